Source: an optimization exercise on an open RTL-to-GDS flow (aim: small area). Production flows keep margins and buffers that such runs may drop.
RTL that was checked went through simulation tests only; none was proved equivalent to the original.
Runs are listed by start time; runs that overlapped did not see each other's results, and the first one shown may already differ from the original design.
Some runs may be left out. An edit can pass the tests and still lose a function that they never use.
For run 3, only the layout was checked, not whether the RTL still works.
Power figures rest on the tool's default switching activity, not on a simulated workload.

`flow/run.sh`:
```
#!/bin/bash
# synth_recipe.tcl (not shown) runs the flow's synth.tcl, then flattens the netlist and writes it again
# the make line also repeats each setting of config.mk as NAME=value (left out here)
make -C /OpenROAD-flow-scripts/flow DESIGN_CONFIG=/design/flow/config.mk WORK_HOME=/design/flow/orfs CLKGATE_MAP_FILE= SYNTH_SCRIPT=/design/flow/synth_recipe.tcl finish
```
`flow/design.v`:
```
module icsp_phy #(
    parameter integer D_SET         = 2,
    parameter integer D_HOLD        = 2,
    parameter integer D_INTER       = 3,
    parameter integer D_SAMPLE_HOLD = 2,
    parameter integer D_SETTLE      = 4,
    parameter integer D_VPP_RAISE   = 5,
    parameter integer D_PWR_STAB    = 6
) (
    input  wire        clk,
    input  wire        rst,
    input  wire        start,
    input  wire [2:0]  op,
    input  wire [5:0]  code,
    input  wire [15:0] data,
    output reg         done,      
    output reg  [15:0] frame,     
    input  wire        dat_i,
    output reg  [1:0]  rst_lvl,
    output reg         pwr,
    output reg         dat_o,
    output reg         dat_oe,
    output reg         clk_o,
    output reg         clk_oe
);
    localparam [2:0] OP_ENTER  = 3'd0,
                     OP_EXIT   = 3'd1,
                     OP_CMD    = 3'd2,
                     OP_SIMPLE = 3'd3,
                     OP_WRITE  = 3'd4,
                     OP_READ   = 3'd5;
    localparam [1:0] RST_LOW = 2'd0,
                     RST_VPP = 2'd2;
    localparam [2:0] P_IDLE  = 3'd0,
                     P_PM    = 3'd1,    
                     P_TX    = 3'd2,    
                     P_INTER = 3'd3,    
                     P_RDPRE = 3'd4,    
                     P_RX    = 3'd5,    
                     P_RDEND = 3'd6;    
    reg [2:0]  pst;
    reg [2:0]  kind;
    reg [3:0]  step;
    reg [3:0]  wcnt;
    reg [4:0]  bcnt;
    reg [15:0] sh;
    reg [15:0] dword;
    reg        in_data;    
    reg        inter_last;  
    reg        inter_rx;    
    wire [4:0] nbits = in_data ? 5'd16 : 5'd6;
    always @(posedge clk) begin
        done <= 1'b0;
        if (rst) begin
            pst        <= P_IDLE;
            kind       <= OP_ENTER;
            step       <= 4'd0;
            wcnt       <= 4'd0;
            bcnt       <= 5'd0;
            in_data    <= 1'b0;
            inter_last <= 1'b0;
            inter_rx   <= 1'b0;
            rst_lvl    <= RST_LOW;
            pwr        <= 1'b0;
            dat_o      <= 1'b0;
            dat_oe     <= 1'b0;
            clk_o      <= 1'b0;
            clk_oe     <= 1'b0;
            frame      <= 16'd0;
        end else begin
            case (pst)
            P_IDLE: begin
                if (start) begin
                    kind    <= op;
                    step    <= 4'd0;
                    wcnt    <= 4'd0;
                    bcnt    <= 5'd0;
                    in_data <= 1'b0;
                    sh      <= {10'd0, code};
                    dword   <= data;
                    if (op == OP_ENTER || op == OP_EXIT)
                        pst <= P_PM;
                    else
                        pst <= P_TX;
                end
            end
            P_PM: begin
                if (kind == OP_ENTER) begin
                    case (step)
                    4'd0: begin rst_lvl <= RST_LOW; step <= 4'd1; end
                    4'd1: begin pwr <= 1'b0; step <= 4'd2; end
                    4'd2: begin dat_o <= 1'b0; step <= 4'd3; end
                    4'd3: begin clk_o <= 1'b0; step <= 4'd4; end
                    4'd4: begin
                        if (wcnt == D_SETTLE - 1) begin wcnt <= 4'd0; step <= 4'd5; end
                        else wcnt <= wcnt + 4'd1;
                    end
                    4'd5: begin dat_oe <= 1'b1; step <= 4'd6; end
                    4'd6: begin clk_oe <= 1'b1; step <= 4'd7; end
                    4'd7: begin rst_lvl <= RST_VPP; step <= 4'd8; end
                    4'd8: begin
                        if (wcnt == D_VPP_RAISE - 1) begin wcnt <= 4'd0; step <= 4'd9; end
                        else wcnt <= wcnt + 4'd1;
                    end
                    4'd9: begin pwr <= 1'b1; step <= 4'd10; end
                    default: begin
                        if (wcnt == D_PWR_STAB - 1) begin
                            wcnt <= 4'd0;
                            done <= 1'b1;
                            pst  <= P_IDLE;
                        end else
                            wcnt <= wcnt + 4'd1;
                    end
                    endcase
                end else begin
                    case (step)
                    4'd0: begin rst_lvl <= RST_LOW; step <= 4'd1; end
                    4'd1: begin pwr <= 1'b0; step <= 4'd2; end
                    4'd2: begin dat_o <= 1'b0; step <= 4'd3; end
                    4'd3: begin clk_o <= 1'b0; step <= 4'd4; end
                    4'd4: begin dat_oe <= 1'b0; step <= 4'd5; end
                    default: begin
                        clk_oe <= 1'b0;
                        done   <= 1'b1;
                        pst    <= P_IDLE;
                    end
                    endcase
                end
            end
            P_TX: begin
                case (step)
                4'd0: begin clk_o <= 1'b1; step <= 4'd1; end
                4'd1: begin dat_o <= sh[0]; step <= 4'd2; end
                4'd2: begin
                    if (wcnt == D_SET - 1) begin wcnt <= 4'd0; step <= 4'd3; end
                    else wcnt <= wcnt + 4'd1;
                end
                4'd3: begin clk_o <= 1'b0; step <= 4'd4; end
                default: begin
                    if (wcnt == D_HOLD - 1) begin
                        wcnt <= 4'd0;
                        step <= 4'd0;
                        sh   <= sh >> 1;
                        if (bcnt == nbits - 5'd1) begin
                            bcnt <= 5'd0;
                            if (in_data) begin
                                inter_last <= 1'b1;
                                inter_rx   <= 1'b0;
                                pst        <= P_INTER;
                            end else begin
                                case (kind)
                                OP_CMD: begin
                                    done <= 1'b1;
                                    pst  <= P_IDLE;
                                end
                                OP_SIMPLE: begin
                                    inter_last <= 1'b1;
                                    inter_rx   <= 1'b0;
                                    pst        <= P_INTER;
                                end
                                OP_WRITE: begin
                                    inter_last <= 1'b0;
                                    inter_rx   <= 1'b0;
                                    pst        <= P_INTER;
                                end
                                default: pst <= P_RDPRE;
                                endcase
                            end
                        end else
                            bcnt <= bcnt + 5'd1;
                    end else
                        wcnt <= wcnt + 4'd1;
                end
                endcase
            end
            P_INTER: begin
                if (wcnt == D_INTER - 1) begin
                    wcnt <= 4'd0;
                    if (inter_last) begin
                        done <= 1'b1;
                        pst  <= P_IDLE;
                    end else if (inter_rx) begin
                        step <= 4'd0;
                        bcnt <= 5'd0;
                        pst  <= P_RX;
                    end else begin
                        sh      <= dword;
                        in_data <= 1'b1;
                        step    <= 4'd0;
                        bcnt    <= 5'd0;
                        pst     <= P_TX;
                    end
                end else
                    wcnt <= wcnt + 4'd1;
            end
            P_RDPRE: begin
                if (step == 4'd0) begin
                    dat_o <= 1'b0;
                    step  <= 4'd1;
                end else begin
                    dat_oe     <= 1'b0;
                    frame      <= 16'd0;
                    inter_last <= 1'b0;
                    inter_rx   <= 1'b1;
                    step       <= 4'd0;
                    pst        <= P_INTER;
                end
            end
            P_RX: begin
                case (step)
                4'd0: begin clk_o <= 1'b1; step <= 4'd1; end
                4'd1: begin
                    if (wcnt == D_SAMPLE_HOLD - 1) begin wcnt <= 4'd0; step <= 4'd2; end
                    else wcnt <= wcnt + 4'd1;
                end
                4'd2: begin frame <= {dat_i, frame[15:1]}; step <= 4'd3; end
                4'd3: begin clk_o <= 1'b0; step <= 4'd4; end
                default: begin
                    if (wcnt == D_HOLD - 1) begin
                        wcnt <= 4'd0;
                        step <= 4'd0;
                        if (bcnt == 5'd15) begin
                            bcnt <= 5'd0;
                            pst  <= P_RDEND;
                        end else
                            bcnt <= bcnt + 5'd1;
                    end else
                        wcnt <= wcnt + 4'd1;
                end
                endcase
            end
            P_RDEND: begin
                dat_oe     <= 1'b1;
                inter_last <= 1'b1;
                inter_rx   <= 1'b0;
                pst        <= P_INTER;
            end
            default: pst <= P_IDLE;
            endcase
        end
    end
endmodule
module icsp_core (
    input  wire        clk,
    input  wire        rst,
    input  wire        host_we,
    input  wire [3:0]  host_addr,
    input  wire [31:0] host_wdata,
    output reg  [31:0] host_rdata,
    output wire        busy,
    output wire [1:0]  rst_lvl,
    output wire        pwr,
    output wire        dat_o,
    output wire        dat_oe,
    input  wire        dat_i,
    output wire        clk_o,
    output wire        clk_oe,
    output reg         act,
    output reg  [15:0] reg_idx,
    input  wire        reg_end,
    input  wire [15:0] reg_id,
    input  wire [31:0] reg_prog_size,
    input  wire [31:0] reg_cfg_start,
    input  wire [31:0] reg_cfg_size,
    input  wire [31:0] reg_data_start,
    input  wire [31:0] reg_data_size,
    input  wire [31:0] reg_rsv_words,
    input  wire [15:0] reg_cfg_save,
    input  wire [7:0]  reg_prog_ftype,
    input  wire [7:0]  reg_data_ftype,
    output reg         resp_valid,
    input  wire        resp_ready,
    output reg  [31:0] resp_data,
    output reg         resp_last,
    output reg         resp_done
);
    localparam [5:0]  CODE_LOAD_CONFIG = 6'h00;
    localparam [5:0]  CODE_INC_ADDR    = 6'h06;
    localparam [5:0]  CODE_READ_PROG   = 6'h04;
    localparam [5:0]  CODE_READ_DATA   = 6'h05;
    localparam [15:0] ERASE_CFG_FRAME  = 16'h7FFE;
    localparam [15:0] DEVID_MASK       = 16'h3FE0;
    localparam [15:0] DEVID_ALL_ONES   = 16'h3FFF;
    localparam [31:0] DEF_PROG_END   = 32'h0000_07FF;
    localparam [31:0] DEF_CFG_START  = 32'h0000_2000;
    localparam [31:0] DEF_CFG_END    = 32'h0000_2007;
    localparam [31:0] DEF_DATA_START = 32'h0000_2100;
    localparam [31:0] DEF_DATA_END   = 32'h0000_217F;
    localparam [31:0] DEF_RSV_START  = 32'h0000_0800;
    localparam [31:0] DEF_RSV_END    = 32'h0000_07FF;
    localparam [15:0] DEF_CFG_SAVE   = 16'h0000;
    localparam [7:0]  DEF_PROG_FTYPE = 8'h00;
    localparam [7:0]  DEF_DATA_FTYPE = 8'h00;
    localparam [1:0] M_OFF = 2'd0, M_PROG = 2'd1, M_CFG = 2'd2;
    localparam [1:0] DOM_PROG = 2'd0, DOM_DATA = 2'd1, DOM_CFG = 2'd2;
    localparam [2:0] CST_OK = 3'd1, CST_ILLEGAL = 3'd2, CST_IDENT = 3'd3, CST_NOTDET = 3'd4;
    localparam [1:0] DET_IDENT = 2'd1, DET_NOTPRES = 2'd2, DET_UNID = 2'd3;
    localparam [2:0] OP_ENTER = 3'd0, OP_EXIT = 3'd1, OP_CMD = 3'd2,
                     OP_SIMPLE = 3'd3, OP_WRITE = 3'd4, OP_READ = 3'd5;
    localparam [5:0]
        S_IDLE       = 6'd0,
        S_DECODE     = 6'd1,
        S_END        = 6'd2,
        S_RAW_W      = 6'd3,
        S_PM_W       = 6'd4,
        S_ER_ENTER   = 6'd5,
        S_ER_EXIT_W  = 6'd6,
        S_ER_ENTER_W = 6'd7,
        S_ER_LOAD    = 6'd8,
        S_ER_LOAD_W  = 6'd9,
        S_SP_START   = 6'd10,
        S_SP_EXIT_W  = 6'd11,
        S_SP_ENTER   = 6'd12,
        S_SP_ENTER_W = 6'd13,
        S_SP_LOAD    = 6'd14,
        S_SP_LOAD_W  = 6'd15,
        S_SP_ADV     = 6'd16,
        S_SP_INC_W   = 6'd17,
        S_SP_READ_W  = 6'd18,
        S_RW_DONE    = 6'd19,
        S_RR_CHECK   = 6'd20,
        S_RR_BEAT    = 6'd21,
        S_RR_ACT     = 6'd22,
        S_RR_DONE    = 6'd23,
        S_DT_EXIT_W  = 6'd24,
        S_DT_CFG     = 6'd25,
        S_DT_STORE   = 6'd26,
        S_DT_EVAL    = 6'd27,
        S_DT_SCAN    = 6'd28,
        S_DT_SCAN_ST = 6'd29,
        S_DT_NP_W    = 6'd30,
        S_LK         = 6'd31,
        S_DT_FIN     = 6'd32,
        S_DT_FIN_W   = 6'd33;
    reg [1:0]  mode;
    reg [31:0] pc;
    reg [31:0] arg0, arg1;
    reg [15:0] result;
    reg [2:0]  cst;
    reg [1:0]  det;
    reg        dev_valid;
    reg [15:0] dev_idx;
    reg [31:0] map_prog_end, map_cfg_start, map_cfg_end;
    reg [31:0] map_data_start, map_data_end, map_rsv_start, map_rsv_end;
    reg [15:0] map_cfg_save;
    reg [7:0]  map_prog_ftype, map_data_ftype;
    reg [5:0]  state;
    reg [5:0]  ret_state;       
    reg [31:0] cmdw;
    reg [2:0]  end_cst;
    reg [1:0]  sp_dom;
    reg [31:0] sp_off;
    reg        sp_read;         
    reg        sp_load;         
    reg [15:0] rd_val;          
    reg [2:0]  dt_k;
    reg [4:0]  scan_k;
    reg [15:0] u0, u1, u2, u3, devid, cfgw;
    reg [15:0] w;
    reg [31:0] rr_addr;
    reg [31:0] rr_n;
    reg        phy_start;
    reg [2:0]  phy_op;
    reg [5:0]  phy_code;
    reg [15:0] phy_data;
    wire       phy_done;
    wire [15:0] phy_frame;
    icsp_phy u_phy (
        .clk     (clk),
        .rst     (rst),
        .start   (phy_start),
        .op      (phy_op),
        .code    (phy_code),
        .data    (phy_data),
        .done    (phy_done),
        .frame   (phy_frame),
        .dat_i   (dat_i),
        .rst_lvl (rst_lvl),
        .pwr     (pwr),
        .dat_o   (dat_o),
        .dat_oe  (dat_oe),
        .clk_o   (clk_o),
        .clk_oe  (clk_oe)
    );
    assign busy = (state != S_IDLE);
    wire [3:0] op_f   = cmdw[3:0];
    wire [5:0] code_f = cmdw[9:4];
    wire [5:0] rsvd_f = cmdw[15:10];
    wire [15:0] data_f = cmdw[31:16];
    wire [31:0] cls_addr = (op_f == 4'hB) ? rr_addr : arg0;
    wire in_data = (map_data_start <= cls_addr) && (cls_addr <= map_data_end);
    wire in_cfg  = (map_cfg_start  <= cls_addr) && (cls_addr <= map_cfg_end);
    wire [1:0]  cls_dom = in_data ? DOM_DATA : (in_cfg ? DOM_CFG : DOM_PROG);
    wire [31:0] cls_off = in_data ? (cls_addr - map_data_start) :
                          (in_cfg ? (cls_addr - map_cfg_start) : cls_addr);
    reg [31:0] cfg_off;
    always @(*) begin
        case (dt_k)
        3'd0: cfg_off = 32'd0;
        3'd1: cfg_off = 32'd1;
        3'd2: cfg_off = 32'd2;
        3'd3: cfg_off = 32'd3;
        3'd4: cfg_off = 32'd6;
        default: cfg_off = 32'd7;
        endcase
    end
    wire [15:0] strip_prog = {2'b00, phy_frame[14:1]};
    wire [15:0] strip_data = {8'h00, phy_frame[8:1]};
    wire        reg_match  = ((reg_id & DEVID_MASK) == (devid & DEVID_MASK));
    always @(*) begin
        case (host_addr)
        4'h0: host_rdata = 32'd0;
        4'h1: host_rdata = arg0;
        4'h2: host_rdata = arg1;
        4'h3: host_rdata = {23'd0, act, mode, det, cst, busy};
        4'h4: host_rdata = {16'd0, result};
        4'h5: host_rdata = pc;
        4'h6: host_rdata = {dev_valid, 15'd0, dev_idx};
        4'h7: host_rdata = map_prog_end;
        4'h8: host_rdata = map_cfg_start;
        4'h9: host_rdata = map_cfg_end;
        4'hA: host_rdata = map_data_start;
        4'hB: host_rdata = map_data_end;
        4'hC: host_rdata = map_rsv_start;
        4'hD: host_rdata = map_rsv_end;
        4'hE: host_rdata = {16'd0, map_cfg_save};
        default: host_rdata = {16'd0, map_data_ftype, map_prog_ftype};
        endcase
    end
    task set_default_map;
        begin
            map_prog_end   <= DEF_PROG_END;
            map_cfg_start  <= DEF_CFG_START;
            map_cfg_end    <= DEF_CFG_END;
            map_data_start <= DEF_DATA_START;
            map_data_end   <= DEF_DATA_END;
            map_rsv_start  <= DEF_RSV_START;
            map_rsv_end    <= DEF_RSV_END;
            map_cfg_save   <= DEF_CFG_SAVE;
            map_prog_ftype <= DEF_PROG_FTYPE;
            map_data_ftype <= DEF_DATA_FTYPE;
        end
    endtask
    task phy_go;
        input [2:0]  o;
        input [5:0]  c;
        input [15:0] d;
        begin
            phy_start <= 1'b1;
            phy_op    <= o;
            phy_code  <= c;
            phy_data  <= d;
        end
    endtask
    always @(posedge clk) begin
        phy_start <= 1'b0;
        if (rst) begin
            state      <= S_IDLE;
            ret_state  <= S_END;
            mode       <= M_OFF;
            pc         <= 32'd0;
            arg0       <= 32'd0;
            arg1       <= 32'd0;
            result     <= 16'd0;
            cst        <= 3'd0;
            det        <= 2'd0;
            dev_valid  <= 1'b0;
            dev_idx    <= 16'd0;
            act        <= 1'b0;
            reg_idx    <= 16'd0;
            resp_valid <= 1'b0;
            resp_data  <= 32'd0;
            resp_last  <= 1'b0;
            resp_done  <= 1'b0;
            cmdw       <= 32'd0;
            end_cst    <= CST_OK;
            phy_op     <= OP_ENTER;
            phy_code   <= 6'd0;
            phy_data   <= 16'd0;
            set_default_map;
        end else begin
            case (state)
            S_IDLE: begin
                if (host_we) begin
                    case (host_addr)
                    4'h0: begin
                        cmdw  <= host_wdata;
                        state <= S_DECODE;
                    end
                    4'h1: arg0 <= host_wdata;
                    4'h2: arg1 <= host_wdata;
                    default: ;
                    endcase
                end
            end
            S_DECODE: begin
                end_cst <= CST_OK;
                if (rsvd_f != 6'd0) begin
                    end_cst <= CST_ILLEGAL;
                    state   <= S_END;
                end else begin
                    case (op_f)
                    4'h1, 4'h2, 4'h3, 4'h4: begin
                        if (mode == M_OFF) begin
                            end_cst <= CST_ILLEGAL;
                            state   <= S_END;
                        end else begin
                            case (op_f)
                            4'h1:    phy_go(OP_CMD,    code_f, data_f);
                            4'h2:    phy_go(OP_SIMPLE, code_f, data_f);
                            4'h3:    phy_go(OP_WRITE,  code_f, data_f);
                            default: phy_go(OP_READ,   code_f, data_f);
                            endcase
                            state <= S_RAW_W;
                        end
                    end
                    4'h5: begin
                        if (mode == M_OFF) begin
                            phy_go(OP_ENTER, 6'd0, 16'd0);
                            state <= S_PM_W;
                        end else
                            state <= S_END;
                    end
                    4'h6: begin
                        if (mode != M_OFF) begin
                            phy_go(OP_EXIT, 6'd0, 16'd0);
                            state <= S_PM_W;
                        end else
                            state <= S_END;
                    end
                    4'h7, 4'h9: begin
                        sp_dom    <= cls_dom;
                        sp_off    <= cls_off;
                        sp_read   <= (op_f == 4'h9);
                        ret_state <= (op_f == 4'h9) ? S_RW_DONE : S_END;
                        state     <= S_SP_START;
                    end
                    4'h8: begin
                        if (mode != M_OFF) begin
                            phy_go(OP_EXIT, 6'd0, 16'd0);
                            state <= S_ER_EXIT_W;
                        end else
                            state <= S_ER_ENTER;
                    end
                    4'hA: begin
                        dt_k <= 3'd0;
                        if (mode != M_OFF) begin
                            phy_go(OP_EXIT, 6'd0, 16'd0);
                            state <= S_DT_EXIT_W;
                        end else
                            state <= S_DT_CFG;
                    end
                    4'hB: begin
                        rr_addr <= arg0;
                        rr_n    <= 32'd0;
                        state   <= S_RR_CHECK;
                    end
                    default: begin
                        end_cst <= CST_ILLEGAL;
                        state   <= S_END;
                    end
                    endcase
                end
            end
            S_END: begin
                cst   <= end_cst;
                state <= S_IDLE;
            end
            S_RAW_W: begin
                if (phy_done) begin
                    if (op_f == 4'h4)
                        result <= phy_frame;
                    state <= S_END;
                end
            end
            S_PM_W: begin
                if (phy_done) begin
                    mode  <= (op_f == 4'h5) ? M_PROG : M_OFF;
                    pc    <= 32'd0;
                    state <= S_END;
                end
            end
            S_ER_EXIT_W: begin
                if (phy_done) begin
                    mode  <= M_OFF;
                    pc    <= 32'd0;
                    state <= S_ER_ENTER;
                end
            end
            S_ER_ENTER: begin
                phy_go(OP_ENTER, 6'd0, 16'd0);
                state <= S_ER_ENTER_W;
            end
            S_ER_ENTER_W: begin
                if (phy_done) begin
                    mode  <= M_PROG;
                    pc    <= 32'd0;
                    state <= S_ER_LOAD;
                end
            end
            S_ER_LOAD: begin
                phy_go(OP_WRITE, CODE_LOAD_CONFIG, ERASE_CFG_FRAME);
                state <= S_ER_LOAD_W;
            end
            S_ER_LOAD_W: begin
                if (phy_done) begin
                    mode  <= M_CFG;
                    state <= S_END;
                end
            end
            S_SP_START: begin
                if (sp_dom == DOM_CFG) begin
                    if (mode == M_OFF) begin
                        sp_load <= 1'b1;
                        state   <= S_SP_ENTER;
                    end else if (mode == M_PROG) begin
                        state <= S_SP_LOAD;
                    end else if (sp_off < pc) begin
                        sp_load <= 1'b1;
                        phy_go(OP_EXIT, 6'd0, 16'd0);
                        state <= S_SP_EXIT_W;
                    end else
                        state <= S_SP_ADV;
                end else begin
                    sp_load <= 1'b0;
                    if (mode == M_OFF)
                        state <= S_SP_ENTER;
                    else if (mode != M_PROG || sp_off < pc) begin
                        phy_go(OP_EXIT, 6'd0, 16'd0);
                        state <= S_SP_EXIT_W;
                    end else
                        state <= S_SP_ADV;
                end
            end
            S_SP_EXIT_W: begin
                if (phy_done) begin
                    mode  <= M_OFF;
                    pc    <= 32'd0;
                    state <= S_SP_ENTER;
                end
            end
            S_SP_ENTER: begin
                phy_go(OP_ENTER, 6'd0, 16'd0);
                state <= S_SP_ENTER_W;
            end
            S_SP_ENTER_W: begin
                if (phy_done) begin
                    mode  <= M_PROG;
                    pc    <= 32'd0;
                    state <= sp_load ? S_SP_LOAD : S_SP_ADV;
                end
            end
            S_SP_LOAD: begin
                phy_go(OP_WRITE, CODE_LOAD_CONFIG, 16'h0000);
                state <= S_SP_LOAD_W;
            end
            S_SP_LOAD_W: begin
                if (phy_done) begin
                    mode  <= M_CFG;
                    pc    <= 32'd0;
                    state <= S_SP_ADV;
                end
            end
            S_SP_ADV: begin
                if (pc < sp_off) begin
                    phy_go(OP_SIMPLE, CODE_INC_ADDR, 16'h0000);
                    state <= S_SP_INC_W;
                end else if (sp_read) begin
                    phy_go(OP_READ, (sp_dom == DOM_DATA) ? CODE_READ_DATA : CODE_READ_PROG, 16'h0000);
                    state <= S_SP_READ_W;
                end else
                    state <= ret_state;
            end
            S_SP_INC_W: begin
                if (phy_done) begin
                    pc    <= pc + 32'd1;
                    state <= S_SP_ADV;
                end
            end
            S_SP_READ_W: begin
                if (phy_done) begin
                    rd_val <= (sp_dom == DOM_DATA) ? strip_data : strip_prog;
                    state  <= ret_state;
                end
            end
            S_RW_DONE: begin
                result <= rd_val;
                state  <= S_END;
            end
            S_RR_CHECK: begin
                if (rr_addr > arg1)
                    state <= S_RR_DONE;
                else begin
                    sp_dom    <= cls_dom;
                    sp_off    <= cls_off;
                    sp_read   <= 1'b1;
                    ret_state <= S_RR_BEAT;
                    state     <= S_SP_START;
                end
            end
            S_RR_BEAT: begin
                if (!resp_valid) begin
                    resp_valid <= 1'b1;
                    resp_data  <= {16'd0, rd_val};
                    resp_last  <= (rr_n[7:0] == 8'hFF) || (rr_addr == arg1);
                    resp_done  <= 1'b0;
                end else if (resp_ready) begin
                    resp_valid <= 1'b0;
                    rr_n       <= rr_n + 32'd1;
                    state      <= S_RR_ACT;
                end
            end
            S_RR_ACT: begin
                if (rr_n[4:0] == 5'd0)
                    act <= ~act;
                if (rr_addr == arg1)
                    state <= S_RR_DONE;
                else begin
                    rr_addr <= rr_addr + 32'd1;
                    state   <= S_RR_CHECK;
                end
            end
            S_RR_DONE: begin
                if (!resp_valid) begin
                    resp_valid <= 1'b1;
                    resp_data  <= 32'd0;
                    resp_last  <= 1'b0;
                    resp_done  <= 1'b1;
                end else if (resp_ready) begin
                    resp_valid <= 1'b0;
                    resp_done  <= 1'b0;
                    state      <= S_END;
                end
            end
            S_DT_EXIT_W: begin
                if (phy_done) begin
                    mode  <= M_OFF;
                    pc    <= 32'd0;
                    state <= S_DT_CFG;
                end
            end
            S_DT_CFG: begin
                sp_dom    <= DOM_CFG;
                sp_off    <= cfg_off;
                sp_read   <= 1'b1;
                ret_state <= S_DT_STORE;
                state     <= S_SP_START;
            end
            S_DT_STORE: begin
                case (dt_k)
                3'd0: u0 <= rd_val;
                3'd1: u1 <= rd_val;
                3'd2: u2 <= rd_val;
                3'd3: u3 <= rd_val;
                3'd4: devid <= rd_val;
                default: cfgw <= rd_val;
                endcase
                if (dt_k == 3'd5)
                    state <= S_DT_EVAL;
                else begin
                    dt_k  <= dt_k + 3'd1;
                    state <= S_DT_CFG;
                end
            end
            S_DT_EVAL: begin
                reg_idx <= 16'd0;
                if (devid == 16'h0000 || devid == DEVID_ALL_ONES) begin
                    w <= u0 | u1 | u2 | u3 | cfgw;
                    if ((u0 | u1 | u2 | u3 | cfgw) != 16'd0) begin
                        devid <= 16'd0;
                        state <= S_LK;
                    end else begin
                        scan_k <= 5'd0;
                        state  <= S_DT_SCAN;
                    end
                end else
                    state <= S_LK;
            end
            S_DT_SCAN: begin
                sp_dom    <= DOM_PROG;
                sp_off    <= {27'd0, scan_k};
                sp_read   <= 1'b1;
                ret_state <= S_DT_SCAN_ST;
                state     <= S_SP_START;
            end
            S_DT_SCAN_ST: begin
                w <= w | rd_val;
                if ((w | rd_val) != 16'd0) begin
                    devid <= 16'd0;
                    state <= S_LK;
                end else if (scan_k == 5'd15) begin
                    phy_go(OP_EXIT, 6'd0, 16'd0);
                    state <= S_DT_NP_W;
                end else begin
                    scan_k <= scan_k + 5'd1;
                    state  <= S_DT_SCAN;
                end
            end
            S_DT_NP_W: begin
                if (phy_done) begin
                    mode      <= M_OFF;
                    pc        <= 32'd0;
                    set_default_map;
                    dev_valid <= 1'b0;
                    dev_idx   <= 16'd0;
                    det       <= DET_NOTPRES;
                    end_cst   <= CST_NOTDET;
                    state     <= S_END;
                end
            end
            S_LK: begin
                if (reg_end) begin
                    set_default_map;
                    dev_valid <= 1'b0;
                    dev_idx   <= 16'd0;
                    det       <= DET_UNID;
                    end_cst   <= CST_NOTDET;
                    state     <= S_DT_FIN;
                end else if (reg_match) begin
                    map_prog_end   <= reg_prog_size - 32'd1;
                    map_cfg_start  <= reg_cfg_start;
                    map_cfg_end    <= reg_cfg_start + reg_cfg_size - 32'd1;
                    map_data_start <= reg_data_start;
                    map_data_end   <= reg_data_start + reg_data_size - 32'd1;
                    map_rsv_start  <= reg_prog_size - reg_rsv_words;
                    map_rsv_end    <= reg_prog_size - 32'd1;
                    map_cfg_save   <= reg_cfg_save;
                    map_prog_ftype <= reg_prog_ftype;
                    map_data_ftype <= reg_data_ftype;
                    dev_valid      <= 1'b1;
                    dev_idx        <= reg_idx;
                    det            <= DET_IDENT;
                    end_cst        <= CST_IDENT;
                    state          <= S_DT_FIN;
                end else
                    reg_idx <= reg_idx + 16'd1;
            end
            S_DT_FIN: begin
                if (mode != M_OFF) begin
                    phy_go(OP_EXIT, 6'd0, 16'd0);
                    state <= S_DT_FIN_W;
                end else
                    state <= S_END;
            end
            S_DT_FIN_W: begin
                if (phy_done) begin
                    mode  <= M_OFF;
                    pc    <= 32'd0;
                    state <= S_END;
                end
            end
            default: state <= S_IDLE;
            endcase
        end
    end
endmodule
```
`flow/constraint.sdc`:
```
create_clock -name core_clock -period 10.0 [get_ports {clk}]
set_input_delay 2.0000 -clock core_clock [delete_from_list [all_inputs] [get_ports {clk}]]
set_output_delay 2.0000 -clock core_clock [all_outputs]
set_load 0.01 [all_outputs]
```
`flow/config.mk`:
```
export PLATFORM = sky130hd
export DESIGN_NAME = icsp_core
export DESIGN_NICKNAME = icsp_core
export VERILOG_FILES = /design/flow/design.v
export SDC_FILE = /design/flow/constraint.sdc
export NUM_CORES = 4
export LEC_CHECK = 0
export CAP_MARGIN = 20
export CORE_MARGIN = 2
export CORE_UTILIZATION = 40
export SLEW_MARGIN = 20
```
==> summary.md, run 1 <==
| Metric | Value |
|---|---|
| Worst path required time | 8.00 ns |
| Share of layout cells above drive strength 1 | 5.46% |
| Worst Hold Class | reg -> reg |
| Vias in the first global route | 39900 |
| Critical path capture point type | output port |
| Final core occ | 47.2% |
| Clock Skews | about 0.058 ns |
| Outcome | complete, no violations |
| Setup slack after layout | 2.54 ns |
| Max-Cap Viols | 0 |
| Yosys warnings | 2 |
| Simple-gate portion of the synthesized area | 18.4% |
| # clock sinks | 739 |
| CTS Buffer Depth | 3 |
| Total number of vias | 42900 |
| Vias per cell | 5.77 |
| H-tree Lvls | 3 |
| Post-synthesis compound-gate area fraction | 21.4% |
| CP arrival | 5.46 ns |
| Crit path from | host_addr[1] |
| Mean post-synth cell area | about 8.3 um^2 |
| Clock-pin slew on the worst setup and hold paths | 0.06 ns |
| Post-CTS Setup Bufs | 0 |
| PostCTS Resize Cnt | 0 |
| Num CTS Buffers | 87 |
| Final global-route overflow total | 0 |
| Pleak | approximately 22 nW |
| Post-route clock period utilization | roughly 75% |
| Most common cell after layout, fill and taps aside | inv_1 |
| PwrDens | 148 mW/mm^2 |
| Post-CTS Hold Buffers | 0 |
| Cell variety after synth | 92 |
| FF-to-FF Start | cmdw[3] |
| Synth Instances | around 5600 |
| Endpoints failing setup | 0 |
| Gpl congestion | about 0.97 |
| Main synth FF type | dfxtp_1 |
| HP Start | phy_data[15] |
| WL/cell | 23.3 um |
| Post-route cell area | 0.0546 mm^2 |
| WS Path Type | in -> out |
| RSZ-0062 raised after global routing | no |
| # rows | 125 |
| CP Max Fanout | 21 |
| Root Driver | clkbuf_16 |
| Worst vdd ir | 0.131 mV |
| Minimum clock period | about 7.5 ns |
| Post-synthesis sequential area ratio | 36.7% |
| Final hold violation count | 0 |
| Pre-CTS setup slack | roughly 2.7 ns |
| Core area | 0.116 mm^2 |
| Die Ht | 345 um |
| Non-Filler Instances | ~7400 |
| DRT antenna net count | 0 |
| Post-synthesis adder-cell area fraction | 10.1% |
| Peak Freq | 0.134 GHz |
| Tot GR Track Use | around 28% |
| Main combinational cell family by area after synthesis | compound AO/OA/AOI/OAI gates |
| Die ar. | roughly 0.12 mm^2 |
| Most frequent cells in the layout | 535 x inv_1, 531 x nand2_1, 514 x nor2_1, 511 x dfxtp_1, 439 x a21oi_1 |
| Number of enable flip-flop cells after synthesis | between 200 and 250 |
| Worst skew pair latency | between 0.7 and 0.8 ns |
| Final WL | 173000 um |
| Setup TNS | 0 ns |
| Placed insts | 7274 |
| Multiplexer area fraction after synthesis | 1.94% |
| PortBufs | 347 |
| First-pass GRT wire length | 255000 um |
| R2R Setup Slk | 3.10 ns |
| Fill cells | 11300 |
| Tightest Pin Transition | 1.14 ns |
| DR iter-0 viols | 4712 |
| Die outline width | 345 um |
| Initial Utilization | between 40% and 50% |
| Slew Limit Fails | 0 |
| IO Count | 374 |
| Final net count | roughly 6500 |
| CTS tree | done |
| Nature of the critical path startpoint | input pin |
| Slew HR | 23.5% |
| Area Overhead vs Synth | 17.5% |
| Synth area leaders | dfxtp_1 22%, edfxtp_1 15%, ha_1 9.8% |
| Drt pass-1 iters | 6 |
| Initial antenna violation count | 12 |
| Synth top area share | 22.0% |
| Cell area after placement | about 0.051 mm^2 |
| Post-detail-place hpwl | 134000 um |
| Xor and xnor area share after synthesis | between 4 and 5% |
| Post-route DRC | 0 |
| Ys async rst share | 0% |
| Largest net degree at the start of global routing | between 150 and 200 |
| Area leader, netlist | dfxtp_1 |
| Flops & latches, synth | ~740 |
| Mapped Area | 0.0465 mm^2 |
## report_power, final
part	switching [mW]	total (mW)	internal (mW)
registers	0.0395	3.17	3.13
clock network	1.40	3.39	2.00
logic	0.919	1.53	0.613
total	2.36	8.10	5.74
## area by class of cell
cell class / count / area [um^2] / share of cell area [%]
clock buffer: 129 / 2580 / 4.72
clock inverter: 35 / 542 / 0.992
multi-input combinational: 4050 / 26400 / 48.4
antenna: 2 / 5.00 / 0.00916
timing repair buffer: 425 / 4080 / 7.47
sequential: 739 / 17100 / 31.3
inverter: 537 / 2020 / 3.69
tap: 1524 / 1910 / 3.49
## stage by stage
step	power [mW]	hold slack, ns
finish	8.10	0.436
CTS	8.12	0.437
global route	8.41	0.444
detailed placement	4.73	0.418
global placement	4.73	0.418
floorplan	4.22	0.409
## Yosys cell counts (all sizes together) (94+ instances only)
library cell,count
xor2,125
inv,536
dfxtp,511
nor2,522
nand2,531
xnor2,118
a21oi,442
clkbuf,238
a21o,96
edfxtp,228
nand2b,94
o21ai,251
nor3,104
a22oi,267
nand3,170
ha,365
## state kept, by name, indices dropped and copies added (netlist names), 32 cells and up
name,flops
arg0,32
arg1,32
cmdw,32
map_cfg_end,32
map_cfg_start,32
map_data_end,32
map_data_start,32
map_rsv_end,32
map_rsv_start,32
pc,32
rr_addr,32
sp_off,32
## path summary, 6_finish.rpt
check | cells after the start | endpoint
worst min-delay path | 0 | u_phy.dword[15]
worst max register to register | 19 | sp_off[2]
worst max-delay path | 9 | host_rdata[14]
worst min register to register | 0 | u_phy.dword[15]
## logic make-up after synthesis
logic type	after synthesis
and+or+nand+nor	1812
other	1
DFF	739
buffers and inverters	828
AOI/OAI and AO/OA	1518
muxes	86
xor gates and xnor gates	243
adders and majority gates	372
## worst max-delay path: stages
cell	delay [ns]
clkdlybuf4s50_1	0.77
nand2b_1	0.26
nor2_2	0.67
buf_4	0.42
a22o_1	0.19
a221oi_1	0.04
nand3_1	0.26
o22a_1	0.27
clkdlybuf4s50_1	0.57
## routing by layer
layer / part of all wire (%) / up-vias / GRT usage (%) / routed length, um
li1: - / 20400 / - / -
met4: 3.3 / 6 / 9.37 / 5690
met5: 0.021 / - / 0 / 36
met2: 44 / 1613 / 44.2 / 76700
met3: 7.2 / 252 / 3.14 / 12400
met1: 45 / 20600 / 40.5 / 78600
==> run 2: changes to the inputs <==
==> flow/design.v (replaced) <==
module icsp_phy (
    input  wire        clk,
    input  wire        rst,
    input  wire        start,
    input  wire [2:0]  op,
    input  wire        int_op,     
    input  wire        sel,        
    input  wire        ld,         
    input  wire [21:0] ld_val,
    output reg         done,       
    output wire [15:0] frame,      
    input  wire        dat_i,
    output wire [1:0]  rst_lvl,
    output reg         pwr,
    output reg         dat_o,
    output reg         dat_oe,
    output reg         clk_o,
    output reg         clk_oe
);
    localparam [2:0] OP_ENTER  = 3'd0,
                     OP_EXIT   = 3'd1,
                     OP_CMD    = 3'd2,
                     OP_SIMPLE = 3'd3,
                     OP_WRITE  = 3'd4,
                     OP_READ   = 3'd5;
    localparam [2:0] P_IDLE  = 3'd0,
                     P_PM    = 3'd1,    
                     P_BIT   = 3'd2,    
                     P_INTER = 3'd3,    
                     P_RDPRE = 3'd4,    
                     P_RDEND = 3'd5;    
    reg [2:0]  pst;
    reg [2:0]  kind;
    reg [4:0]  cnt;
    reg [3:0]  bcnt;
    reg [21:0] sh;
    reg        vpp;
    reg        in_data;     
    reg        rx;          
    reg        inter_last;  
    assign rst_lvl = {vpp, 1'b0};
    assign frame   = sh[15:0];
    wire last_bit = (rx || in_data) ? (bcnt == 4'd15) : (bcnt == 4'd5);
    always @(posedge clk) begin
        if (ld)
            sh <= ld_val;
        else if (pst == P_IDLE && start && int_op)
            sh <= {(sel && op == OP_WRITE) ? 16'h7FFE : 16'h0000, 3'b000,
                   op == OP_SIMPLE || op == OP_READ, op == OP_SIMPLE,
                   op == OP_READ && sel};
        else if (pst == P_BIT && cnt == 5'd3 && rx)
            sh[15:0] <= {dat_i, sh[15:1]};
        else if (pst == P_BIT && cnt == 5'd6 && !rx)
            sh <= sh >> 1;
    end
    always @(posedge clk) begin
        done <= 1'b0;
        if (rst) begin
            pst        <= P_IDLE;
            kind       <= OP_ENTER;
            cnt        <= 5'd0;
            bcnt       <= 4'd0;
            in_data    <= 1'b0;
            rx         <= 1'b0;
            inter_last <= 1'b0;
            vpp        <= 1'b0;
            pwr        <= 1'b0;
            dat_o      <= 1'b0;
            dat_oe     <= 1'b0;
            clk_o      <= 1'b0;
            clk_oe     <= 1'b0;
        end else begin
            case (pst)
            P_IDLE: begin
                cnt     <= 5'd0;
                bcnt    <= 4'd0;
                in_data <= 1'b0;
                rx      <= 1'b0;
                if (start) begin
                    kind <= op;
                    pst  <= (op == OP_ENTER || op == OP_EXIT) ? P_PM : P_BIT;
                end
            end
            P_PM: begin
                cnt <= cnt + 5'd1;
                case (cnt)
                5'd0: vpp   <= 1'b0;
                5'd1: pwr   <= 1'b0;
                5'd2: dat_o <= 1'b0;
                5'd3: clk_o <= 1'b0;
                default: ;
                endcase
                if (kind == OP_ENTER) begin
                    case (cnt)
                    5'd8:  dat_oe <= 1'b1;
                    5'd9:  clk_oe <= 1'b1;
                    5'd10: vpp    <= 1'b1;
                    5'd16: pwr    <= 1'b1;
                    5'd22: begin done <= 1'b1; pst <= P_IDLE; end
                    default: ;
                    endcase
                end else begin
                    case (cnt)
                    5'd4: dat_oe <= 1'b0;
                    5'd5: begin clk_oe <= 1'b0; done <= 1'b1; pst <= P_IDLE; end
                    default: ;
                    endcase
                end
            end
            P_BIT: begin
                cnt <= cnt + 5'd1;
                case (cnt)
                5'd0: clk_o <= 1'b1;
                5'd1: if (!rx) dat_o <= sh[0];
                5'd4: clk_o <= 1'b0;
                5'd6: begin
                    cnt  <= 5'd0;
                    bcnt <= last_bit ? 4'd0 : bcnt + 4'd1;
                    if (last_bit) begin
                        if (rx) begin
                            pst <= P_RDEND;
                        end else if (in_data) begin
                            inter_last <= 1'b1;
                            pst        <= P_INTER;
                        end else begin
                            case (kind)
                            OP_CMD: begin
                                done <= 1'b1;
                                pst  <= P_IDLE;
                            end
                            OP_SIMPLE: begin
                                inter_last <= 1'b1;
                                pst        <= P_INTER;
                            end
                            OP_WRITE: begin
                                inter_last <= 1'b0;
                                pst        <= P_INTER;
                            end
                            default: pst <= P_RDPRE;
                            endcase
                        end
                    end
                end
                default: ;
                endcase
            end
            P_INTER: begin
                cnt <= cnt + 5'd1;
                if (cnt == 5'd2) begin
                    cnt <= 5'd0;
                    if (inter_last) begin
                        done <= 1'b1;
                        pst  <= P_IDLE;
                    end else begin
                        if (kind == OP_READ) rx <= 1'b1;
                        else                 in_data <= 1'b1;
                        pst <= P_BIT;
                    end
                end
            end
            P_RDPRE: begin
                cnt <= cnt + 5'd1;
                if (cnt == 5'd0)
                    dat_o <= 1'b0;
                else begin
                    dat_oe     <= 1'b0;
                    inter_last <= 1'b0;
                    cnt        <= 5'd0;
                    pst        <= P_INTER;
                end
            end
            P_RDEND: begin
                dat_oe     <= 1'b1;
                inter_last <= 1'b1;
                pst        <= P_INTER;
            end
            default: pst <= P_IDLE;
            endcase
        end
    end
endmodule
module icsp_core (
    input  wire        clk,
    input  wire        rst,
    input  wire        host_we,
    input  wire [3:0]  host_addr,
    input  wire [31:0] host_wdata,
    output reg  [31:0] host_rdata,
    output wire        busy,
    output wire [1:0]  rst_lvl,
    output wire        pwr,
    output wire        dat_o,
    output wire        dat_oe,
    input  wire        dat_i,
    output wire        clk_o,
    output wire        clk_oe,
    output reg         act,
    output reg  [15:0] reg_idx,
    input  wire        reg_end,
    input  wire [15:0] reg_id,
    input  wire [31:0] reg_prog_size,
    input  wire [31:0] reg_cfg_start,
    input  wire [31:0] reg_cfg_size,
    input  wire [31:0] reg_data_start,
    input  wire [31:0] reg_data_size,
    input  wire [31:0] reg_rsv_words,
    input  wire [15:0] reg_cfg_save,
    input  wire [7:0]  reg_prog_ftype,
    input  wire [7:0]  reg_data_ftype,
    output reg         resp_valid,
    input  wire        resp_ready,
    output wire [31:0] resp_data,
    output wire        resp_last,
    output wire        resp_done
);
    localparam [31:0] DEF_PROG_X     = 32'h0000_0800;
    localparam [31:0] DEF_CFG_START  = 32'h0000_2000;
    localparam [31:0] DEF_CFG_X      = 32'h0000_2008;
    localparam [31:0] DEF_DATA_START = 32'h0000_2100;
    localparam [31:0] DEF_DATA_X     = 32'h0000_2180;
    localparam [31:0] DEF_RSV_START  = 32'h0000_0800;
    localparam [1:0] M_OFF = 2'd0, M_PROG = 2'd1, M_CFG = 2'd2;
    localparam [2:0] CST_OK = 3'd1, CST_ILLEGAL = 3'd2, CST_IDENT = 3'd3, CST_NOTDET = 3'd4;
    localparam [1:0] DET_IDENT = 2'd1, DET_NOTPRES = 2'd2, DET_UNID = 2'd3;
    localparam [2:0] OP_ENTER = 3'd0, OP_EXIT = 3'd1, OP_CMD = 3'd2,
                     OP_SIMPLE = 3'd3, OP_WRITE = 3'd4, OP_READ = 3'd5;
    localparam [5:0]
        S_IDLE       = 6'd0,
        S_DECODE     = 6'd1,
        S_END        = 6'd2,
        S_RAW_W      = 6'd3,
        S_PM_W       = 6'd4,
        S_ER_ENTER   = 6'd5,
        S_ER_EXIT_W  = 6'd6,
        S_ER_ENTER_W = 6'd7,
        S_ER_LOAD    = 6'd8,
        S_ER_LOAD_W  = 6'd9,
        S_SP_START   = 6'd10,
        S_SP_EXIT_W  = 6'd11,
        S_SP_ENTER   = 6'd12,
        S_SP_ENTER_W = 6'd13,
        S_SP_LOAD    = 6'd14,
        S_SP_LOAD_W  = 6'd15,
        S_SP_ADV     = 6'd16,
        S_SP_INC_W   = 6'd17,
        S_SP_READ_W  = 6'd18,
        S_RW_DONE    = 6'd19,
        S_RR_CHECK   = 6'd20,
        S_RR_BEAT    = 6'd21,
        S_RR_ACT     = 6'd22,
        S_RR_DONE    = 6'd23,
        S_DT_EXIT_W  = 6'd24,
        S_DT_CFG     = 6'd25,
        S_DT_STORE   = 6'd26,
        S_DT_EVAL    = 6'd27,
        S_DT_SCAN    = 6'd28,
        S_DT_SCAN_ST = 6'd29,
        S_DT_NP_W    = 6'd30,
        S_LK         = 6'd31,
        S_DT_FIN     = 6'd32,
        S_DT_FIN_W   = 6'd33;
    reg [1:0]  mode;
    reg [31:0] pc;
    reg [31:0] arg0, arg1;
    reg [15:0] result;
    reg [2:0]  cst;
    reg [1:0]  det;
    reg        dev_valid;       
    reg [31:0] map_prog_x, map_cfg_start, map_cfg_x;
    reg [31:0] map_data_start, map_data_x, map_rsv_start;
    reg [15:0] map_cfg_save;
    reg [7:0]  map_prog_ftype, map_data_ftype;
    reg [5:0]  state;
    reg [3:0]  op;              
    reg        rsvd_nz;         
    reg        sp_load;         
    reg        scan;            
    reg [4:0]  k;               
    reg        w_nz;            
    reg        amb;             
    reg [8:0]  devid;           
    reg [31:0] rr_addr;
    reg [7:0]  rr_n;
    reg        phy_start;
    reg [2:0]  phy_op;
    wire       phy_done;
    wire [15:0] phy_frame;
    reg        phy_int;         
    reg        phy_sel;         
    icsp_phy u_phy (
        .clk     (clk),
        .rst     (rst),
        .start   (phy_start),
        .op      (phy_op),
        .int_op  (phy_int),
        .sel     (phy_sel),
        .ld      (state == S_IDLE && host_we && host_addr == 4'h0),
        .ld_val  ({host_wdata[31:16], host_wdata[9:4]}),
        .done    (phy_done),
        .frame   (phy_frame),
        .dat_i   (dat_i),
        .rst_lvl (rst_lvl),
        .pwr     (pwr),
        .dat_o   (dat_o),
        .dat_oe  (dat_oe),
        .clk_o   (clk_o),
        .clk_oe  (clk_oe)
    );
    assign busy = (state != S_IDLE);
    wire is_rw = (op == 4'h9);
    wire is_dt = (op == 4'hA);
    wire is_rr = (op == 4'hB);
    function [32:0] sub32;
        input [31:0] a;
        input [31:0] b;
        integer i;
        reg br;
        begin
            br = 1'b0;
            for (i = 0; i < 32; i = i + 1) begin
                sub32[i] = a[i] ^ b[i] ^ br;
                br = (~a[i] & b[i]) | (~(a[i] ^ b[i]) & br);
            end
            sub32[32] = br;
        end
    endfunction
    function lt32;
        input [31:0] a;
        input [31:0] b;
        integer i;
        reg br;
        begin
            br = 1'b0;
            for (i = 0; i < 32; i = i + 1)
                br = (a[i] != b[i]) ? b[i] : br;
            lt32 = br;
        end
    endfunction
    function [31:0] add32;
        input [31:0] a;
        input [31:0] b;
        input        ci;
        integer i;
        reg c;
        begin
            c = ci;
            for (i = 0; i < 32; i = i + 1) begin
                add32[i] = a[i] ^ b[i] ^ c;
                c = (a[i] & b[i]) | ((a[i] ^ b[i]) & c);
            end
        end
    endfunction
    function [31:0] dec32;
        input [31:0] a;
        integer i;
        reg bw;
        begin
            bw = 1'b1;
            for (i = 0; i < 32; i = i + 1) begin
                dec32[i] = a[i] ^ bw;
                bw = ~a[i] & bw;
            end
        end
    endfunction
    function [31:0] inc32;
        input [31:0] a;
        integer i;
        reg c;
        begin
            c = 1'b1;
            for (i = 0; i < 32; i = i + 1) begin
                inc32[i] = a[i] ^ c;
                c = a[i] & c;
            end
        end
    endfunction
    wire [31:0] cls_addr = is_rr ? rr_addr : arg0;
    wire [32:0] d_sub = sub32(cls_addr, map_data_start);
    wire [32:0] c_sub = sub32(cls_addr, map_cfg_start);
    wire [31:0] d_off = d_sub[31:0];
    wire [31:0] c_off = c_sub[31:0];
    wire in_data = !d_sub[32] && (map_data_x == 32'd0 || lt32(cls_addr, map_data_x));
    wire in_cfg  = !c_sub[32] && (map_cfg_x  == 32'd0 || lt32(cls_addr, map_cfg_x));
    wire [2:0] cfg_off = {k[2], k[2] | k[1], k[0]};    
    wire dom_data = !is_dt && in_data;
    wire dom_cfg  = is_dt ? !scan : (!in_data && in_cfg);
    reg [31:0] sp_off;
    always @(*) begin
        if (is_dt)
            sp_off = scan ? {27'd0, k} : {29'd0, cfg_off};
        else if (in_data)
            sp_off = d_off;
        else if (in_cfg)
            sp_off = c_off;
        else
            sp_off = cls_addr;
    end
    wire off_lt_pc = lt32(sp_off, pc);
    wire pc_lt_off = lt32(pc, sp_off);
    wire [15:0] rd_val = {2'b00, phy_frame[14:9] & {6{!dom_data}}, phy_frame[8:1]};
    wire rr_at_end = (rr_addr == arg1);
    assign resp_done = (state == S_RR_DONE);
    assign resp_data = {16'd0, rd_val & {16{!resp_done}}};
    assign resp_last = !resp_done && ((rr_n == 8'hFF) || rr_at_end);
    wire reg_match = (reg_id[13:5] == devid);
    wire [31:0] end_x = (host_addr == 4'h9) ? map_cfg_x :
                        (host_addr == 4'hB) ? map_data_x : map_prog_x;
    wire [31:0] end_v = dec32(end_x);
    always @(*) begin
        case (host_addr)
        4'h0: host_rdata = 32'd0;
        4'h1: host_rdata = arg0;
        4'h2: host_rdata = arg1;
        4'h3: host_rdata = {23'd0, act, mode, det, cst, busy};
        4'h4: host_rdata = {16'd0, result};
        4'h5: host_rdata = pc;
        4'h6: host_rdata = {dev_valid, 15'd0, reg_idx & {16{dev_valid}}};
        4'h7: host_rdata = end_v;
        4'h8: host_rdata = map_cfg_start;
        4'h9: host_rdata = end_v;
        4'hA: host_rdata = map_data_start;
        4'hB: host_rdata = end_v;
        4'hC: host_rdata = map_rsv_start;
        4'hD: host_rdata = end_v;
        4'hE: host_rdata = {16'd0, map_cfg_save};
        default: host_rdata = {16'd0, map_data_ftype, map_prog_ftype};
        endcase
    end
    task set_default_map;
        begin
            map_prog_x     <= DEF_PROG_X;
            map_cfg_start  <= DEF_CFG_START;
            map_cfg_x      <= DEF_CFG_X;
            map_data_start <= DEF_DATA_START;
            map_data_x     <= DEF_DATA_X;
            map_rsv_start  <= DEF_RSV_START;
            map_cfg_save   <= 16'd0;
            map_prog_ftype <= 8'd0;
            map_data_ftype <= 8'd0;
        end
    endtask
    task phy_go;
        input [2:0]  o;
        input        sl;
        begin
            phy_start <= 1'b1;
            phy_op    <= o;
            phy_int   <= 1'b1;
            phy_sel   <= sl;
        end
    endtask
    task phy_raw;
        input [2:0]  o;
        begin
            phy_start <= 1'b1;
            phy_op    <= o;
            phy_int   <= 1'b0;
        end
    endtask
    wire [5:0] ret_state = is_rw ? S_RW_DONE :
                           is_rr ? S_RR_BEAT :
                           is_dt ? (scan ? S_DT_SCAN_ST : S_DT_STORE) : S_END;
    wire sp_read = is_rw | is_rr | is_dt;
    always @(posedge clk) begin
        phy_start <= 1'b0;
        if (rst) begin
            state      <= S_IDLE;
            mode       <= M_OFF;
            pc         <= 32'd0;
            arg0       <= 32'd0;
            arg1       <= 32'd0;
            result     <= 16'd0;
            cst        <= 3'd0;
            det        <= 2'd0;
            dev_valid  <= 1'b0;
            act        <= 1'b0;
            reg_idx    <= 16'd0;
            resp_valid <= 1'b0;
            op         <= 4'd0;
            phy_op     <= OP_ENTER;
            set_default_map;
        end else begin
            case (state)
            S_IDLE: begin
                if (host_we) begin
                    case (host_addr)
                    4'h0: begin
                        op         <= host_wdata[3:0];
                        rsvd_nz    <= (host_wdata[15:10] != 6'd0);
                        state      <= S_DECODE;
                    end
                    4'h1: arg0 <= host_wdata;
                    4'h2: arg1 <= host_wdata;
                    default: ;
                    endcase
                end
            end
            S_DECODE: begin
                cst <= CST_OK;
                if (rsvd_nz) begin
                    cst   <= CST_ILLEGAL;
                    state <= S_END;
                end else begin
                    case (op)
                    4'h1, 4'h2, 4'h3, 4'h4: begin
                        if (mode == M_OFF) begin
                            cst   <= CST_ILLEGAL;
                            state <= S_END;
                        end else begin
                            case (op)
                            4'h1:    phy_raw(OP_CMD);
                            4'h2:    phy_raw(OP_SIMPLE);
                            4'h3:    phy_raw(OP_WRITE);
                            default: phy_raw(OP_READ);
                            endcase
                            state <= S_RAW_W;
                        end
                    end
                    4'h5: begin
                        if (mode == M_OFF) begin
                            phy_raw(OP_ENTER);
                            state <= S_PM_W;
                        end else
                            state <= S_END;
                    end
                    4'h6: begin
                        if (mode != M_OFF) begin
                            phy_raw(OP_EXIT);
                            state <= S_PM_W;
                        end else
                            state <= S_END;
                    end
                    4'h7, 4'h9: state <= S_SP_START;
                    4'h8: begin
                        if (mode != M_OFF) begin
                            phy_raw(OP_EXIT);
                            state <= S_ER_EXIT_W;
                        end else
                            state <= S_ER_ENTER;
                    end
                    4'hA: begin
                        k    <= 5'd0;
                        scan <= 1'b0;
                        if (mode != M_OFF) begin
                            phy_raw(OP_EXIT);
                            state <= S_DT_EXIT_W;
                        end else
                            state <= S_DT_CFG;
                    end
                    4'hB: begin
                        rr_addr <= arg0;
                        rr_n    <= 8'd0;
                        state   <= S_RR_CHECK;
                    end
                    default: begin
                        cst   <= CST_ILLEGAL;
                        state <= S_END;
                    end
                    endcase
                end
            end
            S_END: state <= S_IDLE;
            S_RAW_W: begin
                if (phy_done) begin
                    if (op == 4'h4)
                        result <= phy_frame;
                    state <= S_END;
                end
            end
            S_PM_W: begin
                if (phy_done) begin
                    mode  <= (op == 4'h5) ? M_PROG : M_OFF;
                    pc    <= 32'd0;
                    state <= S_END;
                end
            end
            S_ER_EXIT_W: begin
                if (phy_done) begin
                    mode  <= M_OFF;
                    pc    <= 32'd0;
                    state <= S_ER_ENTER;
                end
            end
            S_ER_ENTER: begin
                phy_raw(OP_ENTER);
                state <= S_ER_ENTER_W;
            end
            S_ER_ENTER_W: begin
                if (phy_done) begin
                    mode  <= M_PROG;
                    pc    <= 32'd0;
                    state <= S_ER_LOAD;
                end
            end
            S_ER_LOAD: begin
                phy_go(OP_WRITE, 1'b1);
                state <= S_ER_LOAD_W;
            end
            S_ER_LOAD_W: begin
                if (phy_done) begin
                    mode  <= M_CFG;
                    state <= S_END;
                end
            end
            S_SP_START: begin
                if (dom_cfg) begin
                    if (mode == M_OFF) begin
                        sp_load <= 1'b1;
                        state   <= S_SP_ENTER;
                    end else if (mode == M_PROG) begin
                        state <= S_SP_LOAD;
                    end else if (off_lt_pc) begin
                        sp_load <= 1'b1;
                        phy_raw(OP_EXIT);
                        state <= S_SP_EXIT_W;
                    end else
                        state <= S_SP_ADV;
                end else begin
                    sp_load <= 1'b0;
                    if (mode == M_OFF)
                        state <= S_SP_ENTER;
                    else if (mode != M_PROG || off_lt_pc) begin
                        phy_raw(OP_EXIT);
                        state <= S_SP_EXIT_W;
                    end else
                        state <= S_SP_ADV;
                end
            end
            S_SP_EXIT_W: begin
                if (phy_done) begin
                    mode  <= M_OFF;
                    pc    <= 32'd0;
                    state <= S_SP_ENTER;
                end
            end
            S_SP_ENTER: begin
                phy_raw(OP_ENTER);
                state <= S_SP_ENTER_W;
            end
            S_SP_ENTER_W: begin
                if (phy_done) begin
                    mode  <= M_PROG;
                    pc    <= 32'd0;
                    state <= sp_load ? S_SP_LOAD : S_SP_ADV;
                end
            end
            S_SP_LOAD: begin
                phy_go(OP_WRITE, 1'b0);
                state <= S_SP_LOAD_W;
            end
            S_SP_LOAD_W: begin
                if (phy_done) begin
                    mode  <= M_CFG;
                    pc    <= 32'd0;
                    state <= S_SP_ADV;
                end
            end
            S_SP_ADV: begin
                if (pc_lt_off) begin
                    phy_go(OP_SIMPLE, 1'b0);
                    state <= S_SP_INC_W;
                end else if (sp_read) begin
                    phy_go(OP_READ, dom_data);
                    state <= S_SP_READ_W;
                end else
                    state <= ret_state;
            end
            S_SP_INC_W: begin
                if (phy_done) begin
                    pc    <= inc32(pc);
                    state <= S_SP_ADV;
                end
            end
            S_SP_READ_W: begin
                if (phy_done)
                    state <= ret_state;
            end
            S_RW_DONE: begin
                result <= rd_val;
                state  <= S_END;
            end
            S_RR_CHECK: begin
                if (lt32(arg1, rr_addr))
                    state <= S_RR_DONE;
                else
                    state <= S_SP_START;
            end
            S_RR_BEAT: begin
                if (!resp_valid) begin
                    resp_valid <= 1'b1;
                end else if (resp_ready) begin
                    resp_valid <= 1'b0;
                    rr_n       <= rr_n + 8'd1;
                    state      <= S_RR_ACT;
                end
            end
            S_RR_ACT: begin
                if (rr_n[4:0] == 5'd0)
                    act <= ~act;
                if (rr_at_end)
                    state <= S_RR_DONE;
                else begin
                    rr_addr <= inc32(rr_addr);
                    state   <= S_RR_CHECK;
                end
            end
            S_RR_DONE: begin
                if (!resp_valid) begin
                    resp_valid <= 1'b1;
                end else if (resp_ready) begin
                    resp_valid <= 1'b0;
                    state      <= S_END;
                end
            end
            S_DT_EXIT_W: begin
                if (phy_done) begin
                    mode  <= M_OFF;
                    pc    <= 32'd0;
                    state <= S_DT_CFG;
                end
            end
            S_DT_CFG: state <= S_SP_START;
            S_DT_STORE: begin
                if (k == 5'd4) begin
                    amb   <= (rd_val == 16'h0000) || (rd_val == 16'h3FFF);
                    devid <= (rd_val == 16'h3FFF) ? 9'd0 : rd_val[13:5];
                end else
                    w_nz <= ((k != 5'd0) && w_nz) || (rd_val != 16'd0);
                if (k == 5'd5)
                    state <= S_DT_EVAL;
                else begin
                    k     <= k + 5'd1;
                    state <= S_DT_CFG;
                end
            end
            S_DT_EVAL: begin
                reg_idx <= 16'd0;
                if (amb && !w_nz) begin
                    k     <= 5'd0;
                    scan  <= 1'b1;
                    state <= S_DT_SCAN;
                end else
                    state <= S_LK;
            end
            S_DT_SCAN: state <= S_SP_START;
            S_DT_SCAN_ST: begin
                if (rd_val != 16'd0)
                    state <= S_LK;
                else if (k == 5'd15) begin
                    phy_raw(OP_EXIT);
                    state <= S_DT_NP_W;
                end else begin
                    k     <= k + 5'd1;
                    state <= S_DT_SCAN;
                end
            end
            S_DT_NP_W: begin
                if (phy_done) begin
                    mode      <= M_OFF;
                    pc        <= 32'd0;
                    set_default_map;
                    dev_valid <= 1'b0;
                    det       <= DET_NOTPRES;
                    cst       <= CST_NOTDET;
                    state     <= S_END;
                end
            end
            S_LK: begin
                if (reg_end) begin
                    set_default_map;
                    dev_valid <= 1'b0;
                    det       <= DET_UNID;
                    cst       <= CST_NOTDET;
                    state     <= S_DT_FIN;
                end else if (reg_match) begin
                    map_prog_x     <= reg_prog_size;
                    map_cfg_start  <= reg_cfg_start;
                    map_cfg_x      <= add32(reg_cfg_start, reg_cfg_size, 1'b0);
                    map_data_start <= reg_data_start;
                    map_data_x     <= add32(reg_data_start, reg_data_size, 1'b0);
                    map_rsv_start  <= add32(reg_prog_size, ~reg_rsv_words, 1'b1);
                    map_cfg_save   <= reg_cfg_save;
                    map_prog_ftype <= reg_prog_ftype;
                    map_data_ftype <= reg_data_ftype;
                    dev_valid      <= 1'b1;
                    det            <= DET_IDENT;
                    cst            <= CST_IDENT;
                    state          <= S_DT_FIN;
                end else
                    reg_idx <= reg_idx + 16'd1;
            end
            S_DT_FIN: begin
                if (mode != M_OFF) begin
                    phy_raw(OP_EXIT);
                    state <= S_DT_FIN_W;
                end else
                    state <= S_END;
            end
            S_DT_FIN_W: begin
                if (phy_done) begin
                    mode  <= M_OFF;
                    pc    <= 32'd0;
                    state <= S_END;
                end
            end
            default: state <= S_IDLE;
            endcase
        end
    end
endmodule
==> run 2 against run 1 <==
The layout now fails its checks (negative setup slack). Non-clock buffer count up 250. Flip-flop and latch count down 255. Critical path depth up 39. Via count down 22%. Routed wire length down 13%. Total power down 32%. Sequential power down 35%. Cell area down 23%. Global-route usage up 6.6 points. Final cell count down 26%. Critical endpoint is now resp_data[8].
==> summary.md, run 2 <==
| Metric | Value |
|---|---|
| WL/cell | 27.3 um (+17%) |
| Most common cell after layout, fill and taps aside | nor2_1 |
| Clock-pin slew on the worst setup and hold paths | 0.06 ns (about the same) |
| Vias per cell | 6.04 (+4.8%) |
| Crit-path most repeated cell | fa_2 |
| Largest net degree at the start of global routing | 190 (+23%) |
| Drt pass-1 iters | 9 (+3) |
| Tot GR Track Use | 34.9% (+6.6 points) |
| DR iter-0 viols | 4027 (-15%) |
| Final hold violation count | 0 (unchanged) |
| Core area | 0.0805 mm^2 (-30%) |
| Seq pwr share | 37.3% (-1.9 points) |
| Internal power component | 3.84 mW (-33%) |
| Ys async rst share | 0% (unchanged) |
| Minimum clock period | 15.47 ns (+8.00 ns) |
| Tightest Pin Transition | 1.17 ns (+0.0315 ns) |
| Endpoints failing setup | 69 (+69) |
| Slew Limit Fails | 0 (unchanged) |
| Slowest cell on the critical path | fa_2 |
| Power Total | 5.49 mW (-32%) |
| Max-Cap Viols | 0 (unchanged) |
| PwrDens | 130 mW/mm^2 (-12%) |
| Area Overhead vs Synth | 29.9% |
| Clock Skews | 0.0574 ns (-0.000914 ns) |
| Final WL | 150000 um (-13%) |
| Slew HR | 21.7% (-1.8 points) |
| Critical path capture point type | output port |
| Die ar. | 0.0838 mm^2 (-30%) |
| Outcome | failed layout checks |
| Post-detail-place hpwl | 117000 um (-13%) |
| CTS tree | done |
| Count leader, synth | nor2_1 |
| Violated Checks | negative setup slack |
| Mapped Area | 0.0326 mm^2 (-30%) |
| CP Max Fanout | 4 (-81%) |
| Most frequent cells in the layout | 501 x nor2_1, 399 x dfxtp_1, 337 x nand2_1, 316 x clkdlybuf4s50_1, 302 x inv_1 |
| Pleak | 16.4 nW (-24%) |
| Gate power share | 22.9% (+4.0 points) |
| Post-route clock period utilization | 155% (+80 points) |
| DRT antenna net count | 0 (unchanged) |
| Area leader, netlist | dfxtp_1 |
| Post-synthesis sequential area ratio | 32.3% (-4.5 points) |
| N_diodes | 0 (-2) |
| Initial Utilization | 40.4% (+0.29 points) |
| CP arrival | 13.47 ns (+8.01 ns) |
| Non-Filler Instances | 5507 (-26%) |
| Worst vdd ir | 0.136 mV (+3.9%) |
| Synth area leaders | dfxtp_1 25%, fa_1 9.2%, edfxtp_1 7.6% |
| Peak Freq | 0.0646 GHz (-52%) |
| Max stage delay on crit path | 0.38 ns (-0.39 ns) |
| Worst Hold Class | reg -> reg |
| Mean post-synth cell area | 8.33 um^2 (+0.33%) |
| Vias in the first global route | 31200 (-22%) |
| Placed insts | 5365 (-26%) |
| # rows | 104 (-17%) |
| Cell variety after synth | 106 (+15%) |
| Num CTS Buffers | 56 (-36%) |
| Die Ht | 289 um (-16%) |
| Worst path buffer plus inverter count | 6 (+3) |
| WS Path Type | reg -> out |
| Synth top area share | 24.6% (+2.6 points) |
| PortBufs | 347 (unchanged) |
| CTS Buffer Depth | 3 (unchanged) |
| Worst path required time | 8.00 ns (about the same) |
| R2R Setup Slk | -5.30 ns (-8.40 ns) |
| # clock sinks | 484 (-35%) |
| RSZ-0062 raised after global routing | yes |
| CP top delay family | adder cells |
| Die outline width | 289 um (-16%) |
| H-tree Lvls | 2 (-1) |
| Total number of vias | 33300 (-22%) |
| IO Count | 374 (unchanged) |
| Nature of the critical path startpoint | flop |
| Post-CTS Hold Buffers | 0 (unchanged) |
| Root Driver | clkbuf_16 |
| Gpl congestion | 1.00 (+3.2%) |
| First-pass GRT wire length | 215000 um (-16%) |
| Main synth FF type | dfxtp_1 |
| Worst skew pair latency | 0.66 ns (-0.06 ns) |
| Final global-route overflow total | 0 (unchanged) |
| Clk pwr share | 39.8% (-2.1 points) |
| Setup slack after layout | -5.47 ns (-8.00 ns) |
| Initial antenna violation count | 4 (-8) |
| Sw frac | 30.1% (+0.95 points) |
| Flops & latches, synth | 484 (-35%) |
| Net Sw Power | 1.65 mW (-30%) |
| Synth Instances | 3912 (-30%) |
| Yosys warnings | 2 (unchanged) |
| Final net count | 4944 (-24%) |
| Number of enable flip-flop cells after synthesis | 83 (-64%) |
| Post-route DRC | 0 (unchanged) |
| Commonest cells in the netlist | 524 x nor2_1, 401 x dfxtp_1, 346 x nand2_1 |
| Share of layout cells above drive strength 1 | 19.1% (+14 points) |
| Fill cells | 7545 (-33%) |
run 2: cell types whose count changed after synthesis, sizes merged, moves of 70 or more:
| cell | before | now |
|---|---|---|
| nand2 | 531 | 347 |
| dfxtp | 511 | 401 |
| ha | 365 | 111 |
| inv | 536 | 325 |
| xnor2 | 118 | 30 |
| edfxtp | 228 | 83 |
| o21ai | 251 | 131 |
| a21o | 96 | 9 |
| a21oi | 442 | 295 |
| xor2 | 125 | 35 |
| fa | 5 | 150 |
| nand3 | 170 | 100 |
run 2: worst paths after layout:
kind / startpoint / to / cells after the start
min: u_phy.pwr / u_phy.pwr / 2
max: op[2] / resp_data[8] / 48
max reg2reg: op[2] / phy_op[2] / 55
min reg2reg: u_phy.pwr / u_phy.pwr / 2
run 2: final cells by class:
cell class              count  area (um^2)  share of cell area, %
inverters                 327         1240                   2.93
clock buffers              74         1620                   3.84
multi-input cells        2857        21200                   50.1
repair buffers            675         6070                   14.3
well taps                1060         1330                   3.13
clock inverters            30          330                  0.781
flip-flops and latches    484        10500                   24.9
run 2: repair_timing:
| item | 4_1_cts | 5_1_grt |
|---|---|---|
| setup endpoints to repair | 81 | 74 |
| pin swaps | 28 | 30 |
| setup buffers | 20 | 21 |
| gates resized for setup | 167 | 78 |
| cloned | 1 | 1 |
run 2: worst register-to-register path, delay by kind of cell (launching register included):
kind            cells  cell delay [ns]
buf+inv             7             0.66
compound gates      7             1.14
fa+ha+maj          32            10.50
simple gates        7             2.24
mux                 2             0.39
flops               1             0.31
run 2: cells by family (layout without fill, tap and decap cells):
| family | Yosys count | after routing | synth area share (%) |
|---|---|---|---|
| DFF | 484 | 484 | 32.3 |
| adders and majority gates | 287 | 287 | 14.3 |
| xor gates and xnor gates | 65 | 65 | 1.75 |
| and+or+nand+nor | 1298 | 1299 | 18.1 |
| other | 1 | 19 | 0.0115 |
| muxes | 134 | 134 | 4.38 |
| AOI/OAI and AO/OA | 1053 | 1053 | 22.0 |
| buffers and inverters | 590 | 1106 | 7.20 |
run 2: metal layers:
metal / vias up / wire length, um / global-route usage [%]
met2: 1866 / 65200 / 52.8
li1: 14800 / - / -
met5: - / 24 / 0
met1: 16200 / 62300 / 48.7
met3: 369 / 14500 / 5.87
met4: 4 / 8430 / 15.9
run 2: power groups by stage:
stage / Combinational, mW / Clock [mW] / Sequential (mW)
after CTS: 1.20 / 2.20 / 2.05
after floorplan: 0.651 / 0 / 2.06
after global routing: 1.34 / 2.27 / 2.05
after global placement: 1.15 / 0 / 2.09
after detailed placement: 1.15 / 0 / 2.09
final: 1.26 / 2.19 / 2.05
run 2: per-stage QoR:
stage               hold WS [ns]  TNS, ns  worst slack, ns  area [um^2]  utilization, %
floorplan                  0.443  -204.78            -4.98        33600               -
global placement           0.458  -251.87            -5.23        39500            49.0
detailed placement         0.465  -254.60            -5.33        39500            49.0
CTS                        0.473  -212.53            -5.45        41900            52.0
global route               0.489  -231.25            -5.73        42300            52.5
finish                     0.468  -214.94            -5.47        42300            52.5
==> run 3: changes to the inputs <==
--- a/flow/design.v
+++ b/flow/design.v
@@ -2,7 +2,7 @@
     input  wire        clk,
     input  wire        rst,
     input  wire        start,
-    input  wire [2:0]  op,
+    input  wire [2:0]  op,         
     input  wire        int_op,     
     input  wire        sel,        
     input  wire        ld,         
@@ -30,7 +30,6 @@
                      P_RDPRE = 3'd4,    
                      P_RDEND = 3'd5;    
     reg [2:0]  pst;
-    reg [2:0]  kind;
     reg [4:0]  cnt;
     reg [3:0]  bcnt;
     reg [21:0] sh;
@@ -57,7 +56,6 @@
         done <= 1'b0;
         if (rst) begin
             pst        <= P_IDLE;
-            kind       <= OP_ENTER;
             cnt        <= 5'd0;
             bcnt       <= 4'd0;
             in_data    <= 1'b0;
@@ -76,10 +74,8 @@
                 bcnt    <= 4'd0;
                 in_data <= 1'b0;
                 rx      <= 1'b0;
-                if (start) begin
-                    kind <= op;
-                    pst  <= (op == OP_ENTER || op == OP_EXIT) ? P_PM : P_BIT;
-                end
+                if (start)
+                    pst <= (op == OP_ENTER || op == OP_EXIT) ? P_PM : P_BIT;
             end
             P_PM: begin
                 cnt <= cnt + 5'd1;
@@ -90,7 +86,7 @@
                 5'd3: clk_o <= 1'b0;
                 default: ;
                 endcase
-                if (kind == OP_ENTER) begin
+                if (op == OP_ENTER) begin
                     case (cnt)
                     5'd8:  dat_oe <= 1'b1;
                     5'd9:  clk_oe <= 1'b1;
@@ -123,7 +119,7 @@
                             inter_last <= 1'b1;
                             pst        <= P_INTER;
                         end else begin
-                            case (kind)
+                            case (op)
                             OP_CMD: begin
                                 done <= 1'b1;
                                 pst  <= P_IDLE;
@@ -152,7 +148,7 @@
                         done <= 1'b1;
                         pst  <= P_IDLE;
                     end else begin
-                        if (kind == OP_READ) rx <= 1'b1;
+                        if (op == OP_READ) rx <= 1'b1;
                         else                 in_data <= 1'b1;
                         pst <= P_BIT;
                     end
@@ -275,12 +271,12 @@
     reg        rsvd_nz;         
     reg        sp_load;         
     reg        scan;            
-    reg [4:0]  k;               
     reg        w_nz;            
     reg        amb;             
     reg [8:0]  devid;           
     reg [31:0] rr_addr;
-    reg [7:0]  rr_n;
+    reg [7:0]  rr_n;            
+    wire [4:0] k = rr_n[4:0];
     reg        phy_start;
     reg [2:0]  phy_op;
     wire       phy_done;
@@ -313,10 +309,11 @@
     function [32:0] sub32;
         input [31:0] a;
         input [31:0] b;
+        input        bi;
         integer i;
         reg br;
         begin
-            br = 1'b0;
+            br = bi;
             for (i = 0; i < 32; i = i + 1) begin
                 sub32[i] = a[i] ^ b[i] ^ br;
                 br = (~a[i] & b[i]) | (~(a[i] ^ b[i]) & br);
@@ -336,20 +333,6 @@
             lt32 = br;
         end
     endfunction
-    function [31:0] add32;
-        input [31:0] a;
-        input [31:0] b;
-        input        ci;
-        integer i;
-        reg c;
-        begin
-            c = ci;
-            for (i = 0; i < 32; i = i + 1) begin
-                add32[i] = a[i] ^ b[i] ^ c;
-                c = (a[i] & b[i]) | ((a[i] ^ b[i]) & c);
-            end
-        end
-    endfunction
     function [31:0] dec32;
         input [31:0] a;
         integer i;
@@ -374,29 +357,36 @@
             end
         end
     endfunction
-    wire [31:0] cls_addr = is_rr ? rr_addr : arg0;
-    wire [32:0] d_sub = sub32(cls_addr, map_data_start);
-    wire [32:0] c_sub = sub32(cls_addr, map_cfg_start);
+    wire [31:0] cls_addr = (is_rr || is_dt) ? rr_addr : arg0;
+    wire        sub_bi   = is_dt && (k[1:0] != 2'd1);
+    wire [32:0] d_sub = sub32(cls_addr, map_data_start, sub_bi);
+    wire [32:0] c_sub = sub32(cls_addr, map_cfg_start, sub_bi);
     wire [31:0] d_off = d_sub[31:0];
     wire [31:0] c_off = c_sub[31:0];
     wire in_data = !d_sub[32] && (map_data_x == 32'd0 || lt32(cls_addr, map_data_x));
     wire in_cfg  = !c_sub[32] && (map_cfg_x  == 32'd0 || lt32(cls_addr, map_cfg_x));
     wire [2:0] cfg_off = {k[2], k[2] | k[1], k[0]};    
-    wire dom_data = !is_dt && in_data;
-    wire dom_cfg  = is_dt ? !scan : (!in_data && in_cfg);
+    reg  dom_data, dom_cfg;
+    wire dom_sample = (state == S_DECODE) || (state == S_RR_CHECK) ||
+                      (state == S_DT_CFG) || (state == S_DT_SCAN);
+    always @(posedge clk)
+        if (dom_sample) begin
+            dom_data <= !is_dt && in_data;
+            dom_cfg  <= is_dt ? !scan : (!in_data && in_cfg);
+        end
     reg [31:0] sp_off;
     always @(*) begin
         if (is_dt)
             sp_off = scan ? {27'd0, k} : {29'd0, cfg_off};
-        else if (in_data)
+        else if (dom_data)
             sp_off = d_off;
-        else if (in_cfg)
+        else if (dom_cfg)
             sp_off = c_off;
         else
             sp_off = cls_addr;
     end
-    wire off_lt_pc = lt32(sp_off, pc);
     wire pc_lt_off = lt32(pc, sp_off);
+    wire off_lt_pc = !pc_lt_off && (pc != sp_off);
     wire [15:0] rd_val = {2'b00, phy_frame[14:9] & {6{!dom_data}}, phy_frame[8:1]};
     wire rr_at_end = (rr_addr == arg1);
     assign resp_done = (state == S_RR_DONE);
@@ -457,6 +447,30 @@
             phy_int   <= 1'b0;
         end
     endtask
+    task lk_step;
+        begin
+            case (k[1:0])
+            2'd0: begin
+                map_data_x     <= d_sub[31:0];
+                map_data_start <= reg_rsv_words;
+                rr_addr        <= reg_prog_size;
+                rr_n           <= 8'd1;
+            end
+            2'd1: begin
+                map_rsv_start  <= d_sub[31:0];
+                map_data_start <= reg_data_start;
+                rr_addr        <= reg_cfg_size;
+                rr_n           <= 8'd2;
+            end
+            2'd2: begin
+                map_cfg_x      <= c_sub[31:0];
+                map_cfg_start  <= reg_cfg_start;
+                rr_n           <= 8'd3;
+            end
+            default: ;
+            endcase
+        end
+    endtask
     wire [5:0] ret_state = is_rw ? S_RW_DONE :
                            is_rr ? S_RR_BEAT :
                            is_dt ? (scan ? S_DT_SCAN_ST : S_DT_STORE) : S_END;
@@ -539,7 +553,7 @@
                             state <= S_ER_ENTER;
                     end
                     4'hA: begin
-                        k    <= 5'd0;
+                        rr_n <= 8'd0;
                         scan <= 1'b0;
                         if (mode != M_OFF) begin
                             phy_raw(OP_EXIT);
@@ -729,14 +743,14 @@
                 if (k == 5'd5)
                     state <= S_DT_EVAL;
                 else begin
-                    k     <= k + 5'd1;
+                    rr_n  <= rr_n + 8'd1;
                     state <= S_DT_CFG;
                 end
             end
             S_DT_EVAL: begin
                 reg_idx <= 16'd0;
                 if (amb && !w_nz) begin
-                    k     <= 5'd0;
+                    rr_n  <= 8'd0;
                     scan  <= 1'b1;
                     state <= S_DT_SCAN;
                 end else
@@ -750,7 +764,7 @@
                     phy_raw(OP_EXIT);
                     state <= S_DT_NP_W;
                 end else begin
-                    k     <= k + 5'd1;
+                    rr_n  <= rr_n + 8'd1;
                     state <= S_DT_SCAN;
                 end
             end
@@ -774,11 +788,10 @@
                     state     <= S_DT_FIN;
                 end else if (reg_match) begin
                     map_prog_x     <= reg_prog_size;
-                    map_cfg_start  <= reg_cfg_start;
-                    map_cfg_x      <= add32(reg_cfg_start, reg_cfg_size, 1'b0);
-                    map_data_start <= reg_data_start;
-                    map_data_x     <= add32(reg_data_start, reg_data_size, 1'b0);
-                    map_rsv_start  <= add32(reg_prog_size, ~reg_rsv_words, 1'b1);
+                    map_cfg_start  <= ~reg_cfg_start;
+                    map_data_start <= ~reg_data_start;
+                    rr_addr        <= reg_data_size;
+                    rr_n           <= 8'd0;
                     map_cfg_save   <= reg_cfg_save;
                     map_prog_ftype <= reg_prog_ftype;
                     map_data_ftype <= reg_data_ftype;
@@ -790,6 +803,7 @@
                     reg_idx <= reg_idx + 16'd1;
             end
             S_DT_FIN: begin
+                if (det == DET_IDENT) lk_step;
                 if (mode != M_OFF) begin
                     phy_raw(OP_EXIT);
                     state <= S_DT_FIN_W;
@@ -797,6 +811,7 @@
                     state <= S_END;
             end
             S_DT_FIN_W: begin
+                if (det == DET_IDENT) lk_step;
                 if (phy_done) begin
                     mode  <= M_OFF;
                     pc    <= 32'd0;
==> flow/flow/run.sh (new file) <==
#!/bin/bash
# Layout flow: the standard flow (standard.sh), with two synthesis
# changes: ORFS's final ABC mapping runs from flow/abc_area.script (a
# delay-bounded, area-recovering mapping) instead of the speed script, and
# adders are left to ABC instead of being mapped to full/half-adder cells.
# Registers are mapped before ABC, so they match the standard synthesis.
set -euo pipefail
W=$(pwd)
bash standard.sh SYNTH_SCRIPT="$W/flow/synth_area.tcl" ADDER_MAP_FILE= > "$W/standard.log" 2>&1
==> flow/flow/abc_area.script (new file) <==
strash
dch
map -D 6000
strash
dch
map -D 6000
topo
==> flow/flow/synth_area.tcl (new file) <==
# The standard flow's synthesis (synth_recipe.tcl, one folder up) with the final ABC
# mapping run from an area-oriented script instead of ORFS's speed script.
# Registers are mapped before ABC runs, so they are the same as the standard flow's.
set here [file dirname [file normalize [info script]]]
set ::area_abc_script [file join $here abc_area.script]
proc abc {args} {
  set i [lsearch -exact $args -script]
  if { $i >= 0 } {
    lset args [expr { $i + 1 }] $::area_abc_script
  }
  puts "area abc: $args"
  yosys abc {*}$args
}
source [file join [file dirname $here] synth_recipe.tcl]
==> flow/standard.sh (new file) <==
#!/bin/bash
# synth_recipe.tcl (not shown) runs the flow's synth.tcl, then flattens the netlist and writes it again
# the make line also repeats each setting of config.mk as NAME=value (left out here)
make -C /OpenROAD-flow-scripts/flow DESIGN_CONFIG=/design/flow/config.mk WORK_HOME=/design/flow/orfs CLKGATE_MAP_FILE= SYNTH_SCRIPT=/design/flow/synth_recipe.tcl "${@:-finish}"
removed: flow/run.sh
==> run 3 against run 2 <==
Flip-flop and latch count shrank 6. The run now finishes clean. Cell area is 15% lower. Count of clock-buffer cells in the layout is 18 higher. Clock power about the same. Total power up 43%. Synthesized area decreased by 13%. Combinational power rose to 2.6 times the previous value. Sequential share of layout area grew 3.9 points.
==> summary.md, run 3 <==
| Metric | Value |
|---|---|
| First-pass GRT wire length | 209000 um (-2.9%) |
| Most common cell after layout, fill and taps aside | nor2_1 |
| Minimum clock period | 9.46 ns (-6.01 ns) |
| Largest net degree at the start of global routing | 78 (-59%) |
| Post-CTS Hold Buffers | 0 (unchanged) |
| Post-route cell area | 0.0360 mm^2 (-15%) |
| FF-to-FF Start | op[3] |
| DRT antenna net count | 0 (unchanged) |
| Slew Limit Fails | 0 (unchanged) |
| Share of layout cells above drive strength 1 | 7.06% (-12 points) |
| Clock Skews | 0.0190 ns (-0.0384 ns) |
| Area Overhead vs Synth | 27.7% |
| Num CTS Buffers | 56 (unchanged) |
| CTS tree | done |
| Vias in the first global route | 31500 (+1.2%) |
| Synth Instances | 4105 (+4.9%) |
| Reg area | 0.0104 mm^2 (-1.5%) |
| Root Driver | clkbuf_16 |
| CP endpoint | host_rdata[31] |
| Setup TNS | 0 ns (+214.94 ns) |
| Die outline width | 270 um (-6.8%) |
| Xor and xnor area share after synthesis | 2.30% (+0.55 points) |
| Final global-route overflow total | 0 (unchanged) |
| Mean post-synth cell area | 6.87 um^2 (-17%) |
| Main synth FF type | dfxtp_1 |
| Max stage delay on crit path | 0.53 ns (+0.15 ns) |
| Cell area after placement | 0.0339 mm^2 (-14%) |
| H-tree Lvls | 2 (unchanged) |
| IO Count | 374 (unchanged) |
| Multiplexer area fraction after synthesis | 0% (-4.4 points) |
| Post-synthesis compound-gate area fraction | 29.1% (+7.1 points) |
| Worst skew pair latency | 0.66 ns (about the same) |
| Crit path from | host_addr[1] |
| Initial antenna violation count | 5 (+1) |
| Fill cells | 7171 (-5.0%) |
| Post-synthesis sequential area ratio | 36.8% (+4.5 points) |
| Endpoints failing setup | 0 (-100%) |
| Total number of vias | 34100 (+2.4%) |
| Worst Hold Class | reg -> reg |
| CP Max Fanout | 9 (+5) |
| Vias per cell | 6.05 (about the same) |
| Slew HR | 26.9% (+5.2 points) |
| Worst path required time | 8.00 ns (about the same) |
| FF-to-FF path depth | 61 (+11%) |
| Slowest cell on the critical path | clkdlybuf4s50_1 |
| DR iter-0 viols | 4005 (-0.55%) |
| WS Path Type | in -> out |
| Peak Freq | 0.106 GHz (+64%) |
| Final WL | 145000 um (-3.3%) |
| Die Ht | 270 um (-6.8%) |
| Most frequent cells in the layout | 785 x nor2_1, 554 x nand2_1, 519 x clkinv_1, 398 x dfxtp_1, 383 x o21ai_0 |
| Number of enable flip-flop cells after synthesis | 80 (-3.6%) |
| Critical path capture point type | output port |
| Tot GR Track Use | 38.3% (+3.4 points) |
| Hold depth | 2 (unchanged) |
| Synth area leaders | dfxtp_1 28%, nor2_1 11%, edfxtp_1 8.5% |
| Cell variety after synth | 48 (-55%) |
| R2R Setup Slk | 1.03 ns (+6.33 ns) |
| Yosys warnings | 2 (unchanged) |
| Drt pass-1 iters | 6 (-3) |
| Pleak | 13.0 nW (-20%) |
| Final net count | 4926 (-0.36%) |
| Tightest Pin Transition | 1.09 ns (-0.0807 ns) |
| Initial Utilization | 40.4% (-0.090 points) |
| Core area | 0.0699 mm^2 (-13%) |
| WL/cell | 25.8 um (-5.5%) |
| CP arrival | 7.46 ns (-6.01 ns) |
| PortBufs | 347 (unchanged) |
| Outcome | complete, no violations |
| # clock sinks | 478 (-1.2%) |
| Post-synthesis adder-cell area fraction | 0.0355% (-14 points) |
| Multi-input gate area | 0.0161 mm^2 (-24%) |
| Die ar. | 0.0727 mm^2 (-13%) |
| Count leader, synth | nor2_1 |
| Crit-path most repeated cell | nand2_1 |
| Clock-pin slew on the worst setup and hold paths | 0.06 ns (about the same) |
| Max-Cap Viols | 0 (unchanged) |
| Commonest cells in the netlist | 817 x nor2_1, 560 x nand2_1, 543 x clkinv_1 |
| Ys async rst share | 0% (unchanged) |
| Post-route DRC | 0 (unchanged) |
| Pre-CTS setup slack | -0.689 ns (+4.64 ns) |
| Mapped Area | 0.0282 mm^2 (-13%) |
| Final hold violation count | 0 (unchanged) |
| Nature of the critical path startpoint | input pin |
| Area leader, netlist | dfxtp_1 |
| Gpl congestion | 0.993 (-0.97%) |
| PwrDens | 218 mW/mm^2 (+68%) |
| Post-detail-place hpwl | 105000 um (-9.7%) |
| # rows | 97 (-6.7%) |
| CTS Buffer Depth | 3 (unchanged) |
| RR Endpoint | phy_sel |
| Setup slack after layout | 0.540 ns (+6.01 ns) |
| Synth top area share | 28.2% (+3.6 points) |
| Simple-gate portion of the synthesized area | 24.0% (+5.9 points) |
| Post-route clock period utilization | 94.6% (-60 points) |
| Flops & latches, synth | 478 (-1.2%) |
| Worst vdd ir | 0.146 mV (+8.0%) |
| Final core occ | 51.6% (-0.98 points) |
| Main combinational cell family by area after synthesis | compound AO/OA/AOI/OAI gates |
run 3: cell families after synthesis:
kind of cell | count (synthesis)
flops | 478
fa+ha+maj | 1
other cells | 1
buf+inv | 563
compound gates | 1318
xor+xnor | 74
simple gates | 1670
run 3: critical path, delay by kind of cell:
family | cells | cell delay [ns]
and+or+nand+nor | 30 | 2.19
AOI/OAI and AO/OA | 3 | 0.52
buffers and inverters | 26 | 2.57
xor gates and xnor gates | 1 | 0.16
run 3: layout make-up:
type | count | area share [%]
multi-input cells | 3082 | 44.5
flip-flops and latches | 478 | 28.8
repair buffers | 483 | 12.5
inverters | 543 | 5.68
clock buffers | 92 | 4.74
well taps | 940 | 3.26
clock inverters | 13 | 0.472
diodes | 3 | 0.0208
run 3: worst min path at each step:
stage / start / to / slack, ns
floorplan: map_rsv_start[11] / map_rsv_start[11] / 0.43
global placement: u_phy.bcnt[2] / u_phy.bcnt[2] / 0.45
detailed placement: u_phy.dat_oe / u_phy.dat_oe / 0.45
CTS: u_phy.dat_oe / u_phy.dat_oe / 0.46
global route: map_rsv_start[11] / map_rsv_start[11] / 0.48
finish: u_phy.bcnt[2] / u_phy.bcnt[2] / 0.46
run 3: power by group:
part | total [mW] | internal [mW] | leakage [nW] | switching [mW]
sequential | 2.39 | 2.20 | 3.96 | 0.193
combinational | 3.31 | 1.10 | 8.14 | 2.21
clock | 2.16 | 1.24 | 0.925 | 0.915
total | 7.86 | 4.54 | 13.0 | 3.32
run 3: routing by layer:
layer  up-vias  global-route usage, %  wire length, um
met2      2052                   58.8            62200
met4         2                   17.5             7230
met5         -                      0               13
met1     16000                   51.1            59300
met3       388                   8.76            16700
li1      15600                      -                -
run 3: what timing repair did:
action                                  4_1_cts  5_1_grt
endpoints found under the setup margin        6       25
gates resized for setup                      25       68
pin swaps                                     2       16
setup buffers                                 0        9
run 3: per-stage QoR:
stage	hold WS, ns	instances	power (mW)
after CTS	0.458	5621	7.73
after global placement	0.449	5516	5.59
after global routing	0.481	5631	8.22
after detailed placement	0.446	5516	5.59
final	0.457	5634	7.86
after floorplan	0.429	4123	4.40
==> run 4: changes to the inputs <==
--- a/flow/design.v
+++ b/flow/design.v
@@ -209,11 +209,11 @@
     output wire        resp_last,
     output wire        resp_done
 );
-    localparam [31:0] DEF_PROG_X     = 32'h0000_0800;
+    localparam [31:0] DEF_PROG_END   = 32'h0000_07FF;
     localparam [31:0] DEF_CFG_START  = 32'h0000_2000;
-    localparam [31:0] DEF_CFG_X      = 32'h0000_2008;
+    localparam [31:0] DEF_CFG_END    = 32'h0000_2007;
     localparam [31:0] DEF_DATA_START = 32'h0000_2100;
-    localparam [31:0] DEF_DATA_X     = 32'h0000_2180;
+    localparam [31:0] DEF_DATA_END   = 32'h0000_217F;
     localparam [31:0] DEF_RSV_START  = 32'h0000_0800;
     localparam [1:0] M_OFF = 2'd0, M_PROG = 2'd1, M_CFG = 2'd2;
     localparam [2:0] CST_OK = 3'd1, CST_ILLEGAL = 3'd2, CST_IDENT = 3'd3, CST_NOTDET = 3'd4;
@@ -262,8 +262,8 @@
     reg [2:0]  cst;
     reg [1:0]  det;
     reg        dev_valid;       
-    reg [31:0] map_prog_x, map_cfg_start, map_cfg_x;
-    reg [31:0] map_data_start, map_data_x, map_rsv_start;
+    reg [31:0] map_prog_end, map_cfg_start, map_cfg_end;    
+    reg [31:0] map_data_start, map_data_end, map_rsv_start;
     reg [15:0] map_cfg_save;
     reg [7:0]  map_prog_ftype, map_data_ftype;
     reg [5:0]  state;
@@ -271,10 +271,10 @@
     reg        rsvd_nz;         
     reg        sp_load;         
     reg        scan;            
-    reg        w_nz;            
-    reg        amb;             
-    reg [8:0]  devid;           
     reg [31:0] rr_addr;
+    wire       w_nz  = rr_addr[10];
+    wire       amb   = rr_addr[9];
+    wire [8:0] devid = rr_addr[8:0];
     reg [7:0]  rr_n;            
     wire [4:0] k = rr_n[4:0];
     reg        phy_start;
@@ -333,18 +333,6 @@
             lt32 = br;
         end
     endfunction
-    function [31:0] dec32;
-        input [31:0] a;
-        integer i;
-        reg bw;
-        begin
-            bw = 1'b1;
-            for (i = 0; i < 32; i = i + 1) begin
-                dec32[i] = a[i] ^ bw;
-                bw = ~a[i] & bw;
-            end
-        end
-    endfunction
     function [31:0] inc32;
         input [31:0] a;
         integer i;
@@ -357,14 +345,15 @@
             end
         end
     endfunction
-    wire [31:0] cls_addr = (is_rr || is_dt) ? rr_addr : arg0;
-    wire        sub_bi   = is_dt && (k[1:0] != 2'd1);
-    wire [32:0] d_sub = sub32(cls_addr, map_data_start, sub_bi);
+    wire [31:0] cls_addr = rr_addr;
+    wire        sub_bi   = is_dt && (k[2:0] != 3'd5);
+    wire        sub_bz   = is_dt && (k[2:0] == 3'd1 || k[2:0] == 3'd3 || k[2:0] == 3'd4);
+    wire [32:0] d_sub = sub32(cls_addr, map_data_start & {32{!sub_bz}}, sub_bi);
     wire [32:0] c_sub = sub32(cls_addr, map_cfg_start, sub_bi);
     wire [31:0] d_off = d_sub[31:0];
     wire [31:0] c_off = c_sub[31:0];
-    wire in_data = !d_sub[32] && (map_data_x == 32'd0 || lt32(cls_addr, map_data_x));
-    wire in_cfg  = !c_sub[32] && (map_cfg_x  == 32'd0 || lt32(cls_addr, map_cfg_x));
+    wire in_data = !d_sub[32] && !lt32(map_data_end, cls_addr);
+    wire in_cfg  = !c_sub[32] && !lt32(map_cfg_end, cls_addr);
     wire [2:0] cfg_off = {k[2], k[2] | k[1], k[0]};    
     reg  dom_data, dom_cfg;
     wire dom_sample = (state == S_DECODE) || (state == S_RR_CHECK) ||
@@ -393,9 +382,6 @@
     assign resp_data = {16'd0, rd_val & {16{!resp_done}}};
     assign resp_last = !resp_done && ((rr_n == 8'hFF) || rr_at_end);
     wire reg_match = (reg_id[13:5] == devid);
-    wire [31:0] end_x = (host_addr == 4'h9) ? map_cfg_x :
-                        (host_addr == 4'hB) ? map_data_x : map_prog_x;
-    wire [31:0] end_v = dec32(end_x);
     always @(*) begin
         case (host_addr)
         4'h0: host_rdata = 32'd0;
@@ -405,24 +391,24 @@
         4'h4: host_rdata = {16'd0, result};
         4'h5: host_rdata = pc;
         4'h6: host_rdata = {dev_valid, 15'd0, reg_idx & {16{dev_valid}}};
-        4'h7: host_rdata = end_v;
+        4'h7: host_rdata = map_prog_end;
         4'h8: host_rdata = map_cfg_start;
-        4'h9: host_rdata = end_v;
+        4'h9: host_rdata = map_cfg_end;
         4'hA: host_rdata = map_data_start;
-        4'hB: host_rdata = end_v;
+        4'hB: host_rdata = map_data_end;
         4'hC: host_rdata = map_rsv_start;
-        4'hD: host_rdata = end_v;
+        4'hD: host_rdata = map_prog_end;
         4'hE: host_rdata = {16'd0, map_cfg_save};
         default: host_rdata = {16'd0, map_data_ftype, map_prog_ftype};
         endcase
     end
     task set_default_map;
         begin
-            map_prog_x     <= DEF_PROG_X;
+            map_prog_end   <= DEF_PROG_END;
             map_cfg_start  <= DEF_CFG_START;
-            map_cfg_x      <= DEF_CFG_X;
+            map_cfg_end    <= DEF_CFG_END;
             map_data_start <= DEF_DATA_START;
-            map_data_x     <= DEF_DATA_X;
+            map_data_end   <= DEF_DATA_END;
             map_rsv_start  <= DEF_RSV_START;
             map_cfg_save   <= 16'd0;
             map_prog_ftype <= 8'd0;
@@ -449,26 +435,32 @@
     endtask
     task lk_step;
         begin
-            case (k[1:0])
-            2'd0: begin
-                map_data_x     <= d_sub[31:0];
+            case (k[2:0])
+            3'd0: begin      
+                rr_addr        <= c_sub[31:0];
+                map_cfg_start  <= reg_cfg_start;
+            end
+            3'd1: begin
+                map_cfg_end    <= d_sub[31:0];
+                rr_addr        <= reg_data_size;
+            end
+            3'd2: begin      
+                rr_addr        <= d_sub[31:0];
                 map_data_start <= reg_rsv_words;
+            end
+            3'd3: begin
+                map_data_end   <= d_sub[31:0];
                 rr_addr        <= reg_prog_size;
-                rr_n           <= 8'd1;
             end
-            2'd1: begin
+            3'd4: map_prog_end <= d_sub[31:0];
+            3'd5: begin
                 map_rsv_start  <= d_sub[31:0];
                 map_data_start <= reg_data_start;
-                rr_addr        <= reg_cfg_size;
-                rr_n           <= 8'd2;
-            end
-            2'd2: begin
-                map_cfg_x      <= c_sub[31:0];
-                map_cfg_start  <= reg_cfg_start;
-                rr_n           <= 8'd3;
             end
             default: ;
             endcase
+            if (k[2:0] != 3'd6)
+                rr_n <= rr_n + 8'd1;
         end
     endtask
     wire [5:0] ret_state = is_rw ? S_RW_DONE :
@@ -499,6 +491,7 @@
                 if (host_we) begin
                     case (host_addr)
                     4'h0: begin
+                        rr_addr    <= arg0;
                         op         <= host_wdata[3:0];
                         rsvd_nz    <= (host_wdata[15:10] != 6'd0);
                         state      <= S_DECODE;
@@ -562,7 +555,6 @@
                             state <= S_DT_CFG;
                     end
                     4'hB: begin
-                        rr_addr <= arg0;
                         rr_n    <= 8'd0;
                         state   <= S_RR_CHECK;
                     end
@@ -736,10 +728,10 @@
             S_DT_CFG: state <= S_SP_START;
             S_DT_STORE: begin
                 if (k == 5'd4) begin
-                    amb   <= (rd_val == 16'h0000) || (rd_val == 16'h3FFF);
-                    devid <= (rd_val == 16'h3FFF) ? 9'd0 : rd_val[13:5];
+                    rr_addr[9]   <= (rd_val == 16'h0000) || (rd_val == 16'h3FFF);
+                    rr_addr[8:0] <= (rd_val == 16'h3FFF) ? 9'd0 : rd_val[13:5];
                 end else
-                    w_nz <= ((k != 5'd0) && w_nz) || (rd_val != 16'd0);
+                    rr_addr[10] <= ((k != 5'd0) && w_nz) || (rd_val != 16'd0);
                 if (k == 5'd5)
                     state <= S_DT_EVAL;
                 else begin
@@ -787,10 +779,9 @@
                     cst       <= CST_NOTDET;
                     state     <= S_DT_FIN;
                 end else if (reg_match) begin
-                    map_prog_x     <= reg_prog_size;
                     map_cfg_start  <= ~reg_cfg_start;
                     map_data_start <= ~reg_data_start;
-                    rr_addr        <= reg_data_size;
+                    rr_addr        <= reg_cfg_size;
                     rr_n           <= 8'd0;
                     map_cfg_save   <= reg_cfg_save;
                     map_prog_ftype <= reg_prog_ftype;
==> run 4 against run 3 <==
Routed wire length up 0.17%. Sequential share of layout area decreased by 0.080 points. Fmax rose by 4.0%. Total power shrank 2.4%. Via count fell by 0.83%. Critical path depth is 3 higher. Clock power is 5% lower. Register-to-register slack worse by 0.12 ns. Combinational power shrank 6.6%. First-iteration DRC count up 8.9%. Global-route usage is 1.4 points higher.
==> summary.md, run 4 <==
| Metric | Value |
|---|---|
| Die outline width | 266 um (-1.2%) |
| CTS Buffer Depth | 3 (unchanged) |
| Post-synthesis compound-gate area fraction | 29.7% (+0.59 points) |
| Cell variety after synth | 47 (-2.1%) |
| CP arrival | 9.40 ns (+1.94 ns) |
| H-tree Lvls | 2 (unchanged) |
| Count leader, synth | nor2_1 |
| Pleak | 12.4 nW (-4.5%) |
| Clock Skews | 0.0412 ns (+0.0222 ns) |
| FF-to-FF Start | op[1] |
| Area leader, netlist | dfxtp_1 |
| Final WL | 146000 um (+0.17%) |
| FF-to-FF path depth | 63 (+3.3%) |
| Vias in the first global route | 31000 (-1.7%) |
| Outcome | complete, no violations |
| Mapped Area | 0.0275 mm^2 (-2.4%) |
| Ys async rst share | 0% (unchanged) |
| Slew Limit Fails | 0 (unchanged) |
| PortBufs | 347 (unchanged) |
| Gpl congestion | 0.993 (about the same) |
| Hold depth | 2 (unchanged) |
| Die ar. | 0.0710 mm^2 (-2.3%) |
| Post-route DRC | 0 (unchanged) |
| Initial Utilization | 40.3% (-0.054 points) |
| Multiplexer area fraction after synthesis | 0% (unchanged) |
| Initial antenna violation count | 6 (+1) |
| Post-synthesis sequential area ratio | 36.4% (-0.31 points) |
| HP Start | map_prog_end[1] |
| IO Count | 374 (unchanged) |
| Worst hold endpoint | map_prog_end[1] |
| Area Overhead vs Synth | 27.0% |
| Post-synthesis adder-cell area fraction | 0.0363% (+0.00086 points) |
| Num CTS Buffers | 54 (-3.6%) |
| Tot GR Track Use | 39.7% (+1.4 points) |
| R2R Setup Slk | 0.91 ns (-0.12 ns) |
| Synth area leaders | dfxtp_1 29%, nor2_1 11%, edfxtp_1 7.5% |
| CP Max Fanout | 22 (+13) |
| Most common cell after layout, fill and taps aside | nor2_1 |
| First-pass GRT wire length | 208000 um (-0.60%) |
| Number of enable flip-flop cells after synthesis | 69 (-14%) |
| Drt pass-1 iters | 6 (unchanged) |
| Worst vdd ir | 0.137 mV (-6.6%) |
| Vias per cell | 6.17 (+2.1%) |
| Die Ht | 266 um (-1.2%) |
| Flops & latches, synth | 467 (-2.3%) |
| Synth Instances | 4022 (-2.0%) |
| WS Path Type | reg -> reg |
| Crit-path most repeated cell | nand2_1 |
| Root Driver | clkbuf_16 |
| Power Total | 7.66 mW (-2.4%) |
| Setup slack after layout | 0.908 ns (+0.368 ns) |
| Share of layout cells above drive strength 1 | 6.17% (-0.89 points) |
| Slew HR | 12.4% (-14 points) |
| DR iter-0 viols | 4362 (+8.9%) |
| Slowest cell on the critical path | dfxtp_2 |
| CTS tree | done |
| PwrDens | 219 mW/mm^2 (+0.48%) |
| Core area | 0.0683 mm^2 (-2.2%) |
| Final global-route overflow total | 0 (unchanged) |
| # clock sinks | 467 (-2.3%) |
| Post-detail-place hpwl | 102000 um (-3.1%) |
| Xor and xnor area share after synthesis | 2.03% (-0.26 points) |
| Simple-gate portion of the synthesized area | 24.4% (+0.35 points) |
| Yosys warnings | 2 (unchanged) |
| Pre-CTS setup slack | 0.422 ns (+1.11 ns) |
| Total number of vias | 33800 (-0.83%) |
| RR Endpoint | sp_load |
| # rows | 96 (-1.0%) |
| Max stage delay on crit path | 0.37 ns (-0.16 ns) |
| Commonest cells in the netlist | 822 x nor2_1, 502 x clkinv_1, 469 x nand2_1 |
| Main combinational cell family by area after synthesis | compound AO/OA/AOI/OAI gates |
| Final net count | 4827 (-2.0%) |
| Most frequent cells in the layout | 796 x nor2_1, 495 x clkinv_1, 469 x nand2_1, 397 x dfxtp_1, 393 x o21ai_0 |
| Synth top area share | 28.9% (+0.68 points) |
| Crit path from | op[1] |
| Final hold violation count | 0 (unchanged) |
| Worst path required time | 10.31 ns (+2.31 ns) |
| Largest net degree at the start of global routing | 94 (+21%) |
| Max-Cap Viols | 0 (unchanged) |
| Endpoints failing setup | 0 (unchanged) |
| DRT antenna net count | 0 (unchanged) |
| Mean post-synth cell area | 6.85 um^2 (-0.35%) |
| Setup TNS | 0 ns (unchanged) |
| Clock-pin slew on the worst setup and hold paths | 0.06 ns (about the same) |
| Critical path capture point type | flop |
| Tightest Pin Transition | 1.30 ns (+0.211 ns) |
| Post-route clock period utilization | 90.9% (-3.7 points) |
| Nature of the critical path startpoint | flop |
| Worst skew pair latency | 0.66 ns (about the same) |
| Worst Hold Class | reg -> reg |
| Main synth FF type | dfxtp_1 |
| Peak Freq | 0.110 GHz (+4.0%) |
| Minimum clock period | 9.09 ns (-0.368 ns) |
| WL/cell | 26.6 um (+3.1%) |
run 4: changes by cell type in the layout (fill, tap and decap cells not counted), sizes merged, moves of 9 or more:
| cell | previous run | this run |
|---|---|---|
| nor3 | 83 | 151 |
| nand2 | 560 | 469 |
| o221ai | 15 | 25 |
| a221oi | 100 | 80 |
| buf | 138 | 123 |
| inv | 24 | 9 |
| clkinv | 529 | 497 |
| nor4 | 35 | 23 |
| o311ai | 32 | 21 |
| edfxtp | 80 | 69 |
| a21oi | 338 | 377 |
| clkdlybuf4s50 | 337 | 346 |
run 4: worst max-delay path by stage:
stage,end,slack (ns),cells past startpoint
floorplan,phy_int,0.70,60
global placement,sp_load,0.58,64
detailed placement,sp_load,0.42,64
CTS,sp_load,0.36,64
global route,rr_addr[31],-0.009,59
finish,sp_load,0.91,63
run 4: kinds of logic after synthesis:
group | Yosys count
compound gates | 1331
xor+xnor | 64
fa+ha+maj | 1
buf+inv | 522
flops | 467
other cells | 1
simple gates | 1636
run 4: cell type report:
type / count / area [um^2]
sequential: 467 / 10000
tap: 882 / 1100
clock buffer: 95 / 1710
inverter: 502 / 1890
fill: 6950 / 33300
clock inverter: 5 / 70.1
antenna: 3 / 7.51
multi-input combinational: 3051 / 15800
timing repair buffer: 469 / 4400
run 4: stage by stage:
stage / cells / util [%] / area (um^2) / hold slack, ns
finish: 5474 / 51.2 / 35000 / 0.452
global route: 5471 / 51.2 / 35000 / 0.477
CTS: 5468 / 51.0 / 34900 / 0.454
detailed placement: 5368 / 48.4 / 33100 / 0.440
global placement: 5368 / 48.4 / 33100 / 0.431
floorplan: 4040 / - / 27600 / 0.419
run 4: worst max-delay path, delay by kind of cell, from the launching register on:
kind            cells  cell delay [ns]
simple gates       38             3.47
compound gates     20             4.08
flops               1             0.37
buf+inv             5             0.82
run 4: timing repair:
item | 4_1_cts | 5_1_grt
gates resized for setup | 0 | 32
hold buffers | 0 | 0
setup buffers | 0 | 2
setup endpoints to repair | 0 | 16
run 4: per-layer routing:
| metal | up-vias | global-route usage [%] | wire length [um] |
|---|---|---|---|
| li1 | 15400 | - | - |
| met5 | - | 0 | 0 |
| met4 | 0 | 21.3 | 8820 |
| met1 | 15700 | 53.5 | 57800 |
| met3 | 456 | 7.95 | 17400 |
| met2 | 2219 | 59.8 | 61700 |
run 4: power by group:
| group | total [mW] | internal (mW) | switching, mW |
|---|---|---|---|
| combinational | 3.09 | 0.999 | 2.09 |
| sequential | 2.52 | 2.22 | 0.294 |
| clock | 2.06 | 1.18 | 0.879 |
| total | 7.66 | 4.40 | 3.26 |
==> run 5: changes to the inputs <==
==> flow/flow/run.sh (replaced) <==
#!/bin/bash
# Layout flow: the standard flow (standard.sh) with these changes:
# - synthesis: ORFS's final ABC mapping runs from flow/abc_area.script (a
#   delay-bounded, area-recovering mapping) instead of the speed script, and
#   adders are left to ABC instead of being mapped to full/half-adder cells.
#   Registers are mapped before ABC, so they match the standard synthesis.
# - every port still gets its own buffer, but a sky130_fd_sc_hd__buf_1;
# - clock tree: small clock buffers and no dummy loads.
set -euo pipefail
W=$(pwd)
export BUFFER_PORTS_ARGS="-buffer_cell sky130_fd_sc_hd__buf_1"
export CTS_ARGS="-sink_clustering_enable -repair_clock_nets -dont_use_dummy_load -buf_list {sky130_fd_sc_hd__clkbuf_4 sky130_fd_sc_hd__clkbuf_8}"
bash standard.sh SYNTH_SCRIPT="$W/flow/synth_area.tcl" ADDER_MAP_FILE= > "$W/standard.log" 2>&1
--- a/flow/config.mk
+++ b/flow/config.mk
@@ -7,5 +7,5 @@
 export LEC_CHECK = 0
 export CAP_MARGIN = 20
 export CORE_MARGIN = 2
-export CORE_UTILIZATION = 40
+export CORE_UTILIZATION = 50
 export SLEW_MARGIN = 20
==> run 5 against run 4 <==
Global-route usage grew 6.8 points. Cell area shrank 9.3%. Die area shrank 20%. Routed wire length shrank 5.6%. Worst setup slack lost 0.046 ns. Via count grew 0.77%. Count of clock-buffer cells in the layout shrank 11. Non-clock buffer count shrank 29. Fmax shrank 0.50%. Largest power group unchanged.
==> summary.md, run 5 <==
| Metric | Value |
|---|---|
| Gpl congestion | 1.01 (+2.1%) |
| Synth area leaders | dfxtp_1 29%, nor2_1 11%, edfxtp_1 7.5% |
| Worst path required time | 10.42 ns (+0.11 ns) |
| Die ar. | 0.0570 mm^2 (-20%) |
| Num CTS Buffers | 84 (+56%) |
| Max stage delay on crit path | 0.41 ns (+0.04 ns) |
| Tightest Pin Transition | 1.24 ns (-0.0618 ns) |
| Cell area after placement | 0.0305 mm^2 (-7.8%) |
| Final net count | 4828 (+0.021%) |
| Synth Instances | 4022 (unchanged) |
| Cell variety after synth | 47 (unchanged) |
| Placed insts | 5163 (-3.8%) |
| Most common cell after layout, fill and taps aside | nor2_1 |
| Slowest cell on the critical path | maj3_1 |
| Setup slack after layout | 0.862 ns (-0.0457 ns) |
| Ys async rst share | 0% (unchanged) |
| Core area | 0.0548 mm^2 (-20%) |
| Number of enable flip-flop cells after synthesis | 69 (unchanged) |
| Setup TNS | 0 ns (unchanged) |
| Post-CTS Hold Buffers | 0 (unchanged) |
| Initial antenna violation count | 7 (+1) |
| CP arrival | 9.55 ns (+0.15 ns) |
| Drt pass-1 iters | 6 (unchanged) |
| Die Ht | 239 um (-10%) |
| Vias per cell | 6.47 (+4.9%) |
| Slew HR | 16.6% (+4.1 points) |
| Share of layout cells above drive strength 1 | 5.77% (-0.40 points) |
| Nature of the critical path startpoint | flop |
| Post-detail-place hpwl | 96000 um (-5.9%) |
| H-tree Lvls | 3 (+1) |
| Total number of vias | 34000 (+0.77%) |
| CTS tree | done |
| Worst skew pair latency | 0.69 ns (+0.03 ns) |
| Post-route DRC | 0 (unchanged) |
| RSZ-0062 raised after global routing | no |
| Endpoints failing setup | 0 (unchanged) |
| IO Count | 374 (unchanged) |
| Mapped Area | 0.0275 mm^2 (unchanged) |
| # rows | 86 (-10%) |
| FF-to-FF Start | rr_n[0] |
| Worst Hold Class | reg -> reg |
| Mean post-synth cell area | 6.85 um^2 (unchanged) |
| Minimum clock period | 9.14 ns (+0.0457 ns) |
| Root Driver | clkbuf_8 |
| Area Overhead vs Synth | 15.3% |
| Area leader, netlist | dfxtp_1 |
| Outcome | complete, no violations |
| First-pass GRT wire length | 195000 um (-6.2%) |
| Slew Limit Fails | 0 (unchanged) |
| Post-synthesis sequential area ratio | 36.4% (unchanged) |
| Pleak | 11.1 nW (-11%) |
| Post-route clock period utilization | 91.4% (+0.46 points) |
| Main synth FF type | dfxtp_1 |
| Peak Freq | 0.109 GHz (-0.50%) |
| Crit path from | rr_n[0] |
| Vias in the first global route | 30000 (-3.1%) |
| Clock-pin slew on the worst setup and hold paths | 0.06 ns (about the same) |
| Count leader, synth | nor2_1 |
| Pre-CTS setup slack | 0.282 ns (-0.140 ns) |
| Most frequent cells in the layout | 791 x nor2_1, 495 x clkinv_1, 469 x nand2_1, 398 x dfxtp_1, 393 x o21ai_0 |
| CP Max Fanout | 4 (-82%) |
| Clock Skews | 0.0665 ns (+0.0253 ns) |
| Worst vdd ir | 0.140 mV (+2.2%) |
| Initial Utilization | 50.3% (+10 points) |
| PwrDens | 219 mW/mm^2 (about the same) |
| Hold WS | 0.456 ns (+0.00449 ns) |
| Final core occ | 58.0% (+6.8 points) |
| Commonest cells in the netlist | 822 x nor2_1, 502 x clkinv_1, 469 x nand2_1 |
| Final WL | 137000 um (-5.6%) |
| Flops & latches, synth | 467 (unchanged) |
| WS Path Type | reg -> reg |
| DRT antenna net count | 0 (unchanged) |
| PortBufs | 347 (unchanged) |
| Power Total | 6.96 mW (-9.2%) |
| Crit-path most repeated cell | o21ai_0 |
| Synth top area share | 28.9% (unchanged) |
| Final global-route overflow total | 0 (unchanged) |
| Critical path capture point type | flop |
| Non-Filler Instances | 5258 (-3.9%) |
| Largest net degree at the start of global routing | 84 (-11%) |
| Max-Cap Viols | 0 (unchanged) |
| Yosys warnings | 2 (unchanged) |
| DR iter-0 viols | 4795 (+9.9%) |
| Die outline width | 239 um (-10%) |
| Tot GR Track Use | 46.5% (+6.8 points) |
| Post-route cell area | 0.0318 mm^2 (-9.3%) |
| Final hold violation count | 0 (unchanged) |
| HP Start | u_phy.dat_oe |
| WL/cell | 26.1 um (-1.8%) |
| CTS Buffer Depth | 3 (unchanged) |
| # clock sinks | 467 (unchanged) |
[run 5: cell types whose count changed in the layout (fill, tap and decap cells not counted), moves of 5 or more]
cell,previous run,this run
diode_2,3,10
clkdlybuf4s50_1,346,0
clkbuf_8,10,84
clkbuf_1,26,0
nor2_1,796,791
nor2_2,20,26
clkbuf_16,59,0
buf_1,0,346
buf_4,122,93
[run 5: final cells by class]
| type | count | area [um^2] |
|---|---|---|
| clock buffer | 84 | 1160 |
| sequential | 467 | 10000 |
| multi-input combinational | 3051 | 15800 |
| fill | 5562 | 23000 |
| inverter | 502 | 1890 |
| antenna | 10 | 25.0 |
| timing repair buffer | 440 | 2000 |
| tap | 704 | 881 |
[run 5: worst paths after layout]
path | end | slack, ns | depth (start not counted)
max reg2reg | phy_int | 0.86 | 62
min | u_phy.dat_oe | 0.46 | 2
min reg2reg | u_phy.dat_oe | 0.46 | 2
max | phy_int | 0.86 | 62
[run 5: cell families after synthesis]
| kind of cell | count (synthesis) | synth area share (%) |
|---|---|---|
| AND/OR/NAND/NOR | 1636 | 24.4 |
| buffers and inverters | 522 | 7.39 |
| flip-flops | 467 | 36.4 |
| XOR/XNOR | 64 | 2.03 |
| AO/OA/AOI/OAI | 1331 | 29.7 |
| other | 1 | 0.0136 |
| adder cells (fa/ha/maj) | 1 | 0.0363 |
[run 5: worst max-delay path: cells and delay by family, from the launching register on]
| family | cells | cell delay, ns |
|---|---|---|
| AO/OA/AOI/OAI | 29 | 4.83 |
| adder cells (fa/ha/maj) | 1 | 0.41 |
| buffers and inverters | 7 | 0.88 |
| flip-flops | 1 | 0.40 |
| AND/OR/NAND/NOR | 25 | 2.43 |
[run 5: power by group]
part,leakage [nW],switching (mW),internal (mW)
combinational,6.65,2.06,0.865
sequential,3.87,0.293,2.22
clock,0.604,0.778,0.738
[run 5: metal layers]
metal	GRT usage (%)	wire, um	vias up
li1	-	-	15400
met1	62.5	52500	15600
met2	66.9	55400	2519
met3	12.2	20000	541
met4	27.4	9520	4
met5	0	24	-
[run 5: timing repair]
action,in CTS,in global routing
hold endpoints to repair,0,0
endpoints found under the setup margin,0,15
setup buffers,0,1
gates resized for setup,0,30
==> run 6: changes to the inputs <==
--- a/flow/flow/run.sh
+++ b/flow/flow/run.sh
@@ -9,5 +9,5 @@
 set -euo pipefail
 W=$(pwd)
 export BUFFER_PORTS_ARGS="-buffer_cell sky130_fd_sc_hd__buf_1"
-export CTS_ARGS="-sink_clustering_enable -repair_clock_nets -dont_use_dummy_load -buf_list {sky130_fd_sc_hd__clkbuf_4 sky130_fd_sc_hd__clkbuf_8}"
+export CTS_ARGS="-sink_clustering_enable -repair_clock_nets -dont_use_dummy_load -buf_list {sky130_fd_sc_hd__clkbuf_4}"
 bash standard.sh SYNTH_SCRIPT="$W/flow/synth_area.tcl" ADDER_MAP_FILE= > "$W/standard.log" 2>&1
--- a/flow/config.mk
+++ b/flow/config.mk
@@ -7,5 +7,5 @@
 export LEC_CHECK = 0
 export CAP_MARGIN = 20
 export CORE_MARGIN = 2
-export CORE_UTILIZATION = 50
+export CORE_UTILIZATION = 57
 export SLEW_MARGIN = 20
==> run 6 against run 5 <==
Still clean on timing, DRC and antenna. Cell area fell by 0.88%. Flip-flop and latch count did not move. Synthesized cell count did not move. Count of clock-buffer cells in the layout rose by 50. Non-clock buffer count fell by 3. Register-to-register slack got worse by 0.21 ns.
==> summary.md, run 6 <==
| Metric | Value |
|---|---|
| Outcome | complete, no violations |
| Critical path capture point type | flop |
| Worst path required time | 10.68 ns (+0.26 ns) |
| Endpoints failing setup | 0 (unchanged) |
| WL/cell | 25.5 um (-2.4%) |
| Initial antenna violation count | 10 (+3) |
| Worst path buffer plus inverter count | 4 (-3) |
| Area Overhead vs Synth | 14.3% |
| Initial Utilization | 57.7% (+7.4 points) |
| Cell variety after synth | 47 (unchanged) |
| CTS Buffer Depth | 3 (unchanged) |
| DRT antenna net count | 0 (unchanged) |
| Max stage delay on crit path | 0.40 ns (about the same) |
| Slowest cell on the critical path | edfxtp_1 |
| CP arrival | 10.02 ns (+0.47 ns) |
| Final WL | 133000 um (-3.2%) |
| Largest net degree at the start of global routing | 84 (unchanged) |
| Post-detail-place hpwl | 91000 um (-5.2%) |
| Metal3 WL | 22400 um (+12%) |
| PortBufs | 347 (unchanged) |
| Post-route clock period utilization | 93.5% (+2.1 points) |
| Slew HR | 17.9% (+1.3 points) |
| Most common cell after layout, fill and taps aside | nor2_1 |
| Peak Freq | 0.107 GHz (-2.2%) |
| M1 wire length | 47600 um (-9.4%) |
| Area leader, netlist | dfxtp_1 |
| Pleak | 11.1 nW (about the same) |
| Num CTS Buffers | 134 (+60%) |
| Max Used Layer | met5 |
| PwrDens | 217 mW/mm^2 (-1.1%) |
| Synth area leaders | dfxtp_1 29%, nor2_1 11%, edfxtp_1 7.5% |
| Main synth FF type | dfxtp_1 |
| Tot GR Track Use | 51.5% (+5.0 points) |
| Root Driver | clkbuf_4 |
| CP Max Fanout | 4 (unchanged) |
| Nature of the critical path startpoint | flop |
| # clock sinks | 467 (unchanged) |
| CTS tree | done |
| # rows | 80 (-7.0%) |
| Clock Skews | 0.0938 ns (+0.0273 ns) |
| Final core occ | 65.9% (+7.9 points) |
| Tightest Pin Transition | 1.22 ns (-0.0193 ns) |
| Die outline width | 224 um (-6.2%) |
| Clock-pin slew on the worst setup and hold paths | 0.07 ns (about the same) |
| Flops & latches, synth | 467 (unchanged) |
| Die ar. | 0.0501 mm^2 (-12%) |
| Yosys warnings | 2 (unchanged) |
| Total number of vias | 35100 (+3.0%) |
| Final net count | 4875 (+0.97%) |
| IO Count | 374 (unchanged) |
| Non-Filler Instances | 5216 (-0.80%) |
| Share of layout cells above drive strength 1 | 6.77% (+1.0 points) |
| Minimum clock period | 9.35 ns (+0.209 ns) |
| Gpl congestion | 1.11 (+9.4%) |
| Setup TNS | 0 ns (unchanged) |
| Final global-route overflow total | 0 (unchanged) |
| Most frequent cells in the layout | 793 x nor2_1, 494 x clkinv_1, 468 x nand2_1, 398 x dfxtp_1, 391 x o21ai_0 |
| Met2 wire len | 52200 um (-5.7%) |
| Count leader, synth | nor2_1 |
| Worst Hold Class | reg -> reg |
| First-pass GRT wire length | 192000 um (-1.7%) |
| Placed insts | 5069 (-1.8%) |
| WS Path Type | reg -> reg |
| Worst vdd ir | 0.142 mV (+1.9%) |
| Drt pass-1 iters | 9 (+3) |
| H-tree Lvls | 4 (+1) |
| Post-CTS Hold Buffers | 0 (unchanged) |
| Max-Cap Viols | 0 (unchanged) |
| R2R Setup Slk | 0.65 ns (-0.21 ns) |
| Commonest cells in the netlist | 822 x nor2_1, 502 x clkinv_1, 469 x nand2_1 |
| DR iter-0 viols | 5531 (+15%) |
| CP top delay family | compound AO/OA/AOI/OAI gates |
| Crit-path most repeated cell | nand2_1 |
| Vias in the first global route | 31200 (+3.9%) |
| Die Ht | 224 um (-6.2%) |
| Core area | 0.0477 mm^2 (-13%) |
| Worst skew pair latency | 1.06 ns (+0.37 ns) |
| Slew Limit Fails | 0 (unchanged) |
| Final hold violation count | 0 (unchanged) |
| Post-route DRC | 0 (unchanged) |
| Mean post-synth cell area | 6.85 um^2 (unchanged) |
| Post-synthesis sequential area ratio | 36.4% (unchanged) |
| Mapped Area | 0.0275 mm^2 (unchanged) |
| Synth Instances | 4022 (unchanged) |
| Synth top area share | 28.9% (unchanged) |
| Vias per cell | 6.72 (+3.8%) |
| Ys async rst share | 0% (unchanged) |
| Number of enable flip-flop cells after synthesis | 69 (unchanged) |
==> run 6: worst paths after layout <==
path	from	end	cells after the start
min reg2reg	map_prog_end[1]	map_prog_end[1]	2
max reg2reg	rr_n[0]	sp_load	61
max	rr_n[0]	sp_load	61
min	map_prog_end[1]	map_prog_end[1]	2
==> run 6: worst register-to-register path, delay by kind of cell (launching register included) <==
kind            cells  cell delay [ns]
compound gates     31             5.23
fa+ha+maj           1             0.39
buf+inv             4             0.58
flops               1             0.40
simple gates       25             2.41
==> run 6: cell type report <==
cell class,count,area [um^2]
flip-flops and latches,467,10000
diodes,10,25.0
clock buffers,134,1010
fillers,4672,16300
repair buffers,437,1990
inverters,502,1890
well taps,615,769
multi-input cells,3051,15800
==> run 6: stage by stage <==
step | worst slack, ns | total power [mW] | instance area [um^2] | hold WS [ns]
2_1_floorplan | 0.703 | 4.25 | 27600 | 0.419
3_3_place_gp | 0.477 | 5.22 | 30300 | 0.430
3_5_place_dp | 0.186 | 5.25 | 30300 | 0.432
4_1_cts | 0.111 | 6.61 | 31300 | 0.448
5_1_grt | -0.104 | 7.10 | 31500 | 0.468
6_report | 0.653 | 6.82 | 31500 | 0.451
==> run 6: repair_timing <==
item	4_1_cts	5_1_grt
setup endpoints to repair	0	15
setup buffers	0	3
resized for setup	0	34
==> run 6: per-layer routing <==
metal  vias to the layer above  GRT usage [%]
li1                      15500              -
met1                     15800           65.8
met2                      3041           71.6
met3                       727           18.7
met4                         2           36.7
met5                         -              0
==> run 6: power breakdown <==
group          total [mW]  internal (mW)  switching [mW]
registers            2.51           2.22           0.289
logic                2.91          0.857            2.05
clock network        1.40          0.607           0.796
total                6.82           3.69            3.14
==> run 6: logic make-up (layout without fill, tap and decap cells) <==
group,Yosys count,after routing,synth area share [%]
AOI/OAI and AO/OA,1331,1331,29.7
adders and majority gates,1,1,0.0363
other,1,29,0.0136
DFF,467,467,36.4
buffers and inverters,522,1073,7.39
and+or+nand+nor,1636,1636,24.4
xor gates and xnor gates,64,64,2.03
==> run 7: changes to the inputs <==
--- a/flow/design.v
+++ b/flow/design.v
@@ -203,7 +203,7 @@
     input  wire [15:0] reg_cfg_save,
     input  wire [7:0]  reg_prog_ftype,
     input  wire [7:0]  reg_data_ftype,
-    output reg         resp_valid,
+    output wire        resp_valid,
     input  wire        resp_ready,
     output wire [31:0] resp_data,
     output wire        resp_last,
@@ -220,41 +220,38 @@
     localparam [1:0] DET_IDENT = 2'd1, DET_NOTPRES = 2'd2, DET_UNID = 2'd3;
     localparam [2:0] OP_ENTER = 3'd0, OP_EXIT = 3'd1, OP_CMD = 3'd2,
                      OP_SIMPLE = 3'd3, OP_WRITE = 3'd4, OP_READ = 3'd5;
-    localparam [5:0]
-        S_IDLE       = 6'd0,
-        S_DECODE     = 6'd1,
-        S_END        = 6'd2,
-        S_RAW_W      = 6'd3,
-        S_PM_W       = 6'd4,
-        S_ER_ENTER   = 6'd5,
-        S_ER_EXIT_W  = 6'd6,
-        S_ER_ENTER_W = 6'd7,
-        S_ER_LOAD    = 6'd8,
-        S_ER_LOAD_W  = 6'd9,
-        S_SP_START   = 6'd10,
-        S_SP_EXIT_W  = 6'd11,
-        S_SP_ENTER   = 6'd12,
-        S_SP_ENTER_W = 6'd13,
-        S_SP_LOAD    = 6'd14,
-        S_SP_LOAD_W  = 6'd15,
-        S_SP_ADV     = 6'd16,
-        S_SP_INC_W   = 6'd17,
-        S_SP_READ_W  = 6'd18,
-        S_RW_DONE    = 6'd19,
-        S_RR_CHECK   = 6'd20,
-        S_RR_BEAT    = 6'd21,
-        S_RR_ACT     = 6'd22,
-        S_RR_DONE    = 6'd23,
-        S_DT_EXIT_W  = 6'd24,
-        S_DT_CFG     = 6'd25,
-        S_DT_STORE   = 6'd26,
-        S_DT_EVAL    = 6'd27,
-        S_DT_SCAN    = 6'd28,
-        S_DT_SCAN_ST = 6'd29,
-        S_DT_NP_W    = 6'd30,
-        S_LK         = 6'd31,
-        S_DT_FIN     = 6'd32,
-        S_DT_FIN_W   = 6'd33;
+    localparam [4:0]
+        S_IDLE       = 5'd0,
+        S_DECODE     = 5'd1,
+        S_END        = 5'd2,
+        S_RAW_W      = 5'd3,
+        S_PM_W       = 5'd4,
+        S_SP_START   = 5'd5,
+        S_SP_EXIT_W  = 5'd6,
+        S_SP_ENTER   = 5'd7,
+        S_SP_ENTER_W = 5'd8,
+        S_SP_LOAD    = 5'd9,
+        S_SP_LOAD_W  = 5'd10,
+        S_SP_ADV     = 5'd11,
+        S_SP_INC_W   = 5'd12,
+        S_SP_READ_W  = 5'd13,
+        S_RW_DONE    = 5'd14,
+        S_RR_CHECK   = 5'd15,
+        S_RR_BEAT    = 5'd16,
+        S_RR_ACT     = 5'd17,
+        S_RR_DONE    = 5'd18,
+        S_DT_EXIT_W  = 5'd19,
+        S_DT_CFG     = 5'd20,
+        S_DT_STORE   = 5'd21,
+        S_DT_EVAL    = 5'd22,
+        S_DT_SCAN    = 5'd23,
+        S_DT_SCAN_ST = 5'd24,
+        S_DT_NP_W    = 5'd25,
+        S_LK         = 5'd26,
+        S_DT_FIN     = 5'd27,
+        S_DT_FIN_W   = 5'd28,
+        S_RR_BEAT_V  = 5'd29,       
+        S_RR_DONE_V  = 5'd30;       
     reg [1:0]  mode;
     reg [31:0] pc;
     reg [31:0] arg0, arg1;
@@ -266,10 +263,9 @@
     reg [31:0] map_data_start, map_data_end, map_rsv_start;
     reg [15:0] map_cfg_save;
     reg [7:0]  map_prog_ftype, map_data_ftype;
-    reg [5:0]  state;
+    reg [4:0]  state;
     reg [3:0]  op;              
     reg        rsvd_nz;         
-    reg        sp_load;         
     reg        scan;            
     reg [31:0] rr_addr;
     wire       w_nz  = rr_addr[10];
@@ -277,12 +273,12 @@
     wire [8:0] devid = rr_addr[8:0];
     reg [7:0]  rr_n;            
     wire [4:0] k = rr_n[4:0];
-    reg        phy_start;
-    reg [2:0]  phy_op;
+    wire       phy_start;       
+    reg [2:0]  phy_op;          
     wire       phy_done;
     wire [15:0] phy_frame;
-    reg        phy_int;         
-    reg        phy_sel;         
+    wire       phy_int;         
+    wire       phy_sel;         
     icsp_phy u_phy (
         .clk     (clk),
         .rst     (rst),
@@ -303,6 +299,7 @@
         .clk_oe  (clk_oe)
     );
     assign busy = (state != S_IDLE);
+    wire is_er = (op == 4'h8);
     wire is_rw = (op == 4'h9);
     wire is_dt = (op == 4'hA);
     wire is_rr = (op == 4'hB);
@@ -375,10 +372,11 @@
             sp_off = cls_addr;
     end
     wire pc_lt_off = lt32(pc, sp_off);
-    wire off_lt_pc = !pc_lt_off && (pc != sp_off);
+    wire off_lt_pc = lt32(sp_off, pc);
     wire [15:0] rd_val = {2'b00, phy_frame[14:9] & {6{!dom_data}}, phy_frame[8:1]};
     wire rr_at_end = (rr_addr == arg1);
-    assign resp_done = (state == S_RR_DONE);
+    assign resp_valid = (state == S_RR_BEAT_V) || (state == S_RR_DONE_V);
+    assign resp_done  = (state == S_RR_DONE_V);
     assign resp_data = {16'd0, rd_val & {16{!resp_done}}};
     assign resp_last = !resp_done && ((rr_n == 8'hFF) || rr_at_end);
     wire reg_match = (reg_id[13:5] == devid);
@@ -419,20 +417,33 @@
         input [2:0]  o;
         input        sl;
         begin
-            phy_start <= 1'b1;
-            phy_op    <= o;
-            phy_int   <= 1'b1;
-            phy_sel   <= sl;
         end
     endtask
     task phy_raw;
         input [2:0]  o;
         begin
-            phy_start <= 1'b1;
-            phy_op    <= o;
-            phy_int   <= 1'b0;
         end
     endtask
+    always @(*) begin
+        case (state)
+        S_RAW_W:      phy_op = op[2:0] + 3'd1;      
+        S_PM_W:       phy_op = (op == 4'h5) ? OP_ENTER : OP_EXIT;
+        S_SP_ENTER_W: phy_op = OP_ENTER;
+        S_SP_LOAD_W:  phy_op = OP_WRITE;
+        S_SP_INC_W:   phy_op = OP_SIMPLE;
+        S_SP_READ_W:  phy_op = OP_READ;
+        default:      phy_op = OP_EXIT;
+        endcase
+    end
+    assign phy_int = (state == S_SP_LOAD_W) || (state == S_SP_INC_W) || (state == S_SP_READ_W);
+    wire in_wait = (state == S_RAW_W)      || (state == S_PM_W)      ||
+                   (state == S_SP_EXIT_W)  || (state == S_SP_ENTER_W) ||
+                   (state == S_SP_LOAD_W)  || (state == S_SP_INC_W)  ||
+                   (state == S_SP_READ_W)  || (state == S_DT_EXIT_W) ||
+                   (state == S_DT_NP_W)    || (state == S_DT_FIN_W);
+    assign phy_start = in_wait && !phy_done;
+    wire sp_load = is_er || dom_cfg;
+    assign phy_sel = (state == S_SP_LOAD_W) ? is_er : dom_data;
     task lk_step;
         begin
             case (k[2:0])
@@ -463,12 +474,11 @@
                 rr_n <= rr_n + 8'd1;
         end
     endtask
-    wire [5:0] ret_state = is_rw ? S_RW_DONE :
+    wire [4:0] ret_state = is_rw ? S_RW_DONE :
                            is_rr ? S_RR_BEAT :
                            is_dt ? (scan ? S_DT_SCAN_ST : S_DT_STORE) : S_END;
     wire sp_read = is_rw | is_rr | is_dt;
     always @(posedge clk) begin
-        phy_start <= 1'b0;
         if (rst) begin
             state      <= S_IDLE;
             mode       <= M_OFF;
@@ -481,9 +491,7 @@
             dev_valid  <= 1'b0;
             act        <= 1'b0;
             reg_idx    <= 16'd0;
-            resp_valid <= 1'b0;
             op         <= 4'd0;
-            phy_op     <= OP_ENTER;
             set_default_map;
         end else begin
             case (state)
@@ -541,9 +549,9 @@
                     4'h8: begin
                         if (mode != M_OFF) begin
                             phy_raw(OP_EXIT);
-                            state <= S_ER_EXIT_W;
+                            state <= S_SP_EXIT_W;
                         end else
-                            state <= S_ER_ENTER;
+                            state <= S_SP_ENTER;
                     end
                     4'hA: begin
                         rr_n <= 8'd0;
@@ -580,49 +588,18 @@
                     state <= S_END;
                 end
             end
-            S_ER_EXIT_W: begin
-                if (phy_done) begin
-                    mode  <= M_OFF;
-                    pc    <= 32'd0;
-                    state <= S_ER_ENTER;
-                end
-            end
-            S_ER_ENTER: begin
-                phy_raw(OP_ENTER);
-                state <= S_ER_ENTER_W;
-            end
-            S_ER_ENTER_W: begin
-                if (phy_done) begin
-                    mode  <= M_PROG;
-                    pc    <= 32'd0;
-                    state <= S_ER_LOAD;
-                end
-            end
-            S_ER_LOAD: begin
-                phy_go(OP_WRITE, 1'b1);
-                state <= S_ER_LOAD_W;
-            end
-            S_ER_LOAD_W: begin
-                if (phy_done) begin
-                    mode  <= M_CFG;
-                    state <= S_END;
-                end
-            end
             S_SP_START: begin
                 if (dom_cfg) begin
                     if (mode == M_OFF) begin
-                        sp_load <= 1'b1;
                         state   <= S_SP_ENTER;
                     end else if (mode == M_PROG) begin
                         state <= S_SP_LOAD;
                     end else if (off_lt_pc) begin
-                        sp_load <= 1'b1;
                         phy_raw(OP_EXIT);
                         state <= S_SP_EXIT_W;
                     end else
                         state <= S_SP_ADV;
                 end else begin
-                    sp_load <= 1'b0;
                     if (mode == M_OFF)
                         state <= S_SP_ENTER;
                     else if (mode != M_PROG || off_lt_pc) begin
@@ -651,14 +628,14 @@
                 end
             end
             S_SP_LOAD: begin
-                phy_go(OP_WRITE, 1'b0);
+                phy_go(OP_WRITE, is_er);
                 state <= S_SP_LOAD_W;
             end
             S_SP_LOAD_W: begin
                 if (phy_done) begin
                     mode  <= M_CFG;
                     pc    <= 32'd0;
-                    state <= S_SP_ADV;
+                    state <= is_er ? S_END : S_SP_ADV;
                 end
             end
             S_SP_ADV: begin
@@ -691,13 +668,11 @@
                 else
                     state <= S_SP_START;
             end
-            S_RR_BEAT: begin
-                if (!resp_valid) begin
-                    resp_valid <= 1'b1;
-                end else if (resp_ready) begin
-                    resp_valid <= 1'b0;
-                    rr_n       <= rr_n + 8'd1;
-                    state      <= S_RR_ACT;
+            S_RR_BEAT: state <= S_RR_BEAT_V;
+            S_RR_BEAT_V: begin
+                if (resp_ready) begin
+                    rr_n  <= rr_n + 8'd1;
+                    state <= S_RR_ACT;
                 end
             end
             S_RR_ACT: begin
@@ -710,13 +685,10 @@
                     state   <= S_RR_CHECK;
                 end
             end
-            S_RR_DONE: begin
-                if (!resp_valid) begin
-                    resp_valid <= 1'b1;
-                end else if (resp_ready) begin
-                    resp_valid <= 1'b0;
-                    state      <= S_END;
-                end
+            S_RR_DONE: state <= S_RR_DONE_V;
+            S_RR_DONE_V: begin
+                if (resp_ready)
+                    state <= S_END;
             end
             S_DT_EXIT_W: begin
                 if (phy_done) begin
--- a/flow/flow/run.sh
+++ b/flow/flow/run.sh
@@ -9,5 +9,5 @@
 set -euo pipefail
 W=$(pwd)
 export BUFFER_PORTS_ARGS="-buffer_cell sky130_fd_sc_hd__buf_1"
-export CTS_ARGS="-sink_clustering_enable -repair_clock_nets -dont_use_dummy_load -buf_list {sky130_fd_sc_hd__clkbuf_4}"
+export CTS_ARGS="-sink_clustering_enable -repair_clock_nets -dont_use_dummy_load -buf_list {sky130_fd_sc_hd__clkbuf_4 sky130_fd_sc_hd__clkbuf_8}"
 bash standard.sh SYNTH_SCRIPT="$W/flow/synth_area.tcl" ADDER_MAP_FILE= > "$W/standard.log" 2>&1
--- a/flow/config.mk
+++ b/flow/config.mk
@@ -7,5 +7,5 @@
 export LEC_CHECK = 0
 export CAP_MARGIN = 20
 export CORE_MARGIN = 2
-export CORE_UTILIZATION = 57
+export CORE_UTILIZATION = 50
 export SLEW_MARGIN = 20
==> run 7 against run 6 <==
Critical path type unchanged. Sequential power down 13%. Largest power group is now registers. Synthesized cell count decreased by 3.9%. Clock power rose by 7%. Combinational power shrank about 40%. Highest routed layer unchanged.
==> summary.md, run 7 <==
| Metric | Value |
|---|---|
| Slew Limit Fails | 0 (unchanged) |
| Post-CTS Hold Buffers | 0 (unchanged) |
| DRT antenna net count | 0 (unchanged) |
| Tightest Pin Transition | 1.25 ns (+0.0311 ns) |
| Worst path required time | 10.58 ns (-0.10 ns) |
| H-tree Lvls | 3 (-1) |
| Worst Hold Class | reg -> reg |
| CP Max Fanout | 28 (+24) |
| Post-route DRC | 0 (unchanged) |
| Yosys warnings | 2 (unchanged) |
| Clock-pin slew on the worst setup and hold paths | 0.05 ns (-0.02 ns) |
| Vias per cell | 6.46 (-3.9%) |
| Main synth FF type | dfxtp_1 |
| Tot GR Track Use | 46.0% (-5.6 points) |
| Final core occ | 58.4% (-7.5 points) |
| Synth area leaders | dfxtp_1 29%, nor2_1 10%, o21ai_0 7.9% |
| Die ar. | 0.0553 mm^2 (+10%) |
| Root Driver | clkbuf_8 |
| WL/cell | 26.1 um (+2.1%) |
| Cell area after placement | 0.0295 mm^2 (-2.7%) |
| Crit-path most repeated cell | nand2_1 |
| Mapped Area | 0.0267 mm^2 (-2.9%) |
| Endpoints failing setup | 0 (unchanged) |
| Core area | 0.0528 mm^2 (+11%) |
| Setup TNS | 0 ns (unchanged) |
| Slew HR | 16.3% (-1.7 points) |
| Final net count | 4659 (-4.4%) |
| Max-Cap Viols | 0 (unchanged) |
| Slowest cell on the critical path | buf_4 |
| Initial Utilization | 50.7% (-7.0 points) |
| Power Total | 5.45 mW (-20%) |
| Final WL | 132000 um (-0.77%) |
| Largest net degree at the start of global routing | 103 (+23%) |
| Ys async rst share | 0% (unchanged) |
| # rows | 84 (+5.0%) |
| Die outline width | 235 um (+5.1%) |
| Final global-route overflow total | 0 (unchanged) |
| CP arrival | 9.87 ns (-0.15 ns) |
| Cell variety after synth | 49 (+4.3%) |
| RSZ-0062 raised after global routing | no |
| WS Path Type | reg -> reg |
| PortBufs | 347 (unchanged) |
| Num CTS Buffers | 84 (-37%) |
| Area Overhead vs Synth | 15.3% |
| Synth Instances | 3867 (-3.9%) |
| Synth top area share | 29.3% (+0.42 points) |
| Post-route cell area | 0.0308 mm^2 (-2.0%) |
| DR iter-0 viols | 4339 (-22%) |
| IO Count | 374 (unchanged) |
| Area leader, netlist | dfxtp_1 |
| Outcome | complete, no violations |
| Final hold violation count | 0 (unchanged) |
| # clock sinks | 458 (-1.9%) |
| First-pass GRT wire length | 191000 um (-0.39%) |
| Vias in the first global route | 29800 (-4.5%) |
| Initial antenna violation count | 4 (-6) |
| CTS Buffer Depth | 3 (unchanged) |
| Minimum clock period | 9.29 ns (-0.0572 ns) |
| Total number of vias | 32700 (-6.7%) |
| CTS tree | done |
| Clock Skews | 0.0552 ns (-0.0386 ns) |
| Post-route clock period utilization | 92.9% (-0.57 points) |
| Post-detail-place hpwl | 90000 um (-1.1%) |
| Share of layout cells above drive strength 1 | 5.69% (-1.1 points) |
| Max stage delay on crit path | 0.49 ns (+0.09 ns) |
| Drt pass-1 iters | 9 (unchanged) |
| Die Ht | 235 um (+5.1%) |
| Count leader, synth | nor2_1 |
| Peak Freq | 0.108 GHz (+0.62%) |
| Commonest cells in the netlist | 733 x nor2_1, 492 x nand2_1, 458 x clkinv_1 |
| Gpl congestion | 1.03 (-7.1%) |
| Nature of the critical path startpoint | flop |
| Mean post-synth cell area | 6.92 um^2 (+0.97%) |
| Worst skew pair latency | 0.70 ns (-0.36 ns) |
| Post-synthesis sequential area ratio | 36.8% (+0.31 points) |
| Pleak | 10.9 nW (-2.3%) |
| Most frequent cells in the layout | 710 x nor2_1, 491 x nand2_1, 452 x clkinv_1, 421 x o21ai_0, 392 x dfxtp_1 |
| Flops & latches, synth | 458 (-1.9%) |
| Number of enable flip-flop cells after synthesis | 66 (-4.3%) |
| Worst vdd ir | 0.113 mV (-21%) |
| Most common cell after layout, fill and taps aside | nor2_1 |
| PwrDens | 177 mW/mm^2 (-18%) |
| Critical path capture point type | flop |
run 7: where the power goes:
| part | internal, mW | switching (mW) | total, mW |
|---|---|---|---|
| Clock | 0.737 | 0.767 | 1.50 |
| Combinational | 0.514 | 1.24 | 1.76 |
| Sequential | 2.03 | 0.163 | 2.19 |
| Total | 3.28 | 2.17 | 5.45 |
run 7: timing repair:
action                     CTS  global route
gates resized for setup      0            19
setup endpoints to repair    0             8
setup buffers                0             7
run 7: cell families after synthesis:
logic type | synth area share (%)
xor gates and xnor gates | 2.52
AOI/OAI and AO/OA | 30.9
other | 0.0140
adders and majority gates | 0.0374
DFF | 36.8
buffers and inverters | 6.99
and+or+nand+nor | 22.7
run 7: final cells by class:
cell class	instances	area, um^2
tap	688	861
inverter	458	1730
sequential	458	9830
multi-input combinational	2949	15300
fill	5320	21900
timing repair buffer	426	1940
antenna	4	10.0
clock buffer	84	1160
run 7: worst max-delay path: cells and delay by family (launching register included):
| family | cells | cell delay [ns] |
|---|---|---|
| AO/OA/AOI/OAI | 19 | 3.59 |
| flip-flops | 1 | 0.42 |
| AND/OR/NAND/NOR | 35 | 3.67 |
| XOR/XNOR | 2 | 0.36 |
| buffers and inverters | 4 | 1.14 |
run 7: through the flow:
stage / setup WS, ns / std cells / hold slack [ns]
3_5_place_dp: 0.609 / 4971 / 0.439
2_1_floorplan: 0.351 / 3885 / 0.419
6_report: 0.710 / 5067 / 0.454
5_1_grt: 0.0236 / 5064 / 0.479
4_1_cts: 0.552 / 5055 / 0.451
3_3_place_gp: 0.680 / 4970 / 0.434
run 7: worst paths after layout:
check,cells past startpoint,end,slack (ns),from
max,60,state[2],0.71,op[1]
min,2,map_prog_end[1],0.45,map_prog_end[1]
max reg2reg,60,state[2],0.71,op[1]
min reg2reg,2,map_prog_end[1],0.45,map_prog_end[1]
run 7: layer usage:
metal | GRT usage (%) | part of all wire, % | wire length (um) | vias to the layer above
met5 | 0 | 0.0068 | 9 | -
met4 | 29.0 | 7.2 | 9560 | 2
met3 | 12.1 | 13 | 17600 | 514
met2 | 68.2 | 41 | 54500 | 2367
met1 | 59.4 | 38 | 50400 | 15000
li1 | - | - | - | 14800
==> run 8: changes to the inputs <==
--- a/flow/design.v
+++ b/flow/design.v
@@ -36,9 +36,9 @@
     reg        vpp;
     reg        in_data;     
     reg        rx;          
-    reg        inter_last;  
     assign rst_lvl = {vpp, 1'b0};
     assign frame   = sh[15:0];
+    wire inter_last = (op == OP_SIMPLE) || in_data || rx;
     wire last_bit = (rx || in_data) ? (bcnt == 4'd15) : (bcnt == 4'd5);
     always @(posedge clk) begin
         if (ld)
@@ -60,7 +60,6 @@
             bcnt       <= 4'd0;
             in_data    <= 1'b0;
             rx         <= 1'b0;
-            inter_last <= 1'b0;
             vpp        <= 1'b0;
             pwr        <= 1'b0;
             dat_o      <= 1'b0;
@@ -116,7 +115,6 @@
                         if (rx) begin
                             pst <= P_RDEND;
                         end else if (in_data) begin
-                            inter_last <= 1'b1;
                             pst        <= P_INTER;
                         end else begin
                             case (op)
@@ -125,11 +123,9 @@
                                 pst  <= P_IDLE;
                             end
                             OP_SIMPLE: begin
-                                inter_last <= 1'b1;
                                 pst        <= P_INTER;
                             end
                             OP_WRITE: begin
-                                inter_last <= 1'b0;
                                 pst        <= P_INTER;
                             end
                             default: pst <= P_RDPRE;
@@ -160,14 +156,12 @@
                     dat_o <= 1'b0;
                 else begin
                     dat_oe     <= 1'b0;
-                    inter_last <= 1'b0;
                     cnt        <= 5'd0;
                     pst        <= P_INTER;
                 end
             end
             P_RDEND: begin
                 dat_oe     <= 1'b1;
-                inter_last <= 1'b1;
                 pst        <= P_INTER;
             end
             default: pst <= P_IDLE;
@@ -413,17 +407,6 @@
             map_data_ftype <= 8'd0;
         end
     endtask
-    task phy_go;
-        input [2:0]  o;
-        input        sl;
-        begin
-        end
-    endtask
-    task phy_raw;
-        input [2:0]  o;
-        begin
-        end
-    endtask
     always @(*) begin
         case (state)
         S_RAW_W:      phy_op = op[2:0] + 3'd1;      
@@ -522,25 +505,17 @@
                             cst   <= CST_ILLEGAL;
                             state <= S_END;
                         end else begin
-                            case (op)
-                            4'h1:    phy_raw(OP_CMD);
-                            4'h2:    phy_raw(OP_SIMPLE);
-                            4'h3:    phy_raw(OP_WRITE);
-                            default: phy_raw(OP_READ);
-                            endcase
                             state <= S_RAW_W;
                         end
                     end
                     4'h5: begin
                         if (mode == M_OFF) begin
-                            phy_raw(OP_ENTER);
                             state <= S_PM_W;
                         end else
                             state <= S_END;
                     end
                     4'h6: begin
                         if (mode != M_OFF) begin
-                            phy_raw(OP_EXIT);
                             state <= S_PM_W;
                         end else
                             state <= S_END;
@@ -548,7 +523,6 @@
                     4'h7, 4'h9: state <= S_SP_START;
                     4'h8: begin
                         if (mode != M_OFF) begin
-                            phy_raw(OP_EXIT);
                             state <= S_SP_EXIT_W;
                         end else
                             state <= S_SP_ENTER;
@@ -557,7 +531,6 @@
                         rr_n <= 8'd0;
                         scan <= 1'b0;
                         if (mode != M_OFF) begin
-                            phy_raw(OP_EXIT);
                             state <= S_DT_EXIT_W;
                         end else
                             state <= S_DT_CFG;
@@ -595,7 +568,6 @@
                     end else if (mode == M_PROG) begin
                         state <= S_SP_LOAD;
                     end else if (off_lt_pc) begin
-                        phy_raw(OP_EXIT);
                         state <= S_SP_EXIT_W;
                     end else
                         state <= S_SP_ADV;
@@ -603,7 +575,6 @@
                     if (mode == M_OFF)
                         state <= S_SP_ENTER;
                     else if (mode != M_PROG || off_lt_pc) begin
-                        phy_raw(OP_EXIT);
                         state <= S_SP_EXIT_W;
                     end else
                         state <= S_SP_ADV;
@@ -617,7 +588,6 @@
                 end
             end
             S_SP_ENTER: begin
-                phy_raw(OP_ENTER);
                 state <= S_SP_ENTER_W;
             end
             S_SP_ENTER_W: begin
@@ -628,7 +598,6 @@
                 end
             end
             S_SP_LOAD: begin
-                phy_go(OP_WRITE, is_er);
                 state <= S_SP_LOAD_W;
             end
             S_SP_LOAD_W: begin
@@ -640,10 +609,8 @@
             end
             S_SP_ADV: begin
                 if (pc_lt_off) begin
-                    phy_go(OP_SIMPLE, 1'b0);
                     state <= S_SP_INC_W;
                 end else if (sp_read) begin
-                    phy_go(OP_READ, dom_data);
                     state <= S_SP_READ_W;
                 end else
                     state <= ret_state;
@@ -725,7 +692,6 @@
                 if (rd_val != 16'd0)
                     state <= S_LK;
                 else if (k == 5'd15) begin
-                    phy_raw(OP_EXIT);
                     state <= S_DT_NP_W;
                 end else begin
                     rr_n  <= rr_n + 8'd1;
@@ -768,7 +734,6 @@
             S_DT_FIN: begin
                 if (det == DET_IDENT) lk_step;
                 if (mode != M_OFF) begin
-                    phy_raw(OP_EXIT);
                     state <= S_DT_FIN_W;
                 end else
                     state <= S_END;
==> flow/flow/run.sh (replaced) <==
#!/bin/bash
# Layout flow: the standard flow (standard.sh) with these changes:
# - synthesis: ORFS's final ABC mapping runs from flow/abc_area.script (a
#   delay-bounded, area-recovering mapping) instead of the speed script, and
#   adders are left to ABC instead of being mapped to full/half-adder cells.
#   Registers are mapped before ABC, so they match the standard synthesis.
# - every port still gets its own buffer, but a sky130_fd_sc_hd__buf_1;
# - clock tree: clkbuf_8 buffers on clusters of up to 14 sinks, no dummy loads.
set -euo pipefail
W=$(pwd)
export BUFFER_PORTS_ARGS="-buffer_cell sky130_fd_sc_hd__buf_1"
export CTS_ARGS="-sink_clustering_enable -sink_clustering_size 14 -sink_clustering_max_diameter 60 -repair_clock_nets -dont_use_dummy_load -buf_list {sky130_fd_sc_hd__clkbuf_8}"
bash standard.sh SYNTH_SCRIPT="$W/flow/synth_area.tcl" ADDER_MAP_FILE= > "$W/standard.log" 2>&1
==> run 8 against run 7 <==
Synthesized cell count is 0.91% higher. Combinational power about the same. Cell area down 1.3%. Synthesized area rose by 0.60%. Critical path type unchanged. Highest routed layer unchanged.
==> summary.md, run 8 <==
| Metric | Value |
|---|---|
| Pleak | 10.7 nW (-1.8%) |
| Die outline width | 236 um (+0.29%) |
| Vias in the first global route | 29400 (-1.2%) |
| IO Count | 374 (unchanged) |
| Ys async rst share | 0% (unchanged) |
| Vias per cell | 6.46 (about the same) |
| Largest net degree at the start of global routing | 87 (-16%) |
| Final net count | 4659 (unchanged) |
| Critical path capture point type | flop |
| DRT antenna net count | 0 (unchanged) |
| Clock Skews | 0.0779 ns (+0.0227 ns) |
| RR Endpoint | state[3] |
| Initial antenna violation count | 9 (+5) |
| First-pass GRT wire length | 190000 um (-0.55%) |
| Final core occ | 56.9% (-1.5 points) |
| Synth top area share | 29.1% (-0.25 points) |
| Core area | 0.0535 mm^2 (+1.4%) |
| Peak Freq | 0.110 GHz (+2.4%) |
| Flops & latches, synth | 457 (-0.22%) |
| Reg area | 0.00981 mm^2 (-0.20%) |
| CTS Buffer Depth | 3 (unchanged) |
| Synth area leaders | dfxtp_1 29%, nor2_1 10%, a21oi_1 7.8% |
| Slew Limit Fails | 0 (unchanged) |
| Count leader, synth | nor2_1 |
| Total number of vias | 32800 (+0.31%) |
| Post-route DRC | 0 (unchanged) |
| Post-detail-place hpwl | 92000 um (+2.3%) |
| Slew HR | 16.7% (+0.44 points) |
| Area leader, netlist | dfxtp_1 |
| # rows | 85 (+1.2%) |
| CTS tree | done |
| Worst Hold Class | reg -> reg |
| Minimum clock period | 9.08 ns (-0.214 ns) |
| Post-route clock period utilization | 90.8% (-2.1 points) |
| Main synth FF type | dfxtp_1 |
| Worst path required time | 10.58 ns (about the same) |
| WL/cell | 25.8 um (-1.2%) |
| Max-Cap Viols | 0 (unchanged) |
| Yosys warnings | 2 (unchanged) |
| Tightest Pin Transition | 1.25 ns (-0.00605 ns) |
| Share of layout cells above drive strength 1 | 5.53% (-0.16 points) |
| Die ar. | 0.0557 mm^2 (+0.59%) |
| Drt pass-1 iters | 9 (unchanged) |
| R2R Setup Slk | 0.92 ns (+0.21 ns) |
| Final WL | 131000 um (-0.94%) |
| Mapped Area | 0.0269 mm^2 (+0.60%) |
| Number of enable flip-flop cells after synthesis | 66 (unchanged) |
| Final hold violation count | 0 (unchanged) |
| Area Overhead vs Synth | 13.1% |
| FF-to-FF Start | rr_n[0] |
| PortBufs | 347 (unchanged) |
| Root Driver | clkbuf_8 |
| Num CTS Buffers | 46 (-45%) |
| Worst skew pair latency | 0.70 ns (about the same) |
| DR iter-0 viols | 4447 (+2.5%) |
| Die Ht | 236 um (+0.29%) |
| Endpoints failing setup | 0 (unchanged) |
| H-tree Lvls | 2 (-1) |
| Max stage delay on crit path | 0.44 ns (-0.05 ns) |
| Most common cell after layout, fill and taps aside | nor2_1 |
| Post-synthesis sequential area ratio | 36.5% (-0.29 points) |
| # clock sinks | 457 (-0.22%) |
| Mean post-synth cell area | 6.89 um^2 (-0.30%) |
| Crit path from | rr_n[0] |
| FF-to-FF path depth | 60 (unchanged) |
| Gpl congestion | 1.05 (+1.6%) |
| CP endpoint | state[3] |
| Slowest cell on the critical path | edfxtp_1 |
| Commonest cells in the netlist | 740 x nor2_1, 476 x nand2_1, 467 x clkinv_1 |
| Post-CTS Hold Buffers | 0 (unchanged) |
| CP Max Fanout | 5 (-82%) |
| Nature of the critical path startpoint | flop |
| Initial Utilization | 50.3% (-0.40 points) |
| Cell variety after synth | 49 (unchanged) |
| Final global-route overflow total | 0 (unchanged) |
| Worst vdd ir | 0.128 mV (+14%) |
| RSZ-0062 raised after global routing | no |
| CP arrival | 9.66 ns (-0.21 ns) |
| Multi-input gate area | 0.0154 mm^2 (+0.69%) |
| Setup TNS | 0 ns (unchanged) |
| PwrDens | 166 mW/mm^2 (-6.2%) |
| Tot GR Track Use | 45.5% (-0.46 points) |
| Synth Instances | 3902 (+0.91%) |
| Most frequent cells in the layout | 717 x nor2_1, 474 x nand2_1, 456 x clkinv_1, 415 x a21oi_1, 395 x o21ai_0 |
| Clock-pin slew on the worst setup and hold paths | 0.09 ns (+0.04 ns) |
| Outcome | complete, no violations |
| Fill cells | 5418 (+1.8%) |
| WS Path Type | reg -> reg |
[run 8: cell count changes after synthesis, moves of 8 or more]
cell / before / now
a211oi_1: 39 / 50
a21o_2: 13 / 22
a21oi_1: 369 / 420
a221o_2: 0 / 8
a22oi_1: 180 / 121
clkinv_1: 458 / 467
nand2_1: 492 / 476
nand3_1: 67 / 116
nor3_1: 130 / 118
o21ai_0: 424 / 397
xor2_1: 51 / 41
[run 8: report_power, final]
part / switching, mW / internal (mW) / leakage, nW
logic: 1.25 / 0.516 / 6.56
registers: 0.163 / 2.02 / 3.77
clock network: 0.696 / 0.409 / 0.331
[run 8: repair_timing]
action                                  in CTS  in global routing
gates resized for setup                      0                 13
setup buffers                                0                 10
endpoints found under the setup margin       0                  7
[run 8: layout make-up]
cell class / instances / area share [%]
well taps: 696 / 2.86
clock buffers: 46 / 2.08
inverters: 467 / 5.82
multi-input cells: 2976 / 50.6
diodes: 8 / 0.0658
flip-flops and latches: 457 / 32.2
repair buffers: 429 / 6.31
[run 8: worst min path at each step]
stage	from	endpoint	slack (ns)	depth (start not counted)
2_1_floorplan	cst[0]	cst[0]	0.42	2
3_3_place_gp	map_prog_end[2]	map_prog_end[2]	0.43	2
3_5_place_dp	map_prog_end[2]	map_prog_end[2]	0.44	2
4_1_cts	map_prog_end[2]	map_prog_end[2]	0.46	2
5_1_grt	map_prog_end[2]	map_prog_end[2]	0.47	2
6_report	map_prog_end[0]	map_prog_end[0]	0.46	2
[run 8: through the flow]
step	area (um^2)	total power [mW]	setup WS, ns	instances	hold slack (ns)
final	30400	5.05	0.924	5079	0.456
after global routing	30400	5.24	0.0107	5073	0.469
after CTS	30300	4.94	0.600	5061	0.455
after detailed placement	29700	3.88	0.623	5015	0.438
after global placement	29700	3.88	0.859	5015	0.431
after floorplan	27000	3.23	1.05	3920	0.419
[run 8: cell families (layout without fill, tap and decap cells)]
| group | count (synthesis) | in the layout | share of synthesized area, % |
|---|---|---|---|
| AOI/OAI and AO/OA | 1366 | 1366 | 31.2 |
| xor gates and xnor gates | 64 | 64 | 2.08 |
| adders and majority gates | 1 | 1 | 0.0372 |
| buffers and inverters | 487 | 942 | 7.07 |
| DFF | 457 | 457 | 36.5 |
| muxes | 1 | 1 | 0.0372 |
| other | 1 | 27 | 0.0139 |
| and+or+nand+nor | 1525 | 1525 | 23.1 |
[run 8: critical path, delay by kind of cell, from the launching register on]
kind | cells | cell delay, ns
AO/OA/AOI/OAI | 31 | 5.39
buffers and inverters | 2 | 0.28
flip-flops | 1 | 0.44
AND/OR/NAND/NOR | 26 | 2.62
adder cells (fa/ha/maj) | 1 | 0.27
[run 8: routing by layer]
layer  global-route usage [%]  up-vias  routed length [um]
li1                         -    14900                   -
met1                     62.3    15200               52100
met2                     64.7     2312               52400
met3                     12.4      427               18300
met4                     24.6        6                8020
met5                        0        -                  33
==> run 9: changes to the inputs <==
--- a/flow/flow/run.sh
+++ b/flow/flow/run.sh
@@ -9,5 +9,5 @@
 set -euo pipefail
 W=$(pwd)
 export BUFFER_PORTS_ARGS="-buffer_cell sky130_fd_sc_hd__buf_1"
-export CTS_ARGS="-sink_clustering_enable -sink_clustering_size 14 -sink_clustering_max_diameter 60 -repair_clock_nets -dont_use_dummy_load -buf_list {sky130_fd_sc_hd__clkbuf_8}"
+export CTS_ARGS="-sink_clustering_enable -sink_clustering_size 24 -sink_clustering_max_diameter 80 -repair_clock_nets -dont_use_dummy_load -buf_list {sky130_fd_sc_hd__clkbuf_16}"
 bash standard.sh SYNTH_SCRIPT="$W/flow/synth_area.tcl" ADDER_MAP_FILE= > "$W/standard.log" 2>&1
==> run 9 against run 8 <==
Flip-flop and latch count did not move. Synthesized cell count did not move. Via count fell by 0.34%. Die area did not move. Count of clock-buffer cells in the layout fell by 12. Clock skew fell by 0.026 ns. Critical path type unchanged.
==> summary.md, run 9 <==
| Metric | Value |
|---|---|
| Pleak | 10.7 nW (+0.83%) |
| Final global-route overflow total | 0 (unchanged) |
| Endpoints failing setup | 0 (unchanged) |
| Clock-pin slew on the worst setup and hold paths | 0.09 ns (about the same) |
| Most frequent cells in the layout | 717 x nor2_1, 474 x nand2_1, 456 x clkinv_1, 415 x a21oi_1, 395 x o21ai_0 |
| Synth Instances | 3902 (unchanged) |
| Worst hold endpoint | map_prog_end[2] |
| # clock sinks | 457 (unchanged) |
| Critical path capture point type | flop |
| Area Overhead vs Synth | 13.9% |
| Tightest Pin Transition | 1.27 ns (+0.0214 ns) |
| Commonest cells in the netlist | 740 x nor2_1, 476 x nand2_1, 467 x clkinv_1 |
| Worst Hold Class | reg -> reg |
| # rows | 85 (unchanged) |
| Post-synthesis sequential area ratio | 36.5% (unchanged) |
| Reg area | 0.00981 mm^2 (unchanged) |
| Area leader, netlist | dfxtp_1 |
| Hold depth | 2 (unchanged) |
| Slowest cell on the critical path | a221oi_1 |
| Worst path required time | 10.48 ns (-0.10 ns) |
| Ys async rst share | 0% (unchanged) |
| Worst vdd ir | 0.116 mV (-9.7%) |
| Die Ht | 236 um (unchanged) |
| Num CTS Buffers | 34 (-26%) |
| Die outline width | 236 um (unchanged) |
| Initial antenna violation count | 11 (+2) |
| Post-CTS Hold Buffers | 0 (unchanged) |
| Post-detail-place hpwl | 92000 um (unchanged) |
| Cell variety after synth | 49 (unchanged) |
| Non-Filler Instances | 5064 (-0.30%) |
| Root Driver | clkbuf_16 |
| Max-Cap Viols | 0 (unchanged) |
| Post-route DRC | 0 (unchanged) |
| Synth top area share | 29.1% (unchanged) |
| R2R Setup Slk | 0.87 ns (-0.06 ns) |
| Final net count | 4647 (-0.26%) |
| Multi-input gate area | 0.0154 mm^2 (unchanged) |
| Post-route clock period utilization | 91.3% (+0.56 points) |
| Peak Freq | 0.110 GHz (-0.61%) |
| Final WL | 130000 um (-0.51%) |
| FF-to-FF path depth | 58 (-3.3%) |
| Slew Limit Fails | 0 (unchanged) |
| CTS Buffer Depth | 3 (unchanged) |
| Drt pass-1 iters | 7 (-2) |
| DRT antenna net count | 0 (unchanged) |
| Vias in the first global route | 29400 (-0.020%) |
| WS Path Type | reg -> reg |
| Yosys warnings | 2 (unchanged) |
| DR iter-0 viols | 4172 (-6.2%) |
| Mapped Area | 0.0269 mm^2 (unchanged) |
| Main synth FF type | dfxtp_1 |
| Outcome | complete, no violations |
| First-pass GRT wire length | 189000 um (-0.31%) |
| Slew HR | 15.3% (-1.4 points) |
| Vias per cell | 6.46 (about the same) |
| Gpl congestion | 1.05 (unchanged) |
| Initial Utilization | 50.3% (unchanged) |
| Count leader, synth | nor2_1 |
| HP Start | map_prog_end[2] |
| Tot GR Track Use | 45.4% (-0.14 points) |
| CP arrival | 9.61 ns (-0.05 ns) |
| Setup TNS | 0 ns (unchanged) |
| CTS tree | done |
| Minimum clock period | 9.13 ns (+0.0555 ns) |
| Nature of the critical path startpoint | flop |
| RR Endpoint | state[3] |
| Fill cells | 5408 (-0.18%) |
| Max stage delay on crit path | 0.42 ns (-0.02 ns) |
| Crit path from | op[2] |
| Core area | 0.0535 mm^2 (unchanged) |
| PortBufs | 347 (unchanged) |
| Largest net degree at the start of global routing | 87 (unchanged) |
| Placed insts | 5015 (unchanged) |
| Total number of vias | 32700 (-0.34%) |
| Flops & latches, synth | 457 (unchanged) |
| Share of layout cells above drive strength 1 | 5.27% (-0.26 points) |
| H-tree Lvls | 2 (unchanged) |
| Number of enable flip-flop cells after synthesis | 66 (unchanged) |
| Synth area leaders | dfxtp_1 29%, nor2_1 10%, a21oi_1 7.8% |
| WL/cell | 25.7 um (-0.21%) |
| Most common cell after layout, fill and taps aside | nor2_1 |
| Mean post-synth cell area | 6.89 um^2 (unchanged) |
| PwrDens | 171 mW/mm^2 (+3.0%) |
| Clock Skews | 0.0523 ns (-0.0256 ns) |
| FF-to-FF Start | op[2] |
| Die ar. | 0.0557 mm^2 (unchanged) |
| Final hold violation count | 0 (unchanged) |
| IO Count | 374 (unchanged) |
| CP Max Fanout | 9 (+4) |
| Crit-path most repeated cell | nand2_1 |
| Worst skew pair latency | 0.59 ns (-0.11 ns) |
run 9: cell counts after synthesis:
Identical to the previous run, type by type.
run 9: repair_timing:
action	CTS	global route
endpoints found under the setup margin	0	7
gates resized for setup	0	13
endpoints found under the hold margin	0	0
setup buffers	0	10
run 9: area by class of cell:
class / count / area share [%]
multi-input cells: 2976 / 50.3
inverters: 467 / 5.78
clock buffers: 34 / 2.78
repair buffers: 429 / 6.27
well taps: 696 / 2.84
flip-flops and latches: 457 / 32.0
diodes: 5 / 0.0408
run 9: worst max-delay path by stage:
stage,to,slack (ns),depth (start not counted)
floorplan,state[1],1.05,58
global placement,state[2],0.86,60
detailed placement,state[2],0.62,60
CTS,state[3],0.61,60
global route,rr_addr[31],-0.02,58
finish,state[3],0.87,58
run 9: routing by layer:
layer	vias to the layer above	part of all wire, %	GRT usage, %	wire length [um]
met3	444	14	10.7	18000
li1	14900	-	-	-
met2	2359	40	64.7	52100
met1	15000	40	63.0	51700
met5	-	0.018	0	24
met4	4	6.4	24.6	8340
run 9: cells by family (layout without fill, tap and decap cells):
logic type | Yosys count | in the layout | synth area share (%)
AND/OR/NAND/NOR | 1525 | 1525 | 23.1
AO/OA/AOI/OAI | 1366 | 1366 | 31.2
buffers and inverters | 487 | 930 | 7.07
flip-flops | 457 | 457 | 36.5
XOR/XNOR | 64 | 64 | 2.08
adder cells (fa/ha/maj) | 1 | 1 | 0.0372
other | 1 | 24 | 0.0139
multiplexers | 1 | 1 | 0.0372
run 9: critical path, delay by kind of cell, from the launching register on:
| family | cells | cell delay, ns |
|---|---|---|
| flops | 1 | 0.33 |
| buf+inv | 2 | 0.22 |
| simple gates | 26 | 2.97 |
| fa+ha+maj | 1 | 0.40 |
| compound gates | 29 | 5.12 |
run 9: where the power goes:
part	leakage, nW	switching, mW	internal [mW]	total [mW]
logic	6.56	1.25	0.516	1.76
registers	3.77	0.163	2.02	2.18
clock network	0.419	0.685	0.605	1.29
total	10.7	2.10	3.14	5.24
run 9: metrics by stage:
| stage | hold WS, ns | instance area, um^2 | util, % | power [mW] | worst slack, ns |
|---|---|---|---|---|---|
| after floorplan | 0.419 | 27000 | - | 3.23 | 1.05 |
| after global placement | 0.431 | 29700 | 55.5 | 3.88 | 0.859 |
| after detailed placement | 0.438 | 29700 | 55.5 | 3.88 | 0.623 |
| after CTS | 0.456 | 30500 | 57.0 | 5.13 | 0.607 |
| after global routing | 0.470 | 30600 | 57.3 | 5.43 | -0.0159 |
| final | 0.458 | 30600 | 57.3 | 5.24 | 0.869 |
==> run 10: changes to the inputs <==
--- a/flow/flow/run.sh
+++ b/flow/flow/run.sh
@@ -9,5 +9,5 @@
 set -euo pipefail
 W=$(pwd)
 export BUFFER_PORTS_ARGS="-buffer_cell sky130_fd_sc_hd__buf_1"
-export CTS_ARGS="-sink_clustering_enable -sink_clustering_size 24 -sink_clustering_max_diameter 80 -repair_clock_nets -dont_use_dummy_load -buf_list {sky130_fd_sc_hd__clkbuf_16}"
+export CTS_ARGS="-sink_clustering_enable -sink_clustering_size 14 -sink_clustering_max_diameter 60 -repair_clock_nets -dont_use_dummy_load -buf_list {sky130_fd_sc_hd__clkbuf_8}"
 bash standard.sh SYNTH_SCRIPT="$W/flow/synth_area.tcl" ADDER_MAP_FILE= > "$W/standard.log" 2>&1
--- a/flow/config.mk
+++ b/flow/config.mk
@@ -5,7 +5,8 @@
 export SDC_FILE = /design/flow/constraint.sdc
 export NUM_CORES = 4
 export LEC_CHECK = 0
-export CAP_MARGIN = 20
+export CAP_MARGIN = 10
 export CORE_MARGIN = 2
 export CORE_UTILIZATION = 50
-export SLEW_MARGIN = 20
+export GPL_TIMING_DRIVEN = 0
+export SLEW_MARGIN = 10
==> run 10 against run 9 <==
Cell area grew 2.1%. Synthesized area is the same. Via count is essentially flat. Combinational power grew 2%. Core utilization grew 1.2 points. Critical path depth grew 2. Sequential power is essentially flat. Largest cell class unchanged.
==> summary.md, run 10 <==
| Metric | Value |
|---|---|
| IO Count | 374 (unchanged) |
| Initial Utilization | 50.3% (unchanged) |
| Outcome | complete, no violations |
| Slew HR | 10.0% (-5.2 points) |
| CTS tree | done |
| Synth area leaders | dfxtp_1 29%, nor2_1 10%, a21oi_1 7.8% |
| Gpl congestion | 1.02 (-2.6%) |
| Final hold violation count | 0 (unchanged) |
| Post-CTS Hold Buffers | 0 (unchanged) |
| Core area | 0.0535 mm^2 (unchanged) |
| Max stage delay on crit path | 0.51 ns (+0.09 ns) |
| Crit path from | rr_n[0] |
| Synth top area share | 29.1% (unchanged) |
| Tot GR Track Use | 44.3% (-1.0 points) |
| CP Max Fanout | 16 (+7) |
| Ys async rst share | 0% (unchanged) |
| RR Endpoint | state[2] |
| Area leader, netlist | dfxtp_1 |
| Total number of vias | 32700 (-0.073%) |
| Commonest cells in the netlist | 740 x nor2_1, 476 x nand2_1, 467 x clkinv_1 |
| H-tree Lvls | 2 (unchanged) |
| Clock Skews | 0.0977 ns (+0.0454 ns) |
| # clock sinks | 457 (unchanged) |
| CP arrival | 9.94 ns (+0.33 ns) |
| Critical path capture point type | flop |
| Num CTS Buffers | 47 (+38%) |
| Net Sw Power | 2.11 mW (+0.72%) |
| Clk pwr share | 21.8% (-2.9 points) |
| Worst vdd ir | 0.124 mV (+6.7%) |
| Post-detail-place hpwl | 93600 um (+1.7%) |
| Seq pwr share | 42.9% (+1.2 points) |
| WS Path Type | reg -> reg |
| WL/cell | 25.3 um (-1.7%) |
| FF-to-FF path depth | 60 (+3.4%) |
| Worst path required time | 10.56 ns (+0.08 ns) |
| First-pass GRT wire length | 186000 um (-1.9%) |
| Endpoints failing setup | 0 (unchanged) |
| Die outline width | 236 um (unchanged) |
| PwrDens | 163 mW/mm^2 (-4.4%) |
| Slew Limit Fails | 0 (unchanged) |
| Post-route DRC | 0 (unchanged) |
| Vias in the first global route | 29000 (-1.4%) |
| Power Total | 5.11 mW (-2.3%) |
| Mapped Area | 0.0269 mm^2 (unchanged) |
| Yosys warnings | 2 (unchanged) |
| Final WL | 128000 um (-1.3%) |
| Nature of the critical path startpoint | flop |
| Worst skew pair latency | 0.73 ns (+0.14 ns) |
| Sw frac | 41.3% (+1.3 points) |
| PortBufs | 347 (unchanged) |
| Clock-pin slew on the worst setup and hold paths | 0.10 ns (about the same) |
| Pleak | 11.0 nW (+2.1%) |
| Root Driver | clkbuf_8 |
| Synth Instances | 3902 (unchanged) |
| DR iter-0 viols | 4521 (+8.4%) |
| Minimum clock period | 9.38 ns (+0.249 ns) |
| Initial antenna violation count | 7 (-4) |
| DRT antenna net count | 0 (unchanged) |
| Tightest Pin Transition | 1.34 ns (+0.0747 ns) |
| CTS Buffer Depth | 3 (unchanged) |
| Gate power share | 35.2% (+1.5 points) |
| Final global-route overflow total | 0 (unchanged) |
| Most frequent cells in the layout | 707 x nor2_1, 474 x nand2_1, 446 x clkinv_1, 414 x a21oi_1, 394 x o21ai_0 |
| Placed insts | 5013 (-0.040%) |
| Flops & latches, synth | 457 (unchanged) |
| Drt pass-1 iters | 6 (-1) |
| Crit-path most repeated cell | nand2_1 |
| Post-synthesis sequential area ratio | 36.5% (unchanged) |
| CP endpoint | state[2] |
| FF-to-FF Start | rr_n[0] |
| Mean post-synth cell area | 6.89 um^2 (unchanged) |
| Max-Cap Viols | 0 (unchanged) |
| Area Overhead vs Synth | 16.4% |
| Peak Freq | 0.107 GHz (-2.7%) |
| Vias per cell | 6.43 (-0.39%) |
| Slowest cell on the critical path | edfxtp_1 |
| Final core occ | 58.5% (+1.2 points) |
| Final net count | 4665 (+0.39%) |
| Most common cell after layout, fill and taps aside | nor2_1 |
| R2R Setup Slk | 0.62 ns (-0.25 ns) |
| Non-Filler Instances | 5080 (+0.32%) |
| Main synth FF type | dfxtp_1 |
| Number of enable flip-flop cells after synthesis | 66 (unchanged) |
| Share of layout cells above drive strength 1 | 6.21% (+0.94 points) |
| Post-route clock period utilization | 93.8% (+2.5 points) |
| Cell variety after synth | 49 (unchanged) |
| Die Ht | 236 um (unchanged) |
| Die ar. | 0.0557 mm^2 (unchanged) |
| Count leader, synth | nor2_1 |
| Largest net degree at the start of global routing | 126 (+45%) |
| Worst Hold Class | reg -> reg |
| Internal power component | 3.00 mW (-4.4%) |
| # rows | 85 (unchanged) |
-- run 10: cell counts after synthesis --
Identical to the previous run, type by type.
-- run 10: layout make-up --
class                           count  area [um^2]
Antenna cell                        3         7.51
Buffer                             20          150
Clock buffer                       47          647
Fill cell                        5429        22200
Inverter                          467         1800
Multi-Input combinational cell   2976        15600
Sequential cell                   457         9810
Tap cell                          696          871
Timing Repair Buffer              414         2460
-- run 10: worst min path at each step --
stage	slack, ns	startpoint	cells after the start	end
after global placement	0.43	map_prog_end[0]	2	map_prog_end[0]
after detailed placement	0.44	map_prog_end[1]	2	map_prog_end[1]
after CTS	0.46	map_prog_end[1]	2	map_prog_end[1]
final	0.46	map_prog_end[1]	2	map_prog_end[1]
after floorplan	0.42	cst[0]	2	cst[0]
after global routing	0.47	map_prog_end[2]	2	map_prog_end[2]
-- run 10: power groups by stage --
stage / logic, mW / registers, mW / clock network, mW
floorplan: 1.06 / 2.18 / 0
global placement: 1.59 / 2.25 / 0
detailed placement: 1.70 / 2.22 / 0
CTS: 1.70 / 2.18 / 1.10
global route: 1.93 / 2.21 / 1.17
finish: 1.80 / 2.19 / 1.12
-- run 10: what timing repair did --
| item | 4_1_cts | 5_1_grt |
|---|---|---|
| resized for setup | 2 | 26 |
| pin swaps | 0 | 3 |
| setup buffers | 0 | 17 |
| gates cloned | 0 | 0 |
| setup endpoints to repair | 4 | 13 |
-- run 10: metal layers --
metal  vias up  GRT usage, %  wire length, um
met5         -             0               46
met4         8          21.3             7360
met3       400          12.3            17700
met2      2280          64.4            52300
met1     15100          60.6            51100
li1      14900             -                -
-- run 10: cell families after synthesis --
kind of cell               share of synthesized area (%)
DFF                                                 36.5
buffers and inverters                               7.07
other                                             0.0139
and+or+nand+nor                                     23.1
muxes                                             0.0372
xor gates and xnor gates                            2.08
AOI/OAI and AO/OA                                   31.2
adders and majority gates                         0.0372
-- run 10: metrics by stage --
step / hold WS, ns / instance area (um^2) / setup WS, ns / TNS (ns)
2_1_floorplan: 0.419 / 27000 / 1.05 / 0
3_3_place_gp: 0.432 / 29100 / -10.42 / -2690.51
3_5_place_dp: 0.438 / 30400 / -0.300 / -0.963
4_1_cts: 0.456 / 31100 / 0.0266 / 0
5_1_grt: 0.473 / 31300 / -0.0897 / -0.0897
6_report: 0.456 / 31300 / 0.620 / 0
-- run 10: critical path: cells and delay by family (launching register included) --
family                   cells  cell delay [ns]
AO/OA/AOI/OAI               31             5.40
adder cells (fa/ha/maj)      1             0.27
buffers and inverters        2             0.21
flip-flops                   1             0.51
AND/OR/NAND/NOR             26             2.83
==> run 11: changes to the inputs <==
--- a/flow/design.v
+++ b/flow/design.v
@@ -259,14 +259,14 @@
     reg [7:0]  map_prog_ftype, map_data_ftype;
     reg [4:0]  state;
     reg [3:0]  op;              
-    reg        rsvd_nz;         
-    reg        scan;            
     reg [31:0] rr_addr;
     wire       w_nz  = rr_addr[10];
     wire       amb   = rr_addr[9];
     wire [8:0] devid = rr_addr[8:0];
     reg [7:0]  rr_n;            
     wire [4:0] k = rr_n[4:0];
+    wire       scan   = k[4] | k[3];
+    wire [3:0] scan_w = {k[4], k[2:0]};
     wire       phy_start;       
     reg [2:0]  phy_op;          
     wire       phy_done;
@@ -357,7 +357,7 @@
     reg [31:0] sp_off;
     always @(*) begin
         if (is_dt)
-            sp_off = scan ? {27'd0, k} : {29'd0, cfg_off};
+            sp_off = scan ? {28'd0, scan_w} : {29'd0, cfg_off};
         else if (dom_data)
             sp_off = d_off;
         else if (dom_cfg)
@@ -483,8 +483,7 @@
                     case (host_addr)
                     4'h0: begin
                         rr_addr    <= arg0;
-                        op         <= host_wdata[3:0];
-                        rsvd_nz    <= (host_wdata[15:10] != 6'd0);
+                        op         <= (host_wdata[15:10] != 6'd0) ? 4'h0 : host_wdata[3:0];
                         state      <= S_DECODE;
                     end
                     4'h1: arg0 <= host_wdata;
@@ -495,10 +494,7 @@
             end
             S_DECODE: begin
                 cst <= CST_OK;
-                if (rsvd_nz) begin
-                    cst   <= CST_ILLEGAL;
-                    state <= S_END;
-                end else begin
+                begin
                     case (op)
                     4'h1, 4'h2, 4'h3, 4'h4: begin
                         if (mode == M_OFF) begin
@@ -529,7 +525,6 @@
                     end
                     4'hA: begin
                         rr_n <= 8'd0;
-                        scan <= 1'b0;
                         if (mode != M_OFF) begin
                             state <= S_DT_EXIT_W;
                         end else
@@ -681,8 +676,7 @@
             S_DT_EVAL: begin
                 reg_idx <= 16'd0;
                 if (amb && !w_nz) begin
-                    rr_n  <= 8'd0;
-                    scan  <= 1'b1;
+                    rr_n  <= 8'd8;
                     state <= S_DT_SCAN;
                 end else
                     state <= S_LK;
@@ -691,7 +685,7 @@
             S_DT_SCAN_ST: begin
                 if (rd_val != 16'd0)
                     state <= S_LK;
-                else if (k == 5'd15) begin
+                else if (k == 5'd23) begin
                     state <= S_DT_NP_W;
                 end else begin
                     rr_n  <= rr_n + 8'd1;
==> flow/config.mk (replaced) <==
export PLATFORM = sky130hd
export DESIGN_NAME = icsp_core
export DESIGN_NICKNAME = icsp_core
export VERILOG_FILES = /design/flow/design.v
export SDC_FILE = /design/flow/constraint.sdc
export NUM_CORES = 4
export LEC_CHECK = 0
export CAP_MARGIN = 20
export CORE_MARGIN = 2
export CORE_UTILIZATION = 50
export SLEW_MARGIN = 20
==> run 11 against run 10 <==
First-iteration DRC count rose by 4.6%. Cell area down 2.2%. Synthesized area is 0.30% higher. Non-clock buffer count is 2 higher. Sequential power hardly changed. Largest cell class unchanged. Largest power group unchanged.
==> summary.md, run 11 <==
| Metric | Value |
|---|---|
| Ys async rst share | 0% (unchanged) |
| Worst path required time | 10.61 ns (+0.05 ns) |
| Drt pass-1 iters | 7 (+1) |
| Worst vdd ir | 0.115 mV (-7.3%) |
| Post-route cell area | 0.0306 mm^2 (-2.2%) |
| Count leader, synth | nor2_1 |
| Post-route DRC | 0 (unchanged) |
| Endpoints failing setup | 0 (unchanged) |
| Most common cell after layout, fill and taps aside | nor2_1 |
| Synth top area share | 29.0% (-0.086 points) |
| Initial Utilization | 50.3% (about the same) |
| Max-Cap Viols | 0 (unchanged) |
| Final hold violation count | 0 (unchanged) |
| Critical path capture point type | flop |
| Max stage delay on crit path | 0.42 ns (-0.09 ns) |
| Share of layout cells above drive strength 1 | 5.21% (-1.0 points) |
| PortBufs | 347 (unchanged) |
| Crit-path most repeated cell | nand2_1 |
| Vias in the first global route | 30100 (+3.6%) |
| Synth Instances | 3873 (-0.74%) |
| Final core occ | 57.1% (-1.4 points) |
| Die Ht | 236 um (+0.15%) |
| Worst skew pair latency | 0.72 ns (about the same) |
| PwrDens | 165 mW/mm^2 (+1.2%) |
| # clock sinks | 455 (-0.44%) |
| Fill cells | 5469 (+0.74%) |
| Outcome | complete, no violations |
| Num CTS Buffers | 47 (unchanged) |
| Synth area leaders | dfxtp_1 29%, nor2_1 9.8%, o21ai_0 7.3% |
| Nature of the critical path startpoint | flop |
| Die outline width | 236 um (+0.15%) |
| CTS Buffer Depth | 3 (unchanged) |
| Tot GR Track Use | 47.3% (+3.0 points) |
| Mean post-synth cell area | 6.97 um^2 (+1.0%) |
| Vias per cell | 6.58 (+2.3%) |
| Root Driver | clkbuf_8 |
| DRT antenna net count | 0 (unchanged) |
| Post-route clock period utilization | 93.5% (-0.29 points) |
| Clock Skews | 0.0646 ns (-0.0332 ns) |
| Tightest Pin Transition | 1.28 ns (-0.0648 ns) |
| Final WL | 137000 um (+6.7%) |
| Die ar. | 0.0558 mm^2 (+0.29%) |
| Post-synthesis sequential area ratio | 36.1% (-0.33 points) |
| CP arrival | 9.97 ns (+0.03 ns) |
| Slew Limit Fails | 0 (unchanged) |
| Clock-pin slew on the worst setup and hold paths | 0.09 ns (about the same) |
| Main synth FF type | dfxtp_1 |
| Minimum clock period | 9.35 ns (-0.0291 ns) |
| Initial antenna violation count | 8 (+1) |
| Area leader, netlist | dfxtp_1 |
| Yosys warnings | 2 (unchanged) |
| Peak Freq | 0.107 GHz (+0.31%) |
| Commonest cells in the netlist | 702 x nor2_1, 470 x clkinv_1, 456 x nand2_1 |
| Mapped Area | 0.0270 mm^2 (+0.30%) |
| Flops & latches, synth | 455 (-0.44%) |
| Cell area after placement | 0.0298 mm^2 (-2.1%) |
| RSZ-0062 raised after global routing | no |
| # rows | 85 (unchanged) |
| Total number of vias | 33300 (+1.8%) |
| Non-Filler Instances | 5057 (-0.45%) |
| Placed insts | 4994 (-0.38%) |
| Slowest cell on the critical path | edfxtp_1 |
| First-pass GRT wire length | 196000 um (+5.7%) |
| IO Count | 374 (unchanged) |
| Setup TNS | 0 ns (unchanged) |
| Gpl congestion | 1.07 (+5.2%) |
| WL/cell | 27.1 um (+7.2%) |
| DR iter-0 viols | 4728 (+4.6%) |
| Number of enable flip-flop cells after synthesis | 64 (-3.0%) |
| Most frequent cells in the layout | 680 x nor2_1, 462 x clkinv_1, 451 x nand2_1, 391 x dfxtp_1, 386 x o21ai_0 |
| Slew HR | 14.6% (+4.5 points) |
| Worst Hold Class | reg -> reg |
| CP Max Fanout | 6 (-10) |
| Cell variety after synth | 50 (+2.0%) |
| Final global-route overflow total | 0 (unchanged) |
| CTS tree | done |
| WS Path Type | reg -> reg |
| Pleak | 10.5 nW (-4.1%) |
| H-tree Lvls | 2 (unchanged) |
| Area Overhead vs Synth | 13.4% |
| Post-detail-place hpwl | 94900 um (+1.3%) |
| Final net count | 4638 (-0.58%) |
| Largest net degree at the start of global routing | 85 (-33%) |
| Core area | 0.0536 mm^2 (+0.20%) |
-- run 11: changes by cell type after synthesis, sizes merged, moves of 10 or more --
cell / delta
a211oi: +55
a21o: -13
a21oi: -73
a22oi: +67
nand2: -20
nand3: -13
nand4: +11
nor2: -38
nor4: +10
xnor2: +10
-- run 11: per-layer routing --
layer | global-route usage (%) | wire, um | share of wire, %
met4 | 29.9 | 10400 | 7.6
met2 | 68.9 | 56000 | 41
met5 | 0 | 0 | 0
met3 | 13.2 | 19600 | 14
met1 | 61.6 | 51100 | 37
-- run 11: cell type report --
cell class                      count  area (um^2)  share of cell area, %
Multi-Input combinational cell   2946        15600                   50.8
Timing Repair Buffer              436         1990                   6.52
Antenna cell                        7         17.5                 0.0572
Sequential cell                   455         9750                   31.8
Clock buffer                       47          647                   2.11
Tap cell                          696          871                   2.84
Inverter                          470         1770                   5.79
-- run 11: what timing repair did --
action	in CTS	in global routing
resized for setup	0	24
endpoints found under the setup margin	0	8
hold buffers	0	0
setup buffers	0	8
-- run 11: stage by stage --
| step | power (mW) | worst slack [ns] | hold slack (ns) |
|---|---|---|---|
| 2_1_floorplan | 3.20 | 0.235 | 0.420 |
| 3_3_place_gp | 3.86 | 0.625 | 0.433 |
| 3_5_place_dp | 3.86 | 0.489 | 0.434 |
| 4_1_cts | 4.94 | 0.446 | 0.448 |
| 5_1_grt | 5.24 | 0.000625 | 0.471 |
| 6_report | 5.06 | 0.649 | 0.448 |
-- run 11: path summary, 6_finish.rpt --
path,from,to,slack (ns),depth (start not counted)
hold reg to reg,map_prog_end[2],map_prog_end[2],0.45,2
hold / removal,map_prog_end[2],map_prog_end[2],0.45,2
setup / recovery,rr_n[0],state[2],0.65,54
setup reg to reg,rr_n[0],state[2],0.65,54
-- run 11: logic make-up after synthesis --
| logic type | count (synthesis) | synth area share (%) |
|---|---|---|
| and+or+nand+nor | 1470 | 22.4 |
| AOI/OAI and AO/OA | 1381 | 31.9 |
| buffers and inverters | 490 | 7.09 |
| DFF | 455 | 36.1 |
| xor gates and xnor gates | 76 | 2.47 |
| other | 1 | 0.0139 |
-- run 11: power breakdown --
| part | switching [mW] | internal (mW) | total [mW] |
|---|---|---|---|
| logic | 1.26 | 0.508 | 1.76 |
| clock network | 0.710 | 0.418 | 1.13 |
| registers | 0.160 | 2.01 | 2.17 |
-- run 11: worst max-delay path, delay by kind of cell, from the launching register on --
kind,cells,cell delay (ns)
AO/OA/AOI/OAI,30,5.46
buffers and inverters,2,0.30
flip-flops,1,0.42
AND/OR/NAND/NOR,22,3.07
==> run 12: changes to the inputs <==
==> flow/design.v: back to that of run 8 <==
==> flow/flow/abc_area.script (replaced) <==
strash
dch
map -D 6500
strash
dch
map -D 6500
topo
--- a/flow/config.mk
+++ b/flow/config.mk
@@ -7,5 +7,5 @@
 export LEC_CHECK = 0
 export CAP_MARGIN = 20
 export CORE_MARGIN = 2
-export CORE_UTILIZATION = 50
+export CORE_UTILIZATION = 55
 export SLEW_MARGIN = 20
==> run 12 against run 11 <==
Fmax rose by 1.4%. Via count fell by 1.8%. Critical path type unchanged. Still clean. Register-to-register slack improved by 0.13 ns. Global-route usage rose by 0.68 points. Critical path depth rose by 5. First-iteration DRC count rose by 14%. Cell area fell by 1.4%.
==> summary.md, run 12 <==
| Metric | Value |
|---|---|
| Outcome | complete, no violations |
| Slew Limit Fails | 0 (unchanged) |
| Initial antenna violation count | 10 (+2) |
| Total number of vias | 32700 (-1.8%) |
| Post-route DRC | 0 (unchanged) |
| Pre-CTS setup slack | 0.561 ns (+0.0726 ns) |
| Power Total | 4.96 mW (-2.1%) |
| Commonest cells in the netlist | 723 x nor2_1, 445 x clkinv_1, 429 x nand2_1 |
| Cell variety after synth | 48 (-4.0%) |
| Vias per cell | 6.62 (+0.65%) |
| Tightest Pin Transition | 1.26 ns (-0.0245 ns) |
| Crit-path most repeated cell | nor2_1 |
| Pleak | 10.2 nW (-2.8%) |
| Final net count | 4597 (-0.88%) |
| Slew HR | 16.0% (+1.5 points) |
| Area Overhead vs Synth | 13.1% |
| CTS Buffer Depth | 3 (unchanged) |
| CP arrival | 9.73 ns (-0.24 ns) |
| Final hold violation count | 0 (unchanged) |
| Tot GR Track Use | 48.0% (+0.68 points) |
| Area leader, netlist | dfxtp_1 |
| Vias in the first global route | 28900 (-4.0%) |
| Max-Cap Viols | 0 (unchanged) |
| Clock Skews | 0.0608 ns (-0.00374 ns) |
| H-tree Lvls | 2 (unchanged) |
| R2R Setup Slk | 0.77 ns (+0.13 ns) |
| Slowest cell on the critical path | dfxtp_1 |
| Post-detail-place hpwl | 87500 um (-7.8%) |
| Initial Utilization | 55.8% (+5.5 points) |
| Setup slack after layout | 0.774 ns (+0.125 ns) |
| CTS tree | done |
| Max stage delay on crit path | 0.34 ns (-0.08 ns) |
| Endpoints failing setup | 0 (unchanged) |
| Flops & latches, synth | 457 (+0.44%) |
| Most common cell after layout, fill and taps aside | nor2_1 |
| Worst Hold Class | reg -> reg |
| FF-to-FF path depth | 59 (+9.3%) |
| Non-Filler Instances | 4932 (-2.5%) |
| Core area | 0.0478 mm^2 (-11%) |
| CP Max Fanout | 24 (+18) |
| Share of layout cells above drive strength 1 | 5.63% (+0.42 points) |
| Drt pass-1 iters | 7 (unchanged) |
| Cell area after placement | 0.0294 mm^2 (-1.4%) |
| Worst skew pair latency | 0.69 ns (-0.03 ns) |
| Root Driver | clkbuf_8 |
| WL/cell | 25.4 um (-6.4%) |
| DRT antenna net count | 0 (unchanged) |
| Critical path capture point type | flop |
| PwrDens | 164 mW/mm^2 (-0.66%) |
| Nature of the critical path startpoint | flop |
| Worst vdd ir | 0.133 mV (+16%) |
| Gpl congestion | 1.05 (-2.2%) |
| Number of enable flip-flop cells after synthesis | 66 (+3.1%) |
| Post-route cell area | 0.0302 mm^2 (-1.4%) |
| Post-route clock period utilization | 92.3% (-1.3 points) |
| RR Endpoint | state[2] |
| Minimum clock period | 9.23 ns (-0.125 ns) |
| FF-to-FF Start | op[3] |
| Setup TNS | 0 ns (unchanged) |
| Peak Freq | 0.108 GHz (+1.4%) |
| # rows | 80 (-5.9%) |
| Num CTS Buffers | 45 (-4.3%) |
| DR iter-0 viols | 5409 (+14%) |
| Mapped Area | 0.0267 mm^2 (-1.1%) |
| Clock-pin slew on the worst setup and hold paths | 0.07 ns (-0.02 ns) |
| Final WL | 125000 um (-8.8%) |
| Post-synthesis sequential area ratio | 36.7% (+0.61 points) |
| Yosys warnings | 2 (unchanged) |
| Placed insts | 4875 (-2.4%) |
| Synth top area share | 29.3% (+0.31 points) |
| PortBufs | 347 (unchanged) |
| Worst path required time | 10.50 ns (-0.11 ns) |
| IO Count | 374 (unchanged) |
| Main synth FF type | dfxtp_1 |
| Final global-route overflow total | 0 (unchanged) |
| WS Path Type | reg -> reg |
| Synth area leaders | dfxtp_1 29%, nor2_1 10%, o21ai_0 8.0% |
| Ys async rst share | 0% (unchanged) |
| Most frequent cells in the layout | 704 x nor2_1, 436 x clkinv_1, 428 x nand2_1, 418 x o21ai_0, 396 x a21oi_1 |
| HP Start | map_rsv_start[12] |
| First-pass GRT wire length | 181000 um (-8.0%) |
| Hold depth | 2 (unchanged) |
| Worst hold endpoint | map_rsv_start[12] |
| Die ar. | 0.0503 mm^2 (-9.9%) |
| Post-CTS Hold Buffers | 0 (unchanged) |
| Die Ht | 224 um (-5.1%) |
| Mean post-synth cell area | 6.96 um^2 (-0.11%) |
| # clock sinks | 457 (+0.44%) |
| Die outline width | 224 um (-5.1%) |
| Synth Instances | 3836 (-0.96%) |
| Count leader, synth | nor2_1 |
| Largest net degree at the start of global routing | 109 (+28%) |
## run 12: changes by cell type after synthesis, moves of 25 or more
cell	before	now
a211oi_1	105	41
a21oi_1	347	407
a22oi_1	188	128
clkinv_1	470	445
nand2_1	456	429
nor3_1	116	145
o21ai_0	394	426
## run 12: logic make-up after synthesis
group,synth area share [%]
simple gates,22.7
compound gates,30.9
buf+inv,6.82
flops,36.7
xor+xnor,2.72
fa+ha+maj,0.150
other cells,0.0140
## run 12: where the power goes
group	leakage [nW]	internal (mW)	total [mW]	switching [mW]
logic	6.13	0.512	1.71	1.20
registers	3.77	2.02	2.18	0.163
clock network	0.324	0.401	1.07	0.669
## run 12: worst max-delay path: cells and delay by family (launching register included)
kind / cells / cell delay, ns
AND/OR/NAND/NOR: 33 / 3.94
buffers and inverters: 4 / 0.70
flip-flops: 1 / 0.34
AO/OA/AOI/OAI: 22 / 4.08
## run 12: stage by stage
step	hold WS, ns	utilization, %
3_5_place_dp	0.433	61.5
3_3_place_gp	0.427	61.4
4_1_cts	0.443	62.7
2_1_floorplan	0.417	-
5_1_grt	0.470	63.1
6_report	0.445	63.1
## run 12: worst max path at each step
stage | from | cells past startpoint | to
floorplan | op[2] | 57 | state[2]
global placement | op[2] | 65 | state[2]
detailed placement | op[2] | 67 | state[2]
CTS | op[2] | 67 | state[2]
global route | rr_addr[1] | 59 | rr_addr[31]
finish | op[3] | 59 | state[2]
## run 12: routing by layer
layer / GRT usage [%] / vias up / part of all wire [%]
met5: 0 / - / 0.046
met4: 27.5 / 10 / 6.8
met3: 13.9 / 550 / 15
met2: 69.4 / 2614 / 40
met1: 63.9 / 14900 / 37
li1: - / 14600 / -
## run 12: area by class of cell
cell class | count | area, um^2
clock buffers | 45 | 619
inverters | 445 | 1680
repair buffers | 434 | 1990
flip-flops and latches | 457 | 9810
multi-input cells | 2932 | 15300
diodes | 4 | 10.0
well taps | 615 | 769
fillers | 4656 | 17700
## run 12: timing repair
| item | CTS | global route |
|---|---|---|
| setup endpoints to repair | 0 | 8 |
| resized for setup | 0 | 36 |
| setup buffers | 0 | 7 |
==> run 13: changes to the inputs <==
==> flow/flow/abc_area.script (replaced) <==
strash
dch
map -D 7000
strash
dch
map -D 7000
topo
==> run 13 against run 12 <==
Clock power about the same. Via count increased by 1.6%. Synthesized area hardly changed.
==> summary.md, run 13 <==
| Metric | Value |
|---|---|
| Core area | 0.0478 mm^2 (unchanged) |
| Commonest cells in the netlist | 702 x nor2_1, 459 x clkinv_1, 441 x a21oi_1 |
| Initial antenna violation count | 5 (-5) |
| Hold WS | 0.455 ns (+0.00948 ns) |
| Die ar. | 0.0503 mm^2 (about the same) |
| CP top delay family | simple AND/OR/NAND/NOR gates |
| IO Count | 374 (unchanged) |
| Critical path capture point type | flop |
| Endpoints failing setup | 0 (unchanged) |
| Minimum clock period | 9.25 ns (+0.0233 ns) |
| Synth Instances | 3828 (-0.21%) |
| Flops & latches, synth | 457 (unchanged) |
| Slew HR | 14.2% (-1.9 points) |
| Placed insts | 4895 (+0.41%) |
| Vias per cell | 6.70 (+1.2%) |
| Worst Hold Class | reg -> reg |
| Main synth FF type | dfxtp_1 |
| DR iter-0 viols | 5281 (-2.4%) |
| Tightest Pin Transition | 1.28 ns (+0.0297 ns) |
| Post-route cell area | 0.0304 mm^2 (+0.79%) |
| Synth top area share | 29.3% (about the same) |
| Slew Limit Fails | 0 (unchanged) |
| CTS tree | done |
| Final net count | 4614 (+0.37%) |
| Drt pass-1 iters | 9 (+2) |
| Die outline width | 224 um (about the same) |
| Area Overhead vs Synth | 14.0% |
| Post-route clock period utilization | 92.5% (+0.23 points) |
| PwrDens | 166 mW/mm^2 (+0.95%) |
| Worst path buffer plus inverter count | 3 (-1) |
| Peak Freq | 0.108 GHz (-0.25%) |
| PortBufs | 347 (unchanged) |
| Synth area leaders | dfxtp_1 29%, nor2_1 9.9%, a21oi_1 8.3% |
| Nature of the critical path startpoint | flop |
| Most frequent cells in the layout | 674 x nor2_1, 450 x clkinv_1, 428 x a21oi_1, 418 x nand2_1, 401 x o21ai_0 |
| Number of enable flip-flop cells after synthesis | 66 (unchanged) |
| Mapped Area | 0.0267 mm^2 (about the same) |
| Final WL | 129000 um (+3.4%) |
| Max-Cap Viols | 0 (unchanged) |
| RSZ-0062 raised after global routing | yes |
| H-tree Lvls | 2 (unchanged) |
| Largest net degree at the start of global routing | 109 (unchanged) |
| Post-synthesis sequential area ratio | 36.8% (about the same) |
| Clock Skews | 0.0406 ns (-0.0202 ns) |
| Worst skew pair latency | 0.69 ns (about the same) |
| Cell variety after synth | 49 (+2.1%) |
| Crit-path most repeated cell | nor2_1 |
| Die Ht | 224 um (about the same) |
| Clock-pin slew on the worst setup and hold paths | 0.10 ns (+0.03 ns) |
| WS Path Type | reg -> reg |
| Post-CTS Hold Buffers | 0 (unchanged) |
| CTS Buffer Depth | 3 (unchanged) |
| Most common cell after layout, fill and taps aside | nor2_1 |
| Tot GR Track Use | 49.8% (+1.8 points) |
| CP Max Fanout | 6 (-75%) |
| # rows | 80 (unchanged) |
| Total number of vias | 33200 (+1.6%) |
| Max stage delay on crit path | 0.39 ns (+0.05 ns) |
| Share of layout cells above drive strength 1 | 6.42% (+0.79 points) |
| Yosys warnings | 2 (unchanged) |
| Final global-route overflow total | 0 (unchanged) |
| Gpl congestion | 1.10 (+5.2%) |
| Slowest cell on the critical path | edfxtp_1 |
| CP arrival | 9.82 ns (+0.09 ns) |
| Pleak | 10.4 nW (+1.6%) |
| Ys async rst share | 0% (unchanged) |
| Initial Utilization | 55.8% (about the same) |
| # clock sinks | 457 (unchanged) |
| Area leader, netlist | dfxtp_1 |
| Final hold violation count | 0 (unchanged) |
| WL/cell | 26.1 um (+3.0%) |
| Post-route DRC | 0 (unchanged) |
| Non-Filler Instances | 4950 (+0.36%) |
| Worst path required time | 10.57 ns (+0.07 ns) |
| Cell area after placement | 0.0296 mm^2 (+0.81%) |
| Vias in the first global route | 29700 (+2.9%) |
| Count leader, synth | nor2_1 |
| Outcome | complete, no violations |
| Worst vdd ir | 0.121 mV (-9.1%) |
| Root Driver | clkbuf_8 |
| Num CTS Buffers | 44 (-2.2%) |
| First-pass GRT wire length | 187000 um (+3.5%) |
| Mean post-synth cell area | 6.97 um^2 (+0.19%) |
| DRT antenna net count | 0 (unchanged) |
| Post-detail-place hpwl | 90000 um (+2.8%) |
[run 13: power breakdown]
part           switching (mW)  internal [mW]
combinational            1.25          0.536
sequential              0.164           2.02
clock                   0.679          0.393
total                    2.10           2.95
[run 13: worst min-delay path: stages (launching register included)]
cell,delay [ns]
dfxtp_1,0.32
nand2_1,0.06
nand2_1,0.04
[run 13: repair_timing]
item	4_1_cts	5_1_grt
setup buffers	0	6
endpoints found under the setup margin	0	16
resized for setup	0	43
[run 13: final timing paths]
path,cells after the start,to,from,slack [ns]
setup reg to reg,64,state[0],rr_n[1],0.75
setup / recovery,64,state[0],rr_n[1],0.75
hold reg to reg,2,map_prog_end[2],map_prog_end[2],0.45
hold / removal,2,map_prog_end[2],map_prog_end[2],0.45
[run 13: cells by family after synthesis]
kind of cell / Yosys count / share of synthesized area (%)
AOI/OAI and AO/OA: 1373 / 31.4
xor gates and xnor gates: 80 / 2.63
adders and majority gates: 3 / 0.113
buffers and inverters: 479 / 7.02
DFF: 457 / 36.8
other: 1 / 0.0141
and+or+nand+nor: 1435 / 22.1
[run 13: per-layer routing]
metal	vias to the layer above	global-route usage, %	part of all wire [%]	routed length, um
met2	2819	70.9	39	50800
li1	14700	-	-	-
met3	627	15.0	16	20800
met4	2	29.4	7.7	9900
met1	15000	66.6	37	47700
met5	-	0	0.032	42
[run 13: cell type report]
class / count / area [um^2]
clock buffers: 44 / 606
multi-input cells: 2910 / 15300
fillers: 4674 / 17400
well taps: 615 / 769
flip-flops and latches: 457 / 9810
inverters: 459 / 1730
repair buffers: 460 / 2170
diodes: 5 / 12.5
[run 13: metrics by stage]
stage	power, mW	TNS, ns	util [%]	setup slack (ns)
floorplan	3.22	0	-	0.0174
global placement	3.88	0	62.0	0.245
detailed placement	3.88	0	62.0	0.0989
CTS	4.91	0	63.2	0.0638
global route	5.21	-0.0849	63.6	-0.0623
finish	5.04	0	63.6	0.750
==> run 14: changes to the inputs <==
==> flow/flow/abc_area.script (replaced) <==
strash
dch
map -D 6500
strash
dch
map -D 6500
topo
--- a/flow/config.mk
+++ b/flow/config.mk
@@ -7,5 +7,5 @@
 export LEC_CHECK = 0
 export CAP_MARGIN = 20
 export CORE_MARGIN = 2
-export CORE_UTILIZATION = 55
+export CORE_UTILIZATION = 59
 export SLEW_MARGIN = 20
==> run 14 against run 13 <==
Critical endpoint is now state[2]. Hold slack worse by 0.010 ns. Synthesized area hardly changed. Still clean on timing, DRC and antenna. Count of clock-buffer cells in the layout is 1 lower. Synthesized cell count is 0.21% higher. First-iteration DRC count is 5.1% higher. Critical path depth is 5 lower. Die area is 6.6% lower.
==> summary.md, run 14 <==
| Metric | Value |
|---|---|
| Cell variety after synth | 48 (-2.0%) |
| CTS Buffer Depth | 3 (unchanged) |
| Worst Hold Class | reg -> reg |
| WS Path Type | reg -> reg |
| Internal power component | 2.91 mW (-1.1%) |
| Crit-path most repeated cell | nor2_1 |
| Die ar. | 0.0470 mm^2 (-6.6%) |
| Max stage delay on crit path | 0.45 ns (+0.06 ns) |
| Most common cell after layout, fill and taps aside | nor2_1 |
| Clock-pin slew on the worst setup and hold paths | 0.10 ns (about the same) |
| Share of layout cells above drive strength 1 | 5.73% (-0.69 points) |
| Nature of the critical path startpoint | flop |
| PwrDens | 164 mW/mm^2 (-1.2%) |
| CP Max Fanout | 16 (+10) |
| Synth area leaders | dfxtp_1 29%, nor2_1 10%, o21ai_0 8.0% |
| Post-route cell area | 0.0302 mm^2 (-0.77%) |
| Net Sw Power | 2.03 mW (-3.1%) |
| Initial antenna violation count | 3 (-2) |
| Post-synthesis sequential area ratio | 36.7% (about the same) |
| Synth Instances | 3836 (+0.21%) |
| Tightest Pin Transition | 1.39 ns (+0.101 ns) |
| Num CTS Buffers | 43 (-2.3%) |
| Pleak | 10.2 nW (-1.7%) |
| Flops & latches, synth | 457 (unchanged) |
| Main synth FF type | dfxtp_1 |
| Sw frac | 41.1% (-0.50 points) |
| Vias per cell | 6.75 (+0.73%) |
| Count leader, synth | nor2_1 |
| Final core occ | 68.0% (+4.4 points) |
| Ys async rst share | 0% (unchanged) |
| # rows | 77 (-3.8%) |
| Initial Utilization | 60.1% (+4.3 points) |
| Post-route DRC | 0 (unchanged) |
| WL/cell | 25.3 um (-3.1%) |
| Root Driver | clkbuf_8 |
| Largest net degree at the start of global routing | 101 (-7.3%) |
| Max-Cap Viols | 0 (unchanged) |
| CP top delay family | simple AND/OR/NAND/NOR gates |
| Clock Skews | 0.0880 ns (+0.0474 ns) |
| Placed insts | 4843 (-1.1%) |
| Seq pwr share | 44.1% (+0.8 points) |
| Critical path capture point type | flop |
| Post-detail-place hpwl | 85700 um (-4.8%) |
| Post-route clock period utilization | 94.6% (+2.1 points) |
| Non-Filler Instances | 4915 (-0.71%) |
| Drt pass-1 iters | 7 (-2) |
| Core area | 0.0444 mm^2 (-7.2%) |
| Mapped Area | 0.0267 mm^2 (about the same) |
| Die Ht | 217 um (-3.4%) |
| Synth top area share | 29.3% (about the same) |
| CP arrival | 9.96 ns (+0.14 ns) |
| Mean post-synth cell area | 6.96 um^2 (-0.19%) |
| Gate power share | 34.6% (-0.9 points) |
| IO Count | 374 (unchanged) |
| Worst vdd ir | 0.127 mV (+4.4%) |
| Worst path buffer plus inverter count | 3 (unchanged) |
| Final global-route overflow total | 0 (unchanged) |
| Slew HR | 7.28% (-6.9 points) |
| Peak Freq | 0.106 GHz (-2.2%) |
| Total number of vias | 33200 (+0.018%) |
| Slowest cell on the critical path | edfxtp_1 |
| DR iter-0 viols | 5549 (+5.1%) |
| CTS tree | done |
| First-pass GRT wire length | 180000 um (-4.0%) |
| Die outline width | 217 um (-3.4%) |
| Slew Limit Fails | 0 (unchanged) |
| Final hold violation count | 0 (unchanged) |
| Tot GR Track Use | 50.7% (+0.91 points) |
| Most frequent cells in the layout | 699 x nor2_1, 435 x clkinv_1, 427 x nand2_1, 419 x o21ai_0, 399 x a21oi_1 |
| Worst path required time | 10.50 ns (-0.07 ns) |
| Worst skew pair latency | 0.71 ns (+0.02 ns) |
| Outcome | complete, no violations |
| DRT antenna net count | 0 (unchanged) |
| Clk pwr share | 21.2% (about the same) |
| Final net count | 4596 (-0.39%) |
| Cell area after placement | 0.0293 mm^2 (-1.1%) |
| H-tree Lvls | 2 (unchanged) |
| Yosys warnings | 2 (unchanged) |
| Commonest cells in the netlist | 723 x nor2_1, 445 x clkinv_1, 429 x nand2_1 |
| Area Overhead vs Synth | 13.1% |
| Final WL | 124000 um (-3.8%) |
| Vias in the first global route | 29400 (-0.98%) |
| Gpl congestion | 1.07 (-2.6%) |
| Minimum clock period | 9.46 ns (+0.210 ns) |
| Post-CTS Hold Buffers | 0 (unchanged) |
| PortBufs | 347 (unchanged) |
| # clock sinks | 457 (unchanged) |
| Area leader, netlist | dfxtp_1 |
| Number of enable flip-flop cells after synthesis | 66 (unchanged) |
| Endpoints failing setup | 0 (unchanged) |
run 14: cell count changes after synthesis, moves of 9 or more:
cell	delta
a22oi_1	+15
xor2_1	-18
o21ai_0	+15
o2111ai_1	-15
a211oi_1	-11
a21oi_1	-34
clkinv_1	-14
o211ai_1	+9
nor2_1	+21
xnor2_1	+21
nand3_1	+13
nand2_1	+9
run 14: worst register-to-register path: cells and delay by family, from the launching register on:
| family | cells | cell delay, ns |
|---|---|---|
| flops | 1 | 0.45 |
| buf+inv | 3 | 0.61 |
| simple gates | 35 | 4.28 |
| compound gates | 21 | 3.99 |
run 14: metal layers:
metal | track usage [%] | wire [um] | part of all wire, % | up-vias
li1 | - | - | - | 14700
met1 | 66.9 | 44600 | 36 | 15000
met4 | 29.7 | 9190 | 7.4 | 0
met5 | 0 | 0 | 0 | -
met2 | 72.5 | 49600 | 40 | 2879
met3 | 16.3 | 20900 | 17 | 688
run 14: path summary, 6_finish.rpt:
kind / from / slack [ns] / endpoint / depth (start not counted)
worst max register to register: rr_n[0] / 0.54 / state[2] / 59
worst min register to register: map_rsv_start[12] / 0.44 / map_rsv_start[12] / 2
worst min-delay path: map_rsv_start[12] / 0.44 / map_rsv_start[12] / 2
worst max-delay path: rr_n[0] / 0.54 / state[2] / 59
run 14: metrics by stage:
stage	TNS, ns	setup slack [ns]	hold slack (ns)	power, mW
after CTS	0	0.438	0.446	4.80
after global placement	0	0.712	0.425	3.79
after detailed placement	0	0.543	0.432	3.80
final	0	0.541	0.445	4.95
after global routing	-0.149	-0.112	0.465	5.10
after floorplan	0	0.515	0.417	3.20
run 14: kinds of logic (layout without fill, tap and decap cells):
kind of cell    after synthesis  in the layout  synth area share [%]
buf+inv                     465            923                  6.82
xor+xnor                     83             83                  2.72
fa+ha+maj                     4              4                 0.150
compound gates             1351           1351                  30.9
other cells                   1             30                0.0140
simple gates               1475           1475                  22.7
flops                       457            457                  36.7
run 14: repair_timing:
action	CTS	global route
setup buffers	0	17
gates resized for setup	0	42
endpoints found under the setup margin	0	11
run 14: power by group through the flow:
stage          Clock, mW  Sequential [mW]  Combinational [mW]
3_3_place_gp           0             2.21                1.58
5_1_grt             1.09             2.19                1.82
2_1_floorplan          0             2.18                1.03
4_1_cts             1.03             2.17                1.60
6_report            1.05             2.18                1.71
3_5_place_dp           0             2.21                1.59
run 14: final cells by class:
| type | instances | area [um^2] |
|---|---|---|
| Multi-Input combinational cell | 2932 | 15300 |
| Fill cell | 4163 | 14200 |
| Sequential cell | 457 | 9810 |
| Timing Repair Buffer | 435 | 1990 |
| Antenna cell | 11 | 27.5 |
| Clock buffer | 43 | 592 |
| Tap cell | 592 | 741 |
| Inverter | 445 | 1690 |

afterwards: timing with drivers on the ports:
How much do the figures lean on ideal ports? The routed layouts below were timed once more, with nothing changed but the port constraints.
Step 1 sets driving cells, clkbuf_16 on the clock port and buf_2 on the other inputs (assumed; they add their load-dependent delay and slew).
Step 2 adds t to the input delays and takes it off the output delays; t is the mean of the earliest and latest rising clock arrival at the registers after step 1. Input paths then give back, and output paths get back, about the clock's delay inside the block.
a / b / c = ideal / step 1 / step 2; a / b = the first two.
run | t, ns | setup slack, ns | worst setup path after step 2 | clock arrival spread, ns | worst data-port slew with drivers (ns)
run 1 | 0.761 | 2.536 / 2.421 / 2.421 | input to output | 0.059 / 0.060 | 0.14
run 2 | 0.699 | -5.469 / -5.534 / -5.301 | register to register | 0.057 / 0.058 | 0.07
run 3 | 0.718 | 0.540 / 0.491 / 0.491 | input to output | 0.020 / 0.019 | 0.06
run 4 | 0.707 | 0.908 / 0.908 / 0.908 | register to register | 0.042 / 0.042 | 0.08
run 5 | 0.722 | 0.862 / 0.862 / 0.862 | register to register | 0.067 / 0.067 | 0.13
run 6 | 1.076 | 0.653 / 0.653 / 0.653 | register to register | 0.094 / 0.094 | 0.10
run 7 | 0.739 | 0.710 / 0.710 / 0.710 | register to register | 0.061 / 0.062 | 0.12
run 8 | 0.724 | 0.924 / 0.924 / 0.924 | register to register | 0.079 / 0.078 | 0.12
run 9 | 0.632 | 0.869 / 0.869 / 0.869 | register to register | 0.053 / 0.052 | 0.13
run 10 | 0.748 | 0.620 / 0.620 / 0.620 | register to register | 0.097 / 0.098 | 0.13
run 11 | 0.755 | 0.649 / 0.649 / 0.649 | register to register | 0.065 / 0.064 | 0.10
run 12 | 0.722 | 0.774 / 0.774 / 0.774 | register to register | 0.069 / 0.069 | 0.12
run 13 | 0.732 | 0.750 / 0.750 / 0.750 | register to register | 0.040 / 0.041 | 0.08
run 14 | 0.721 | 0.541 / 0.541 / 0.541 | register to register | 0.088 / 0.088 | 0.13
The setup slack of run 1, which loses most, moves by -0.115 ns with the drivers and by -0.115 ns with both steps.
